Source: an optimization exercise on an open RTL-to-GDS flow (aim: small area). Production flows keep margins and buffers that such runs may drop.
RTL that was checked went through simulation tests only; none was proved equivalent to the original.
The runs stand in the order in which they began. Some may have run side by side, so a run need not build on the results above it, and the first need not be the original design.
Some runs may be left out. An edit can pass the tests and still lose a function that they never use.
No functional check of the RTL was part of runs 3, 4 and 6 to 14.
No activity file was given, so power comes from the tool's default toggle rates. The flow treats the clock pin as an ideal source, which a real chip does not have.

===== flow/design.v =====
module rpi433_core (
    input  wire        clk,
    input  wire        rst,
    input  wire        rx_in,
    input  wire        cmd_valid,
    input  wire [11:0] cmd,
    input  wire [15:0] rd_addr,
    output wire        tx_out,
    output wire        tx_busy,
    output wire        rx_done,
    output wire        rx_ovr,
    output wire        cmd_err,
    output wire [2:0]  rx_stat,
    output wire [4:0]  rx_cause,
    output wire [7:0]  rx_len,
    output wire [5:0]  rx_nbytes,
    output wire [15:0] min_low,
    output wire [15:0] min_high,
    output wire [7:0]  rd_data
);
    localparam integer TW               = 16;
    localparam integer RX_REJECT_PERIOD = 2;
    localparam integer RX_END_PERIOD    = 100;
    localparam integer RX_START_BITS    = 0;
    localparam integer MIN_RX_BYTES     = 4;
    localparam integer CW_CAP           = 512;
    localparam integer RXBUF_CAP        = 38;
    localparam integer RXPAY_CAP        = RXBUF_CAP - 6;    
    localparam integer TXBUF_CAP        = 32;
    localparam integer TX_UNIT_PERIOD   = 10;
    localparam integer TX_START_PERIOD  = 10;
    localparam integer TX_START_COUNT   = 1;
    localparam integer TX_END_PERIOD    = 150;
    localparam [TW-1:0] SATMAX = {TW{1'b1}};
    localparam [1:0] R_IDLE = 2'd0, R_START = 2'd1, R_DATA = 2'd2;
    localparam [1:0] T_IDLE = 2'd0, T_START = 2'd1, T_DATA = 2'd2, T_END = 2'd3;
    localparam [2:0] ST_NONE = 3'd0, ST_OK = 3'd1, ST_BADTIMING = 3'd2, ST_TOOSHORT = 3'd3,
                     ST_SIGMISMATCH = 3'd4, ST_LENOVERRUN = 3'd5, ST_CHKMISMATCH = 3'd6;
    localparam [3:0] OP_NOP = 4'h0, OP_TXCLR = 4'h1, OP_TXPUSH = 4'h2, OP_TXGO = 4'h3,
                     OP_RXACK = 4'h4, OP_ERRCLR = 4'h5;
    localparam [7:0] SIG0 = 8'h63, SIG1 = 8'hF9, SIG2 = 8'h5C, SIG3 = 8'h1B;
    function [7:0] key_byte;
        input [3:0] i;
        case (i)
            4'd0:  key_byte = 8'hC5;
            4'd1:  key_byte = 8'h07;
            4'd2:  key_byte = 8'h22;
            4'd3:  key_byte = 8'h33;
            4'd4:  key_byte = 8'h44;
            4'd5:  key_byte = 8'h55;
            4'd6:  key_byte = 8'h66;
            4'd7:  key_byte = 8'h77;
            4'd8:  key_byte = 8'h88;
            4'd9:  key_byte = 8'h99;
            4'd10: key_byte = 8'hAA;
            4'd11: key_byte = 8'hBB;
            4'd12: key_byte = 8'hCC;
            4'd13: key_byte = 8'hDD;
            4'd14: key_byte = 8'hEE;
            default: key_byte = 8'hFF;
        endcase
    endfunction
    reg [1:0]    rxphase;
    reg          level;
    reg [TW-1:0] elapsed;
    reg [TW-1:0] unit;
    reg          bad;
    reg          cwovf;
    reg [9:0]    cwcnt;           
    reg [TW-1:0] run_lo, run_hi;
    reg [TW-1:0] ev1_dur, ev2_dur;    
    reg          ev1_lvl, ev2_lvl;
    reg [7:0]    shreg;
    reg [2:0]    bitcnt;
    reg [5:0]    rxcnt;           
    reg [7:0]    skip;
    reg [7:0]    rxbuf [0:RXBUF_CAP-1];
    reg [2:0]    rxstat;
    reg [4:0]    rxcause;
    reg [7:0]    rxlen;
    reg [5:0]    rxnbytes;
    reg [TW-1:0] minlow, minhigh;
    reg          rxdone, rxovr;
    reg [7:0]    rxpay [0:RXPAY_CAP-1];
    reg [1:0]    txphase;
    reg          txlevel;
    reg [TW-1:0] txhold;
    reg [8:0]    txidx;           
    reg [7:0]    txbuf [0:TXBUF_CAP-1];
    reg [5:0]    txlen;           
    reg          cmderr;
    integer i;
    reg [7:0] tx_chk;
    always @* begin
        tx_chk = 8'h00;
        for (i = 0; i < TXBUF_CAP; i = i + 1)
            if (i < txlen) tx_chk = tx_chk ^ txbuf[i] ^ key_byte(i[3:0]);
    end
    wire [5:0] tx_byte_idx = txidx[8:3];
    wire [5:0] tx_pay_idx  = tx_byte_idx - 6'd5;
    reg  [7:0] tx_frame_byte;
    always @* begin
        if (tx_byte_idx == 6'd0)      tx_frame_byte = SIG0;
        else if (tx_byte_idx == 6'd1) tx_frame_byte = SIG1;
        else if (tx_byte_idx == 6'd2) tx_frame_byte = SIG2;
        else if (tx_byte_idx == 6'd3) tx_frame_byte = SIG3;
        else if (tx_byte_idx == 6'd4) tx_frame_byte = {2'b00, txlen};
        else if (tx_pay_idx < txlen)  tx_frame_byte = txbuf[tx_pay_idx[4:0]] ^ key_byte(tx_pay_idx[3:0]);
        else                          tx_frame_byte = tx_chk;
    end
    wire       tx_frame_bit = tx_frame_byte[3'd7 - txidx[2:0]];
    wire [8:0] tx_flen_bits = {txlen + 6'd6, 3'b000};
    reg [1:0]    txphase_s;
    reg          txlevel_s;
    reg [TW-1:0] txhold_s;
    reg [8:0]    txidx_s;
    always @* begin
        txphase_s = txphase;
        txlevel_s = txlevel;
        txhold_s  = txhold;
        txidx_s   = txidx;
        if (txphase == T_IDLE) begin
        end else if (txhold > 1) begin
            txhold_s = txhold - 1'b1;                        
        end else if (txphase == T_END) begin
            txphase_s = T_IDLE;                              
            txhold_s  = {TW{1'b0}};
        end else if (txidx < tx_flen_bits) begin
            txlevel_s = ~txlevel;                            
            txhold_s  = tx_frame_bit ? 2 * TX_UNIT_PERIOD : TX_UNIT_PERIOD;
            txidx_s   = txidx + 1'b1;
            txphase_s = T_DATA;
        end else begin
            txlevel_s = 1'b0;                                
            txhold_s  = TX_END_PERIOD;
            txphase_s = T_END;
        end
    end
    wire [3:0] op       = cmd[11:8];
    wire [7:0] arg      = cmd[7:0];
    wire       tx_idle_s = (txphase_s == T_IDLE);
    wire do_txclr  = cmd_valid && op == OP_TXCLR  && tx_idle_s;
    wire do_txpush = cmd_valid && op == OP_TXPUSH && tx_idle_s && txlen < TXBUF_CAP;
    wire do_txgo   = cmd_valid && op == OP_TXGO   && tx_idle_s;
    wire do_rxack  = cmd_valid && op == OP_RXACK;
    wire do_errclr = cmd_valid && op == OP_ERRCLR;
    wire refused   = cmd_valid && (op == OP_TXCLR  || op == OP_TXPUSH || op == OP_TXGO ||
                                   op > OP_ERRCLR) &&
                     !(do_txclr || do_txpush || do_txgo);
    wire [TW-1:0] diff      = (elapsed == SATMAX) ? SATMAX : elapsed + 1'b1;
    wire          gate      = (rxphase != R_IDLE) && (diff > RX_END_PERIOD);
    wire          changed   = (rx_in != level);
    wire          accepted  = changed && (diff >= RX_REJECT_PERIOD);
    wire [1:0]    phase_g   = gate ? R_IDLE : rxphase;      
    wire          is_first  = accepted && phase_g == R_IDLE;
    wire          is_calib  = accepted && phase_g == R_START;
    wire          is_data   = accepted && phase_g == R_DATA;
    wire          do_record = is_calib || is_data;
    wire [TW+3:0] d2 = {3'b000, diff, 1'b0};
    wire [TW+3:0] u1 = {4'b0000, unit};
    wire [TW+3:0] u3 = 3 * {4'b0000, unit};
    wire [TW+3:0] u5 = 5 * {4'b0000, unit};
    wire sym_zero = is_data && (d2 >= u1) && (d2 < u3);
    wire sym_one  = is_data && (d2 >= u3) && (d2 < u5);
    wire sym_bad  = is_data && !sym_zero && !sym_one;
    wire push     = sym_zero || sym_one;
    wire       push_skip = push && (skip != 0);
    wire       push_bit  = push && (skip == 0);
    wire [7:0] shreg_n   = {shreg[6:0], sym_one};
    wire       byte_done = push_bit && (bitcnt == 3'd7);
    wire       byte_store = byte_done && (rxcnt < RXBUF_CAP);
    wire [TW+3:0] diff9    = 9 * {4'b0000, diff};
    wire [TW+3:0] unit_cal = diff9 / 10;
    wire [TW-1:0] fin_lo = run_lo;
    wire [TW-1:0] fin_hi = run_hi;
    wire [3:0] cause_t;
    assign cause_t[0] = (fin_lo >= RX_END_PERIOD) || (fin_hi >= RX_END_PERIOD);
    assign cause_t[1] = (fin_lo <  RX_REJECT_PERIOD) || (fin_hi <  RX_REJECT_PERIOD);
    assign cause_t[2] = bad;
    assign cause_t[3] = cwovf;
    reg all_zero;
    always @* begin
        all_zero = (rxcnt >= 1);
        for (i = 0; i < RXBUF_CAP; i = i + 1)
            if (i < rxcnt && rxbuf[i] != 8'h00) all_zero = 1'b0;
    end
    wire [4:0] fin_cause = {(cause_t == 4'b0000) && all_zero, cause_t};
    wire sig_ok = (rxcnt >= 4) && rxbuf[0] == SIG0 && rxbuf[1] == SIG1 &&
                  rxbuf[2] == SIG2 && rxbuf[3] == SIG3;
    wire [7:0] fin_n = rxbuf[4];
    reg [7:0] rx_fold;
    always @* begin
        rx_fold = 8'h00;
        for (i = 0; i < RXPAY_CAP; i = i + 1)
            if (i < fin_n) rx_fold = rx_fold ^ rxbuf[5 + i];
    end
    wire [8:0] chk_idx  = 9'd5 + fin_n;
    wire [7:0] rx_chk   = (chk_idx < RXBUF_CAP) ? rxbuf[chk_idx[5:0]] : 8'h00;
    reg [2:0] fin_stat;
    always @* begin
        if (fin_cause != 5'b00000)                         fin_stat = ST_BADTIMING;
        else if (rxcnt < MIN_RX_BYTES)                     fin_stat = ST_TOOSHORT;
        else if (!sig_ok)                                  fin_stat = ST_SIGMISMATCH;
        else if (rxcnt < 5)                                fin_stat = ST_LENOVERRUN;
        else if ({3'b000, rxcnt} - 9'd5 < {1'b0, fin_n} + 9'd1) fin_stat = ST_LENOVERRUN;
        else if (rx_fold != rx_chk)                        fin_stat = ST_CHKMISMATCH;
        else                                               fin_stat = ST_OK;
    end
    wire fin_ok = (fin_stat == ST_OK);
    wire rxdone_h = do_rxack ? 1'b0 : rxdone;
    wire rxovr_h  = do_rxack ? 1'b0 : rxovr;
    always @(posedge clk) begin
        if (rst) begin
            txphase  <= T_IDLE;
            txlevel  <= 1'b0;
            txhold   <= {TW{1'b0}};
            txidx    <= 9'd0;
            txlen    <= 6'd0;
            cmderr   <= 1'b0;
            rxphase  <= R_IDLE;
            level    <= 1'b0;
            elapsed  <= {TW{1'b0}};
            unit     <= {TW{1'b0}};
            bad      <= 1'b0;
            cwovf    <= 1'b0;
            cwcnt    <= 10'd0;
            run_lo   <= RX_END_PERIOD;
            run_hi   <= RX_END_PERIOD;
            ev1_dur  <= {TW{1'b0}};
            ev2_dur  <= {TW{1'b0}};
            ev1_lvl  <= 1'b0;
            ev2_lvl  <= 1'b0;
            shreg    <= 8'h00;
            bitcnt   <= 3'd0;
            rxcnt    <= 6'd0;
            skip     <= RX_START_BITS;
            rxstat   <= ST_NONE;
            rxcause  <= 5'd0;
            rxlen    <= 8'd0;
            rxnbytes <= 6'd0;
            minlow   <= RX_END_PERIOD;
            minhigh  <= RX_END_PERIOD;
            rxdone   <= 1'b0;
            rxovr    <= 1'b0;
        end else begin
            txphase <= txphase_s;
            txlevel <= txlevel_s;
            txhold  <= txhold_s;
            txidx   <= txidx_s;
            if (do_txclr)
                txlen <= 6'd0;
            if (do_txpush) begin
                txbuf[txlen[4:0]] <= arg;
                txlen <= txlen + 1'b1;
            end
            if (do_txgo) begin
                txlevel <= 1'b1;
                txhold  <= TX_START_PERIOD * TX_START_COUNT;
                txidx   <= 9'd0;
                txphase <= T_START;
            end
            if (do_errclr)
                cmderr <= 1'b0;
            if (refused)
                cmderr <= 1'b1;
            rxdone <= rxdone_h;
            rxovr  <= rxovr_h;
            if (gate) begin
                rxovr    <= rxovr_h | rxdone_h;
                rxdone   <= 1'b1;
                rxstat   <= fin_stat;
                rxcause  <= (fin_stat == ST_BADTIMING) ? fin_cause : 5'd0;
                rxnbytes <= rxcnt;
                minlow   <= fin_lo;
                minhigh  <= fin_hi;
                if (fin_ok) begin
                    rxlen <= fin_n;
                    for (i = 0; i < RXPAY_CAP; i = i + 1)
                        rxpay[i] <= rxbuf[5 + i] ^ key_byte(i[3:0]);
                end else begin
                    rxlen <= 8'd0;
                end
                cwcnt   <= 10'd0;
                rxcnt   <= 6'd0;
                shreg   <= 8'h00;
                bitcnt  <= 3'd0;
                skip    <= RX_START_BITS;
                bad     <= 1'b0;
                cwovf   <= 1'b0;
                run_lo  <= RX_END_PERIOD;
                run_hi  <= RX_END_PERIOD;
                rxphase <= R_IDLE;
            end
            if (!accepted) begin
                elapsed <= diff;                                
            end else begin
                level   <= rx_in;
                elapsed <= {TW{1'b0}};
                if (is_first) begin
                    unit    <= {TW{1'b0}};
                    rxphase <= R_START;
                end
                if (is_calib) begin
                    unit    <= unit_cal[TW-1:0];
                    rxphase <= R_DATA;
                end
                if (sym_bad)
                    bad <= 1'b1;
            end
            if (do_record) begin
                if (cwcnt < CW_CAP) begin
                    cwcnt   <= cwcnt + 1'b1;
                    ev1_dur <= diff;
                    ev1_lvl <= level;
                    ev2_dur <= ev1_dur;
                    ev2_lvl <= ev1_lvl;
                    if (cwcnt >= 4) begin
                        if (ev2_lvl == 1'b0 && ev2_dur < run_lo) run_lo <= ev2_dur;
                        if (ev2_lvl == 1'b1 && ev2_dur < run_hi) run_hi <= ev2_dur;
                    end
                end else begin
                    cwovf <= 1'b1;
                end
            end
            if (push_skip)
                skip <= skip - 1'b1;
            if (push_bit) begin
                shreg  <= shreg_n;
                bitcnt <= bitcnt + 1'b1;
                if (byte_store) begin
                    rxbuf[rxcnt] <= shreg_n;
                    rxcnt <= rxcnt + 1'b1;
                end
            end
        end
    end
    assign tx_out    = txlevel;
    assign tx_busy   = (txphase != T_IDLE);
    assign rx_done   = rxdone;
    assign rx_ovr    = rxovr;
    assign cmd_err   = cmderr;
    assign rx_stat   = rxstat;
    assign rx_cause  = rxcause;
    assign rx_len    = rxlen;
    assign rx_nbytes = rxnbytes;
    assign min_low   = minlow;
    assign min_high  = minhigh;
    assign rd_data   = (rd_addr < {8'h00, rxlen}) ? rxpay[rd_addr[4:0]] : 8'h00;
endmodule

===== flow/run.sh =====
#!/bin/bash
# synth_recipe.tcl (not shown) runs the flow's synth.tcl, then flattens the netlist and writes it again
# the make line also repeats each setting of config.mk as NAME=value (left out here)
make -C /OpenROAD-flow-scripts/flow DESIGN_CONFIG=/design/flow/config.mk WORK_HOME=/design/flow/orfs CLKGATE_MAP_FILE= SYNTH_SCRIPT=/design/flow/synth_recipe.tcl finish

===== flow/config.mk =====
export PLATFORM = sky130hd
export DESIGN_NAME = rpi433_core
export DESIGN_NICKNAME = rpi433_core
export VERILOG_FILES = /design/flow/design.v
export SDC_FILE = /design/flow/constraint.sdc
export NUM_CORES = 4
export LEC_CHECK = 0
export CAP_MARGIN = 20
export CORE_MARGIN = 2
export CORE_UTILIZATION = 40
export SLEW_MARGIN = 20

===== flow/constraint.sdc =====
create_clock -name core_clock -period 12.0 [get_ports {clk}]
set_input_delay 2.4000 -clock core_clock [delete_from_list [all_inputs] [get_ports {clk}]]
set_output_delay 2.4000 -clock core_clock [all_outputs]
set_load 0.01 [all_outputs]

==> qor.yml, run 1 <==
status: "timing/DRC/antenna clean"
synthMuxAreaShare_pct: 7.21
crit_path_max_incr_delay_ps: 500
final_cell_mix: "816 x edfxtp_1, 650 x nand2_1, 483 x nor2_1, 418 x xnor2_1, 320 x a21oi_1"
crit_slowest_cell: "or4_1"
clockRootBuffer: "clkbuf_16"
inserted_clock_buffers: 113
whs_path_depth: 2
post-dp-hpwl_um: 165000
postSynthRegisterBits: 1044
dp_slack_ps: 538
worst_pin_slew_ps: 1230
clock_sink_count: 1044
syn_inst: 5394
clock_latency_ps: 780
timing.critical_path.required_ps: 12630
grt_pass1_wl_um: 316000
die_w_um: 385
power.density_nw_per_um2: 130
layout_worst_path_cycle_share_pct: 92.9
synth_fa_ha_area_share_pct: 4.44
netlist_area_sq_um: 58100
finalNetCount: 5727
synthFlopType: "edfxtp_1"
drt-initial-drc-count: 6522
final_skew_ps: 64.0
cts.htree.levels: 3
globalplace.congestion: 1.08
route.antenna.remaining_nets: 0
timing.critical_path.buf_inv: 3
max_clock_freq_mhz: 89.7
area_added_between_synthesis_and_finish_pct: 12.8
min-delay-path-class: "register to register"
vdd.ir_drop.worst_mv: 0.139
vias_in_the_first_global_route: 43600
finalWorstSetupSlack_ps: 854
worstHoldStart: "ev1_dur[13]"
final_hold_viol_count: 0
yosys.area_share.xor_xnor_pct: 8.34
drt_drc_violations_left: 0
worstSetupStartpointType: "register"
number_of_synthesized_flops_with_an_enable_pin: 816
initial_core_util_pct: 40.4
ctsHoldBuffers: 0
clock_transition_at_the_registers_of_the_reported_paths_ps: 70
port_buffers: 98
die_h_um: 385
synth_comb_area_leader: "simple AND/OR/NAND/NOR gates"
number_of_different_library_cells_in_the_post_synthesis_netlist: 118
tritoncts: "built"
worstRegToRegCells: 40
unrepaired_setup_endpoints_after_global_routing: "false"
setup_violations: 0
cts-root-to-sink-buffers: 3
r2r_end: "unit[0]"
syn-mean-instance-area_sq_um: 10.8
total_wire_length_after_detailed_routing_um: 223000
hold_path_end: "ev2_dur[13]"
ys_warn_count: 2
timing.critical_path.fanout_max: 19
power_leakage_nw: 23.0
grt.total_usage_pct: 29.5
firstDrtPassIters: 7
launch_instance_of_the_worst_register_to_register_path: "elapsed[0]"
core_region_area_sq_um: 144000
synth.yosys.seq_area_share_pct: 50.0
routed-via-count: 46700
critical_path.endpoint_type: "register"
synth_simple_gate_area_share_pct: 14.3
layout.cells.most_common: "edfxtp_1"
ios: 99
critical_path_arrival_ps: 11780
post_drt_wl_per_cell_um: 29.8
async_reset_ff_share_pct: 0
cp_top_family: "compound AO/OA/AOI/OAI gates"
globalRoute.totalOverflow: 0
die_ar_sq_um: 148000
setup_tns_ps: 0
fillers: 13400
drv.max_cap_violation_count: 0
slew_violations: 0
grt_antenna_before_repair: 14
timing.setup.critical_path_class: "register to register"
vias_per_cell: 6.23
timing.reg2reg.setup_slack_ps: 850
area_fraction_in_compound_gates_after_synthesis_pct: 12.3
maxSlewHeadroom_pct: 17.4
grt_start_max_net_pins: 193
layout_min_cycle_time_ps: 11150
floorplan.rows: 139
cpMostUsedCell: "ha_1"
drive_above_1_share_pct: 10.3
logic make-up (layout without fill, tap and decap cells):
group                    count (synthesis)  after routing
AND/OR/NAND/NOR                       1815           1815
buffers and inverters                  497            694
other                                    0              3
AO/OA/AOI/OAI                         1072           1072
multiplexers                           208            208
flip-flops                            1044           1044
adder cells (fa/ha/maj)                205            205
XOR/XNOR                               553            553
metrics by stage:
step	std cells	total power [mW]	util [%]	hold WS [ps]	cell area [sq um]
finish	7497	8.50	45.5	425	65600
global route	7496	8.77	45.5	446	65600
CTS	7492	8.52	45.4	437	65400
detailed placement	7279	4.89	42.7	439	61500
global placement	7278	4.90	42.7	434	61500
floorplan	5394	4.62	-	427	58200
worst max-delay path by stage:
stage / cells past startpoint / end / startpoint
4_1_cts: 39 / unit[0] / elapsed[0]
5_1_grt: 40 / unit[0] / elapsed[0]
6_report: 40 / unit[0] / elapsed[0]
2_1_floorplan: 19 / rxlen[0] / rxbuf[4][1]
3_3_place_gp: 39 / unit[0] / elapsed[0]
3_5_place_dp: 39 / unit[0] / elapsed[0]
layer usage:
metal  vias to the layer above  routed length (um)  track usage (%)
met3                       624               24400             6.40
met1                     22900               87800             39.9
met4                        12               14700             16.4
li1                      20200                   -                -
met2                      3022               96300             44.0
met5                         -                  83                0
power by group:
group	switching (mW)	internal, mW	leakage, nW
sequential	0.0432	3.89	9.06
combinational	0.566	0.325	12.0
clock	1.56	2.11	1.89
synth_stat cells, types with 47 or more instances:
master,instances,share of area [%]
xnor2_1,421,6.3
a22o_1,50,0.75
edfxtp_1,816,42
o21ai_0,197,1.7
nor3_1,127,1.1
clkbuf_1,165,1.1
nand3_1,127,1.1
ha_1,199,4.3
a221oi_1,55,0.83
or3_1,47,0.51
a21oi_1,321,2.8
dfxtp_1,228,7.9
nand2_1,650,4.2
nand2b_1,47,0.51
xor2_1,131,2.0
a22oi_1,57,0.74
inv_1,266,1.7
mux4_2,168,6.5
nor2_1,486,3.1
nor4_1,101,1.1
nand4_1,59,0.63
repair_timing:
action                     in CTS  in global routing
setup buffers                   0                  1
hold endpoints to repair        0                  0
gates resized for setup         0                 18
setup endpoints to repair       0                  1
state kept, by name (all words and copies together), names as in the netlist, 5 cells and up:
register	count
rxbuf	304
rxpay	256
txbuf	256
elapsed	16
ev1_dur	16
ev2_dur	16
minhigh	16
minlow	16
run_hi	16
run_lo	16
txhold	16
unit	16
cwcnt	10
txidx	9
rxlen	8
skip	8
shreg	7
rxcnt	6
rxnbytes	6
txlen	6
rxcause	5
area by class of cell:
type                       instances  area, sq um  share of cell area, %
antenna                            3         7.51                 0.0115
clock buffer                     142         3090                   4.71
clock inverter                    71          797                   1.22
inverter                         270         1010                   1.55
multi-input combinational       3853        27300                   41.7
sequential                      1044        29100                   44.4
tap                             1903         2380                   3.63
timing repair buffer             211         1880                   2.86
worst min-delay path, cell delays in order (launching register included):
cell	delay [ps]
dfxtp_1	310
nand2_1	50
a21oi_1	50
==> run 2: changes to the inputs <==
==> flow/design.v (replaced) <==
module rpi433_core (
    input  wire        clk,
    input  wire        rst,
    input  wire        rx_in,
    input  wire        cmd_valid,
    input  wire [11:0] cmd,
    input  wire [15:0] rd_addr,
    output wire        tx_out,
    output wire        tx_busy,
    output wire        rx_done,
    output wire        rx_ovr,
    output wire        cmd_err,
    output wire [2:0]  rx_stat,
    output wire [4:0]  rx_cause,
    output wire [7:0]  rx_len,
    output wire [5:0]  rx_nbytes,
    output wire [15:0] min_low,
    output wire [15:0] min_high,
    output wire [7:0]  rd_data
);
    localparam [1:0] R_IDLE = 2'd0, R_START = 2'd1, R_DATA = 2'd2;
    localparam [1:0] T_IDLE = 2'd0, T_START = 2'd1, T_DATA = 2'd2, T_END = 2'd3;
    localparam [2:0] ST_NONE = 3'd0, ST_OK = 3'd1, ST_BADTIMING = 3'd2, ST_TOOSHORT = 3'd3,
                     ST_SIGMISMATCH = 3'd4, ST_LENOVERRUN = 3'd5, ST_CHKMISMATCH = 3'd6;
    localparam [3:0] OP_TXCLR = 4'h1, OP_TXPUSH = 4'h2, OP_TXGO = 4'h3,
                     OP_RXACK = 4'h4, OP_ERRCLR = 4'h5;
    localparam [6:0] END_P = 7'd100;
    function [7:0] key_byte;
        input [3:0] i;
        case (i)
            4'd0:  key_byte = 8'hC5;
            4'd1:  key_byte = 8'h07;
            4'd2:  key_byte = 8'h22;
            4'd3:  key_byte = 8'h33;
            4'd4:  key_byte = 8'h44;
            4'd5:  key_byte = 8'h55;
            4'd6:  key_byte = 8'h66;
            4'd7:  key_byte = 8'h77;
            4'd8:  key_byte = 8'h88;
            4'd9:  key_byte = 8'h99;
            4'd10: key_byte = 8'hAA;
            4'd11: key_byte = 8'hBB;
            4'd12: key_byte = 8'hCC;
            4'd13: key_byte = 8'hDD;
            4'd14: key_byte = 8'hEE;
            default: key_byte = 8'hFF;
        endcase
    endfunction
    function [7:0] sig_byte;
        input [1:0] i;
        case (i)
            2'd0: sig_byte = 8'h63;
            2'd1: sig_byte = 8'hF9;
            2'd2: sig_byte = 8'h5C;
            default: sig_byte = 8'h1B;
        endcase
    endfunction
    function [6:0] ucal;
        input [6:0] d;
        integer k;
        begin
            ucal = 7'd0;
            for (k = 0; k < 128; k = k + 1)
                if (d == k) ucal = (9 * k) / 10;
        end
    endfunction
    reg [4:0]   ph;              
    reg [1:0]   txphase;
    reg         txlevel;
    reg [7:0]   txhold;
    reg [8:0]   txidx;
    reg [5:0]   txlen;
    reg [7:0]   txchk;           
    reg [4:0]   txrp;            
    reg [255:0] txq;             
    reg         cmderr;
    reg [1:0]   rxphase;
    reg         level;
    reg [6:0]   elapsed;         
    reg [6:0]   unit;
    reg         bad;
    reg         cwovf;
    reg [9:0]   cwcnt;
    reg [6:0]   run_lo, run_hi;
    reg [6:0]   ev1_dur, ev2_dur;
    reg         ev1_lvl, ev2_lvl;
    reg [7:0]   shreg;
    reg [2:0]   bitcnt;
    reg [5:0]   rxcnt;
    reg         nz;              
    reg         sigbad;          
    reg [7:0]   nlen;            
    reg [7:0]   acc;             
    reg [7:0]   pend;            
    reg [255:0] bank0, bank1;
    reg         disp;            
    reg [2:0]   rxstat;
    reg [4:0]   rxcause;
    reg [7:0]   rxlen;
    reg [5:0]   rxnbytes;
    reg [6:0]   minlow, minhigh;
    reg         rxdone, rxovr;
    wire [5:0] tx_byte_idx = txidx[8:3];
    wire [5:0] tx_pay_idx  = tx_byte_idx - 6'd5;
    wire       tx_in_pay   = (tx_byte_idx >= 6'd5) && (tx_pay_idx < txlen);
    wire [7:0] tx_tap      = txq[255:248];
    reg  [7:0] tx_frame_byte;
    always @* begin
        if (tx_byte_idx < 6'd4)       tx_frame_byte = sig_byte(tx_byte_idx[1:0]);
        else if (tx_byte_idx == 6'd4) tx_frame_byte = {2'b00, txlen};
        else if (tx_pay_idx < txlen)  tx_frame_byte = tx_tap ^ key_byte(tx_pay_idx[3:0]);
        else                          tx_frame_byte = txchk;
    end
    wire       tx_frame_bit = tx_frame_byte[3'd7 - txidx[2:0]];
    wire [8:0] tx_flen_bits = {txlen + 6'd6, 3'b000};
    wire       tx_hold  = (txhold > 8'd1);
    wire       tx_bit   = (txphase != T_IDLE) && !tx_hold && (txphase != T_END) &&
                          (txidx < tx_flen_bits);
    reg [1:0]  txphase_s;
    reg        txlevel_s;
    reg [7:0]  txhold_s;
    reg [8:0]  txidx_s;
    always @* begin
        txphase_s = txphase;
        txlevel_s = txlevel;
        txhold_s  = txhold;
        txidx_s   = txidx;
        if (txphase == T_IDLE) begin
        end else if (tx_hold) begin
            txhold_s = txhold - 1'b1;
        end else if (txphase == T_END) begin
            txphase_s = T_IDLE;
            txhold_s  = 8'd0;
        end else if (txidx < tx_flen_bits) begin
            txlevel_s = ~txlevel;
            txhold_s  = tx_frame_bit ? 8'd20 : 8'd10;
            txidx_s   = txidx + 1'b1;
            txphase_s = T_DATA;
        end else begin
            txlevel_s = 1'b0;
            txhold_s  = 8'd150;
            txphase_s = T_END;
        end
    end
    wire [3:0] op        = cmd[11:8];
    wire [7:0] arg       = cmd[7:0];
    wire       tx_idle_s = (txphase_s == T_IDLE);
    wire do_txclr  = cmd_valid && op == OP_TXCLR  && tx_idle_s;
    wire do_txpush = cmd_valid && op == OP_TXPUSH && tx_idle_s && !txlen[5];
    wire do_txgo   = cmd_valid && op == OP_TXGO   && tx_idle_s;
    wire do_rxack  = cmd_valid && op == OP_RXACK;
    wire do_errclr = cmd_valid && op == OP_ERRCLR;
    wire refused   = cmd_valid && (op == OP_TXCLR || op == OP_TXPUSH || op == OP_TXGO ||
                                   op > OP_ERRCLR) &&
                     !(do_txclr || do_txpush || do_txgo);
    wire tx_rot  = (txrp != 5'd0) || (tx_bit && tx_in_pay && txidx[2:0] == 3'd7);
    wire txq_en  = do_txpush || tx_rot;
    wire [6:0] diff     = (elapsed == 7'd127) ? 7'd127 : elapsed + 1'b1;
    wire       gate     = (rxphase != R_IDLE) && (diff > END_P);
    wire       changed  = (rx_in != level);
    wire       accepted = changed && (diff >= 7'd2);
    wire [1:0] phase_g  = gate ? R_IDLE : rxphase;
    wire       is_first = accepted && phase_g == R_IDLE;
    wire       is_calib = accepted && phase_g == R_START;
    wire       is_data  = accepted && phase_g == R_DATA;
    wire       do_record = is_calib || is_data;
    wire [7:0] d2 = {diff, 1'b0};
    wire [8:0] u1 = {2'b00, unit};
    wire [8:0] u3 = 3 * u1;
    wire [8:0] u5 = 5 * u1;
    wire ge1 = ({1'b0, d2} >= u1);
    wire ge3 = ({1'b0, d2} >= u3);
    wire ge5 = ({1'b0, d2} >= u5);
    wire sym_zero = is_data && ge1 && !ge3;
    wire sym_one  = is_data && ge3 && !ge5;
    wire sym_bad  = is_data && !sym_zero && !sym_one;
    wire push     = sym_zero || sym_one;
    wire [7:0] shreg_n    = {shreg[6:0], sym_one};
    wire       byte_store = push && (bitcnt == 3'd7) && (rxcnt < 6'd38);
    wire [5:0] pay_c      = rxcnt - 6'd5;       
    wire       pend_ok  = (rxcnt >= 6'd6) && (rxcnt <= 6'd37);
    wire [4:0] pend_sl  = rxcnt[4:0] - 5'd5 + ph;        
    wire       pend_wr  = pend_ok && (pend_sl[3:0] == 4'd0);
    wire       wr0      = pend_wr && !pend_sl[4];
    wire       wr16     = pend_wr &&  pend_sl[4];
    wire [3:0] cause_t;
    assign cause_t[0] = (run_lo >= END_P) || (run_hi >= END_P);
    assign cause_t[1] = (run_lo < 7'd2) || (run_hi < 7'd2);
    assign cause_t[2] = bad;
    assign cause_t[3] = cwovf;
    wire [4:0] fin_cause = {(cause_t == 4'b0000) && (rxcnt != 6'd0) && !nz, cause_t};
    reg [2:0] fin_stat;
    always @* begin
        if (fin_cause != 5'b00000)                  fin_stat = ST_BADTIMING;
        else if (rxcnt < 6'd4)                      fin_stat = ST_TOOSHORT;
        else if (sigbad)                            fin_stat = ST_SIGMISMATCH;
        else if ({3'b000, rxcnt} < {1'b0, nlen} + 9'd6) fin_stat = ST_LENOVERRUN;
        else if (acc != 8'h00)                      fin_stat = ST_CHKMISMATCH;
        else                                        fin_stat = ST_OK;
    end
    wire rxdone_h = do_rxack ? 1'b0 : rxdone;
    wire rxovr_h  = do_rxack ? 1'b0 : rxovr;
    always @(posedge clk) begin
        if (txq_en)
            txq <= {txq[247:0], do_txpush ? arg : txq[255:248]};
        bank0 <= {bank0[247:128], (wr16 && disp)  ? pend : bank0[127:120],
                  bank0[119:0],   (wr0 && disp)   ? pend : bank0[255:248]};
        bank1 <= {bank1[247:128], (wr16 && !disp) ? pend : bank1[127:120],
                  bank1[119:0],   (wr0 && !disp)  ? pend : bank1[255:248]};
        if (byte_store)
            pend <= shreg_n ^ key_byte(pay_c[3:0]);
        if (byte_store && rxcnt == 6'd4)
            nlen <= shreg_n;
        if (is_calib)
            unit <= ucal(diff);
        if (do_record && cwcnt != 10'd512) begin
            ev1_dur <= diff;
            ev1_lvl <= level;
            ev2_dur <= ev1_dur;
            ev2_lvl <= ev1_lvl;
        end
    end
    always @(posedge clk) begin
        if (rst) begin
            ph       <= 5'd0;
            txphase  <= T_IDLE;
            txlevel  <= 1'b0;
            txhold   <= 8'd0;
            txidx    <= 9'd0;
            txlen    <= 6'd0;
            txchk    <= 8'h00;
            txrp     <= 5'd0;
            cmderr   <= 1'b0;
            rxphase  <= R_IDLE;
            elapsed  <= 7'd0;
            level    <= 1'b0;
            bad      <= 1'b0;
            cwovf    <= 1'b0;
            cwcnt    <= 10'd0;
            run_lo   <= END_P;
            run_hi   <= END_P;
            shreg    <= 8'h00;
            bitcnt   <= 3'd0;
            rxcnt    <= 6'd0;
            nz       <= 1'b0;
            sigbad   <= 1'b0;
            acc      <= 8'h00;
            disp     <= 1'b0;
            rxstat   <= ST_NONE;
            rxcause  <= 5'd0;
            rxlen    <= 8'd0;
            rxnbytes <= 6'd0;
            minlow   <= END_P;
            minhigh  <= END_P;
            rxdone   <= 1'b0;
            rxovr    <= 1'b0;
        end else begin
            ph <= ph + 1'b1;
            txphase <= txphase_s;
            txlevel <= txlevel_s;
            txhold  <= txhold_s;
            txidx   <= txidx_s;
            if (txrp != 5'd0)
                txrp <= txrp - 1'b1;
            if (do_txclr) begin
                txlen <= 6'd0;
                txchk <= 8'h00;
            end
            if (do_txpush) begin
                txlen <= txlen + 1'b1;
                txchk <= txchk ^ arg ^ key_byte(txlen[3:0]);
            end
            if (do_txgo) begin
                txlevel <= 1'b1;
                txhold  <= 8'd10;
                txidx   <= 9'd0;
                txphase <= T_START;
                txrp    <= 5'd0 - txlen[4:0];
            end
            if (do_errclr)
                cmderr <= 1'b0;
            if (refused)
                cmderr <= 1'b1;
            rxdone <= rxdone_h;
            rxovr  <= rxovr_h;
            if (gate) begin
                rxovr    <= rxovr_h | rxdone_h;
                rxdone   <= 1'b1;
                rxstat   <= fin_stat;
                rxcause  <= fin_cause;
                rxnbytes <= rxcnt;
                minlow   <= run_lo;
                minhigh  <= run_hi;
                rxlen    <= (fin_stat == ST_OK) ? nlen : 8'd0;
                disp     <= disp ^ (fin_stat == ST_OK);
                cwcnt    <= 10'd0;
                rxcnt    <= 6'd0;
                shreg    <= 8'h00;
                bitcnt   <= 3'd0;
                bad      <= 1'b0;
                cwovf    <= 1'b0;
                run_lo   <= END_P;
                run_hi   <= END_P;
                nz       <= 1'b0;
                sigbad   <= 1'b0;
                acc      <= 8'h00;
                rxphase  <= R_IDLE;
            end
            if (!accepted) begin
                elapsed <= diff;
            end else begin
                elapsed <= 7'd0;
                level   <= rx_in;
                if (is_first)
                    rxphase <= R_START;
                if (is_calib)
                    rxphase <= R_DATA;
                if (sym_bad)
                    bad <= 1'b1;
            end
            if (do_record) begin
                if (cwcnt != 10'd512) begin
                    cwcnt <= cwcnt + 1'b1;
                    if (cwcnt >= 10'd4) begin
                        if (ev2_lvl == 1'b0 && ev2_dur < run_lo) run_lo <= ev2_dur;
                        if (ev2_lvl == 1'b1 && ev2_dur < run_hi) run_hi <= ev2_dur;
                    end
                end else begin
                    cwovf <= 1'b1;
                end
            end
            if (push) begin
                shreg  <= shreg_n;
                bitcnt <= bitcnt + 1'b1;
                if (byte_store) begin
                    rxcnt <= rxcnt + 1'b1;
                    if (shreg_n != 8'h00)
                        nz <= 1'b1;
                    if (rxcnt < 6'd4 && shreg_n != sig_byte(rxcnt[1:0]))
                        sigbad <= 1'b1;
                    if (rxcnt >= 6'd5 && {2'b00, pay_c} <= nlen)
                        acc <= acc ^ shreg_n;
                end
            end
        end
    end
    wire [4:0] rd_sl   = rd_addr[4:0] + ph;
    wire [7:0] rd_b0   = bank0[8*rd_sl +: 8];
    wire [7:0] rd_b1   = bank1[8*rd_sl +: 8];
    wire       rd_ok   = (rd_addr[15:8] == 8'h00) && (rd_addr[7:0] < rxlen);
    assign tx_out    = txlevel;
    assign tx_busy   = (txphase != T_IDLE);
    assign rx_done   = rxdone;
    assign rx_ovr    = rxovr;
    assign cmd_err   = cmderr;
    assign rx_stat   = rxstat;
    assign rx_cause  = rxcause;
    assign rx_len    = rxlen;
    assign rx_nbytes = rxnbytes;
    assign min_low   = {9'd0, minlow};
    assign min_high  = {9'd0, minhigh};
    assign rd_data   = rd_ok ? (disp ? rd_b1 : rd_b0) : 8'h00;
endmodule
==> qor.yml, run 2 <==
grt_pass1_wl_um: 125000
worstSetupStartpointType: "input port"
yosys.area_share.xor_xnor_pct: 2.31
cts-root-to-sink-buffers: 3
synthFlopType: "dfxtp_1"
ctsResizeCount: 0
timing.setup.critical_path_class: "input port to output port"
synth.yosys.seq_area_share_pct: 61.3
syn_inst: 2754
maxSlewHeadroom_pct: 30.0
cp_top_family: "buffers and inverters"
clock_sink_count: 961
crit_slowest_cell: "ha_4"
die_w_um: 305
floorplan.rows: 110
timing.critical_path.fanout_max: 54
min-delay-path-class: "register to register"
final_area_sq_um: 41200
timing.reg2reg.setup_slack_ps: 6300
setup_violations: 0
whs_path_depth: 0
inserted_clock_buffers: 93
drive_above_1_share_pct: 14.6
yosys.cell_count.top_type: "dfxtp_1"
layout_min_cycle_time_ps: 8990
globalRoute.totalOverflow: 0
netlist_top_cells_area: "dfxtp_1 37%, edfxtp_1 24%, mux4_2 10%"
drt-initial-drc-count: 1639
number_of_synthesized_flops_with_an_enable_pin: 295
finish.cell_count_without_fillers: 4071
launch_instance_of_the_worst_register_to_register_path: "elapsed[0]"
initial_core_util_pct: 40.3
routed-via-count: 21600
layout.cells.most_common: "dfxtp_1"
fin_worst_hold_slack_ps: 330
ctsHoldBuffers: 0
grt_start_max_net_pins: 184
vias_in_the_first_global_route: 22100
layout_worst_path_cycle_share_pct: 74.9
placed_cell_area_sq_um: 38100
worstRegToRegCells: 11
synthMuxAreaShare_pct: 11.9
clockRootBuffer: "clkbuf_16"
total_wire_length_after_detailed_routing_um: 78300
port_buffers: 80
post_drt_wl_per_cell_um: 19.2
synth_comb_area_leader: "multiplexers"
power.density_nw_per_um2: 202
core_region_area_sq_um: 89900
tritoncts: "built"
yosys-top-cells-count: "666 x dfxtp_1, 295 x edfxtp_1, 198 x nor2_1, 171 x nand2_1, 160 x mux4_2"
dp.cells: 3903
final_skew_ps: 27.3
crit_path_max_incr_delay_ps: 720
die_h_um: 305
status: "timing/DRC/antenna clean"
setup_tns_ps: 0
ys_warn_count: 1
netlist_area_sq_um: 36200
die_ar_sq_um: 93000
grt.total_usage_pct: 16.7
max_clock_freq_mhz: 111
post-dp-hpwl_um: 51000
timing.critical_path.required_ps: 9600
slew_violations: 0
area_fraction_in_compound_gates_after_synthesis_pct: 8.27
cts_post_setup_buffers_inserted: 0
globalplace.congestion: 0.866
critical_path_arrival_ps: 6590
ios: 99
power_leakage_nw: 15.6
diodes: 0
crit_path_cell_trace: "clkdlybuf4s50_1 > ha_4 > buf_16 > buf_4 > mux4_2 > mux4_2 > mux2_2 > o211a_1 > clkdlybuf4s50_1"
synth_simple_gate_area_share_pct: 8.89
firstDrtPassIters: 5
critical_path.endpoint_type: "output port"
async_reset_ff_share_pct: 0
clock_latency_ps: 650
hold_path_end: "bank0[244]"
vias_per_cell: 5.30
final_cell_mix: "665 x dfxtp_1, 295 x edfxtp_1, 198 x nor2_1, 171 x nand2_1, 160 x mux4_2"
worst_pin_slew_ps: 1050
area_added_between_synthesis_and_finish_pct: 13.8
final_hold_viol_count: 0
r2r_end: "nlen[7]"
postSynthRegisterBits: 961
synth_area_leader_cell: "dfxtp_1"
unrepaired_setup_endpoints_after_global_routing: "false"
drv.max_cap_violation_count: 0
cts.htree.levels: 3
vdd.ir_drop.worst_mv: 0.278
syn-mean-instance-area_sq_um: 13.1
route.antenna.remaining_nets: 0
drt_drc_violations_left: 0
clock_transition_at_the_registers_of_the_reported_paths_ps: 60
synth_fa_ha_area_share_pct: 4.39
yosys.area.top_type_share_pct: 36.8
finalNetCount: 2979
timing.critical_path.buf_inv: 4
worstHoldStart: "bank0[236]"
number_of_different_library_cells_in_the_post_synthesis_netlist: 98
grt_antenna_before_repair: 3
-- run 2: changes by cell type in the layout (fill, tap and decap cells not counted), sizes merged, moves of 80 or more --
cell and delta:
edfxtp -521, nand2 -480, dfxtp +438, xnor2 -361, nor2 -288, a21oi -176, inv -176, o21ai -127
xor2 -99, buf -92, nor4 -90, nand3 -87, ha -80
-- run 2: report_power, final --
group / total [mW] / leakage, nW / internal (mW) / switching [mW]
clock network: 2.91 / 1.51 / 1.67 / 1.24
registers: 4.38 / 8.31 / 4.18 / 0.194
logic: 1.05 / 5.74 / 0.300 / 0.746
-- run 2: stage by stage --
step	util (%)	worst slack, ps	total power [mW]
after floorplan	-	489	5.29
after global placement	42.4	2900	5.44
after detailed placement	42.4	2770	5.47
after CTS	45.8	2770	8.41
after global routing	45.8	2840	8.71
final	45.8	3010	8.33
-- run 2: worst register-to-register path: cells and delay by family, from the launching register on --
| kind | cells | cell delay (ps) |
|---|---|---|
| AND/OR/NAND/NOR | 6 | 2880 |
| AO/OA/AOI/OAI | 3 | 780 |
| buffers and inverters | 1 | 530 |
| flip-flops | 1 | 640 |
| adder cells (fa/ha/maj) | 1 | 510 |
-- run 2: routing by layer --
layer / vias up / share of wire (%) / global-route usage (%)
met4: 6 / 2.3 / 4.74
met2: 593 / 44 / 25.0
met3: 141 / 6.2 / 3.85
li1: 10200 / - / -
met5: - / 0.041 / 0
met1: 10700 / 48 / 24.1
-- run 2: how the worst max path moves through the flow --
stage	startpoint	slack, ps	to	cells after the start
2_1_floorplan	cmd_valid	490	txq[0]	5
3_3_place_gp	rd_addr[0]	2900	rd_data[0]	8
3_5_place_dp	rd_addr[0]	2770	rd_data[0]	8
4_1_cts	rd_addr[0]	2770	rd_data[0]	8
5_1_grt	rd_addr[0]	2840	rd_data[5]	10
6_report	rd_addr[0]	3010	rd_data[0]	9
-- run 2: area by class of cell --
| type | instances | area (sq um) |
|---|---|---|
| Sequential cell | 961 | 22200 |
| Tap cell | 1176 | 1470 |
| Fill cell | 7903 | 48700 |
| Inverter | 95 | 357 |
| Clock buffer | 125 | 2620 |
| Clock inverter | 42 | 464 |
| Multi-Input combinational cell | 1571 | 13100 |
| Timing Repair Buffer | 101 | 1000 |
-- run 2: kinds of logic (layout without fill, tap and decap cells) --
| family | count (synthesis) | after routing |
|---|---|---|
| flops | 961 | 961 |
| simple gates | 662 | 662 |
| compound gates | 448 | 448 |
| buf+inv | 239 | 363 |
| mux | 226 | 226 |
| fa+ha+maj | 124 | 124 |
| xor+xnor | 93 | 93 |
| other cells | 1 | 18 |
==> run 3: changes to the inputs <==
==> flow/design.v (replaced) <==
module rpi433_core (
    input  wire        clk,
    input  wire        rst,
    input  wire        rx_in,
    input  wire        cmd_valid,
    input  wire [11:0] cmd,
    input  wire [15:0] rd_addr,
    output wire        tx_out,
    output wire        tx_busy,
    output wire        rx_done,
    output wire        rx_ovr,
    output wire        cmd_err,
    output wire [2:0]  rx_stat,
    output wire [4:0]  rx_cause,
    output wire [7:0]  rx_len,
    output wire [5:0]  rx_nbytes,
    output wire [15:0] min_low,
    output wire [15:0] min_high,
    output wire [7:0]  rd_data
);
    localparam [1:0] R_IDLE = 2'd0, R_START = 2'd1, R_DATA = 2'd2;
    localparam [1:0] T_IDLE = 2'd0, T_RUN = 2'd1, T_FIN = 2'd2, T_END = 2'd3;
    localparam [1:0] G_SIG = 2'd0, G_LEN = 2'd1, G_PAY = 2'd2, G_CHK = 2'd3;
    localparam [2:0] ST_NONE = 3'd0, ST_OK = 3'd1, ST_BADTIMING = 3'd2, ST_TOOSHORT = 3'd3,
                     ST_SIGMISMATCH = 3'd4, ST_LENOVERRUN = 3'd5, ST_CHKMISMATCH = 3'd6;
    localparam [3:0] OP_TXCLR = 4'h1, OP_TXPUSH = 4'h2, OP_TXGO = 4'h3,
                     OP_RXACK = 4'h4, OP_ERRCLR = 4'h5;
    localparam [6:0] END_P = 7'd100;
    function [7:0] key_byte;
        input [3:0] i;
        case (i)
            4'd0:  key_byte = 8'hC5;
            4'd1:  key_byte = 8'h07;
            4'd2:  key_byte = 8'h22;
            4'd3:  key_byte = 8'h33;
            4'd4:  key_byte = 8'h44;
            4'd5:  key_byte = 8'h55;
            4'd6:  key_byte = 8'h66;
            4'd7:  key_byte = 8'h77;
            4'd8:  key_byte = 8'h88;
            4'd9:  key_byte = 8'h99;
            4'd10: key_byte = 8'hAA;
            4'd11: key_byte = 8'hBB;
            4'd12: key_byte = 8'hCC;
            4'd13: key_byte = 8'hDD;
            4'd14: key_byte = 8'hEE;
            default: key_byte = 8'hFF;
        endcase
    endfunction
    function [7:0] sig_byte;
        input [1:0] i;
        case (i)
            2'd0: sig_byte = 8'h63;
            2'd1: sig_byte = 8'hF9;
            2'd2: sig_byte = 8'h5C;
            default: sig_byte = 8'h1B;
        endcase
    endfunction
    reg [4:0]   ph;              
    reg [1:0]   txphase;         
    reg [1:0]   txrg;            
    reg         txlevel;
    reg [7:0]   txhold;
    reg [2:0]   txbc;            
    reg [5:0]   txcnt;           
    reg [5:0]   txlen;
    reg [7:0]   txchk;           
    reg [255:0] txq;             
    reg         cmderr;
    reg [1:0]   rxphase;
    reg         level;
    reg [6:0]   elapsed;         
    reg [6:0]   unit;            
    reg [3:0]   m10;             
    reg         bad;
    reg         cwovf;
    reg [9:0]   cwcnt;
    reg [6:0]   run_lo, run_hi;
    reg [6:0]   ev1_dur, ev2_dur;
    reg [7:0]   sr;              
    reg [5:0]   rxcnt;
    reg         nz;              
    reg         sigbad;          
    reg [7:0]   nlen;            
    reg         dchk;            
    reg [7:0]   acc;             
    reg [7:0]   pend;            
    reg [255:0] bank0, bank1;
    reg         disp;            
    reg [2:0]   rxstat;
    reg [4:0]   rxcause;
    reg [7:0]   rxlen;
    reg [5:0]   rxnbytes;
    reg [6:0]   minlow, minhigh;
    reg         rxdone, rxovr;
    wire [7:0] tx_tap = txq[255:248];
    reg  [7:0] tx_frame_byte;
    always @* begin
        case (txrg)
            G_SIG:   tx_frame_byte = sig_byte(txcnt[1:0]);
            G_LEN:   tx_frame_byte = {2'b00, txlen};
            G_PAY:   tx_frame_byte = tx_tap ^ key_byte(txcnt[3:0]);
            default: tx_frame_byte = txchk;
        endcase
    end
    wire       tx_frame_bit = tx_frame_byte[3'd7 - txbc];
    wire       tx_hold  = (txhold > 8'd1);
    wire       tx_bit   = (txphase == T_RUN) && !tx_hold;      
    wire       tx_bend  = tx_bit && (txbc == 3'd7);           
    wire [5:0] txcnt_p1 = txcnt + 1'b1;
    wire       tx_pay_last = (txcnt_p1 == txlen);
    reg [1:0]  txphase_s;
    always @* begin
        txphase_s = txphase;
        if (txphase == T_IDLE || tx_hold)
            txphase_s = txphase;
        else if (txphase == T_END)
            txphase_s = T_IDLE;
        else if (txphase == T_FIN)
            txphase_s = T_END;
        else if (tx_bend && txrg == G_CHK)
            txphase_s = T_FIN;
    end
    wire [3:0] op        = cmd[11:8];
    wire [7:0] arg       = cmd[7:0];
    wire       tx_idle_s = (txphase_s == T_IDLE);
    wire do_txclr  = cmd_valid && op == OP_TXCLR  && tx_idle_s;
    wire do_txpush = cmd_valid && op == OP_TXPUSH && tx_idle_s && !txlen[5];
    wire do_txgo   = cmd_valid && op == OP_TXGO   && tx_idle_s;
    wire do_rxack  = cmd_valid && op == OP_RXACK;
    wire do_errclr = cmd_valid && op == OP_ERRCLR;
    wire refused   = cmd_valid && (op == OP_TXCLR || op == OP_TXPUSH || op == OP_TXGO ||
                                   op > OP_ERRCLR) &&
                     !(do_txclr || do_txpush || do_txgo);
    wire [5:0] tx_sigpos = {1'b0, txcnt[1:0], txbc} + txlen;
    wire tx_rot  = tx_bit && ((txrg == G_SIG && !tx_sigpos[5]) || (txbc == 3'd7 && txrg == G_PAY));
    wire txq_en  = do_txpush || tx_rot;
    wire [6:0] diff     = (elapsed == 7'd127) ? 7'd127 : elapsed + 1'b1;
    wire       gate     = (rxphase != R_IDLE) && (diff > END_P);
    wire       changed  = (rx_in != level);
    wire       accepted = changed && (diff >= 7'd2);
    wire [1:0] phase_g  = gate ? R_IDLE : rxphase;
    wire       is_first = accepted && phase_g == R_IDLE;
    wire       is_calib = accepted && phase_g == R_START;
    wire       is_data  = accepted && phase_g == R_DATA;
    wire       do_record = is_calib || is_data;
    wire [7:0] ce  = {1'b0, diff} - {2'b00, unit[6:1]} - {7'd0, unit[0]};
    wire ge1 = !ce[7];
    wire ge3 = (ce[6:0] >= unit);
    wire ge5 = ({1'b0, ce[6:0]} >= {unit, 1'b0});
    wire sym_zero = is_data && ge1 && !ge3;
    wire sym_one  = is_data && ge1 &&  ge3 && !ge5;
    wire sym_bad  = is_data && !sym_zero && !sym_one;
    wire push     = sym_zero || sym_one;
    wire [7:0] byte_n     = {sr[6:0], sym_one};
    wire       byte_store = push && sr[7] && (rxcnt < 6'd38);
    wire [5:0] pay_c      = rxcnt - 6'd5;       
    wire       pend_ok  = (rxcnt >= 6'd6) && (rxcnt <= 6'd37);
    wire [4:0] pend_sl  = rxcnt[4:0] - 5'd5 + ph;        
    wire       pend_wr  = pend_ok && (pend_sl[3:0] == 4'd0);
    wire       wr0      = pend_wr && !pend_sl[4];
    wire       wr16     = pend_wr &&  pend_sl[4];
    wire [3:0] cause_t;
    assign cause_t[0] = (run_lo >= END_P) || (run_hi >= END_P);
    assign cause_t[1] = (run_lo < 7'd2) || (run_hi < 7'd2);
    assign cause_t[2] = bad;
    assign cause_t[3] = cwovf;
    wire [4:0] fin_cause = {(cause_t == 4'b0000) && (rxcnt != 6'd0) && !nz, cause_t};
    reg [2:0] fin_stat;
    always @* begin
        if (fin_cause != 5'b00000)   fin_stat = ST_BADTIMING;
        else if (rxcnt < 6'd4)       fin_stat = ST_TOOSHORT;
        else if (sigbad)             fin_stat = ST_SIGMISMATCH;
        else if (!dchk)              fin_stat = ST_LENOVERRUN;
        else if (acc != 8'h00)       fin_stat = ST_CHKMISMATCH;
        else                         fin_stat = ST_OK;
    end
    wire fin_ok = (fin_stat == ST_OK);
    wire rxdone_h = do_rxack ? 1'b0 : rxdone;
    wire rxovr_h  = do_rxack ? 1'b0 : rxovr;
    always @(posedge clk) begin
        if (txq_en)
            txq <= {txq[247:0], do_txpush ? arg : txq[255:248]};
        bank0 <= {bank0[247:128], (wr16 && disp)  ? pend : bank0[127:120],
                  bank0[119:0],   (wr0 && disp)   ? pend : bank0[255:248]};
        bank1 <= {bank1[247:128], (wr16 && !disp) ? pend : bank1[127:120],
                  bank1[119:0],   (wr0 && !disp)  ? pend : bank1[255:248]};
        if (byte_store)
            pend <= byte_n ^ key_byte(pay_c[3:0]);
        if (byte_store && rxcnt == 6'd4)
            nlen <= byte_n;
        if (do_record && !cwcnt[9]) begin
            ev1_dur <= diff;
            ev2_dur <= ev1_dur;
        end
        if (do_txgo) begin
            txhold <= 8'd10;
            txbc   <= 3'd0;
            txcnt  <= 6'd0;
            txrg   <= G_SIG;
        end else if (tx_hold) begin
            txhold <= txhold - 1'b1;
        end else if (txphase == T_FIN) begin
            txhold <= 8'd150;
        end else if (tx_bit) begin
            txhold <= tx_frame_bit ? 8'd20 : 8'd10;
            txbc   <= txbc + 1'b1;
            if (tx_bend) begin
                case (txrg)
                    G_SIG: begin
                        txcnt <= txcnt_p1;
                        if (txcnt[1:0] == 2'd3) begin
                            txrg  <= G_LEN;
                            txcnt <= 6'd0;
                        end
                    end
                    G_LEN: txrg <= (txlen == 6'd0) ? G_CHK : G_PAY;
                    G_PAY: begin
                        txcnt <= txcnt_p1;
                        if (tx_pay_last) txrg <= G_CHK;
                    end
                    default: ;
                endcase
            end
        end
        if (is_first) begin
            unit <= 7'd0;
            m10  <= 4'd1;
        end else if (rxphase == R_START && !accepted) begin
            unit <= unit + (m10 != 4'd0);
            m10  <= (m10 == 4'd9) ? 4'd0 : m10 + 1'b1;
        end
    end
    always @(posedge clk) begin
        if (rst) begin
            ph       <= 5'd0;
            txphase  <= T_IDLE;
            txlevel  <= 1'b0;
            txlen    <= 6'd0;
            txchk    <= 8'h00;
            cmderr   <= 1'b0;
            rxphase  <= R_IDLE;
            level    <= 1'b0;
            elapsed  <= 7'd0;
            bad      <= 1'b0;
            cwovf    <= 1'b0;
            cwcnt    <= 10'd0;
            run_lo   <= END_P;
            run_hi   <= END_P;
            sr       <= 8'h01;
            rxcnt    <= 6'd0;
            nz       <= 1'b0;
            sigbad   <= 1'b0;
            dchk     <= 1'b0;
            acc      <= 8'h00;
            disp     <= 1'b0;
            rxstat   <= ST_NONE;
            rxcause  <= 5'd0;
            rxlen    <= 8'd0;
            rxnbytes <= 6'd0;
            minlow   <= END_P;
            minhigh  <= END_P;
            rxdone   <= 1'b0;
            rxovr    <= 1'b0;
        end else begin
            ph <= ph + 1'b1;
            txphase <= txphase_s;
            if (txphase == T_FIN && !tx_hold)
                txlevel <= 1'b0;
            else if (tx_bit)
                txlevel <= ~txlevel;
            if (do_txclr) begin
                txlen <= 6'd0;
                txchk <= 8'h00;
            end
            if (do_txpush) begin
                txlen <= txlen + 1'b1;
                txchk <= txchk ^ arg ^ key_byte(txlen[3:0]);
            end
            if (do_txgo) begin
                txlevel <= 1'b1;
                txphase <= T_RUN;
            end
            if (do_errclr)
                cmderr <= 1'b0;
            if (refused)
                cmderr <= 1'b1;
            rxdone <= rxdone_h;
            rxovr  <= rxovr_h;
            if (gate) begin
                rxovr    <= rxovr_h | rxdone_h;
                rxdone   <= 1'b1;
                rxstat   <= fin_stat;
                rxcause  <= fin_cause;
                rxnbytes <= rxcnt;
                minlow   <= run_lo;
                minhigh  <= run_hi;
                rxlen    <= fin_ok ? nlen : 8'd0;
                disp     <= disp ^ fin_ok;
                cwcnt    <= 10'd0;
                rxcnt    <= 6'd0;
                sr       <= 8'h01;
                bad      <= 1'b0;
                cwovf    <= 1'b0;
                run_lo   <= END_P;
                run_hi   <= END_P;
                nz       <= 1'b0;
                sigbad   <= 1'b0;
                dchk     <= 1'b0;
                acc      <= 8'h00;
                rxphase  <= R_IDLE;
            end
            if (!accepted) begin
                elapsed <= diff;
            end else begin
                elapsed <= 7'd0;
                level   <= rx_in;
                if (is_first)
                    rxphase <= R_START;
                if (is_calib)
                    rxphase <= R_DATA;
                if (sym_bad)
                    bad <= 1'b1;
            end
            if (do_record) begin
                if (!cwcnt[9]) begin
                    cwcnt <= cwcnt + 1'b1;
                    if (cwcnt[8:2] != 7'd0) begin
                        if (!level && ev2_dur < run_lo) run_lo <= ev2_dur;
                        if ( level && ev2_dur < run_hi) run_hi <= ev2_dur;
                    end
                end else begin
                    cwovf <= 1'b1;
                end
            end
            if (push) begin
                sr <= sr[7] ? 8'h01 : byte_n;
                if (byte_store) begin
                    rxcnt <= rxcnt + 1'b1;
                    if (byte_n != 8'h00)
                        nz <= 1'b1;
                    if (rxcnt < 6'd4 && byte_n != sig_byte(rxcnt[1:0]))
                        sigbad <= 1'b1;
                    if (rxcnt >= 6'd5 && !dchk) begin
                        acc <= acc ^ byte_n;
                        if ({2'b00, pay_c} == nlen)
                            dchk <= 1'b1;
                    end
                end
            end
        end
    end
    wire [4:0] rd_sl   = rd_addr[4:0] + ph;
    wire [7:0] rd_b0   = bank0[8*rd_sl +: 8];
    wire [7:0] rd_b1   = bank1[8*rd_sl +: 8];
    wire       rd_ok   = (rd_addr[15:8] == 8'h00) && (rd_addr[7:0] < rxlen);
    assign tx_out    = txlevel;
    assign tx_busy   = (txphase != T_IDLE);
    assign rx_done   = rxdone;
    assign rx_ovr    = rxovr;
    assign cmd_err   = cmderr;
    assign rx_stat   = rxstat;
    assign rx_cause  = rxcause;
    assign rx_len    = rxlen;
    assign rx_nbytes = rxnbytes;
    assign min_low   = {9'd0, minlow};
    assign min_high  = {9'd0, minhigh};
    assign rd_data   = rd_ok ? (disp ? rd_b1 : rd_b0) : 8'h00;
endmodule
--- a/flow/config.mk
+++ b/flow/config.mk
@@ -8,4 +8,7 @@
 export CAP_MARGIN = 20
 export CORE_MARGIN = 2
 export CORE_UTILIZATION = 40
+export CTS_BUF_LIST = sky130_fd_sc_hd__clkbuf_4
+export CTS_CLUSTER_DIAMETER = 30
+export CTS_CLUSTER_SIZE = 9
 export SLEW_MARGIN = 20
==> qor.yml, run 3 <==
synth.yosys.seq_area_share_pct: 66.1
worst_pin_slew_ps: 952
r2r_end: "nlen[0]"
power_leakage_nw: 13.7
number_of_synthesized_flops_with_an_enable_pin: 286
worstRegToRegCells: 20
synthFlopType: "dfxtp_1"
worstHoldStart: "bank0[10]"
initial_core_util_pct: 40.3
netSwitchingPower_mw: 1.61
grt_pass1_wl_um: 103000
final_cell_mix: "680 x dfxtp_1, 286 x edfxtp_1, 195 x clkbuf_4, 161 x mux4_2, 152 x nand2_1"
whs_path_depth: 0
drt-initial-drc-count: 1110
core_region_area_sq_um: 83400
layout_min_cycle_time_ps: 8920
critical_path_arrival_ps: 6520
vias_per_cell: 5.07
intPower_mw: 4.82
post_drt_wl_per_cell_um: 17.1
yosys-top-cells-count: "681 x dfxtp_1, 286 x edfxtp_1, 161 x mux4_2, 152 x nand2_1, 133 x nor2_1"
clock_transition_at_the_registers_of_the_reported_paths_ps: 90
max_clock_freq_mhz: 112
finalNetCount: 2632
routed-via-count: 18800
syn-mean-instance-area_sq_um: 14.3
critical_path.endpoint_type: "output port"
power.share.sequential_pct: 54.0
ys_warn_count: 1
grt_antenna_before_repair: 2
swShare_pct: 25.0
cts_post_setup_buffers_inserted: 0
maxSlewHeadroom_pct: 36.5
tritoncts: "built"
layout_worst_path_cycle_share_pct: 74.3
netlist_top_cells_area: "dfxtp_1 41%, edfxtp_1 26%, mux4_2 11%"
timing.setup.critical_path_class: "input port to output port"
area_added_between_synthesis_and_finish_pct: 12.7
total_wire_length_after_detailed_routing_um: 63600
setup_violations: 0
p_clk_share_pct: 36.5
grt.total_usage_pct: 15.0
setup_tns_ps: 0
vias_in_the_first_global_route: 19500
drv.max_cap_violation_count: 0
ctsHoldBuffers: 0
drt_drc_violations_left: 0
die_ar_sq_um: 86400
timing.critical_path.required_ps: 9600
number_of_different_library_cells_in_the_post_synthesis_netlist: 86
vdd.ir_drop.worst_mv: 0.113
postSynthRegisterBits: 967
synth_area_leader_cell: "dfxtp_1"
clock_sink_count: 967
timing.critical_path.fanout_max: 68
route.antenna.remaining_nets: 0
ctsResizeCount: 0
drive_above_1_share_pct: 19.1
fillers: 7339
unrepaired_setup_endpoints_after_global_routing: "false"
clock_latency_ps: 1020
async_reset_ff_share_pct: 0
placed_cell_area_sq_um: 35500
cts-root-to-sink-buffers: 3
launch_instance_of_the_worst_register_to_register_path: "elapsed[0]"
min-delay-path-class: "register to register"
clockRootBuffer: "clkbuf_4"
final_hold_viol_count: 0
die_h_um: 294
ios: 99
post-dp-hpwl_um: 39500
netlist_area_sq_um: 33600
die_w_um: 294
timing.reg2reg.setup_slack_ps: 6710
power.density_nw_per_um2: 170
port_buffers: 80
firstDrtPassIters: 5
yosys.cell_count.top_type: "dfxtp_1"
final_skew_ps: 57.7
syn_inst: 2349
inserted_clock_buffers: 160
globalRoute.totalOverflow: 0
worstSetupStartpointType: "input port"
final_area_sq_um: 37900
hold_path_end: "bank0[18]"
cts.htree.levels: 4
slew_violations: 0
status: "timing/DRC/antenna clean"
layout.cells.most_common: "dfxtp_1"
yosys.area.top_type_share_pct: 40.6
comb_power_share_pct: 9.4
grt_start_max_net_pins: 185
floorplan.rows: 106
globalplace.congestion: 0.825
[run 3: changes by cell type after synthesis, moves of 16 or more]
cell,previous run,this run
and3_1,26,4
nor3_1,66,30
o21a_1,24,8
o21ai_0,73,35
a21oi_1,147,93
nand2_1,171,152
nor2_1,198,133
ha_1,119,83
[run 3: layer usage]
layer  part of all wire (%)  GRT usage [%]  up-vias
li1                       -              -     8972
met5                      0              0        -
met4                    2.7           6.92        0
met2                     47           23.8      391
met3                    4.1           3.15      124
met1                     47           19.7     9360
[run 3: power groups by stage]
| stage | Sequential [mW] | Clock (mW) | Combinational [mW] |
|---|---|---|---|
| after floorplan | 3.53 | 0 | 0.470 |
| after global placement | 3.55 | 0 | 0.585 |
| after detailed placement | 3.55 | 0 | 0.602 |
| after CTS | 3.48 | 2.44 | 0.605 |
| after global routing | 3.49 | 2.58 | 0.680 |
| final | 3.48 | 2.35 | 0.606 |
[run 3: critical path, cell delays in order]
cell and delay (ps):
clkdlybuf4s50_1 480, ha_4 880, buf_4 890, mux4_2 420, mux4_2 500, mux2i_1 190, o22ai_1 100, clkdlybuf4s50_1 600
[run 3: worst max-delay path by stage]
stage,start,to,slack [ps],cells past startpoint
after floorplan,txhold[2],txq[0],2930,5
after global placement,rd_addr[0],rd_data[1],3150,8
after detailed placement,rd_addr[0],rd_data[4],3050,8
after CTS,rd_addr[0],rd_data[4],3050,8
after global routing,rd_addr[0],rd_data[4],2910,8
final,rd_addr[0],rd_data[4],3080,8
[run 3: kinds of logic after synthesis]
logic type / share of synthesized area, %
flops: 66.1
simple gates: 7.20
compound gates: 5.44
mux: 13.0
buf+inv: 2.59
fa+ha+maj: 3.36
xor+xnor: 2.31
other cells: 0.0112
[run 3: area by class of cell]
type	instances	area [sq um]	share of cell area, %
multi-input combinational	1192	10700	28.1
clock inverter	85	882	2.33
inverter	93	349	0.921
clock buffer	195	1460	3.86
sequential	967	22200	58.7
timing repair buffer	99	955	2.52
tap	1080	1350	3.57
antenna	4	10.0	0.0264
[run 3: metrics by stage]
step | hold slack [ps] | setup WS (ps) | util (%) | instances | power, mW
2_1_floorplan | 326 | 2930 | - | 2366 | 4.00
3_3_place_gp | 330 | 3150 | 42.6 | 3430 | 4.13
3_5_place_dp | 332 | 3050 | 42.6 | 3431 | 4.15
4_1_cts | 310 | 3050 | 45.4 | 3711 | 6.52
5_1_grt | 317 | 2910 | 45.4 | 3715 | 6.75
6_report | 298 | 3080 | 45.4 | 3715 | 6.43
==> run 4: changes to the inputs <==
--- a/flow/config.mk
+++ b/flow/config.mk
@@ -8,7 +8,7 @@
 export CAP_MARGIN = 20
 export CORE_MARGIN = 2
 export CORE_UTILIZATION = 40
-export CTS_BUF_LIST = sky130_fd_sc_hd__clkbuf_4
-export CTS_CLUSTER_DIAMETER = 30
-export CTS_CLUSTER_SIZE = 9
+export CTS_BUF_LIST = sky130_fd_sc_hd__clkbuf_8
+export CTS_CLUSTER_DIAMETER = 50
+export CTS_CLUSTER_SIZE = 18
 export SLEW_MARGIN = 20
==> qor.yml, run 4 <==
status: "timing/DRC/antenna clean"
final_cell_mix: "680 x dfxtp_1, 286 x edfxtp_1, 161 x mux4_2, 152 x nand2_1, 133 x nor2_1"
clock_transition_at_the_registers_of_the_reported_paths_ps: 110
ctsResizeCount: 0
die_ar_sq_um: 86400
area_added_between_synthesis_and_finish_pct: 10.9
total_power_mw: 6.04
drt-initial-drc-count: 1176
worstHoldStart: "bank1[221]"
setup_violations: 0
tritoncts: "built"
route.antenna.remaining_nets: 0
power_leakage_nw: 13.3
dp.cells: 3431
clockRootBuffer: "clkbuf_8"
firstDrtPassIters: 5
min-delay-path-class: "register to register"
layout_min_cycle_time_ps: 8910
area_fraction_in_compound_gates_after_synthesis_pct: 5.44
syn-mean-instance-area_sq_um: 14.3
synthMuxAreaShare_pct: 13.0
ios: 99
cp_top_family: "buffers and inverters"
number_of_synthesized_flops_with_an_enable_pin: 286
vdd.ir_drop.worst_mv: 0.0944
drive_above_1_share_pct: 15.2
ctsHoldBuffers: 0
synth_area_leader_cell: "dfxtp_1"
critical_path.endpoint_type: "output port"
syn_inst: 2349
yosys.cell_count.top_type: "dfxtp_1"
hold_path_end: "bank1[229]"
whs_path_depth: 0
placed_cell_area_sq_um: 35500
grt_antenna_before_repair: 1
slew_violations: 0
worst_pin_slew_ps: 963
final_hold_viol_count: 0
die_w_um: 294
netlist_top_cells_area: "dfxtp_1 41%, edfxtp_1 26%, mux4_2 11%"
power.density_nw_per_um2: 162
finalNetCount: 2553
finish.cell_count_without_fillers: 3573
timing.reg2reg.setup_slack_ps: 6600
vias_in_the_first_global_route: 18700
drv.max_cap_violation_count: 0
clock_latency_ps: 680
grt_pass1_wl_um: 101000
globalRoute.totalOverflow: 0
cts_post_setup_buffers_inserted: 0
final_area_sq_um: 37300
crit_path_max_incr_delay_ps: 860
netlist_area_sq_um: 33600
fillers: 7316
setup_tns_ps: 0
synth_comb_area_leader: "multiplexers"
maxSlewHeadroom_pct: 35.8
max_clock_freq_mhz: 112
cts.htree.levels: 3
total_wire_length_after_detailed_routing_um: 62100
routed-via-count: 18200
worstSetupStartpointType: "input port"
worstRegToRegCells: 20
grt.total_usage_pct: 14.5
synth.yosys.seq_area_share_pct: 66.1
unrepaired_setup_endpoints_after_global_routing: "false"
inserted_clock_buffers: 81
timing.critical_path.required_ps: 9600
clock_sink_count: 967
globalplace.congestion: 0.825
yosys.area.top_type_share_pct: 40.6
layout_worst_path_cycle_share_pct: 74.3
post_drt_wl_per_cell_um: 17.4
number_of_different_library_cells_in_the_post_synthesis_netlist: 86
synth_fa_ha_area_share_pct: 3.36
crit_path_cell_trace: "clkdlybuf4s50_1 > ha_4 > buf_4 > mux4_2 > mux4_2 > mux2i_1 > o22ai_1 > clkdlybuf4s50_1"
crit_slowest_cell: "buf_4"
post-dp-hpwl_um: 39500
final_skew_ps: 28.1
core_region_area_sq_um: 83400
yosys.area_share.xor_xnor_pct: 2.31
launch_instance_of_the_worst_register_to_register_path: "elapsed[0]"
cts-root-to-sink-buffers: 3
vias_per_cell: 5.10
critical_path_arrival_ps: 6510
final_core_util_pct: 44.7
synth_simple_gate_area_share_pct: 7.20
layout.cells.most_common: "dfxtp_1"
die_h_um: 294
synthFlopType: "dfxtp_1"
ys_warn_count: 1
initial_core_util_pct: 40.3
async_reset_ff_share_pct: 0
postSynthRegisterBits: 967
yosys-top-cells-count: "681 x dfxtp_1, 286 x edfxtp_1, 161 x mux4_2, 152 x nand2_1, 133 x nor2_1"
floorplan.rows: 106
timing.setup.critical_path_class: "input port to output port"
drt_drc_violations_left: 0
grt_start_max_net_pins: 185
r2r_end: "nlen[1]"
port_buffers: 80
timing.critical_path.fanout_max: 68
timing.critical_path.buf_inv: 3
run 4: changes by cell type in the layout (fill, tap and decap cells not counted), sizes merged:
cell      previous run  this run
inv                 95       116
clkinvlp            10         7
diode                4         1
clkinv              56        20
bufinv              17         6
clkbuf             195        85
run 4: cell type report:
| cell class | instances | area, sq um | area share [%] |
|---|---|---|---|
| Antenna cell | 1 | 2.50 | 0.00671 |
| Clock buffer | 85 | 1170 | 3.14 |
| Clock inverter | 56 | 582 | 1.56 |
| Inverter | 93 | 349 | 0.936 |
| Multi-Input combinational cell | 1192 | 10700 | 28.6 |
| Sequential cell | 967 | 22200 | 59.6 |
| Tap cell | 1080 | 1350 | 3.62 |
| Timing Repair Buffer | 99 | 955 | 2.56 |
run 4: metrics by stage:
step,setup WS [ps],hold slack (ps)
global placement,3150,330
CTS,3050,341
finish,3090,338
global route,2910,339
floorplan,2930,326
detailed placement,3050,332
run 4: logic make-up (layout without fill, tap and decap cells):
| family | count (synthesis) | after routing |
|---|---|---|
| adder cells (fa/ha/maj) | 88 | 88 |
| AO/OA/AOI/OAI | 275 | 275 |
| multiplexers | 231 | 231 |
| AND/OR/NAND/NOR | 493 | 493 |
| buffers and inverters | 207 | 333 |
| flip-flops | 967 | 967 |
| XOR/XNOR | 87 | 87 |
| other | 1 | 19 |
run 4: layer usage:
| metal | vias to the layer above | wire [um] | global-route usage, % |
|---|---|---|---|
| li1 | 8705 | - | - |
| met4 | 0 | 1500 | 4.27 |
| met2 | 292 | 29000 | 23.4 |
| met1 | 9093 | 29400 | 19.8 |
| met3 | 116 | 2210 | 2.72 |
| met5 | - | 0 | 0 |
run 4: worst max-delay path by stage:
stage	slack, ps	from	endpoint	cells past startpoint
after floorplan	2930	txhold[2]	txq[0]	5
after global placement	3150	rd_addr[0]	rd_data[1]	8
after detailed placement	3050	rd_addr[0]	rd_data[4]	8
after CTS	3050	rd_addr[0]	rd_data[4]	8
after global routing	2910	rd_addr[0]	rd_data[4]	8
final	3090	rd_addr[0]	rd_data[4]	8
run 4: report_power, final:
part / switching (mW) / internal, mW / total, mW
Sequential: 0.0637 / 3.41 / 3.48
Clock: 1.12 / 0.840 / 1.96
Combinational: 0.359 / 0.248 / 0.607
==> run 5: changes to the inputs <==
--- a/flow/design.v
+++ b/flow/design.v
@@ -351,8 +351,16 @@
         end
     end
     wire [4:0] rd_sl   = rd_addr[4:0] + ph;
-    wire [7:0] rd_b0   = bank0[8*rd_sl +: 8];
-    wire [7:0] rd_b1   = bank1[8*rd_sl +: 8];
+    reg  [7:0] rd_b0, rd_b1;
+    integer q;
+    always @* begin
+        rd_b0 = 8'h00;
+        rd_b1 = 8'h00;
+        for (q = 0; q < 32; q = q + 1) begin
+            rd_b0 = rd_b0 | ({8{rd_sl == q && !disp}} & bank0[8*q +: 8]);
+            rd_b1 = rd_b1 | ({8{rd_sl == q &&  disp}} & bank1[8*q +: 8]);
+        end
+    end
     wire       rd_ok   = (rd_addr[15:8] == 8'h00) && (rd_addr[7:0] < rxlen);
     assign tx_out    = txlevel;
     assign tx_busy   = (txphase != T_IDLE);
@@ -365,5 +373,5 @@
     assign rx_nbytes = rxnbytes;
     assign min_low   = {9'd0, minlow};
     assign min_high  = {9'd0, minhigh};
-    assign rd_data   = rd_ok ? (disp ? rd_b1 : rd_b0) : 8'h00;
+    assign rd_data   = rd_ok ? (rd_b1 | rd_b0) : 8'h00;
 endmodule
==> qor.yml, run 5 <==
status: "timing/DRC/antenna clean"
post_drt_wl_per_cell_um: 23.0
vias_per_cell: 5.60
clock_latency_ps: 770
final_area_sq_um: 37800
total_wire_length_after_detailed_routing_um: 91000
vdd.ir_drop.worst_mv: 0.107
synthFlopType: "dfxtp_1"
initial_core_util_pct: 40.2
drv.max_cap_violation_count: 0
cts.htree.levels: 3
launch_instance_of_the_worst_register_to_register_path: "elapsed[0]"
hold_path_end: "bank0[169]"
inserted_clock_buffers: 99
drt_drc_violations_left: 0
critical_path.endpoint_type: "output port"
syn-mean-instance-area_sq_um: 12.3
clock_transition_at_the_registers_of_the_reported_paths_ps: 90
dp.cells: 3768
firstDrtPassIters: 8
synth_area_leader_cell: "dfxtp_1"
ys_warn_count: 1
power_leakage_nw: 14.0
number_of_synthesized_flops_with_an_enable_pin: 286
worstRegToRegCells: 16
worstSetupStartpointType: "input port"
die_w_um: 293
core_region_area_sq_um: 83300
globalplace.congestion: 0.919
yosys.area.top_type_share_pct: 40.7
synth.yosys.seq_area_share_pct: 66.3
post-dp-hpwl_um: 58100
grt_start_max_net_pins: 98
finish.cell_count_without_fillers: 3956
die_h_um: 293
placed_cell_area_sq_um: 35400
critical_path_arrival_ps: 7700
finalWorstSetupSlack_ps: 1900
dp_slack_ps: 1960
finalNetCount: 2908
ios: 99
ctsResizeCount: 0
unrepaired_setup_endpoints_after_global_routing: "false"
yosys-top-cells-count: "681 x dfxtp_1, 286 x edfxtp_1, 163 x nand3_1, 160 x nand2_1, 125 x clkbuf_1"
cts-root-to-sink-buffers: 3
whs_path_depth: 0
netlist_area_sq_um: 33500
timing.reg2reg.setup_slack_ps: 6390
final_cell_mix: "681 x dfxtp_1, 286 x edfxtp_1, 163 x nand3_1, 160 x nand2_1, 107 x nor2_1"
power.density_nw_per_um2: 172
grt_antenna_before_repair: 2
number_of_different_library_cells_in_the_post_synthesis_netlist: 91
area_added_between_synthesis_and_finish_pct: 12.7
final_skew_ps: 60.7
floorplan.rows: 106
setup_violations: 0
tritoncts: "built"
layout_worst_path_cycle_share_pct: 84.1
yosys.cell_count.top_type: "dfxtp_1"
setup_tns_ps: 0
final_core_util_pct: 45.3
async_reset_ff_share_pct: 0
grt.total_usage_pct: 20.9
clockRootBuffer: "clkbuf_8"
routed-via-count: 22200
route.antenna.remaining_nets: 0
globalRoute.totalOverflow: 0
layout.cells.most_common: "dfxtp_1"
postSynthRegisterBits: 967
layout_min_cycle_time_ps: 10100
netlist_top_cells_area: "dfxtp_1 41%, edfxtp_1 26%, ha_1 3.1%"
max_clock_freq_mhz: 99.0
r2r_end: "nlen[0]"
drt-initial-drc-count: 1853
clock_sink_count: 967
vias_in_the_first_global_route: 22300
maxSlewHeadroom_pct: 15.8
slew_violations: 0
timing.critical_path.required_ps: 9600
port_buffers: 80
worst_pin_slew_ps: 1260
total_power_mw: 6.48
cts_post_setup_buffers_inserted: 0
final_hold_viol_count: 0
fillers: 7491
ctsHoldBuffers: 0
timing.critical_path.fanout_max: 30
min-delay-path-class: "register to register"
worstHoldStart: "bank0[161]"
timing.setup.critical_path_class: "input port to output port"
grt_pass1_wl_um: 137000
die_ar_sq_um: 86100
fin_worst_hold_slack_ps: 313
drive_above_1_share_pct: 11.0
syn_inst: 2718
## run 5: cell count changes in the layout (fill, tap and decap cells not counted), sizes merged, moves of 18 or more
cell,change
xnor2,-18
a22oi,+89
nand2b,+18
a31oi,+28
nor2,-24
and2,+35
mux4,-160
a32oi,+98
and3,+44
nand3,+116
nor3,+20
nand4,+22
buf,+21
## run 5: per-layer routing
| layer | up-vias | part of all wire, % | global-route usage, % |
|---|---|---|---|
| met5 | - | 0 | 0 |
| li1 | 10100 | - | - |
| met2 | 924 | 45 | 33.3 |
| met1 | 10900 | 43 | 27.2 |
| met3 | 274 | 7.0 | 3.96 |
| met4 | 0 | 5.2 | 10.4 |
## run 5: area by class of cell
type / count / area, sq um / share of cell area, %
inverters: 85 / 319 / 0.845
well taps: 1080 / 1350 / 3.58
multi-input cells: 1516 / 10400 / 27.5
repair buffers: 120 / 1110 / 2.95
clock inverters: 85 / 968 / 2.56
flip-flops and latches: 967 / 22200 / 58.8
clock buffers: 102 / 1400 / 3.72
diodes: 1 / 2.50 / 0.00663
## run 5: cells by family (layout without fill, tap and decap cells)
family / Yosys count / count (layout) / synth area share (%)
buffers and inverters: 252 / 392 / 3.24
adders and majority gates: 87 / 87 / 3.34
xor gates and xnor gates: 83 / 83 / 2.17
DFF: 967 / 967 / 66.3
and+or+nand+nor: 773 / 773 / 12.1
AOI/OAI and AO/OA: 492 / 492 / 10.8
muxes: 63 / 63 / 2.06
other: 1 / 19 / 0.0112
## run 5: critical path, cell delays in order
cell and delay [ps]:
clkdlybuf4s50_1 430, ha_1 240, fa_1 430, a21o_1 190
a21oi_2 480, mux2i_4 980, buf_4 390, and2_1 640
a32oi_1 120, nand3_1 140, nor3_1 60, a31oi_1 520
clkdlybuf4s50_1 660
## run 5: report_power, final
group / internal [mW] / switching, mW / total [mW] / leakage, nW
Combinational: 0.229 / 0.407 / 0.636 / 4.75
Sequential: 3.41 / 0.0595 / 3.47 / 8.06
Clock: 0.998 / 1.37 / 2.37 / 1.18
## run 5: worst max path at each step
| stage | end | startpoint |
|---|---|---|
| 2_1_floorplan | txq[0] | txlen[1] |
| 4_1_cts | rd_data[6] | rd_addr[0] |
| 3_5_place_dp | rd_data[6] | rd_addr[0] |
| 6_report | rd_data[1] | rd_addr[0] |
| 5_1_grt | rd_data[6] | rd_addr[0] |
| 3_3_place_gp | rd_data[6] | rd_addr[0] |
==> run 6: changes to the inputs <==
--- a/flow/design.v
+++ b/flow/design.v
@@ -56,6 +56,7 @@
             default: sig_byte = 8'h1B;
         endcase
     endfunction
+    integer     q;
     reg [4:0]   ph;              
     reg [1:0]   txphase;         
     reg [1:0]   txrg;            
@@ -65,7 +66,10 @@
     reg [5:0]   txcnt;           
     reg [5:0]   txlen;
     reg [7:0]   txchk;           
-    reg [255:0] txq;             
+    reg [255:0] txr;             
+    reg [7:0]   txp;             
+    reg         txpv;            
+    reg [7:0]   txn;             
     reg         cmderr;
     reg [1:0]   rxphase;
     reg         level;
@@ -93,13 +97,12 @@
     reg [5:0]   rxnbytes;
     reg [6:0]   minlow, minhigh;
     reg         rxdone, rxovr;
-    wire [7:0] tx_tap = txq[255:248];
     reg  [7:0] tx_frame_byte;
     always @* begin
         case (txrg)
             G_SIG:   tx_frame_byte = sig_byte(txcnt[1:0]);
             G_LEN:   tx_frame_byte = {2'b00, txlen};
-            G_PAY:   tx_frame_byte = tx_tap ^ key_byte(txcnt[3:0]);
+            G_PAY:   tx_frame_byte = txn ^ key_byte(txcnt[3:0]);
             default: tx_frame_byte = txchk;
         endcase
     end
@@ -132,9 +135,13 @@
     wire refused   = cmd_valid && (op == OP_TXCLR || op == OP_TXPUSH || op == OP_TXGO ||
                                    op > OP_ERRCLR) &&
                      !(do_txclr || do_txpush || do_txgo);
-    wire [5:0] tx_sigpos = {1'b0, txcnt[1:0], txbc} + txlen;
-    wire tx_rot  = tx_bit && ((txrg == G_SIG && !tx_sigpos[5]) || (txbc == 3'd7 && txrg == G_PAY));
-    wire txq_en  = do_txpush || tx_rot;
+    wire [4:0] tx_wsl   = txlen[4:0] + ph + {4'd0, !txpv};    
+    wire       tx_podd  = !(txlen[0] ^ ph[0]);                  
+    wire       tx_dir   = do_txpush && !tx_podd;
+    wire       tx_we    = txpv || tx_dir;
+    wire [7:0] tx_wd    = txpv ? txp : arg;
+    wire [4:0] tx_rsl   = txcnt[4:0] + ph;
+    wire       tx_fetch = (tx_rsl[2:0] == 3'd7) && (txrg == G_LEN || (txrg == G_PAY && txbc == 3'd0));
     wire [6:0] diff     = (elapsed == 7'd127) ? 7'd127 : elapsed + 1'b1;
     wire       gate     = (rxphase != R_IDLE) && (diff > END_P);
     wire       changed  = (rx_in != level);
@@ -179,8 +186,12 @@
     wire rxdone_h = do_rxack ? 1'b0 : rxdone;
     wire rxovr_h  = do_rxack ? 1'b0 : rxovr;
     always @(posedge clk) begin
-        if (txq_en)
-            txq <= {txq[247:0], do_txpush ? arg : txq[255:248]};
+        for (q = 0; q < 32; q = q + 1)
+            txr[8*q +: 8] <= (q[0] == 1'b0 && tx_we && tx_wsl[4:1] == q[4:1]) ? tx_wd
+                                                                           : txr[8*((q+31)%32) +: 8];
+        txp <= arg;
+        if (tx_fetch)
+            txn <= txr[8*{tx_rsl[4:3], 3'd7} +: 8];
         bank0 <= {bank0[247:128], (wr16 && disp)  ? pend : bank0[127:120],
                   bank0[119:0],   (wr0 && disp)   ? pend : bank0[255:248]};
         bank1 <= {bank1[247:128], (wr16 && !disp) ? pend : bank1[127:120],
@@ -237,6 +248,7 @@
             txphase  <= T_IDLE;
             txlevel  <= 1'b0;
             txlen    <= 6'd0;
+            txpv     <= 1'b0;
             txchk    <= 8'h00;
             cmderr   <= 1'b0;
             rxphase  <= R_IDLE;
@@ -269,6 +281,7 @@
                 txlevel <= 1'b0;
             else if (tx_bit)
                 txlevel <= ~txlevel;
+            txpv <= do_txpush && tx_podd;
             if (do_txclr) begin
                 txlen <= 6'd0;
                 txchk <= 8'h00;
@@ -352,7 +365,6 @@
     end
     wire [4:0] rd_sl   = rd_addr[4:0] + ph;
     reg  [7:0] rd_b0, rd_b1;
-    integer q;
     always @* begin
         rd_b0 = 8'h00;
         rd_b1 = 8'h00;
==> qor.yml, run 6 <==
globalRoute.totalOverflow: 0
drt-initial-drc-count: 2173
die_w_um: 292
die_h_um: 292
finalNetCount: 3075
final_hold_viol_count: 0
routed-via-count: 23000
cp_top_family: "buffers and inverters"
port_buffers: 80
crit_path_max_incr_delay_ps: 750
slew_violations: 0
layout_min_cycle_time_ps: 9940
final_area_sq_um: 37200
power.density_nw_per_um2: 177
timing.critical_path.buf_inv: 4
power_leakage_nw: 14.7
floorplan.rows: 105
critical_path_depth: 14
grt_pass1_wl_um: 146000
ctsHoldBuffers: 0
grt.total_usage_pct: 22.8
drv.max_cap_violation_count: 0
timing.critical_path.required_ps: 9600
fin_worst_hold_slack_ps: 303
cts.htree.levels: 3
route.antenna.remaining_nets: 0
timing.setup.critical_path_class: "input port to output port"
number_of_different_library_cells_in_the_post_synthesis_netlist: 75
crit_path_cell_trace: "clkdlybuf4s50_1 > ha_1 > fa_1 > a21o_1 > a21oi_1 > buf_4 > mux2i_4 > buf_4 > and2_0 > a22oi_1 > nand3_1 > nor4_1 > a31oi_1 > clkdlybuf4s50_1"
core_region_area_sq_um: 82000
crit_slowest_cell: "mux2i_4"
max_clock_freq_mhz: 101
synth_area_leader_cell: "dfxtp_1"
async_reset_ff_share_pct: 0
maxSlewHeadroom_pct: 25.6
min-delay-path-class: "register to register"
unrepaired_setup_endpoints_after_global_routing: "false"
grt_antenna_before_repair: 9
setup_violations: 0
syn_inst: 2901
final_core_util_pct: 45.4
syn-mean-instance-area_sq_um: 11.4
vdd.ir_drop.worst_mv: 0.107
die_ar_sq_um: 85000
ys_warn_count: 1
status: "timing/DRC/antenna clean"
timing.critical_path.fanout_max: 32
vias_in_the_first_global_route: 22600
whs_path_depth: 0
worstSetupStartpointType: "input port"
critical_path.endpoint_type: "output port"
critical_path_arrival_ps: 7540
netlist_area_sq_um: 33100
tritoncts: "built"
initial_core_util_pct: 40.4
number_of_synthesized_flops_with_an_enable_pin: 38
ios: 99
drt_drc_violations_left: 0
dp.cells: 3920
final_skew_ps: 78.0
globalplace.congestion: 0.949
vias_per_cell: 5.59
layout_worst_path_cycle_share_pct: 82.8
inserted_clock_buffers: 97
synth.yosys.seq_area_share_pct: 60.7
clock_latency_ps: 780
clock_sink_count: 984
drive_above_1_share_pct: 14.0
placed_cell_area_sq_um: 34900
yosys.cell_count.top_type: "dfxtp_1"
fillers: 7621
post_drt_wl_per_cell_um: 24.1
worstRegToRegCells: 17
finish.cell_count_without_fillers: 4106
grt_start_max_net_pins: 71
layout.cells.most_common: "dfxtp_1"
final_cell_mix: "946 x dfxtp_1, 168 x mux2_2, 161 x nand2_1, 142 x nor2_1, 127 x a22oi_1"
setup_tns_ps: 0
area_added_between_synthesis_and_finish_pct: 12.6
cts_post_setup_buffers_inserted: 0
yosys.area.top_type_share_pct: 57.3
yosys-top-cells-count: "946 x dfxtp_1, 168 x mux2_2, 161 x nand2_1, 146 x nor2_1, 140 x clkbuf_1"
synthFlopType: "dfxtp_1"
postSynthRegisterBits: 984
clockRootBuffer: "clkbuf_8"
ctsResizeCount: 0
clock_transition_at_the_registers_of_the_reported_paths_ps: 110
netlist_top_cells_area: "dfxtp_1 57%, mux2_2 5.7%, edfxtp_1 3.4%"
worst_pin_slew_ps: 1110
total_wire_length_after_detailed_routing_um: 99100
post-dp-hpwl_um: 67100
cts-root-to-sink-buffers: 3
firstDrtPassIters: 7
==> run 6: changes by cell type in the layout (fill, tap and decap cells not counted), sizes merged, moves of 9 or more <==
cell,previous run,this run
edfxtp,286,38
xnor2,43,57
o21ai,35,47
nand2b,38,21
dfxtp,681,946
nor3,53,33
nor2,111,148
mux2,34,168
mux4,1,10
a22oi,100,127
and2,42,53
nand3b,19,6
nand3,164,107
a2111oi,17,26
==> run 6: final timing paths <==
kind / start / to / slack (ps)
hold reg to reg: bank1[87] / bank1[95] / 300
setup reg to reg: elapsed[0] / nlen[6] / 6440
hold / removal: bank1[87] / bank1[95] / 300
setup / recovery: rd_addr[0] / rd_data[5] / 2060
==> run 6: cell type report <==
type                    instances  area [sq um]  share of cell area, %
inverters                      85           319                  0.857
multi-input cells            1667         12100                   32.4
well taps                    1070          1340                   3.59
clock inverters                75           873                   2.34
diodes                          4          10.0                 0.0269
flip-flops and latches        984         20100                   53.9
clock buffers                 107          1470                   3.95
repair buffers                114          1070                   2.88
==> run 6: cell families after synthesis <==
logic type      Yosys count  synth area share [%]
compound gates          530                  11.4
xor+xnor                103                  2.73
fa+ha+maj                95                  3.72
buf+inv                 267                  3.31
flops                   984                  60.7
mux                     205                  7.22
other cells               1                0.0113
simple gates            716                  10.9
==> run 6: report_power, final <==
| part | internal [mW] | leakage (nW) | switching (mW) |
|---|---|---|---|
| sequential | 3.37 | 7.95 | 0.0682 |
| clock | 1.07 | 1.19 | 1.34 |
| combinational | 0.284 | 5.53 | 0.452 |
==> run 6: stage by stage <==
stage	setup WS [ps]	total power, mW
2_1_floorplan	4270	4.01
3_3_place_gp	1980	4.20
3_5_place_dp	2190	4.24
4_1_cts	2180	6.62
5_1_grt	1970	6.85
6_report	2060	6.58
==> run 6: layer usage <==
metal	GRT usage [%]	routed length, um	vias to the layer above
met2	35.5	43800	1046
met1	30.5	42800	11100
li1	-	-	10500
met3	5.19	8160	285
met5	0	56	-
met4	9.22	4250	8
==> run 7: changes to the inputs <==
--- a/flow/design.v
+++ b/flow/design.v
@@ -364,15 +364,8 @@
         end
     end
     wire [4:0] rd_sl   = rd_addr[4:0] + ph;
-    reg  [7:0] rd_b0, rd_b1;
-    always @* begin
-        rd_b0 = 8'h00;
-        rd_b1 = 8'h00;
-        for (q = 0; q < 32; q = q + 1) begin
-            rd_b0 = rd_b0 | ({8{rd_sl == q && !disp}} & bank0[8*q +: 8]);
-            rd_b1 = rd_b1 | ({8{rd_sl == q &&  disp}} & bank1[8*q +: 8]);
-        end
-    end
+    wire [7:0] rd_b0   = bank0[8*rd_sl +: 8];
+    wire [7:0] rd_b1   = bank1[8*rd_sl +: 8];
     wire       rd_ok   = (rd_addr[15:8] == 8'h00) && (rd_addr[7:0] < rxlen);
     assign tx_out    = txlevel;
     assign tx_busy   = (txphase != T_IDLE);
@@ -385,5 +378,5 @@
     assign rx_nbytes = rxnbytes;
     assign min_low   = {9'd0, minlow};
     assign min_high  = {9'd0, minhigh};
-    assign rd_data   = rd_ok ? (rd_b1 | rd_b0) : 8'h00;
+    assign rd_data   = rd_ok ? (disp ? rd_b1 : rd_b0) : 8'h00;
 endmodule
==> qor.yml, run 7 <==
total_power_mw: 6.33
placed_cell_area_sq_um: 35400
multi_input_gate_area_sq_um: 12700
maxSlewHeadroom_pct: 35.8
cts_post_setup_buffers_inserted: 0
route.antenna.remaining_nets: 0
grt_start_max_net_pins: 91
ios: 99
clock_sink_count: 984
power_leakage_nw: 14.3
clock_transition_at_the_registers_of_the_reported_paths_ps: 100
final_skew_ps: 71.3
initial_core_util_pct: 40.2
layout.cells.most_common: "dfxtp_1"
number_of_synthesized_flops_with_an_enable_pin: 38
clock_latency_ps: 760
timing.critical_path.fanout_max: 9
drive_above_1_share_pct: 19.3
final_area_sq_um: 37500
vias_per_cell: 5.17
cts.htree.levels: 3
crit_slowest_cell: "nor3b_2"
unrepaired_setup_endpoints_after_global_routing: "false"
timing.setup.critical_path_class: "input port to output port"
postSynthRegisterBits: 984
status: "timing/DRC/antenna clean"
syn-mean-instance-area_sq_um: 12.9
area_added_between_synthesis_and_finish_pct: 11.8
die_ar_sq_um: 86300
p_clk_share_pct: 35.4
dp.cells: 3654
synth_area_leader_cell: "dfxtp_1"
layout_min_cycle_time_ps: 9010
setup_violations: 0
netlist_top_cells_area: "dfxtp_1 56%, mux4_2 10%, mux2_2 5.4%"
total_wire_length_after_detailed_routing_um: 70500
tritoncts: "built"
async_reset_ff_share_pct: 0
area.sequential_sq_um: 20100
syn_inst: 2594
max_clock_freq_mhz: 111
synth.yosys.seq_area_share_pct: 59.8
globalRoute.totalOverflow: 0
firstDrtPassIters: 5
drt_drc_violations_left: 0
comb_power_share_pct: 10.3
crit_path_max_incr_delay_ps: 840
worstSetupStartpointType: "input port"
clockRootBuffer: "clkbuf_8"
grt_antenna_before_repair: 1
yosys.area.top_type_share_pct: 56.4
ctsResizeCount: 0
netSwitchingPower_mw: 1.71
vdd.ir_drop.worst_mv: 0.133
floorplan.rows: 106
final_cell_mix: "945 x dfxtp_1, 161 x mux2_2, 152 x mux4_2, 133 x nor2_1, 115 x nand2_1"
post_drt_wl_per_cell_um: 18.4
yosys-top-cells-count: "946 x dfxtp_1, 161 x mux2_2, 152 x mux4_2, 136 x nor2_1, 115 x nand2_1"
critical_path.endpoint_type: "output port"
timing.critical_path.required_ps: 9600
die_w_um: 294
fillers: 7480
crit_path_cell_trace: "clkdlybuf4s50_1 > or4_1 > a2111oi_0 > o211ai_1 > or3b_1 > nor3b_2 > a22oi_1 > o211ai_1 > clkdlybuf4s50_1"
drv.max_cap_violation_count: 0
grt.total_usage_pct: 16.4
ctsHoldBuffers: 0
final_hold_viol_count: 0
grt_pass1_wl_um: 113000
synthFlopType: "dfxtp_1"
swShare_pct: 27.1
core_region_area_sq_um: 83400
finish.cell_count_without_fillers: 3826
yosys.cell_count.top_type: "dfxtp_1"
layout_worst_path_cycle_share_pct: 75.1
die_h_um: 294
inserted_clock_buffers: 92
globalplace.congestion: 0.830
finalNetCount: 2794
ys_warn_count: 1
intPower_mw: 4.61
number_of_different_library_cells_in_the_post_synthesis_netlist: 88
min-delay-path-class: "register to register"
netlist_area_sq_um: 33600
routed-via-count: 19800
critical_path_arrival_ps: 6610
slew_violations: 0
power.share.sequential_pct: 54.2
vias_in_the_first_global_route: 20300
worst_pin_slew_ps: 958
setup_tns_ps: 0
port_buffers: 80
drt-initial-drc-count: 1211
post-dp-hpwl_um: 47000
power.density_nw_per_um2: 169
cts-root-to-sink-buffers: 3
## run 7: logic make-up after synthesis
| family | share of synthesized area (%) |
|---|---|
| AO/OA/AOI/OAI | 6.17 |
| XOR/XNOR | 2.48 |
| adder cells (fa/ha/maj) | 3.64 |
| buffers and inverters | 2.83 |
| flip-flops | 59.8 |
| multiplexers | 17.5 |
| other | 0.0112 |
| AND/OR/NAND/NOR | 7.57 |
## run 7: per-stage QoR
| stage | hold slack (ps) | utilization, % | setup slack [ps] |
|---|---|---|---|
| 6_report | 297 | 45.0 | 2990 |
| 5_1_grt | 293 | 45.0 | 2780 |
| 4_1_cts | 288 | 45.0 | 2960 |
| 3_5_place_dp | 312 | 42.4 | 2950 |
| 3_3_place_gp | 310 | 42.4 | 2980 |
| 2_1_floorplan | 310 | - | 4710 |
## run 7: cell type report
| type | count | share of cell area [%] |
|---|---|---|
| flip-flops and latches | 984 | 53.5 |
| multi-input cells | 1397 | 33.7 |
| well taps | 1080 | 3.60 |
| clock buffers | 96 | 3.52 |
| repair buffers | 95 | 2.46 |
| clock inverters | 75 | 2.20 |
| inverters | 98 | 0.980 |
| diodes | 1 | 0.00667 |
## run 7: power groups by stage
| stage | Sequential [mW] | Clock, mW | Combinational [mW] |
|---|---|---|---|
| 6_report | 3.43 | 2.24 | 0.654 |
| 5_1_grt | 3.44 | 2.44 | 0.737 |
| 4_1_cts | 3.43 | 2.31 | 0.655 |
| 3_5_place_dp | 3.51 | 0 | 0.651 |
| 3_3_place_gp | 3.50 | 0 | 0.627 |
| 2_1_floorplan | 3.48 | 0 | 0.499 |
## run 7: per-layer routing
metal	routed length, um	global-route usage [%]	vias up
li1	-	-	9413
met1	32800	22.4	9792
met2	32300	26.1	454
met3	3500	3.36	115
met4	1850	5.40	0
met5	0	0	-
## run 7: path summary, 6_finish.rpt
check        slack, ps         end  cells past startpoint  startpoint
min                300     txr[43]                      0     txr[35]
max               2990  rd_data[0]                      9  rd_addr[9]
min reg2reg        300     txr[43]                      0     txr[35]
max reg2reg       5500     nlen[5]                     19  elapsed[0]
## run 7: critical path: cells and delay by family
kind,cells,cell delay (ps)
AND/OR/NAND/NOR,3,2040
AO/OA/AOI/OAI,4,1130
buffers and inverters,2,1030
==> run 8: changes to the inputs <==
==> flow/flow/run.sh (new file) <==
#!/bin/bash
# Standard layout, with the smallest buffer on the ports and no dummy clock loads.
set -euo pipefail
export BUFFER_PORTS_ARGS="-buffer_cell sky130_fd_sc_hd__buf_1"
export CTS_ARGS="-sink_clustering_enable -repair_clock_nets -sink_clustering_size 18 -sink_clustering_max_diameter 50 -buf_list sky130_fd_sc_hd__clkbuf_8 -dont_use_dummy_load"
bash standard.sh > flow.log 2>&1
==> flow/standard.sh (new file) <==
#!/bin/bash
# synth_recipe.tcl (not shown) runs the flow's synth.tcl, then flattens the netlist and writes it again
# the make line also repeats each setting of config.mk as NAME=value (left out here)
make -C /OpenROAD-flow-scripts/flow DESIGN_CONFIG=/design/flow/config.mk WORK_HOME=/design/flow/orfs CLKGATE_MAP_FILE= SYNTH_SCRIPT=/design/flow/synth_recipe.tcl "${@:-finish}"
removed: flow/run.sh
==> qor.yml, run 8 <==
status: "timing/DRC/antenna clean"
area.sequential_sq_um: 20100
layout.cells.most_common: "dfxtp_1"
inserted_clock_buffers: 94
setup_violations: 0
syn-mean-instance-area_sq_um: 12.9
dp.cells: 3657
cts_post_setup_buffers_inserted: 0
power_leakage_nw: 13.7
die_h_um: 294
grt.total_usage_pct: 16.2
worstSetupStartpointType: "input port"
async_reset_ff_share_pct: 0
tritoncts: "built"
timing.critical_path.fanout_max: 9
layout_worst_path_cycle_share_pct: 68.1
globalRoute.totalOverflow: 0
vias_in_the_first_global_route: 20100
netlist_area_sq_um: 33600
timing.setup.critical_path_class: "input port to output port"
port_buffers: 80
floorplan.rows: 106
min-delay-path-class: "register to register"
syn_inst: 2594
route.antenna.remaining_nets: 0
layout_min_cycle_time_ps: 8170
cts.htree.levels: 3
vdd.ir_drop.worst_mv: 0.112
synth.yosys.seq_area_share_pct: 59.8
initial_core_util_pct: 40.2
finish.cell_count_without_fillers: 3752
final_hold_viol_count: 0
grt_start_max_net_pins: 57
firstDrtPassIters: 5
drt_drc_violations_left: 0
die_w_um: 294
drt-initial-drc-count: 1093
critical_path_arrival_ps: 5770
number_of_synthesized_flops_with_an_enable_pin: 38
clock_transition_at_the_registers_of_the_reported_paths_ps: 100
power.density_nw_per_um2: 160
timing.critical_path.required_ps: 9600
post-dp-hpwl_um: 47200
globalplace.congestion: 0.850
worst_pin_slew_ps: 979
drv.max_cap_violation_count: 0
whs_path_depth: 0
final_skew_ps: 122
yosys.area.top_type_share_pct: 56.4
placed_cell_area_sq_um: 34900
setup_tns_ps: 0
grt_pass1_wl_um: 112000
synthFlopType: "dfxtp_1"
worstRegToRegCells: 19
area_added_between_synthesis_and_finish_pct: 7.81
number_of_different_library_cells_in_the_post_synthesis_netlist: 88
critical_path.endpoint_type: "output port"
netlist_top_cells_area: "dfxtp_1 56%, mux4_2 10%, mux2_2 5.4%"
ctsResizeCount: 0
clock_sink_count: 984
max_clock_freq_mhz: 122
ys_warn_count: 1
routed-via-count: 19600
vias_per_cell: 5.22
final_cell_mix: "945 x dfxtp_1, 161 x mux2_2, 152 x mux4_2, 133 x nor2_1, 115 x nand2_1"
finalNetCount: 2799
unrepaired_setup_endpoints_after_global_routing: "false"
core_region_area_sq_um: 83400
ctsHoldBuffers: 0
slew_violations: 0
multi_input_gate_area_sq_um: 12700
post_drt_wl_per_cell_um: 18.5
maxSlewHeadroom_pct: 34.7
clock_latency_ps: 740
ios: 99
final_area_sq_um: 36200
fillers: 7549
clockRootBuffer: "clkbuf_8"
yosys-top-cells-count: "946 x dfxtp_1, 161 x mux2_2, 152 x mux4_2, 136 x nor2_1, 115 x nand2_1"
synth_area_leader_cell: "dfxtp_1"
postSynthRegisterBits: 984
drive_above_1_share_pct: 17.1
die_ar_sq_um: 86300
cts-root-to-sink-buffers: 3
yosys.cell_count.top_type: "dfxtp_1"
total_wire_length_after_detailed_routing_um: 69400
grt_antenna_before_repair: 1
run 8: cell counts after synthesis:
Identical to the previous run, type by type.
run 8: final timing paths:
path / start / endpoint / slack, ps
worst max-delay path: rd_addr[9] / rd_data[0] / 3830
worst min-delay path: txr[83] / txr[91] / 240
worst max register to register: elapsed[0] / nlen[6] / 5400
worst min register to register: txr[83] / txr[91] / 240
run 8: area by class of cell:
class	instances	share of cell area, %
diodes	1	0.00691
clock buffers	94	3.57
inverters	98	1.02
multi-input cells	1397	35.0
flip-flops and latches	984	55.5
well taps	1080	3.73
repair buffers	98	1.21
run 8: cell families (layout without fill, tap and decap cells):
| group | Yosys count | after routing | share of synthesized area [%] |
|---|---|---|---|
| muxes | 373 | 373 | 17.5 |
| other | 1 | 19 | 0.0112 |
| DFF | 984 | 984 | 59.8 |
| adders and majority gates | 94 | 94 | 3.64 |
| buffers and inverters | 230 | 290 | 2.83 |
| AOI/OAI and AO/OA | 312 | 312 | 6.17 |
| xor gates and xnor gates | 95 | 95 | 2.48 |
| and+or+nand+nor | 505 | 505 | 7.57 |
run 8: through the flow:
step           power (mW)  worst slack [ps]  util, %  hold WS (ps)
2_1_floorplan        3.98              4710        -           310
3_3_place_gp         4.12              3910     41.8           310
3_5_place_dp         4.15              3840     41.8           312
4_1_cts              5.84              3840     43.4           228
5_1_grt              6.05              3630     43.4           232
6_report             5.78              3830     43.4           242
run 8: worst max-delay path, stage by stage:
cell and delay, ps:
buf_1 60, or4_1 500, a2111oi_0 390, o211ai_1 260, or3b_1 700, nor3b_2 810
a22oi_1 210, o211ai_1 240, buf_1 190
run 8: routing by layer:
layer	up-vias	GRT usage [%]	routed length, um
met5	-	0	0
met4	0	4.68	1540
met3	127	2.76	2860
met2	387	26.1	32200
met1	9720	22.4	32700
li1	9334	-	-
run 8: where the power goes:
part	internal (mW)	switching (mW)
clock network	0.694	1.01
logic	0.265	0.375
registers	3.36	0.0695
==> run 9: changes to the inputs <==
==> flow/flow/run.sh (replaced) <==
#!/bin/bash
# Standard layout, with the smallest buffer on the ports and no dummy clock loads.
set -euo pipefail
export BUFFER_PORTS_ARGS="-buffer_cell sky130_fd_sc_hd__buf_1"
export CTS_ARGS="-sink_clustering_enable -repair_clock_nets -sink_clustering_size 36 -sink_clustering_max_diameter 40 -buf_list sky130_fd_sc_hd__clkbuf_16 -dont_use_dummy_load"
bash standard.sh > flow.log 2>&1
==> qor.yml, run 9 <==
timing.setup.critical_path_class: "input port to output port"
globalplace.congestion: 0.850
vdd.ir_drop.worst_mv: 0.117
final_area_sq_um: 37800
area.sequential_sq_um: 20100
post_drt_wl_per_cell_um: 18.5
ctsResizeCount: 0
layout.cells.most_common: "dfxtp_1"
core_region_area_sq_um: 83400
timing.critical_path.buf_inv: 2
grt_start_max_net_pins: 57
synth.yosys.seq_area_share_pct: 59.8
diodes: 0
critical_path.endpoint_type: "output port"
setup_tns_ps: 0
unrepaired_setup_endpoints_after_global_routing: "false"
power_leakage_nw: 14.5
final_skew_ps: 122
critical_path_arrival_ps: 5780
cp_top_family: "simple AND/OR/NAND/NOR gates"
timing.critical_path.required_ps: 9600
yosys.cell_count.top_type: "dfxtp_1"
power.density_nw_per_um2: 182
cts.htree.levels: 3
min-delay-path-class: "register to register"
globalRoute.totalOverflow: 0
finalWorstSetupSlack_ps: 3820
synthFlopType: "dfxtp_1"
timing.critical_path.fanout_max: 9
area_added_between_synthesis_and_finish_pct: 12.4
number_of_synthesized_flops_with_an_enable_pin: 38
netlist_area_sq_um: 33600
initial_core_util_pct: 40.2
syn-mean-instance-area_sq_um: 12.9
die_ar_sq_um: 86300
grt_pass1_wl_um: 113000
finalNetCount: 2819
drt-initial-drc-count: 1102
firstDrtPassIters: 5
inserted_clock_buffers: 114
drv.max_cap_violation_count: 0
placed_cell_area_sq_um: 34900
number_of_different_library_cells_in_the_post_synthesis_netlist: 88
worst_pin_slew_ps: 987
worstRegToRegCells: 19
worst_setup_path_startpoint: "rd_addr[9]"
grt_antenna_before_repair: 0
routed-via-count: 19700
max_clock_freq_mhz: 122
cts_post_setup_buffers_inserted: 0
async_reset_ff_share_pct: 0
whs_path_depth: 0
synth_area_leader_cell: "dfxtp_1"
tritoncts: "built"
vias_per_cell: 5.22
yosys.area.top_type_share_pct: 56.4
cts-root-to-sink-buffers: 3
crit_path_max_incr_delay_ps: 800
slew_violations: 0
syn_inst: 2594
launch_instance_of_the_worst_register_to_register_path: "elapsed[0]"
die_h_um: 294
yosys-top-cells-count: "946 x dfxtp_1, 161 x mux2_2, 152 x mux4_2, 136 x nor2_1, 115 x nand2_1"
critical_path.endpoint: "rd_data[0]"
drt_drc_violations_left: 0
layout_worst_path_cycle_share_pct: 68.1
postSynthRegisterBits: 984
grt.total_usage_pct: 16.3
worstSetupStartpointType: "input port"
clock_latency_ps: 700
vias_in_the_first_global_route: 20300
die_w_um: 294
final_hold_viol_count: 0
fillers: 7378
layout_min_cycle_time_ps: 8180
clockRootBuffer: "clkbuf_16"
clock_sink_count: 984
port_buffers: 80
ios: 99
netlist_top_cells_area: "dfxtp_1 56%, mux4_2 10%, mux2_2 5.4%"
r2r_end: "nlen[3]"
timing.reg2reg.setup_slack_ps: 5380
drive_above_1_share_pct: 17.8
dp_slack_ps: 3840
total_wire_length_after_detailed_routing_um: 69900
multi_input_gate_area_sq_um: 12700
ys_warn_count: 1
status: "timing/DRC/antenna clean"
fin_worst_hold_slack_ps: 230
ctsHoldBuffers: 0
final_cell_mix: "945 x dfxtp_1, 161 x mux2_2, 152 x mux4_2, 133 x nor2_1, 115 x nand2_1"
crit_slowest_cell: "nor3b_2"
setup_violations: 0
route.antenna.remaining_nets: 0
floorplan.rows: 106
critical_path_depth: 9
crit_path_cell_trace: "buf_1 > or4_1 > a2111oi_0 > o211ai_1 > or3b_1 > nor3b_2 > a22oi_1 > o211ai_1 > buf_1"
clock_transition_at_the_registers_of_the_reported_paths_ps: 60
post-dp-hpwl_um: 47200
maxSlewHeadroom_pct: 34.2
[run 9: layout make-up]
| class | count | area share [%] |
|---|---|---|
| Sequential cell | 984 | 53.2 |
| Multi-Input combinational cell | 1397 | 33.5 |
| Clock buffer | 114 | 7.56 |
| Tap cell | 1080 | 3.58 |
| Timing Repair Buffer | 98 | 1.16 |
| Inverter | 98 | 0.974 |
[run 9: how the worst min path moves through the flow]
stage	slack, ps	endpoint	start
final	230	bank0[204]	bank0[196]
after global routing	240	bank0[204]	bank0[196]
after CTS	220	bank0[204]	bank0[196]
after detailed placement	310	txr[62]	txr[54]
after global placement	310	txr[218]	txr[210]
after floorplan	310	txr[104]	txr[96]
[run 9: cell families after synthesis]
group / share of synthesized area [%]
flip-flops: 59.8
XOR/XNOR: 2.48
AO/OA/AOI/OAI: 6.17
buffers and inverters: 2.83
multiplexers: 17.5
adder cells (fa/ha/maj): 3.64
other: 0.0112
AND/OR/NAND/NOR: 7.57
[run 9: per-stage QoR]
| stage | power, mW | cells | utilization [%] |
|---|---|---|---|
| 2_1_floorplan | 3.98 | 2611 | - |
| 3_3_place_gp | 4.12 | 3657 | 41.8 |
| 3_5_place_dp | 4.15 | 3657 | 41.8 |
| 4_1_cts | 6.95 | 3771 | 45.2 |
| 5_1_grt | 7.17 | 3771 | 45.3 |
| 6_report | 6.87 | 3771 | 45.3 |
[run 9: routing by layer]
metal / wire [um] / track usage (%) / up-vias
met5: 0 / 0 / -
met1: 32800 / 22.5 / 9775
li1: - / - / 9391
met4: 1680 / 5.10 / 0
met3: 2870 / 2.71 / 124
met2: 32500 / 26.3 / 386
[run 9: where the power goes]
part	internal, mW	switching, mW	leakage [nW]
combinational	0.265	0.379	5.08
clock	1.64	1.15	1.40
sequential	3.37	0.0704	7.97
total	5.28	1.60	14.5
==> run 10: changes to the inputs <==
==> flow/flow/run.sh (replaced) <==
#!/bin/bash
# Standard layout, with the smallest buffer on the ports and no dummy clock loads.
set -euo pipefail
export BUFFER_PORTS_ARGS="-buffer_cell sky130_fd_sc_hd__buf_1"
export CTS_ARGS="-sink_clustering_enable -repair_clock_nets -sink_clustering_size 28 -sink_clustering_max_diameter 40 -buf_list sky130_fd_sc_hd__clkbuf_16 -dont_use_dummy_load"
bash standard.sh > flow.log 2>&1
==> qor.yml, run 10 <==
syn-mean-instance-area_sq_um: 12.9
grt_antenna_before_repair: 0
layout_worst_path_cycle_share_pct: 68.6
setup_violations: 0
clock_transition_at_the_registers_of_the_reported_paths_ps: 60
crit_slowest_cell: "nor3b_2"
number_of_synthesized_flops_with_an_enable_pin: 38
synth_area_leader_cell: "dfxtp_1"
cts-root-to-sink-buffers: 3
core_region_area_sq_um: 83400
die_h_um: 294
placed_cell_area_sq_um: 34900
vias_in_the_first_global_route: 20300
async_reset_ff_share_pct: 0
diodes: 0
worst_pin_slew_ps: 984
slew_violations: 0
status: "timing/DRC/antenna clean"
layout_min_cycle_time_ps: 8230
number_of_different_library_cells_in_the_post_synthesis_netlist: 88
timing.critical_path.buf_inv: 2
netlist_area_sq_um: 33600
total_wire_length_after_detailed_routing_um: 69900
min-delay-path-class: "register to register"
crit_path_max_incr_delay_ps: 830
critical_path.endpoint_type: "output port"
maxSlewHeadroom_pct: 34.4
syn_inst: 2594
setup_tns_ps: 0
yosys.area.top_type_share_pct: 56.4
die_w_um: 294
area_added_between_synthesis_and_finish_pct: 12.5
grt_pass1_wl_um: 113000
cts.htree.levels: 3
post-dp-hpwl_um: 47200
clock_latency_ps: 710
timing.setup.critical_path_class: "input port to output port"
final_hold_viol_count: 0
timing.critical_path.required_ps: 9600
finish.cell_count_without_fillers: 3772
final_core_util_pct: 45.3
fillers: 7381
final_skew_ps: 121
die_ar_sq_um: 86300
grt.total_usage_pct: 16.3
globalRoute.totalOverflow: 0
drt-initial-drc-count: 1102
ios: 99
floorplan.rows: 106
yosys-top-cells-count: "946 x dfxtp_1, 161 x mux2_2, 152 x mux4_2, 136 x nor2_1, 115 x nand2_1"
cts_post_setup_buffers_inserted: 0
timing.critical_path.fanout_max: 9
firstDrtPassIters: 5
port_buffers: 80
power_leakage_nw: 14.5
yosys.cell_count.top_type: "dfxtp_1"
synth.yosys.seq_area_share_pct: 59.8
cp_top_family: "simple AND/OR/NAND/NOR gates"
drive_above_1_share_pct: 17.8
vdd.ir_drop.worst_mv: 0.119
ctsResizeCount: 0
max_clock_freq_mhz: 122
dp.cells: 3657
globalplace.congestion: 0.850
final_cell_mix: "945 x dfxtp_1, 161 x mux2_2, 152 x mux4_2, 133 x nor2_1"
power.density_nw_per_um2: 182
initial_core_util_pct: 40.2
clock_sink_count: 984
synthFlopType: "dfxtp_1"
vias_per_cell: 5.22
postSynthRegisterBits: 984
route.antenna.remaining_nets: 0
post_drt_wl_per_cell_um: 18.5
tritoncts: "built"
final_area_sq_um: 37800
grt_start_max_net_pins: 57
ys_warn_count: 1
critical_path_arrival_ps: 5830
clockRootBuffer: "clkbuf_16"
ctsHoldBuffers: 0
drv.max_cap_violation_count: 0
unrepaired_setup_endpoints_after_global_routing: "false"
worstSetupStartpointType: "input port"
netlist_top_cells_area: "dfxtp_1 56%, mux4_2 10%, mux2_2 5.4%"
finalNetCount: 2820
layout.cells.most_common: "dfxtp_1"
crit_path_cell_trace: "buf_1 > or4_1 > a2111oi_0 > o211ai_1 > or3b_1 > nor3b_2 > a22oi_1 > o211ai_1 > buf_1"
inserted_clock_buffers: 115
fin_worst_hold_slack_ps: 232
drt_drc_violations_left: 0
routed-via-count: 19700
run 10: cell type report:
class	instances	area, sq um	area share, %
multi-input cells	1397	12700	33.5
well taps	1080	1350	3.58
clock buffers	115	2880	7.62
flip-flops and latches	984	20100	53.2
inverters	98	368	0.974
repair buffers	98	439	1.16
run 10: worst register-to-register path: cells and delay by family (launching register included):
| family | cells | cell delay, ps |
|---|---|---|
| flops | 1 | 340 |
| fa+ha+maj | 4 | 1400 |
| compound gates | 6 | 1300 |
| simple gates | 8 | 2990 |
| xor+xnor | 1 | 180 |
run 10: kinds of logic after synthesis:
logic type | share of synthesized area (%)
multiplexers | 17.5
flip-flops | 59.8
adder cells (fa/ha/maj) | 3.64
AO/OA/AOI/OAI | 6.17
buffers and inverters | 2.83
AND/OR/NAND/NOR | 7.57
other | 0.0112
XOR/XNOR | 2.48
run 10: worst paths after layout:
| path | end | cells after the start | startpoint | slack (ps) |
|---|---|---|---|---|
| worst min register to register | bank0[204] | 0 | bank0[196] | 230 |
| worst max register to register | nlen[1] | 19 | elapsed[0] | 5390 |
| worst max-delay path | rd_data[0] | 9 | rd_addr[9] | 3770 |
| worst min-delay path | bank0[204] | 0 | bank0[196] | 230 |
run 10: stage by stage:
stage / power, mW / worst slack, ps
final: 6.89 / 3770
after global routing: 7.18 / 3600
after CTS: 6.96 / 3790
after detailed placement: 4.15 / 3840
after global placement: 4.12 / 3910
after floorplan: 3.98 / 4710
run 10: power by group:
| group | internal, mW | switching [mW] | total [mW] |
|---|---|---|---|
| Clock | 1.65 | 1.15 | 2.81 |
| Sequential | 3.37 | 0.0698 | 3.44 |
| Combinational | 0.265 | 0.376 | 0.641 |
| Total | 5.29 | 1.60 | 6.89 |
run 10: metal layers:
layer	routed length [um]	GRT usage (%)	vias up
met5	0	0	-
met4	1630	5.11	0
met3	2720	2.64	113
met2	32600	26.3	376
met1	33000	22.5	9799
li1	-	-	9388
==> run 11: changes to the inputs <==
==> flow/flow/run.sh (replaced) <==
#!/bin/bash
# Standard layout, with the smallest buffer on the ports and no dummy clock loads.
set -euo pipefail
export BUFFER_PORTS_ARGS="-buffer_cell sky130_fd_sc_hd__buf_1"
export CTS_ARGS="-sink_clustering_enable -repair_clock_nets -sink_clustering_size 20 -sink_clustering_max_diameter 45 -buf_list sky130_fd_sc_hd__clkbuf_8 -dont_use_dummy_load"
bash standard.sh > flow.log 2>&1
==> qor.yml, run 11 <==
synthMuxAreaShare_pct: 17.5
yosys.cell_count.top_type: "dfxtp_1"
setup_tns_ps: 0
postSynthRegisterBits: 984
timing.setup.critical_path_class: "input port to output port"
total_wire_length_after_detailed_routing_um: 69500
synth_area_leader_cell: "dfxtp_1"
area.sequential_sq_um: 20100
clock_latency_ps: 750
grt_start_max_net_pins: 57
ios: 99
cts_post_setup_buffers_inserted: 0
floorplan.rows: 106
port_buffers: 80
synth_fa_ha_area_share_pct: 3.64
multi_input_gate_area_sq_um: 12700
final_hold_viol_count: 0
clock_sink_count: 984
final_skew_ps: 117
critical_path_arrival_ps: 5760
netlist_area_sq_um: 33600
critical_path.endpoint_type: "output port"
die_w_um: 294
die_h_um: 294
ys_warn_count: 1
layout_worst_path_cycle_share_pct: 68.0
finalNetCount: 2809
area_fraction_in_compound_gates_after_synthesis_pct: 6.17
vdd.ir_drop.worst_mv: 0.112
synthFlopType: "dfxtp_1"
drive_above_1_share_pct: 17.5
globalRoute.totalOverflow: 0
vias_in_the_first_global_route: 20200
status: "timing/DRC/antenna clean"
ctsHoldBuffers: 0
inserted_clock_buffers: 104
drt_drc_violations_left: 0
area_added_between_synthesis_and_finish_pct: 8.22
clockRootBuffer: "clkbuf_8"
max_clock_freq_mhz: 123
number_of_synthesized_flops_with_an_enable_pin: 38
synth.yosys.seq_area_share_pct: 59.8
layout.cells.most_common: "dfxtp_1"
yosys.area_share.xor_xnor_pct: 2.48
final_cell_mix: "945 x dfxtp_1, 161 x mux2_2, 152 x mux4_2, 133 x nor2_1, 115 x nand2_1"
setup_violations: 0
ctsResizeCount: 0
die_ar_sq_um: 86300
tritoncts: "built"
async_reset_ff_share_pct: 0
timing.critical_path.fanout_max: 9
cts-root-to-sink-buffers: 3
number_of_different_library_cells_in_the_post_synthesis_netlist: 88
synth_simple_gate_area_share_pct: 7.57
unrepaired_setup_endpoints_after_global_routing: "false"
worstSetupStartpointType: "input port"
syn-mean-instance-area_sq_um: 12.9
netlist_top_cells_area: "dfxtp_1 56%, mux4_2 10%, mux2_2 5.4%"
route.antenna.remaining_nets: 0
final_area_sq_um: 36300
synth_comb_area_leader: "multiplexers"
grt_pass1_wl_um: 112000
power.density_nw_per_um2: 161
grt.total_usage_pct: 16.2
layout_min_cycle_time_ps: 8160
yosys.area.top_type_share_pct: 56.4
placed_cell_area_sq_um: 34900
post_drt_wl_per_cell_um: 18.5
power_leakage_nw: 13.8
grt_antenna_before_repair: 1
fillers: 7566
timing.critical_path.required_ps: 9600
core_region_area_sq_um: 83400
routed-via-count: 19600
worst_pin_slew_ps: 979
clock_transition_at_the_registers_of_the_reported_paths_ps: 90
min-delay-path-class: "register to register"
globalplace.congestion: 0.850
post-dp-hpwl_um: 47200
drv.max_cap_violation_count: 0
vias_per_cell: 5.21
yosys-top-cells-count: "946 x dfxtp_1, 161 x mux2_2, 152 x mux4_2, 136 x nor2_1, 115 x nand2_1"
cts.htree.levels: 3
drt-initial-drc-count: 995
firstDrtPassIters: 5
maxSlewHeadroom_pct: 34.7
slew_violations: 0
initial_core_util_pct: 40.2
syn_inst: 2594
[run 11: metrics by stage]
| step | util, % | power (mW) | cells | hold slack [ps] | setup WS [ps] |
|---|---|---|---|---|---|
| finish | 43.6 | 5.86 | 3762 | 257 | 3840 |
| global route | 43.6 | 6.15 | 3762 | 253 | 3630 |
| CTS | 43.5 | 5.93 | 3761 | 245 | 3840 |
| detailed placement | 41.8 | 4.15 | 3657 | 312 | 3840 |
| global placement | 41.8 | 4.12 | 3657 | 310 | 3910 |
| floorplan | - | 3.98 | 2611 | 310 | 4710 |
[run 11: worst paths after layout]
kind | depth (start not counted) | slack, ps | startpoint | endpoint
worst max-delay path | 9 | 3840 | rd_addr[9] | rd_data[0]
worst min-delay path | 0 | 260 | bank0[41] | bank0[49]
worst max register to register | 19 | 5340 | elapsed[0] | nlen[1]
worst min register to register | 0 | 260 | bank0[41] | bank0[49]
[run 11: logic make-up (layout without fill, tap and decap cells)]
kind of cell             Yosys count  in the layout
AND/OR/NAND/NOR                  505            505
buffers and inverters            230            300
other                              1             19
multiplexers                     373            373
flip-flops                       984            984
adder cells (fa/ha/maj)           94             94
AO/OA/AOI/OAI                    312            312
XOR/XNOR                          95             95
[run 11: final cells by class]
cell class | count | area share, %
Sequential cell | 984 | 55.3
Tap cell | 1080 | 3.72
Antenna cell | 1 | 0.00689
Timing Repair Buffer | 98 | 1.21
Multi-Input combinational cell | 1397 | 34.8
Inverter | 98 | 1.01
Clock buffer | 104 | 3.94
[run 11: worst max-delay path, stage by stage]
cell	delay, ps
buf_1	70
or4_1	500
a2111oi_0	390
o211ai_1	250
or3b_1	700
nor3b_2	800
a22oi_1	210
o211ai_1	230
buf_1	190
[run 11: power by group]
group	switching [mW]	internal (mW)	leakage, nW
Clock	1.02	0.764	0.748
Combinational	0.377	0.265	5.08
Sequential	0.0697	3.36	7.97
Total	1.47	4.39	13.8
[run 11: layer usage]
metal  global-route usage (%)  vias to the layer above  wire length, um
met1                     22.4                     9731            32900
met3                     2.82                      121             2730
met4                     4.83                        0             1550
met2                     26.1                      386            32300
li1                         -                     9360                -
met5                        0                        -                0
==> run 12: changes to the inputs <==
==> flow/flow/run.sh (replaced) <==
#!/bin/bash
# Standard layout, with the smallest buffer on the ports and no dummy clock loads.
set -euo pipefail
export BUFFER_PORTS_ARGS="-buffer_cell sky130_fd_sc_hd__buf_1"
export CTS_ARGS="-sink_clustering_enable -repair_clock_nets -sink_clustering_size 26 -sink_clustering_max_diameter 70 -buf_list sky130_fd_sc_hd__clkbuf_16 -dont_use_dummy_load"
bash standard.sh > flow.log 2>&1
==> qor.yml, run 12 <==
critical_path_arrival_ps: 5800
vias_in_the_first_global_route: 19700
slew_violations: 0
cts-root-to-sink-buffers: 3
die_ar_sq_um: 86300
netSwitchingPower_mw: 1.42
number_of_synthesized_flops_with_an_enable_pin: 38
total_power_mw: 5.79
yosys.area.top_type_share_pct: 56.4
worstSetupStartpointType: "input port"
ios: 99
routed-via-count: 19300
firstDrtPassIters: 5
comb_power_share_pct: 11.1
diodes: 0
globalRoute.totalOverflow: 0
post_drt_wl_per_cell_um: 18.5
dp_slack_ps: 3840
final_hold_viol_count: 0
clock_transition_at_the_registers_of_the_reported_paths_ps: 100
timing.critical_path.fanout_max: 9
synth.yosys.seq_area_share_pct: 59.8
drt_drc_violations_left: 0
total_wire_length_after_detailed_routing_um: 68700
setup_violations: 0
tritoncts: "built"
dp.cells: 3657
vdd.ir_drop.worst_mv: 0.125
ys_warn_count: 1
crit_path_cell_trace: "buf_1 > or4_1 > a2111oi_0 > o211ai_1 > or3b_1 > nor3b_2 > a22oi_1 > o211ai_1 > buf_1"
ctsHoldBuffers: 0
timing.critical_path.required_ps: 9600
number_of_different_library_cells_in_the_post_synthesis_netlist: 88
netlist_top_cells_area: "dfxtp_1 56%, mux4_2 10%, mux2_2 5.4%"
postSynthRegisterBits: 984
min-delay-path-class: "register to register"
syn_inst: 2594
area_added_between_synthesis_and_finish_pct: 7.67
setup_tns_ps: 0
globalplace.congestion: 0.850
unrepaired_setup_endpoints_after_global_routing: "false"
grt.total_usage_pct: 16.0
power.share.sequential_pct: 59.3
grt_pass1_wl_um: 111000
drv.max_cap_violation_count: 0
yosys.cell_count.top_type: "dfxtp_1"
clockRootBuffer: "clkbuf_16"
finish.cell_count_without_fillers: 3707
drt-initial-drc-count: 1134
final_cell_mix: "945 x dfxtp_1, 161 x mux2_2, 152 x mux4_2, 133 x nor2_1, 115 x nand2_1"
die_h_um: 294
crit_slowest_cell: "nor3b_2"
ctsResizeCount: 0
cts_post_setup_buffers_inserted: 0
max_clock_freq_mhz: 122
grt_antenna_before_repair: 0
async_reset_ff_share_pct: 0
clock_sink_count: 984
post-dp-hpwl_um: 47200
finalWorstSetupSlack_ps: 3800
floorplan.rows: 106
route.antenna.remaining_nets: 0
vias_per_cell: 5.20
status: "timing/DRC/antenna clean"
p_clk_share_pct: 29.6
synthFlopType: "dfxtp_1"
power_leakage_nw: 13.7
inserted_clock_buffers: 50
cts.htree.levels: 2
yosys-top-cells-count: "946 x dfxtp_1, 161 x mux2_2, 152 x mux4_2, 136 x nor2_1, 115 x nand2_1"
fillers: 7537
grt_start_max_net_pins: 57
synth_area_leader_cell: "dfxtp_1"
power.density_nw_per_um2: 160
intPower_mw: 4.37
port_buffers: 80
crit_path_max_incr_delay_ps: 850
drive_above_1_share_pct: 15.8
swShare_pct: 24.5
syn-mean-instance-area_sq_um: 12.9
layout.cells.most_common: "dfxtp_1"
die_w_um: 294
clock_latency_ps: 650
timing.setup.critical_path_class: "input port to output port"
core_region_area_sq_um: 83400
maxSlewHeadroom_pct: 34.4
finalNetCount: 2755
worst_pin_slew_ps: 984
layout_min_cycle_time_ps: 8200
area.sequential_sq_um: 20100
netlist_area_sq_um: 33600
final_skew_ps: 96.0
initial_core_util_pct: 40.2
critical_path.endpoint_type: "output port"
layout_worst_path_cycle_share_pct: 68.3
multi_input_gate_area_sq_um: 12700
-- run 12: critical path, delay by kind of cell --
kind | cells | cell delay (ps)
AND/OR/NAND/NOR | 3 | 2040
AO/OA/AOI/OAI | 4 | 1100
buffers and inverters | 2 | 250
-- run 12: metal layers --
metal  vias up  track usage (%)  wire (um)  part of all wire, %
met5         -                0          0                    0
met3        76             2.15       2480                  3.6
met4         0             3.40       1080                  1.6
li1       9248                -          -                    -
met1      9639             22.6      33000                   48
met2       328             26.1      32100                   47
-- run 12: area by class of cell --
type	count	area share, %
Clock buffer	50	3.46
Timing Repair Buffer	98	1.21
Inverter	98	1.02
Multi-Input combinational cell	1397	35.0
Tap cell	1080	3.74
Sequential cell	984	55.6
-- run 12: final timing paths --
path / startpoint / endpoint / slack (ps) / cells after the start
max: rd_addr[9] / rd_data[0] / 3800 / 9
min: bank0[107] / bank0[115] / 290 / 0
max reg2reg: elapsed[0] / nlen[3] / 5420 / 19
min reg2reg: bank0[107] / bank0[115] / 290 / 0
-- run 12: power groups by stage --
stage                     clock, mW  combinational [mW]  sequential [mW]
after floorplan                   0               0.499             3.48
after global placement            0               0.621             3.50
after detailed placement          0               0.643             3.51
after CTS                      1.77               0.647             3.43
after global routing           1.89               0.727             3.44
final                          1.72               0.641             3.43
-- run 12: logic make-up after synthesis --
kind of cell / synth area share (%)
flip-flops: 59.8
AND/OR/NAND/NOR: 7.57
multiplexers: 17.5
AO/OA/AOI/OAI: 6.17
buffers and inverters: 2.83
XOR/XNOR: 2.48
adder cells (fa/ha/maj): 3.64
other: 0.0112
-- run 12: through the flow --
| stage | cell area, sq um | hold slack (ps) | utilization, % |
|---|---|---|---|
| 2_1_floorplan | 33600 | 310 | - |
| 3_3_place_gp | 34900 | 310 | 41.8 |
| 3_5_place_dp | 34900 | 312 | 41.8 |
| 4_1_cts | 36100 | 289 | 43.3 |
| 5_1_grt | 36100 | 289 | 43.3 |
| 6_report | 36100 | 291 | 43.3 |
==> run 13: changes to the inputs <==
--- a/flow/design.v
+++ b/flow/design.v
@@ -63,7 +63,7 @@
     reg         txlevel;
     reg [7:0]   txhold;
     reg [2:0]   txbc;            
-    reg [5:0]   txcnt;           
+    reg [4:0]   txcnt;           
     reg [5:0]   txlen;
     reg [7:0]   txchk;           
     reg [255:0] txr;             
@@ -110,8 +110,8 @@
     wire       tx_hold  = (txhold > 8'd1);
     wire       tx_bit   = (txphase == T_RUN) && !tx_hold;      
     wire       tx_bend  = tx_bit && (txbc == 3'd7);           
-    wire [5:0] txcnt_p1 = txcnt + 1'b1;
-    wire       tx_pay_last = (txcnt_p1 == txlen);
+    wire [4:0] txcnt_p1 = txcnt + 1'b1;
+    wire       tx_pay_last = (txcnt_p1 == txlen[4:0]);    
     reg [1:0]  txphase_s;
     always @* begin
         txphase_s = txphase;
@@ -140,7 +140,7 @@
     wire       tx_dir   = do_txpush && !tx_podd;
     wire       tx_we    = txpv || tx_dir;
     wire [7:0] tx_wd    = txpv ? txp : arg;
-    wire [4:0] tx_rsl   = txcnt[4:0] + ph;
+    wire [4:0] tx_rsl   = txcnt + ph;
     wire       tx_fetch = (tx_rsl[2:0] == 3'd7) && (txrg == G_LEN || (txrg == G_PAY && txbc == 3'd0));
     wire [6:0] diff     = (elapsed == 7'd127) ? 7'd127 : elapsed + 1'b1;
     wire       gate     = (rxphase != R_IDLE) && (diff > END_P);
@@ -186,12 +186,14 @@
     wire rxdone_h = do_rxack ? 1'b0 : rxdone;
     wire rxovr_h  = do_rxack ? 1'b0 : rxovr;
     always @(posedge clk) begin
-        for (q = 0; q < 32; q = q + 1)
-            txr[8*q +: 8] <= (q[0] == 1'b0 && tx_we && tx_wsl[4:1] == q[4:1]) ? tx_wd
-                                                                           : txr[8*((q+31)%32) +: 8];
+        for (q = 0; q < 32; q = q + 2)
+            txr[8*q +: 8] <= ~((tx_we && tx_wsl[4:1] == q[4:1]) ? (q[1] ? tx_wd : ~tx_wd)
+                                                              : txr[8*((q+31)%32) +: 8]);
+        for (q = 1; q < 32; q = q + 2)
+            txr[8*q +: 8] <= txr[8*(q-1) +: 8];
         txp <= arg;
         if (tx_fetch)
-            txn <= txr[8*{tx_rsl[4:3], 3'd7} +: 8];
+            txn <= ~txr[8*{tx_rsl[4:3], 3'd7} +: 8];      
         bank0 <= {bank0[247:128], (wr16 && disp)  ? pend : bank0[127:120],
                   bank0[119:0],   (wr0 && disp)   ? pend : bank0[255:248]};
         bank1 <= {bank1[247:128], (wr16 && !disp) ? pend : bank1[127:120],
@@ -207,7 +209,7 @@
         if (do_txgo) begin
             txhold <= 8'd10;
             txbc   <= 3'd0;
-            txcnt  <= 6'd0;
+            txcnt  <= 5'd0;
             txrg   <= G_SIG;
         end else if (tx_hold) begin
             txhold <= txhold - 1'b1;
@@ -222,7 +224,7 @@
                         txcnt <= txcnt_p1;
                         if (txcnt[1:0] == 2'd3) begin
                             txrg  <= G_LEN;
-                            txcnt <= 6'd0;
+                            txcnt <= 5'd0;
                         end
                     end
                     G_LEN: txrg <= (txlen == 6'd0) ? G_CHK : G_PAY;
@@ -364,8 +366,15 @@
         end
     end
     wire [4:0] rd_sl   = rd_addr[4:0] + ph;
-    wire [7:0] rd_b0   = bank0[8*rd_sl +: 8];
-    wire [7:0] rd_b1   = bank1[8*rd_sl +: 8];
+    reg  [7:0] rd_b0, rd_b1;
+    always @* begin
+        rd_b0 = 8'h00;
+        rd_b1 = 8'h00;
+        for (q = 0; q < 32; q = q + 1) begin
+            rd_b0 = rd_b0 | ({8{rd_sl == q && !disp}} & bank0[8*q +: 8]);
+            rd_b1 = rd_b1 | ({8{rd_sl == q &&  disp}} & bank1[8*q +: 8]);
+        end
+    end
     wire       rd_ok   = (rd_addr[15:8] == 8'h00) && (rd_addr[7:0] < rxlen);
     assign tx_out    = txlevel;
     assign tx_busy   = (txphase != T_IDLE);
@@ -378,5 +387,5 @@
     assign rx_nbytes = rxnbytes;
     assign min_low   = {9'd0, minlow};
     assign min_high  = {9'd0, minhigh};
-    assign rd_data   = rd_ok ? (disp ? rd_b1 : rd_b0) : 8'h00;
+    assign rd_data   = rd_ok ? (rd_b1 | rd_b0) : 8'h00;
 endmodule
==> flow/flow/run.sh (replaced) <==
#!/bin/bash
# Layout flow: the standard flow (standard.sh) with three changes.
#  1. Synthesis is the standard one, but ABC maps the logic with flow/abc_map.script
#     (area-recovering mapping rounds) instead of ORFS's abc_speed.script. Registers are
#     mapped before ABC runs, so they are the standard synthesis's registers.
#  2. Ports are buffered with sky130_fd_sc_hd__buf_1.
#  3. CTS uses clkbuf_16 with larger sink clusters and inserts no dummy loads.
# Each step's output goes to a log file in this folder.
set -euo pipefail
here=$(pwd)
rm -rf "$here/scripts_abc"
cp -r "$FLOW_HOME/scripts" "$here/scripts_abc"
cp "$here/flow/abc_map.script" "$here/scripts_abc/abc_speed.script"
export BUFFER_PORTS_ARGS="-buffer_cell sky130_fd_sc_hd__buf_1"
export CTS_ARGS="-sink_clustering_enable -repair_clock_nets -sink_clustering_size 26 -sink_clustering_max_diameter 70 -buf_list sky130_fd_sc_hd__clkbuf_16 -dont_use_dummy_load"
SCRIPTS_DIR="$here/scripts_abc" bash standard.sh synth > "$here/synth.log" 2>&1
bash standard.sh > "$here/layout.log" 2>&1
==> flow/flow/abc_map.script (new file) <==
&get -n
&st
&dc2
&dch -f
&nf -R 1000 -p -F 8 -A 4
&st
&syn2
&dc2
&if -g -K 6
&synch2
&nf -R 1000 -p -F 8 -A 4
&st
&syn2
&if -g -K 6
&synch2
&nf -R 1000 -p -F 8 -A 4
&st
&dc2
&dch -f
&nf -R 1000 -p -F 8 -A 4
&put
topo
stime -c
dnsize -c
==> qor.yml, run 13 <==
status: "timing/DRC/antenna clean"
initial_core_util_pct: 40.4
number_of_synthesized_flops_with_an_enable_pin: 38
die_w_um: 281
maxSlewHeadroom_pct: 21.0
setup_tns_ps: 0
critical_path.endpoint_type: "output port"
layout.cells.most_common: "dfxtp_1"
yosys.area.top_type_share_pct: 61.6
netlist_area_sq_um: 30700
grt_util_met1_pct: 31.0
syn_inst: 2681
route.antenna.remaining_nets: 0
vias_in_the_first_global_route: 21100
worstSetupStartpointType: "input port"
setup_violations: 0
finalNetCount: 3009
ctsHoldBuffers: 0
critical_path_arrival_ps: 6960
placed_cell_area_sq_um: 32800
grt_pass1_wl_um: 136000
ios: 99
grt.total_usage_pct: 23.0
clock_transition_at_the_registers_of_the_reported_paths_ps: 100
final_core_util_pct: 45.0
unrepaired_setup_endpoints_after_global_routing: "false"
drv.max_cap_violation_count: 0
grt_antenna_before_repair: 2
min-delay-path-class: "register to register"
grt_use_met2_pct: 35.7
async_reset_ff_share_pct: 0
die_h_um: 281
vdd.ir_drop.worst_mv: 0.166
drt_drc_violations_left: 0
total_wire_length_after_detailed_routing_um: 92000
globalRoute.totalOverflow: 0
area_added_between_synthesis_and_finish_pct: 11.2
cts.htree.levels: 2
fin_worst_hold_slack_ps: 300
final_area_sq_um: 34200
met3_usage_pct: 5.65
inserted_clock_buffers: 52
power_leakage_nw: 13.0
floorplan.rows: 101
post-dp-hpwl_um: 65700
netlist_top_cells_area: "dfxtp_1 62%, edfxtp_1 3.7%, ha_1 3.6%"
layout_min_cycle_time_ps: 9360
cts-root-to-sink-buffers: 3
globalRoute.busiestLayer: "met2"
routed-via-count: 21800
timing.critical_path.fanout_max: 16
synth_area_leader_cell: "dfxtp_1"
die_ar_sq_um: 79000
globalplace.congestion: 0.995
firstDrtPassIters: 9
worst_pin_slew_ps: 1180
post_drt_wl_per_cell_um: 23.5
cts_post_setup_buffers_inserted: 0
ctsResizeCount: 0
synth.yosys.seq_area_share_pct: 65.3
timing.critical_path.required_ps: 9600
tritoncts: "built"
drt-initial-drc-count: 2695
max_clock_freq_mhz: 107
clock_sink_count: 983
timing.setup.critical_path_class: "input port to output port"
vias_per_cell: 5.57
synthFlopType: "dfxtp_1"
yosys-top-cells-count: "945 x dfxtp_1, 292 x nor2_1, 203 x nand2_1, 169 x a21oi_1, 122 x o21ai_0"
clockRootBuffer: "clkbuf_16"
postSynthRegisterBits: 983
final_cell_mix: "945 x dfxtp_1, 282 x nor2_1, 203 x nand2_1, 169 x a21oi_1, 122 x o21ai_0"
drive_above_1_share_pct: 5.10
port_buffers: 80
clock_latency_ps: 650
layout_worst_path_cycle_share_pct: 78.0
ys_warn_count: 1
grt_start_max_net_pins: 47
yosys.cell_count.top_type: "dfxtp_1"
number_of_different_library_cells_in_the_post_synthesis_netlist: 59
final_skew_ps: 106
diodes: 0
core_region_area_sq_um: 75900
final_hold_viol_count: 0
syn-mean-instance-area_sq_um: 11.5
power.density_nw_per_um2: 171
slew_violations: 0
run 13: cell types whose count changed in the layout (fill, tap and decap cells not counted), moves of 13 or more:
cell / change
a222oi_1: +91
a22o_1: +38
a221oi_1: +21
mux4_2: -144
a21oi_1: +63
nand2_1: +88
o21ai_0: +86
mux2_2: -161
clkinv_1: +103
inv_1: -95
nor2_1: +149
a22oi_1: +44
buf_4: +48
nor4_1: +13
run 13: final cells by class:
| type | count | area (sq um) |
|---|---|---|
| well taps | 1030 | 1290 |
| repair buffers | 149 | 855 |
| inverters | 103 | 387 |
| flip-flops and latches | 983 | 20100 |
| clock buffers | 52 | 1300 |
| multi-input cells | 1594 | 10300 |
| fillers | 6937 | 41800 |
run 13: cells by family (layout without fill, tap and decap cells):
group	after synthesis	count (layout)	share of synthesized area (%)
buf+inv	121	304	1.70
compound gates	614	614	13.7
xor+xnor	73	73	2.08
mux	67	67	2.67
simple gates	728	728	10.5
other cells	1	18	0.0122
flops	983	983	65.3
fa+ha+maj	94	94	3.98
run 13: power breakdown:
group	internal, mW	switching, mW	leakage, nW
logic	0.249	0.396	4.32
registers	3.37	0.0738	8.02
clock network	0.769	0.998	0.641
total	4.39	1.47	13.0
run 13: path summary, 6_finish.rpt:
path                                 start    endpoint  slack (ps)  cells past startpoint
worst max-delay path            rd_addr[0]  rd_data[1]        2640                     15
worst min-delay path               txr[96]    txr[104]         300                      0
worst max register to register  elapsed[0]      acc[7]        6230                     23
worst min register to register     txr[96]    txr[104]         300                      0
run 13: layer usage:
layer | share of wire (%) | vias to the layer above
met5 | 0 | -
met1 | 42 | 10400
met2 | 44 | 1091
met4 | 4.4 | 0
met3 | 9.7 | 256
li1 | - | 10000
run 13: worst max-delay path: stages:
cell and delay, ps:
buf_1 100, ha_1 230, fa_1 440, a21o_1 200
a21oi_1 170, xnor2_1 340, or2_0 720, nor2_1 500
a22o_1 300, a221oi_1 220, nand3_1 110, or4_1 490
nor4_1 450, nor2_1 110, buf_1 160
run 13: through the flow:
stage | setup slack (ps) | std cells | power, mW
2_1_floorplan | 4060 | 2698 | 3.96
3_3_place_gp | 2690 | 3855 | 4.12
3_5_place_dp | 2750 | 3855 | 4.16
4_1_cts | 2740 | 3907 | 5.89
5_1_grt | 2470 | 3911 | 6.12
6_report | 2640 | 3911 | 5.86
==> run 14: changes to the inputs <==
==> flow/flow/run.sh (replaced) <==
#!/bin/bash
# Layout flow: the standard flow (standard.sh) with three changes.
#  1. Synthesis is the standard one, but ABC maps the logic with flow/abc_map.script
#     (area-recovering mapping rounds) instead of ORFS's abc_speed.script, and adders
#     are left to ABC (no ADDER_MAP_FILE) instead of being mapped to ha/fa cells first.
#     Registers are mapped before ABC runs, so they are the standard synthesis's
#     registers.
#  2. Ports are buffered with sky130_fd_sc_hd__buf_1.
#  3. CTS uses clkbuf_16 with larger sink clusters and inserts no dummy loads.
# Each step's output goes to a log file in this folder.
set -euo pipefail
here=$(pwd)
rm -rf "$here/scripts_abc"
cp -r "$FLOW_HOME/scripts" "$here/scripts_abc"
cp "$here/flow/abc_map.script" "$here/scripts_abc/abc_speed.script"
export BUFFER_PORTS_ARGS="-buffer_cell sky130_fd_sc_hd__buf_1"
export CTS_ARGS="-sink_clustering_enable -repair_clock_nets -sink_clustering_size 26 -sink_clustering_max_diameter 70 -buf_list sky130_fd_sc_hd__clkbuf_16 -dont_use_dummy_load"
SCRIPTS_DIR="$here/scripts_abc" ADDER_MAP_FILE= bash standard.sh synth > "$here/synth.log" 2>&1
bash standard.sh > "$here/layout.log" 2>&1
==> qor.yml, run 14 <==
postSynthRegisterBits: 983
r2r_end: "acc[5]"
clock_latency_ps: 650
launch_instance_of_the_worst_register_to_register_path: "elapsed[1]"
synthFlopType: "dfxtp_1"
port_buffers: 80
synth.yosys.seq_area_share_pct: 67.0
whs_path_depth: 0
syn_inst: 2578
async_reset_ff_share_pct: 0
drt-initial-drc-count: 2826
hold_path_end: "bank0[112]"
drive_above_1_share_pct: 5.56
maxSlewHeadroom_pct: 12.6
crit_slowest_cell: "or2_0"
cts-root-to-sink-buffers: 3
unrepaired_setup_endpoints_after_global_routing: "false"
timing.critical_path.required_ps: 9600
yosys-top-cells-count: "945 x dfxtp_1, 237 x nor2_1, 223 x nand2_1, 136 x a21oi_1, 112 x o21ai_0"
area_added_between_synthesis_and_finish_pct: 11.4
firstDrtPassIters: 9
number_of_different_library_cells_in_the_post_synthesis_netlist: 55
grt_antenna_before_repair: 3
yosys.area.top_type_share_pct: 63.2
post-dp-hpwl_um: 63300
finish.cell_count_without_fillers: 3756
power_leakage_nw: 12.6
tritoncts: "built"
floorplan.rows: 100
yosys.cell_count.top_type: "dfxtp_1"
fillers: 6892
drt_drc_violations_left: 0
vias_per_cell: 5.70
die_ar_sq_um: 77100
critical_path_arrival_ps: 7220
timing.critical_path.buf_inv: 2
syn-mean-instance-area_sq_um: 11.6
clockRootBuffer: "clkbuf_16"
cts.htree.levels: 2
critical_path.endpoint_type: "output port"
worstSetupStartpointType: "input port"
final_skew_ps: 112
number_of_synthesized_flops_with_an_enable_pin: 38
timing.setup.critical_path_class: "input port to output port"
max_clock_freq_mhz: 104
ctsResizeCount: 0
ctsHoldBuffers: 0
min-delay-path-class: "register to register"
slew_violations: 0
die_w_um: 278
layout.cells.most_common: "dfxtp_1"
total_wire_length_after_detailed_routing_um: 90600
routed-via-count: 21400
dp.cells: 3702
timing.critical_path.fanout_max: 16
cp_top_family: "simple AND/OR/NAND/NOR gates"
finalNetCount: 2820
crit_path_max_incr_delay_ps: 810
drv.max_cap_violation_count: 0
vdd.ir_drop.worst_mv: 0.150
worstRegToRegCells: 17
cpMostUsedCell: "nor2_1"
worstHoldStart: "bank0[104]"
synth_area_leader_cell: "dfxtp_1"
setup_violations: 0
route.antenna.remaining_nets: 0
grt_pass1_wl_um: 133000
timing.reg2reg.setup_slack_ps: 6360
final_core_util_pct: 44.9
final_hold_viol_count: 0
vias_in_the_first_global_route: 20600
netlist_area_sq_um: 29900
setup_tns_ps: 0
initial_core_util_pct: 40.3
crit_path_cell_trace: "buf_1 > nor2_1 > o21ai_0 > maj3_1 > maj3_1 > xnor2_1 > or2_0 > nor2_1 > a221oi_1 > nand3_1 > nor4_1 > nand4_1 > nor3_1 > nor2_1 > buf_1"
post_drt_wl_per_cell_um: 24.1
grt_start_max_net_pins: 59
power.density_nw_per_um2: 171
ys_warn_count: 1
layout_min_cycle_time_ps: 9620
ios: 99
netlist_top_cells_area: "dfxtp_1 63%, edfxtp_1 3.8%, nor2_1 3.0%"
core_region_area_sq_um: 74300
layout_worst_path_cycle_share_pct: 80.2
clock_sink_count: 983
clock_transition_at_the_registers_of_the_reported_paths_ps: 100
die_h_um: 278
worst_pin_slew_ps: 1310
final_cell_mix: "945 x dfxtp_1, 226 x nor2_1, 223 x nand2_1, 136 x a21oi_1, 112 x o21ai_0"
status: "timing/DRC/antenna clean"
globalplace.congestion: 1.02
cts_post_setup_buffers_inserted: 0
grt.total_usage_pct: 22.9
inserted_clock_buffers: 52
globalRoute.totalOverflow: 0
[run 14: cell types whose count changed after synthesis, sizes merged, moves of 10 or more]
cell	change
ha	-88
mux2i	+57
nor2	-55
clkinv	-48
a21oi	-33
nand2	+20
xor2	+14
a31oi	+13
o22ai	+12
o21ai	-10
xnor2	-10
[run 14: worst max-delay path by stage]
stage | end | from | depth (start not counted)
finish | rd_data[1] | rd_addr[1] | 15
global route | rd_data[1] | rd_addr[1] | 15
CTS | rd_data[1] | rd_addr[1] | 15
detailed placement | rd_data[1] | rd_addr[1] | 15
global placement | rd_data[1] | rd_addr[1] | 15
floorplan | rd_data[1] | rd_addr[1] | 14
[run 14: through the flow]
| stage | worst slack [ps] | cell area, sq um | hold slack [ps] | power (mW) |
|---|---|---|---|---|
| after CTS | 2670 | 33300 | 255 | 5.72 |
| after global placement | 2720 | 32000 | 310 | 3.97 |
| final | 2380 | 33300 | 263 | 5.69 |
| after global routing | 2170 | 33300 | 254 | 5.90 |
| after floorplan | 4010 | 30000 | 310 | 3.84 |
| after detailed placement | 2670 | 32000 | 312 | 3.99 |
[run 14: layout make-up]
type | count | area [sq um] | area share, %
Timing Repair Buffer | 157 | 892 | 2.68
Antenna cell | 1 | 2.50 | 0.00750
Inverter | 55 | 206 | 0.619
Sequential cell | 983 | 20100 | 60.2
Clock buffer | 52 | 1300 | 3.90
Multi-Input combinational cell | 1539 | 9670 | 29.0
Tap cell | 969 | 1210 | 3.64
[run 14: layer usage]
layer / track usage, % / part of all wire, %
met1: 31.0 / 42
met2: 35.7 / 44
met3: 5.12 / 9.6
met4: 8.95 / 4.6
met5: 0 / 0.014
[run 14: cells by family after synthesis]
logic type                 share of synthesized area [%]
DFF                                                 67.0
buffers and inverters                               1.14
adders and majority gates                          0.167
muxes                                               4.50
AOI/OAI and AO/OA                                   14.2
xor gates and xnor gates                            2.25
other                                             0.0125
and+or+nand+nor                                     10.7
[run 14: where the power goes]
group          internal [mW]  total [mW]  switching (mW)
clock network          0.769        1.77           0.998
registers               3.43        3.52          0.0894
logic                  0.152       0.400           0.248
total                   4.35        5.69            1.34
[run 14: worst reg2reg max path, cell delays in order (launching register included)]
cell,delay (ps)
dfxtp_1,510
and3_1,310
and3_1,250
nand2_1,120
nand2b_1,160
xor2_1,410
o21ai_0,240
nor2_1,250
mux2i_1,320
o221ai_1,150
nand3_1,140
nor2_1,70
o21ai_0,610
and2_0,560
nand3_1,360
a211oi_2,640
nand2_1,180
o31ai_1,270
==> run 15: changes to the inputs <==
--- a/flow/design.v
+++ b/flow/design.v
@@ -28,33 +28,11 @@
     localparam [6:0] END_P = 7'd100;
     function [7:0] key_byte;
         input [3:0] i;
-        case (i)
-            4'd0:  key_byte = 8'hC5;
-            4'd1:  key_byte = 8'h07;
-            4'd2:  key_byte = 8'h22;
-            4'd3:  key_byte = 8'h33;
-            4'd4:  key_byte = 8'h44;
-            4'd5:  key_byte = 8'h55;
-            4'd6:  key_byte = 8'h66;
-            4'd7:  key_byte = 8'h77;
-            4'd8:  key_byte = 8'h88;
-            4'd9:  key_byte = 8'h99;
-            4'd10: key_byte = 8'hAA;
-            4'd11: key_byte = 8'hBB;
-            4'd12: key_byte = 8'hCC;
-            4'd13: key_byte = 8'hDD;
-            4'd14: key_byte = 8'hEE;
-            default: key_byte = 8'hFF;
-        endcase
+        key_byte = (i[3:1] != 3'd0) ? {i, i} : (i[0] ? 8'h07 : 8'hC5);
     endfunction
     function [7:0] sig_byte;
         input [1:0] i;
-        case (i)
-            2'd0: sig_byte = 8'h63;
-            2'd1: sig_byte = 8'hF9;
-            2'd2: sig_byte = 8'h5C;
-            default: sig_byte = 8'h1B;
-        endcase
+        sig_byte = i[1] ? (i[0] ? 8'h1B : 8'h5C) : (i[0] ? 8'hF9 : 8'h63);
     endfunction
     integer     q;
     reg [4:0]   ph;              
@@ -97,12 +75,13 @@
     reg [5:0]   rxnbytes;
     reg [6:0]   minlow, minhigh;
     reg         rxdone, rxovr;
+    wire [7:0] tx_enc = txn ^ key_byte(txcnt[3:0]);        
     reg  [7:0] tx_frame_byte;
     always @* begin
         case (txrg)
             G_SIG:   tx_frame_byte = sig_byte(txcnt[1:0]);
             G_LEN:   tx_frame_byte = {2'b00, txlen};
-            G_PAY:   tx_frame_byte = txn ^ key_byte(txcnt[3:0]);
+            G_PAY:   tx_frame_byte = tx_enc;
             default: tx_frame_byte = txchk;
         endcase
     end
@@ -206,6 +185,10 @@
             ev1_dur <= diff;
             ev2_dur <= ev1_dur;
         end
+        if (do_txgo)
+            txchk <= 8'h00;
+        else if (tx_bend && txrg == G_PAY)
+            txchk <= txchk ^ tx_enc;
         if (do_txgo) begin
             txhold <= 8'd10;
             txbc   <= 3'd0;
@@ -251,7 +234,6 @@
             txlevel  <= 1'b0;
             txlen    <= 6'd0;
             txpv     <= 1'b0;
-            txchk    <= 8'h00;
             cmderr   <= 1'b0;
             rxphase  <= R_IDLE;
             level    <= 1'b0;
@@ -284,14 +266,10 @@
             else if (tx_bit)
                 txlevel <= ~txlevel;
             txpv <= do_txpush && tx_podd;
-            if (do_txclr) begin
+            if (do_txclr)
                 txlen <= 6'd0;
-                txchk <= 8'h00;
-            end
-            if (do_txpush) begin
+            if (do_txpush)
                 txlen <= txlen + 1'b1;
-                txchk <= txchk ^ arg ^ key_byte(txlen[3:0]);
-            end
             if (do_txgo) begin
                 txlevel <= 1'b1;
                 txphase <= T_RUN;
--- a/flow/config.mk
+++ b/flow/config.mk
@@ -8,7 +8,5 @@
 export CAP_MARGIN = 20
 export CORE_MARGIN = 2
 export CORE_UTILIZATION = 40
-export CTS_BUF_LIST = sky130_fd_sc_hd__clkbuf_8
-export CTS_CLUSTER_DIAMETER = 50
-export CTS_CLUSTER_SIZE = 18
+export GPL_TIMING_DRIVEN = 0
 export SLEW_MARGIN = 20
==> qor.yml, run 15 <==
status: "timing/DRC/antenna clean"
timing.critical_path.fanout_max: 16
timing.critical_path.required_ps: 9600
finish.cell_count_without_fillers: 3698
initial_core_util_pct: 40.4
route.antenna.remaining_nets: 0
swShare_pct: 23.5
worstSetupStartpointType: "input port"
dp.cells: 3649
firstDrtPassIters: 19
cts.htree.levels: 2
area.sequential_sq_um: 19700
multi_input_gate_area_sq_um: 9810
yosys.cell_count.top_type: "dfxtp_1"
tritoncts: "built"
dp_slack_ps: 2840
drv.max_cap_violation_count: 0
vias_per_cell: 5.72
routed-via-count: 21200
setup_violations: 0
layout_worst_path_cycle_share_pct: 77.1
post-dp-hpwl_um: 57700
drt-initial-drc-count: 3090
drt_drc_violations_left: 0
unrepaired_setup_endpoints_after_global_routing: "false"
slew_violations: 0
floorplan.rows: 99
yosys-top-cells-count: "929 x dfxtp_1, 275 x nor2_1, 225 x nand2_1, 134 x a21oi_1, 105 x o21ai_0"
number_of_different_library_cells_in_the_post_synthesis_netlist: 61
worst_pin_slew_ps: 1180
grt.total_usage_pct: 22.6
power.share.sequential_pct: 62.9
p_clk_share_pct: 30.6
worstRegToRegCells: 16
min-delay-path-class: "register to register"
ctsResizeCount: 0
layout.cells.most_common: "dfxtp_1"
ctsHoldBuffers: 0
synth_area_leader_cell: "dfxtp_1"
cts-root-to-sink-buffers: 3
vias_in_the_first_global_route: 20200
max_clock_freq_mhz: 108
number_of_synthesized_flops_with_an_enable_pin: 38
core_region_area_sq_um: 73100
critical_path_arrival_ps: 6850
timing.setup.critical_path_class: "input port to output port"
inserted_clock_buffers: 48
power.density_nw_per_um2: 169
finalNetCount: 2773
async_reset_ff_share_pct: 0
ys_warn_count: 1
clockRootBuffer: "clkbuf_16"
die_h_um: 276
fillers: 6732
drive_above_1_share_pct: 6.79
finalWorstSetupSlack_ps: 2750
syn-mean-instance-area_sq_um: 11.5
setup_tns_ps: 0
clock_transition_at_the_registers_of_the_reported_paths_ps: 100
area_added_between_synthesis_and_finish_pct: 11.3
die_ar_sq_um: 76000
syn_inst: 2571
grt_pass1_wl_um: 129000
port_buffers: 80
cts_post_setup_buffers_inserted: 0
clock_latency_ps: 660
globalplace.congestion: 0.916
grt_start_max_net_pins: 40
critical_path.endpoint_type: "output port"
ios: 99
netlist_area_sq_um: 29500
final_hold_viol_count: 0
whs_path_depth: 0
yosys.area.top_type_share_pct: 63.0
grt_antenna_before_repair: 2
diodes: 0
postSynthRegisterBits: 967
netlist_top_cells_area: "dfxtp_1 63%, edfxtp_1 3.9%, nor2_1 3.5%"
synthFlopType: "dfxtp_1"
vdd.ir_drop.worst_mv: 0.116
maxSlewHeadroom_pct: 21.3
globalRoute.totalOverflow: 0
comb_power_share_pct: 6.5
synth.yosys.seq_area_share_pct: 66.8
power_leakage_nw: 12.2
netSwitchingPower_mw: 1.30
intPower_mw: 4.24
final_cell_mix: "929 x dfxtp_1, 225 x nand2_1, 202 x nor2_1, 134 x a21oi_1, 103 x o21ai_0"
final_skew_ps: 97.7
layout_min_cycle_time_ps: 9250
total_wire_length_after_detailed_routing_um: 87300
die_w_um: 276
clock_sink_count: 967
post_drt_wl_per_cell_um: 23.6
total_power_mw: 5.55
run 15: cell count changes after synthesis, sizes merged, moves of 10 or more:
cell   before  now
a22oi      60   70
a31oi      25   14
dfxtp     945  929
nand3      58   69
nor2      237  275
nor3       37   51
xor2       43   25
run 15: final timing paths:
kind                            slack, ps       start         end
worst max-delay path                 2750  rd_addr[1]  rd_data[6]
worst min-delay path                  270  bank1[132]  bank1[140]
worst max register to register       6850  elapsed[1]      acc[4]
worst min register to register        270  bank1[132]  bank1[140]
run 15: area by class of cell:
| class | instances | share of cell area, % |
|---|---|---|
| well taps | 959 | 3.65 |
| repair buffers | 103 | 1.86 |
| inverters | 49 | 0.559 |
| flip-flops and latches | 967 | 60.0 |
| multi-input cells | 1554 | 29.8 |
| plain buffers | 18 | 0.411 |
| clock buffers | 48 | 3.65 |
run 15: through the flow:
step / util [%] / hold WS [ps] / area, sq um
after floorplan: - / 310 / 29600
after global placement: 42.6 / 310 / 31100
after detailed placement: 43.3 / 312 / 31700
after CTS: 45.0 / 275 / 32900
after global routing: 45.0 / 290 / 32900
final: 45.0 / 270 / 32900
run 15: power groups by stage:
stage | clock (mW) | combinational, mW | sequential (mW)
after floorplan | 0 | 0.245 | 3.53
after global placement | 0 | 0.329 | 3.56
after detailed placement | 0 | 0.354 | 3.56
after CTS | 1.72 | 0.356 | 3.49
after global routing | 1.83 | 0.401 | 3.51
final | 1.70 | 0.360 | 3.49
run 15: cells by family (layout without fill, tap and decap cells):
| kind of cell | after synthesis | in the layout | synth area share (%) |
|---|---|---|---|
| other | 1 | 18 | 0.0127 |
| and+or+nand+nor | 755 | 755 | 11.4 |
| AOI/OAI and AO/OA | 590 | 590 | 14.1 |
| xor gates and xnor gates | 67 | 67 | 1.99 |
| adders and majority gates | 8 | 8 | 0.271 |
| muxes | 116 | 116 | 4.41 |
| DFF | 967 | 967 | 66.8 |
| buffers and inverters | 67 | 218 | 1.08 |
run 15: routing by layer:
metal  vias up  GRT usage [%]  part of all wire [%]
met4         2           6.52                   2.9
met3       187           6.50                    11
li1       9659              -                     -
met2      1048           34.5                    43
met1     10300           31.2                    43
met5         -              0                 0.015
run 15: worst max-delay path, stage by stage:
cell	delay (ps)
buf_1	150
nor2_1	170
o21ai_0	210
maj3_1	470
maj3_1	380
xnor2_1	170
nand2b_1	570
nor2_2	1110
a222oi_1	220
nand4_1	200
nor4_1	70
a31oi_1	510
buf_1	220
==> run 16: changes to the inputs <==
==> flow/flow/run.sh (replaced) <==
#!/bin/bash
# Layout flow: the standard flow (standard.sh) with these changes.
#  1. Synthesis is the standard one, but ABC maps the logic with flow/abc_map.script
#     (area-recovering mapping rounds) instead of ORFS's abc_speed.script, and adders
#     are left to ABC (no ADDER_MAP_FILE) instead of being mapped to ha/fa cells first.
#     Registers are mapped before ABC runs, so they are the standard synthesis's
#     registers.
#  2. Ports are buffered with sky130_fd_sc_hd__buf_1.
#  3. CTS uses clkbuf_16 with larger sink clusters and inserts no dummy loads.
#  4. The buffers synthesis puts on pass-through (constant) outputs are removed at
#     floorplan (REMOVE_ABC_BUFFERS), as timing-driven placement would otherwise do.
# Each step's output goes to a log file in this folder.
set -euo pipefail
here=$(pwd)
rm -rf "$here/scripts_abc"
cp -r "$FLOW_HOME/scripts" "$here/scripts_abc"
cp "$here/flow/abc_map.script" "$here/scripts_abc/abc_speed.script"
export REMOVE_ABC_BUFFERS=1
export BUFFER_PORTS_ARGS="-buffer_cell sky130_fd_sc_hd__buf_1"
export CTS_ARGS="-sink_clustering_enable -repair_clock_nets -sink_clustering_size 30 -sink_clustering_max_diameter 80 -buf_list sky130_fd_sc_hd__clkbuf_16 -dont_use_dummy_load"
SCRIPTS_DIR="$here/scripts_abc" ADDER_MAP_FILE= bash standard.sh synth > "$here/synth.log" 2>&1
bash standard.sh > "$here/layout.log" 2>&1
--- a/flow/config.mk
+++ b/flow/config.mk
@@ -5,8 +5,8 @@
 export SDC_FILE = /design/flow/constraint.sdc
 export NUM_CORES = 4
 export LEC_CHECK = 0
-export CAP_MARGIN = 20
+export CAP_MARGIN = 10
 export CORE_MARGIN = 2
 export CORE_UTILIZATION = 40
 export GPL_TIMING_DRIVEN = 0
-export SLEW_MARGIN = 20
+export SLEW_MARGIN = 10
==> qor.yml, run 16 <==
dp_slack_ps: 2460
tritoncts: "built"
inserted_clock_buffers: 42
ios: 99
cts.htree.levels: 2
vdd.ir_drop.worst_mv: 0.100
clock_latency_ps: 630
synth.yosys.seq_area_share_pct: 66.8
netlist_area_sq_um: 29500
critical_path.endpoint_type: "output port"
setup_tns_ps: 0
timing.setup.critical_path_class: "input port to output port"
die_h_um: 276
drv.max_cap_violation_count: 1
slew_violations: 9
status: "failed layout checks"
cts-root-to-sink-buffers: 3
grt_antenna_before_repair: 3
comb_power_share_pct: 6.6
die_ar_sq_um: 76000
initial_core_util_pct: 40.4
area_added_between_synthesis_and_finish_pct: 10.4
setup_violations: 0
port_buffers: 80
synth_area_leader_cell: "dfxtp_1"
globalRoute.totalOverflow: 0
async_reset_ff_share_pct: 0
drive_above_1_share_pct: 5.36
grt_util_met1_pct: 31.6
power.share.sequential_pct: 64.2
grt.total_usage_pct: 22.5
ctsHoldBuffers: 0
drt-initial-drc-count: 2820
max_clock_freq_mhz: 105
timing.reg2reg.setup_slack_ps: 6690
clock_sink_count: 967
maxSlewHeadroom_pct: -2.47
critical_path_arrival_ps: 7160
post-dp-hpwl_um: 58700
met3_usage_pct: 4.93
worstRegToRegCells: 19
grt_start_max_net_pins: 41
total_wire_length_after_detailed_routing_um: 87500
final_cell_mix: "929 x dfxtp_1, 225 x nand2_1, 221 x nor2_1, 134 x a21oi_1, 104 x o21ai_0"
globalRoute.busiestLayer: "met2"
unrepaired_setup_endpoints_after_global_routing: "false"
timing.critical_path.required_ps: 9600
layout.cells.most_common: "dfxtp_1"
worstSetupStartpointType: "input port"
ys_warn_count: 1
postSynthRegisterBits: 967
placed_cell_area_sq_um: 31500
yosys-top-cells-count: "929 x dfxtp_1, 275 x nor2_1, 225 x nand2_1, 134 x a21oi_1, 105 x o21ai_0"
globalplace.congestion: 0.922
number_of_synthesized_flops_with_an_enable_pin: 38
finalWorstSetupSlack_ps: 2440
die_w_um: 276
yosys.cell_count.top_type: "dfxtp_1"
timing.critical_path.fanout_max: 16
worst_pin_slew_ps: 1530
syn-mean-instance-area_sq_um: 11.5
layout_min_cycle_time_ps: 9560
cts_post_setup_buffers_inserted: 0
final_area_sq_um: 32600
routed-via-count: 21300
min-delay-path-class: "register to register"
netlist_top_cells_area: "dfxtp_1 63%, edfxtp_1 3.9%, nor2_1 3.5%"
grt_pass1_wl_um: 128000
clockRootBuffer: "clkbuf_16"
grt_use_met2_pct: 34.0
violatedChecks: "max-capacitance violations, max-slew violations"
synthFlopType: "dfxtp_1"
floorplan.rows: 99
layout_worst_path_cycle_share_pct: 79.7
fillers: 6786
power_leakage_nw: 12.1
vias_per_cell: 5.80
p_clk_share_pct: 29.2
final_hold_viol_count: 0
core_region_area_sq_um: 73100
ctsResizeCount: 0
yosys.area.top_type_share_pct: 63.0
diodes: 0
finalNetCount: 2756
firstDrtPassIters: 17
route.antenna.remaining_nets: 0
swShare_pct: 23.5
netSwitchingPower_mw: 1.28
whs_path_depth: 0
final_skew_ps: 120
clock_transition_at_the_registers_of_the_reported_paths_ps: 100
syn_inst: 2571
number_of_different_library_cells_in_the_post_synthesis_netlist: 61
post_drt_wl_per_cell_um: 23.8
drt_drc_violations_left: 0
intPower_mw: 4.16
power.density_nw_per_um2: 167
vias_in_the_first_global_route: 20100
[run 16: cell counts after synthesis]
Identical to the previous run, type by type.
[run 16: kinds of logic (layout without fill, tap and decap cells)]
family                     count (synthesis)  after routing  share of synthesized area, %
DFF                                      967            967                          66.8
and+or+nand+nor                          755            755                          11.4
AOI/OAI and AO/OA                        590            590                          14.1
muxes                                    116            116                          4.41
xor gates and xnor gates                  67             67                          1.99
buffers and inverters                     67            201                          1.08
adders and majority gates                  8              8                         0.271
other                                      1             18                        0.0127
[run 16: worst paths after layout]
| check | from | end |
|---|---|---|
| max | rd_addr[1] | rd_data[2] |
| min | txr[241] | txr[249] |
| max reg2reg | elapsed[0] | acc[3] |
| min reg2reg | txr[241] | txr[249] |
[run 16: layer usage]
| layer | up-vias | wire length, um | part of all wire [%] |
|---|---|---|---|
| met5 | - | 13 | 0.015 |
| met1 | 10400 | 37700 | 43 |
| li1 | 9664 | - | - |
| met4 | 2 | 3440 | 3.9 |
| met3 | 232 | 8610 | 9.8 |
| met2 | 1029 | 37700 | 43 |
[run 16: through the flow]
step	util [%]	hold WS, ps	power (mW)	cells
global placement	42.4	310	3.88	3609
floorplan	-	310	3.77	2570
global route	44.6	260	5.63	3681
finish	44.6	262	5.44	3681
detailed placement	43.1	312	3.91	3637
CTS	44.6	261	5.46	3679
[run 16: worst max-delay path: stages]
cell and delay, ps:
buf_1 170, nor2_1 180, o21ai_0 190, maj3_1 460
maj3_1 390, xnor2_1 300, nand2b_1 720, nor2_1 560
a22o_1 370, a221oi_1 330, nand3_1 110, or4_1 390
nor4_1 290, nor2_1 100, buf_1 200
[run 16: final cells by class]
class,instances,area (sq um),area share (%)
multi-input cells,1554,9740,29.9
inverters,49,184,0.564
repair buffers,110,692,2.12
flip-flops and latches,967,19700,60.5
well taps,959,1200,3.68
clock buffers,42,1050,3.22
[run 16: power groups by stage]
stage | logic, mW | clock network (mW) | registers [mW]
2_1_floorplan | 0.240 | 0 | 3.53
3_3_place_gp | 0.324 | 0 | 3.56
3_5_place_dp | 0.352 | 0 | 3.56
4_1_cts | 0.354 | 1.62 | 3.49
5_1_grt | 0.394 | 1.73 | 3.51
6_report | 0.359 | 1.59 | 3.49
==> run 17: changes to the inputs <==
--- a/flow/config.mk
+++ b/flow/config.mk
@@ -7,6 +7,7 @@
 export LEC_CHECK = 0
 export CAP_MARGIN = 10
 export CORE_MARGIN = 2
-export CORE_UTILIZATION = 40
+export CORE_UTILIZATION = 55
 export GPL_TIMING_DRIVEN = 0
+export PLACE_DENSITY = 0.7
 export SLEW_MARGIN = 10
==> qor.yml, run 17 <==
final_hold_viol_count: 0
grt_start_max_net_pins: 46
drive_above_1_share_pct: 4.07
firstDrtPassIters: 12
diodes: 0
post_drt_wl_per_cell_um: 24.2
netlist_area_sq_um: 29500
critical_path_arrival_ps: 7050
drt_drc_violations_left: 0
grt.total_usage_pct: 28.6
dp_slack_ps: 2680
final_skew_ps: 83.9
globalRoute.totalOverflow: 0
vdd.ir_drop.worst_mv: 0.105
clock_sink_count: 967
die_ar_sq_um: 55600
cts_post_setup_buffers_inserted: 0
finalWorstSetupSlack_ps: 2550
timing.critical_path.required_ps: 9600
final_core_util_pct: 60.5
syn_inst: 2571
timing.setup.critical_path_class: "input port to output port"
grt_antenna_before_repair: 0
drt-initial-drc-count: 2980
final_cell_mix: "929 x dfxtp_1, 241 x nor2_1, 225 x nand2_1, 134 x a21oi_1, 104 x o21ai_0"
ctsResizeCount: 0
clockRootBuffer: "clkbuf_16"
timing.critical_path.fanout_max: 16
drv.max_cap_violation_count: 6
cts.htree.levels: 2
routed-via-count: 21300
number_of_synthesized_flops_with_an_enable_pin: 38
crit_slowest_cell: "nor2_1"
slew_violations: 45
yosys-top-cells-count: "929 x dfxtp_1, 275 x nor2_1, 225 x nand2_1, 134 x a21oi_1, 105 x o21ai_0"
postSynthRegisterBits: 967
finalNetCount: 2739
floorplan.rows: 84
hold_path_end: "bank1[61]"
post-dp-hpwl_um: 54200
layout.cells.most_common: "dfxtp_1"
ctsHoldBuffers: 0
die_h_um: 236
cts-root-to-sink-buffers: 3
worst_pin_slew_ps: 1540
area_added_between_synthesis_and_finish_pct: 8.22
power.density_nw_per_um2: 168
critical_path.endpoint_type: "output port"
worstSetupStartpointType: "input port"
unrepaired_setup_endpoints_after_global_routing: "false"
total_wire_length_after_detailed_routing_um: 82200
min-delay-path-class: "register to register"
ys_warn_count: 1
layout_min_cycle_time_ps: 9450
synth_area_leader_cell: "dfxtp_1"
syn-mean-instance-area_sq_um: 11.5
vias_per_cell: 6.29
inserted_clock_buffers: 40
yosys.area.top_type_share_pct: 63.0
worstHoldStart: "bank1[53]"
setup_tns_ps: 0
async_reset_ff_share_pct: 0
globalplace.congestion: 0.957
r2r_end: "acc[5]"
netlist_top_cells_area: "dfxtp_1 63%, edfxtp_1 3.9%, nor2_1 3.5%"
die_w_um: 236
yosys.cell_count.top_type: "dfxtp_1"
max_clock_freq_mhz: 106
maxSlewHeadroom_pct: -3.30
synth.yosys.seq_area_share_pct: 66.8
crit_path_cell_trace: "buf_1 > nor2_1 > o21ai_0 > maj3_1 > maj3_1 > xnor2_1 > nand2_1 > nor2_1 > a222oi_1 > nand4_1 > nor4_1 > a21oi_1 > buf_1"
route.antenna.remaining_nets: 0
power_leakage_nw: 12.0
layout_worst_path_cycle_share_pct: 78.7
timing.reg2reg.setup_slack_ps: 6930
tritoncts: "built"
whs_path_depth: 0
core_region_area_sq_um: 52900
vias_in_the_first_global_route: 19800
crit_path_max_incr_delay_ps: 1280
total_power_mw: 5.38
setup_violations: 0
synthFlopType: "dfxtp_1"
launch_instance_of_the_worst_register_to_register_path: "elapsed[0]"
ios: 99
clock_transition_at_the_registers_of_the_reported_paths_ps: 120
number_of_different_library_cells_in_the_post_synthesis_netlist: 61
violatedChecks: "max-capacitance violations, max-slew violations"
fin_worst_hold_slack_ps: 305
clock_latency_ps: 630
status: "failed layout checks"
initial_core_util_pct: 55.9
worstRegToRegCells: 18
port_buffers: 80
grt_pass1_wl_um: 121000
-- run 17: cell counts after synthesis --
Identical to the previous run, type by type.
-- run 17: final cells by class --
type                    count  area [sq um]
fillers                  4302         20900
flip-flops and latches    967         19700
multi-input cells        1554          9690
clock buffers              40          1000
well taps                 688           861
repair buffers             95           495
inverters                  49           184
-- run 17: power breakdown --
part | total, mW | leakage (nW) | internal [mW] | switching (mW)
sequential | 3.49 | 7.91 | 3.39 | 0.0924
combinational | 0.353 | 3.58 | 0.130 | 0.222
clock | 1.54 | 0.493 | 0.603 | 0.940
-- run 17: cells by family after synthesis --
logic type                 after synthesis  synth area share [%]
AOI/OAI and AO/OA                      590                  14.1
xor gates and xnor gates                67                  1.99
adders and majority gates                8                 0.271
buffers and inverters                   67                  1.08
DFF                                    967                  66.8
muxes                                  116                  4.41
other                                    1                0.0127
and+or+nand+nor                        755                  11.4
-- run 17: worst max-delay path by stage --
stage,from,end
final,rd_addr[1],rd_data[1]
after floorplan,rd_addr[1],rd_data[2]
after CTS,rd_addr[1],rd_data[2]
after global placement,rd_addr[1],rd_data[1]
after global routing,rd_addr[1],rd_data[2]
after detailed placement,rd_addr[1],rd_data[2]
-- run 17: critical path: cells and delay by family --
kind | cells | cell delay (ps)
fa+ha+maj | 2 | 840
compound gates | 3 | 890
xor+xnor | 1 | 300
buf+inv | 2 | 360
simple gates | 5 | 2240
-- run 17: stage by stage --
stage / cell area, sq um / instances
4_1_cts: 31900 / 3390
5_1_grt: 32000 / 3393
3_3_place_gp: 30600 / 3338
6_report: 32000 / 3393
2_1_floorplan: 29500 / 2570
3_5_place_dp: 30900 / 3350
-- run 17: metal layers --
layer	vias to the layer above	wire length (um)	track usage (%)
met2	1227	35000	42.6
met1	10300	34400	39.9
met3	226	9490	8.37
li1	9615	-	-
met4	0	3250	9.88
met5	-	0	0
==> run 18: changes to the inputs <==
==> flow/config.mk (replaced) <==
export PLATFORM = sky130hd
export DESIGN_NAME = rpi433_core
export DESIGN_NICKNAME = rpi433_core
export VERILOG_FILES = /design/flow/design.v
export SDC_FILE = /design/flow/constraint.sdc
export NUM_CORES = 4
export LEC_CHECK = 0
export CAP_MARGIN = 20
export CORE_MARGIN = 2
export CORE_UTILIZATION = 40
export GPL_TIMING_DRIVEN = 0
export SLEW_MARGIN = 20
==> qor.yml, run 18 <==
finalNetCount: 2751
timing.critical_path.required_ps: 9600
cts_post_setup_buffers_inserted: 0
vdd.ir_drop.worst_mv: 0.119
drt-initial-drc-count: 2869
floorplan.rows: 99
grt_start_max_net_pins: 31
route.antenna.remaining_nets: 0
clock_latency_ps: 650
globalRoute.totalOverflow: 0
power.density_nw_per_um2: 167
area.sequential_sq_um: 19700
port_buffers: 80
drive_above_1_share_pct: 6.04
dp.cells: 3634
ios: 99
power_leakage_nw: 12.1
min-delay-path-class: "register to register"
setup_tns_ps: 0
total_power_mw: 5.44
tritoncts: "built"
layout_min_cycle_time_ps: 9430
post_drt_wl_per_cell_um: 23.7
timing.setup.critical_path_class: "input port to output port"
number_of_different_library_cells_in_the_post_synthesis_netlist: 61
synthFlopType: "dfxtp_1"
status: "timing/DRC/antenna clean"
ys_warn_count: 1
worst_setup_path_startpoint: "rd_addr[1]"
postSynthRegisterBits: 967
cts.htree.levels: 2
launch_instance_of_the_worst_register_to_register_path: "elapsed[1]"
layout.cells.most_common: "dfxtp_1"
routed-via-count: 21000
drv.max_cap_violation_count: 0
cts-root-to-sink-buffers: 3
vias_in_the_first_global_route: 20100
fin_worst_hold_slack_ps: 285
ctsResizeCount: 0
grt.total_usage_pct: 22.5
ctsHoldBuffers: 0
critical_path.endpoint_type: "output port"
synth.yosys.seq_area_share_pct: 66.8
netlist_area_sq_um: 29500
grt_pass1_wl_um: 128000
unrepaired_setup_endpoints_after_global_routing: "false"
multi_input_gate_area_sq_um: 9800
syn-mean-instance-area_sq_um: 11.5
firstDrtPassIters: 19
maxSlewHeadroom_pct: 19.4
final_core_util_pct: 44.7
layout_worst_path_cycle_share_pct: 78.6
die_h_um: 276
final_cell_mix: "929 x dfxtp_1, 225 x nand2_1, 201 x nor2_1, 134 x a21oi_1, 103 x o21ai_0"
fillers: 6750
drt_drc_violations_left: 0
worstHoldStart: "bank1[61]"
post-dp-hpwl_um: 58800
async_reset_ff_share_pct: 0
netlist_top_cells_area: "dfxtp_1 63%, edfxtp_1 3.9%, nor2_1 3.5%"
synth_area_leader_cell: "dfxtp_1"
slew_violations: 0
yosys.cell_count.top_type: "dfxtp_1"
worstSetupStartpointType: "input port"
finish.cell_count_without_fillers: 3677
syn_inst: 2571
worst_pin_slew_ps: 1200
total_wire_length_after_detailed_routing_um: 87100
critical_path_arrival_ps: 7030
inserted_clock_buffers: 42
final_hold_viol_count: 0
clock_sink_count: 967
area_added_between_synthesis_and_finish_pct: 10.5
grt_antenna_before_repair: 2
number_of_synthesized_flops_with_an_enable_pin: 38
die_ar_sq_um: 76000
globalplace.congestion: 0.922
clockRootBuffer: "clkbuf_16"
final_skew_ps: 95.6
yosys.area.top_type_share_pct: 63.0
core_region_area_sq_um: 73100
max_clock_freq_mhz: 106
yosys-top-cells-count: "929 x dfxtp_1, 275 x nor2_1, 225 x nand2_1, 134 x a21oi_1, 105 x o21ai_0"
vias_per_cell: 5.72
clock_transition_at_the_registers_of_the_reported_paths_ps: 110
die_w_um: 276
setup_violations: 0
initial_core_util_pct: 40.4
timing.critical_path.fanout_max: 16
==> run 18: final timing paths <==
kind | end | slack (ps) | cells past startpoint
max | rd_data[2] | 2570 | 15
min | bank1[69] | 280 | 0
max reg2reg | acc[4] | 6640 | 16
min reg2reg | bank1[69] | 280 | 0
==> run 18: cells by family after synthesis <==
kind of cell | synth area share (%)
AO/OA/AOI/OAI | 14.1
XOR/XNOR | 1.99
adder cells (fa/ha/maj) | 0.271
buffers and inverters | 1.08
flip-flops | 66.8
multiplexers | 4.41
other | 0.0127
AND/OR/NAND/NOR | 11.4
==> run 18: area by class of cell <==
| type | instances | share of cell area (%) |
|---|---|---|
| Antenna cell | 1 | 0.00767 |
| Clock buffer | 42 | 3.22 |
| Inverter | 49 | 0.564 |
| Multi-Input combinational cell | 1554 | 30.0 |
| Sequential cell | 967 | 60.5 |
| Tap cell | 959 | 3.68 |
| Timing Repair Buffer | 105 | 2.01 |
==> run 18: metrics by stage <==
step                area, sq um  worst slack [ps]
finish                    32600              2570
global route              32600              2380
CTS                       32600              2630
detailed placement        31600              2650
global placement          31000              2690
floorplan                 29500              4070
==> run 18: worst max-delay path, stage by stage <==
cell,delay (ps)
buf_1,170
nor2_1,180
o21ai_0,190
maj3_1,460
maj3_1,380
xnor2_1,300
nand2b_1,780
nor2_2,390
a22o_1,330
a221oi_1,340
nand3_1,110
or4_1,390
nor4_1,290
nor2_1,90
buf_1,200
==> run 18: per-layer routing <==
metal	up-vias	wire length [um]	track usage, %
met4	0	3470	7.95
met2	974	37500	34.3
met1	10200	37500	31.1
li1	9656	-	-
met5	-	0	0
met3	228	8620	5.46
==> run 18: power breakdown <==
group / switching (mW) / total, mW / internal [mW] / leakage, nW
Combinational: 0.228 / 0.361 / 0.133 / 3.65
Clock: 0.956 / 1.59 / 0.631 / 0.518
Sequential: 0.0954 / 3.49 / 3.39 / 7.91
Total: 1.28 / 5.44 / 4.16 / 12.1
==> run 19: changes to the inputs <==
--- a/flow/config.mk
+++ b/flow/config.mk
@@ -7,6 +7,7 @@
 export LEC_CHECK = 0
 export CAP_MARGIN = 20
 export CORE_MARGIN = 2
-export CORE_UTILIZATION = 40
+export CORE_UTILIZATION = 55
 export GPL_TIMING_DRIVEN = 0
+export PLACE_DENSITY = 0.7
 export SLEW_MARGIN = 20
==> qor.yml, run 19 <==
drive_above_1_share_pct: 5.36
max_clock_freq_mhz: 106
vdd.ir_drop.worst_mv: 0.109
vias_in_the_first_global_route: 19800
routed-via-count: 21300
die_w_um: 236
maxSlewHeadroom_pct: 9.58
final_hold_viol_count: 0
synth_area_leader_cell: "dfxtp_1"
clockRootBuffer: "clkbuf_16"
post_drt_wl_per_cell_um: 24.2
route.antenna.remaining_nets: 0
min-delay-path-class: "register to register"
met3_usage_pct: 7.00
timing.critical_path.fanout_max: 16
drt_drc_violations_left: 0
layout_worst_path_cycle_share_pct: 78.3
netlist_area_sq_um: 29500
power.density_nw_per_um2: 168
timing.critical_path.required_ps: 9600
synthMuxAreaShare_pct: 4.41
worstSetupStartpointType: "input port"
yosys-top-cells-count: "929 x dfxtp_1, 275 x nor2_1, 225 x nand2_1, 134 x a21oi_1, 105 x o21ai_0"
drv.max_cap_violation_count: 0
cts-root-to-sink-buffers: 3
diodes: 0
die_ar_sq_um: 55600
finalNetCount: 2741
synth_comb_area_leader: "compound AO/OA/AOI/OAI gates"
synthFlopType: "dfxtp_1"
worstHoldStart: "txr[214]"
port_buffers: 80
syn-mean-instance-area_sq_um: 11.5
clock_transition_at_the_registers_of_the_reported_paths_ps: 100
synth.yosys.seq_area_share_pct: 66.8
yosys.area_share.xor_xnor_pct: 1.99
final_skew_ps: 61.8
crit_path_cell_trace: "buf_1 > nor2_1 > o21ai_0 > maj3_1 > maj3_1 > xnor2_1 > nand2b_1 > nor2_2 > a222oi_1 > nand3_1 > or4_1 > nor4_1 > nor2_1 > buf_1"
grt_util_met1_pct: 40.4
synth_simple_gate_area_share_pct: 11.4
cp_top_family: "simple AND/OR/NAND/NOR gates"
layout.cells.most_common: "dfxtp_1"
die_h_um: 236
vias_per_cell: 6.27
final_cell_mix: "929 x dfxtp_1, 225 x nand2_1, 211 x nor2_1, 134 x a21oi_1, 104 x o21ai_0"
layout_min_cycle_time_ps: 9390
cts_post_setup_buffers_inserted: 0
firstDrtPassIters: 12
number_of_synthesized_flops_with_an_enable_pin: 38
grt_start_max_net_pins: 35
clock_latency_ps: 620
area_added_between_synthesis_and_finish_pct: 8.66
timing.critical_path.buf_inv: 2
grt_use_met2_pct: 43.3
number_of_different_library_cells_in_the_post_synthesis_netlist: 61
ios: 99
launch_instance_of_the_worst_register_to_register_path: "elapsed[0]"
tritoncts: "built"
critical_path.endpoint_type: "output port"
yosys.area.top_type_share_pct: 63.0
final_area_sq_um: 32100
worst_pin_slew_ps: 1350
comb_power_share_pct: 6.6
core_region_area_sq_um: 52900
power_leakage_nw: 12.0
cts.htree.levels: 2
grt_antenna_before_repair: 2
async_reset_ff_share_pct: 0
dp_slack_ps: 2700
setup_tns_ps: 0
power.share.sequential_pct: 64.8
setup_violations: 0
crit_slowest_cell: "nand2b_1"
ctsHoldBuffers: 0
area_fraction_in_compound_gates_after_synthesis_pct: 14.1
p_clk_share_pct: 28.6
ctsResizeCount: 0
globalRoute.totalOverflow: 0
crit_path_max_incr_delay_ps: 790
postSynthRegisterBits: 967
swShare_pct: 23.3
netlist_top_cells_area: "dfxtp_1 63%, edfxtp_1 3.9%, nor2_1 3.5%"
finalWorstSetupSlack_ps: 2610
timing.setup.critical_path_class: "input port to output port"
ys_warn_count: 1
total_wire_length_after_detailed_routing_um: 82200
post-dp-hpwl_um: 54500
globalplace.congestion: 0.957
globalRoute.busiestLayer: "met2"
grt_pass1_wl_um: 122000
syn_inst: 2571
synth_fa_ha_area_share_pct: 0.271
status: "timing/DRC/antenna clean"
inserted_clock_buffers: 40
total_power_mw: 5.39
floorplan.rows: 84
drt-initial-drc-count: 3042
slew_violations: 0
placed_cell_area_sq_um: 31000
intPower_mw: 4.13
netSwitchingPower_mw: 1.26
unrepaired_setup_endpoints_after_global_routing: "false"
yosys.cell_count.top_type: "dfxtp_1"
clock_sink_count: 967
grt.total_usage_pct: 28.7
worst_setup_path_startpoint: "rd_addr[1]"
critical_path_arrival_ps: 6990
initial_core_util_pct: 55.9
run 19: stage by stage:
step	hold slack, ps	instances	utilization, %
final	311	3395	60.7
after global routing	305	3395	60.7
after CTS	310	3394	60.6
after detailed placement	312	3354	58.7
after global placement	310	3338	57.9
after floorplan	310	2570	-
run 19: area by class of cell:
type	count	area [sq um]
timing repair buffer	97	531
inverter	49	184
tap	688	861
clock buffer	40	1000
fill	4279	20800
multi-input combinational	1554	9780
sequential	967	19700
run 19: logic make-up after synthesis:
group           count (synthesis)
compound gates                590
other cells                     1
xor+xnor                       67
flops                         967
fa+ha+maj                       8
simple gates                  755
mux                           116
buf+inv                        67
run 19: path summary, 6_finish.rpt:
kind / end / slack, ps / depth (start not counted)
hold reg to reg: txr[222] / 310 / 0
setup reg to reg: acc[5] / 6900 / 18
setup / recovery: rd_data[2] / 2610 / 14
hold / removal: txr[222] / 310 / 0
run 19: power by group through the flow:
stage	Combinational [mW]	Sequential (mW)	Clock, mW
global route	0.391	3.51	1.66
CTS	0.348	3.49	1.56
global placement	0.320	3.55	0
floorplan	0.240	3.53	0
detailed placement	0.346	3.56	0
finish	0.356	3.49	1.54
run 19: layer usage:
| layer | wire length, um | share of wire [%] |
|---|---|---|
| met1 | 34500 | 42 |
| met4 | 3390 | 4.1 |
| met5 | 21 | 0.026 |
| met3 | 8880 | 11 |
| met2 | 35400 | 43 |
==> run 20: changes to the inputs <==
--- a/flow/config.mk
+++ b/flow/config.mk
@@ -7,7 +7,7 @@
 export LEC_CHECK = 0
 export CAP_MARGIN = 20
 export CORE_MARGIN = 2
-export CORE_UTILIZATION = 55
+export CORE_UTILIZATION = 65
 export GPL_TIMING_DRIVEN = 0
-export PLACE_DENSITY = 0.7
+export PLACE_DENSITY = 0.8
 export SLEW_MARGIN = 20
==> qor.yml, run 20 <==
post-dp-hpwl_um: 53200
die_ar_sq_um: 47200
launch_instance_of_the_worst_register_to_register_path: "elapsed[0]"
finish.cell_count_without_fillers: 3298
setup_tns_ps: 0
tritoncts: "built"
min-delay-path-class: "register to register"
clockRootBuffer: "clkbuf_16"
syn-mean-instance-area_sq_um: 11.5
port_buffers: 80
intPower_mw: 4.11
m1WireLength_um: 32300
timing.reg2reg.setup_slack_ps: 6970
yosys.area.top_type_share_pct: 63.0
die_h_um: 217
synthFlopType: "dfxtp_1"
drive_above_1_share_pct: 5.08
placed_cell_area_sq_um: 30800
comb_power_share_pct: 6.6
synth_area_leader_cell: "dfxtp_1"
layout_worst_path_cycle_share_pct: 78.9
crit_path_max_incr_delay_ps: 1180
worstHoldStart: "txr[177]"
slew_violations: 0
power.share.sequential_pct: 65.1
final_cell_mix: "929 x dfxtp_1, 225 x nand2_1, 208 x nor2_1, 134 x a21oi_1, 103 x o21ai_0"
grt.total_usage_pct: 34.2
clock_latency_ps: 630
core_region_area_sq_um: 45100
worstSetupStartpointType: "input port"
final_hold_viol_count: 0
critical_path.endpoint: "rd_data[1]"
fin_worst_hold_slack_ps: 298
maxSlewHeadroom_pct: 6.18
netlist_area_sq_um: 29500
firstDrtPassIters: 10
worst_setup_path_startpoint: "rd_addr[1]"
route.antenna.remaining_nets: 0
ios: 99
finalNetCount: 2731
wl_met3_um: 9850
unrepaired_setup_endpoints_after_global_routing: "false"
top_signal_layer_used: "met5"
yosys.cell_count.top_type: "dfxtp_1"
final_skew_ps: 91.4
cts-root-to-sink-buffers: 3
drv.max_cap_violation_count: 0
timing.critical_path.required_ps: 9600
area.sequential_sq_um: 19700
initial_core_util_pct: 65.5
critical_path_arrival_ps: 7060
total_wire_length_after_detailed_routing_um: 81900
floorplan.rows: 78
ctsHoldBuffers: 0
r2r_end: "acc[5]"
postSynthRegisterBits: 967
critical_path_depth: 14
grt_antenna_before_repair: 4
layout_min_cycle_time_ps: 9460
syn_inst: 2571
ys_warn_count: 1
drt-initial-drc-count: 3234
multi_input_gate_area_sq_um: 9780
wl_met2_um: 35400
timing.setup.critical_path_class: "input port to output port"
vdd.ir_drop.worst_mv: 0.144
swShare_pct: 23.3
p_clk_share_pct: 28.3
netSwitchingPower_mw: 1.25
power.density_nw_per_um2: 168
routed-via-count: 21600
grt_pass1_wl_um: 121000
timing.critical_path.fanout_max: 16
number_of_different_library_cells_in_the_post_synthesis_netlist: 61
globalRoute.totalOverflow: 0
max_clock_freq_mhz: 106
timing.critical_path.buf_inv: 2
fillers: 3302
vias_in_the_first_global_route: 20300
die_w_um: 217
dp.cells: 3258
final_core_util_pct: 70.6
crit_path_cell_trace: "buf_1 > nor2_1 > o21ai_0 > maj3_1 > maj3_1 > xnor2_1 > nand2_1 > nor2_1 > a222oi_1 > and4_1 > nand3_1 > nor4_1 > a21oi_1 > buf_1"
worstRegToRegCells: 18
crit_slowest_cell: "nor2_1"
cts.htree.levels: 2
synth.yosys.seq_area_share_pct: 66.8
critical_path.endpoint_type: "output port"
netlist_top_cells_area: "dfxtp_1 63%, edfxtp_1 3.9%, nor2_1 3.5%"
post_drt_wl_per_cell_um: 24.8
clock_transition_at_the_registers_of_the_reported_paths_ps: 100
cp_top_family: "simple AND/OR/NAND/NOR gates"
cts_post_setup_buffers_inserted: 0
async_reset_ff_share_pct: 0
layout.cells.most_common: "dfxtp_1"
final_area_sq_um: 31800
inserted_clock_buffers: 39
clock_sink_count: 967
grt_start_max_net_pins: 41
status: "timing/DRC/antenna clean"
ctsResizeCount: 0
globalplace.congestion: 0.959
yosys-top-cells-count: "929 x dfxtp_1, 275 x nor2_1, 225 x nand2_1, 134 x a21oi_1, 105 x o21ai_0"
area_added_between_synthesis_and_finish_pct: 7.81
number_of_synthesized_flops_with_an_enable_pin: 38
power_leakage_nw: 11.9
drt_drc_violations_left: 0
setup_violations: 0
worst_pin_slew_ps: 1400
vias_per_cell: 6.55
run 20: power by group through the flow:
stage               combinational [mW]  clock (mW)  sequential [mW]
finish                           0.352        1.52             3.49
detailed placement               0.341           0             3.56
global route                     0.390        1.62             3.51
CTS                              0.344        1.52             3.49
global placement                 0.317           0             3.55
floorplan                        0.240           0             3.53
run 20: how the worst min path moves through the flow:
stage | to | cells past startpoint
final | txr[185] | 0
after CTS | txr[185] | 0
after global routing | txr[9] | 0
after detailed placement | txr[141] | 0
after floorplan | txr[104] | 0
after global placement | txr[123] | 0
run 20: final cells by class:
type / count / area share (%)
timing repair buffer: 88 / 1.30
antenna: 1 / 0.00786
inverter: 49 / 0.577
sequential: 967 / 62.0
tap: 600 / 2.36
clock buffer: 39 / 3.06
multi-input combinational: 1554 / 30.7
run 20: metal layers:
| metal | global-route usage (%) | vias up |
|---|---|---|
| met5 | 0 | - |
| met3 | 9.78 | 346 |
| met1 | 45.6 | 10300 |
| li1 | - | 9612 |
| met4 | 16.1 | 4 |
| met2 | 51.6 | 1339 |
run 20: cells by family (layout without fill, tap and decap cells):
family,count (synthesis),in the layout,synth area share [%]
DFF,967,967,66.8
and+or+nand+nor,755,755,11.4
AOI/OAI and AO/OA,590,590,14.1
muxes,116,116,4.41
xor gates and xnor gates,67,67,1.99
buffers and inverters,67,176,1.08
adders and majority gates,8,8,0.271
other,1,19,0.0127
run 20: worst reg2reg max path, delay by kind of cell (launching register included):
kind | cells | cell delay (ps)
AO/OA/AOI/OAI | 8 | 1990
buffers and inverters | 1 | 220
AND/OR/NAND/NOR | 8 | 2170
XOR/XNOR | 1 | 170
flip-flops | 1 | 380
run 20: metrics by stage:
step                      power, mW  setup WS [ps]
after floorplan                3.77           4070
after global placement         3.87           2800
after detailed placement       3.90           2740
after CTS                      5.35           2730
after global routing           5.52           2480
final                          5.36           2540
==> run 21: changes to the inputs <==
--- a/flow/design.v
+++ b/flow/design.v
@@ -45,7 +45,6 @@
     reg [5:0]   txlen;
     reg [7:0]   txchk;           
     reg [255:0] txr;             
-    reg [7:0]   txp;             
     reg         txpv;            
     reg [7:0]   txn;             
     reg         cmderr;
@@ -53,12 +52,12 @@
     reg         level;
     reg [6:0]   elapsed;         
     reg [6:0]   unit;            
-    reg [3:0]   m10;             
     reg         bad;
     reg         cwovf;
     reg [9:0]   cwcnt;
     reg [6:0]   run_lo, run_hi;
-    reg [6:0]   ev1_dur, ev2_dur;
+    reg [6:0]   ev1_dur, ev2_dur;    
+    wire [3:0]  m10 = ev2_dur[3:0];
     reg [7:0]   sr;              
     reg [5:0]   rxcnt;
     reg         nz;              
@@ -118,7 +117,7 @@
     wire       tx_podd  = !(txlen[0] ^ ph[0]);                  
     wire       tx_dir   = do_txpush && !tx_podd;
     wire       tx_we    = txpv || tx_dir;
-    wire [7:0] tx_wd    = txpv ? txp : arg;
+    wire [7:0] tx_wd    = txpv ? txchk : arg;
     wire [4:0] tx_rsl   = txcnt + ph;
     wire       tx_fetch = (tx_rsl[2:0] == 3'd7) && (txrg == G_LEN || (txrg == G_PAY && txbc == 3'd0));
     wire [6:0] diff     = (elapsed == 7'd127) ? 7'd127 : elapsed + 1'b1;
@@ -170,7 +169,6 @@
                                                               : txr[8*((q+31)%32) +: 8]);
         for (q = 1; q < 32; q = q + 2)
             txr[8*q +: 8] <= txr[8*(q-1) +: 8];
-        txp <= arg;
         if (tx_fetch)
             txn <= ~txr[8*{tx_rsl[4:3], 3'd7} +: 8];      
         bank0 <= {bank0[247:128], (wr16 && disp)  ? pend : bank0[127:120],
@@ -184,9 +182,15 @@
         if (do_record && !cwcnt[9]) begin
             ev1_dur <= diff;
             ev2_dur <= ev1_dur;
+        end else if (is_first) begin
+            ev2_dur[3:0] <= 4'd1;
+        end else if (rxphase == R_START && !accepted) begin
+            ev2_dur[3:0] <= (m10 == 4'd9) ? 4'd0 : m10 + 1'b1;
         end
         if (do_txgo)
             txchk <= 8'h00;
+        else if (tx_idle_s)
+            txchk <= arg;
         else if (tx_bend && txrg == G_PAY)
             txchk <= txchk ^ tx_enc;
         if (do_txgo) begin
@@ -219,13 +223,10 @@
                 endcase
             end
         end
-        if (is_first) begin
+        if (is_first)
             unit <= 7'd0;
-            m10  <= 4'd1;
-        end else if (rxphase == R_START && !accepted) begin
+        else if (rxphase == R_START && !accepted)
             unit <= unit + (m10 != 4'd0);
-            m10  <= (m10 == 4'd9) ? 4'd0 : m10 + 1'b1;
-        end
     end
     always @(posedge clk) begin
         if (rst) begin
--- a/flow/flow/run.sh
+++ b/flow/flow/run.sh
@@ -17,6 +17,6 @@
 cp "$here/flow/abc_map.script" "$here/scripts_abc/abc_speed.script"
 export REMOVE_ABC_BUFFERS=1
 export BUFFER_PORTS_ARGS="-buffer_cell sky130_fd_sc_hd__buf_1"
-export CTS_ARGS="-sink_clustering_enable -repair_clock_nets -sink_clustering_size 30 -sink_clustering_max_diameter 80 -buf_list sky130_fd_sc_hd__clkbuf_16 -dont_use_dummy_load"
+export CTS_ARGS="-sink_clustering_enable -repair_clock_nets -sink_clustering_size 34 -sink_clustering_max_diameter 60 -buf_list sky130_fd_sc_hd__clkbuf_16 -dont_use_dummy_load"
 SCRIPTS_DIR="$here/scripts_abc" ADDER_MAP_FILE= bash standard.sh synth > "$here/synth.log" 2>&1
 bash standard.sh > "$here/layout.log" 2>&1
==> qor.yml, run 21 <==
status: "timing/DRC/antenna clean"
synth.yosys.seq_area_share_pct: 66.5
number_of_different_library_cells_in_the_post_synthesis_netlist: 60
layout_min_cycle_time_ps: 9450
crit_path_max_incr_delay_ps: 730
final_area_sq_um: 31900
grt_pass1_wl_um: 122000
grt.total_usage_pct: 34.5
final_cell_mix: "917 x dfxtp_1, 210 x nor2_1, 198 x nand2_1, 123 x a21oi_1, 102 x o21ai_0"
ctsResizeCount: 0
power_leakage_nw: 12.2
syn-mean-instance-area_sq_um: 11.6
min-delay-path-class: "register to register"
number_of_synthesized_flops_with_an_enable_pin: 38
yosys.cell_count.top_type: "dfxtp_1"
inserted_clock_buffers: 45
crit_slowest_cell: "nand2b_1"
ctsHoldBuffers: 0
netlist_area_sq_um: 29300
timing.reg2reg.setup_slack_ps: 6140
setup_tns_ps: 0
swShare_pct: 23.9
final_hold_viol_count: 0
globalplace.congestion: 0.998
die_ar_sq_um: 46800
final_skew_ps: 62.2
critical_path.endpoint: "rd_data[4]"
clockRootBuffer: "clkbuf_16"
p_clk_share_pct: 29.2
synthFlopType: "dfxtp_1"
postSynthRegisterBits: 955
drive_above_1_share_pct: 5.37
netSwitchingPower_mw: 1.32
initial_core_util_pct: 66.0
timing.critical_path.required_ps: 9600
synth_area_leader_cell: "dfxtp_1"
clock_sink_count: 955
tritoncts: "built"
critical_path_arrival_ps: 7050
fillers: 3076
worstRegToRegCells: 18
routed-via-count: 21400
critical_path.endpoint_type: "output port"
dp.cells: 3210
port_buffers: 80
floorplan.rows: 77
r2r_end: "acc[2]"
placed_cell_area_sq_um: 30700
finalNetCount: 2699
drt-initial-drc-count: 3356
cts_post_setup_buffers_inserted: 0
drt_drc_violations_left: 0
setup_violations: 0
ys_warn_count: 1
final_core_util_pct: 71.7
syn_inst: 2522
timing.critical_path.fanout_max: 16
clock_latency_ps: 630
ios: 99
layout_worst_path_cycle_share_pct: 78.8
total_wire_length_after_detailed_routing_um: 82400
max_clock_freq_mhz: 106
drv.max_cap_violation_count: 0
clock_transition_at_the_registers_of_the_reported_paths_ps: 110
post-dp-hpwl_um: 54700
die_h_um: 216
grt_antenna_before_repair: 3
cts-root-to-sink-buffers: 3
power.share.sequential_pct: 62.8
cts.htree.levels: 2
route.antenna.remaining_nets: 0
post_drt_wl_per_cell_um: 25.3
unrepaired_setup_endpoints_after_global_routing: "false"
worst_setup_path_startpoint: "rd_addr[1]"
launch_instance_of_the_worst_register_to_register_path: "elapsed[5]"
maxSlewHeadroom_pct: 11.5
globalRoute.totalOverflow: 0
netlist_top_cells_area: "dfxtp_1 63%, edfxtp_1 3.9%, nor2_1 3.4%"
slew_violations: 0
vdd.ir_drop.worst_mv: 0.135
die_w_um: 216
layout.cells.most_common: "dfxtp_1"
crit_path_cell_trace: "buf_1 > nor2_1 > o21ai_0 > maj3_1 > maj3_1 > xnor2_1 > nand2b_1 > nor2_1 > buf_4 > a22o_1 > a221oi_1 > nand3_1 > nor4_1 > nand4_1 > o31a_1 > buf_1"
vias_per_cell: 6.58
intPower_mw: 4.19
finish.cell_count_without_fillers: 3259
yosys.area.top_type_share_pct: 62.6
async_reset_ff_share_pct: 0
yosys-top-cells-count: "917 x dfxtp_1, 266 x nor2_1, 198 x nand2_1, 124 x a21oi_1, 102 x o21ai_0"
firstDrtPassIters: 10
core_region_area_sq_um: 44400
fin_worst_hold_slack_ps: 313
area_added_between_synthesis_and_finish_pct: 8.62
timing.setup.critical_path_class: "input port to output port"
worstSetupStartpointType: "input port"
vias_in_the_first_global_route: 20200
power.density_nw_per_um2: 173
worst_pin_slew_ps: 1320
grt_start_max_net_pins: 35
comb_power_share_pct: 8.0
## run 21: worst min-delay path by stage
stage	slack (ps)	to	depth (start not counted)	startpoint
after global routing	320	bank0[241]	0	bank0[233]
after global placement	310	txr[238]	0	txr[230]
final	310	txr[170]	0	txr[162]
after detailed placement	310	txr[174]	0	txr[166]
after floorplan	310	txr[104]	0	txr[96]
after CTS	320	txr[170]	0	txr[162]
## run 21: cell families (layout without fill, tap and decap cells)
group | after synthesis | count (layout) | synth area share [%]
mux | 116 | 116 | 4.44
simple gates | 713 | 713 | 11.1
other cells | 1 | 20 | 0.0128
fa+ha+maj | 14 | 14 | 0.478
flops | 955 | 955 | 66.5
buf+inv | 58 | 184 | 0.973
compound gates | 597 | 597 | 14.5
xor+xnor | 68 | 68 | 2.03
## run 21: metal layers
layer	routed length (um)	vias to the layer above	part of all wire, %	GRT usage, %
met3	10700	306	13	9.95
li1	-	9511	-	-
met4	4200	2	5.1	14.5
met2	35300	1398	43	51.4
met1	32200	10200	39	47.4
met5	13	-	0.016	0
## run 21: worst max-delay path: cells and delay by family
family / cells / cell delay (ps)
AOI/OAI and AO/OA: 4 / 1010
xor gates and xnor gates: 1 / 310
adders and majority gates: 2 / 850
buffers and inverters: 3 / 550
and+or+nand+nor: 6 / 1920
## run 21: cell type report
type / instances / area, sq um / area share (%)
sequential: 955 / 19500 / 61.2
inverter: 40 / 150 / 0.471
tap: 592 / 741 / 2.32
timing repair buffer: 99 / 518 / 1.63
multi-input combinational: 1526 / 9820 / 30.8
clock buffer: 45 / 1130 / 3.53
antenna: 2 / 5.00 / 0.0157
## run 21: power by group through the flow
stage / clock network [mW] / logic, mW / registers, mW
6_report: 1.60 / 0.442 / 3.46
3_3_place_gp: 0 / 0.400 / 3.52
4_1_cts: 1.60 / 0.431 / 3.46
2_1_floorplan: 0 / 0.306 / 3.49
5_1_grt: 1.71 / 0.481 / 3.48
3_5_place_dp: 0 / 0.428 / 3.53
## run 21: stage by stage
stage	setup slack [ps]	power, mW
CTS	2380	5.49
global placement	2810	3.92
finish	2550	5.50
global route	2400	5.67
floorplan	3850	3.79
detailed placement	2390	3.95
==> run 22: changes to the inputs <==
--- a/flow/flow/run.sh
+++ b/flow/flow/run.sh
@@ -17,6 +17,6 @@
 cp "$here/flow/abc_map.script" "$here/scripts_abc/abc_speed.script"
 export REMOVE_ABC_BUFFERS=1
 export BUFFER_PORTS_ARGS="-buffer_cell sky130_fd_sc_hd__buf_1"
-export CTS_ARGS="-sink_clustering_enable -repair_clock_nets -sink_clustering_size 34 -sink_clustering_max_diameter 60 -buf_list sky130_fd_sc_hd__clkbuf_16 -dont_use_dummy_load"
+export CTS_ARGS="-sink_clustering_enable -repair_clock_nets -sink_clustering_size 30 -sink_clustering_max_diameter 80 -buf_list sky130_fd_sc_hd__clkbuf_16 -dont_use_dummy_load"
 SCRIPTS_DIR="$here/scripts_abc" ADDER_MAP_FILE= bash standard.sh synth > "$here/synth.log" 2>&1
 bash standard.sh > "$here/layout.log" 2>&1
==> qor.yml, run 22 <==
timing.setup.critical_path_class: "input port to output port"
min-delay-path-class: "register to register"
postSynthRegisterBits: 955
syn-mean-instance-area_sq_um: 11.6
grt_start_max_net_pins: 34
intPower_mw: 4.10
globalRoute.totalOverflow: 0
drv.max_cap_violation_count: 0
cts.htree.levels: 2
crit_slowest_cell: "nand2b_1"
swShare_pct: 24.1
total_power_mw: 5.41
vdd.ir_drop.worst_mv: 0.144
grt.total_usage_pct: 34.6
drt-initial-drc-count: 3511
vias_per_cell: 6.58
unrepaired_setup_endpoints_after_global_routing: "false"
drive_above_1_share_pct: 5.15
synthFlopType: "dfxtp_1"
grt_pass1_wl_um: 122000
worst_pin_slew_ps: 1280
area_added_between_synthesis_and_finish_pct: 8.10
die_ar_sq_um: 46800
final_hold_viol_count: 0
die_w_um: 216
floorplan.rows: 77
timing.critical_path.required_ps: 9600
crit_path_cell_trace: "buf_1 > nor2_1 > o21ai_0 > maj3_1 > maj3_1 > xnor2_1 > nand2b_1 > nor2_2 > a22o_1 > a221oi_1 > nand3_1 > or4_1 > nor4_1 > nor2b_1 > buf_1"
final_area_sq_um: 31700
final_cell_mix: "917 x dfxtp_1, 209 x nor2_1, 198 x nand2_1, 123 x a21oi_1, 102 x o21ai_0"
maxSlewHeadroom_pct: 14.1
async_reset_ff_share_pct: 0
netSwitchingPower_mw: 1.31
globalplace.congestion: 0.998
tritoncts: "built"
final_skew_ps: 73.4
post-dp-hpwl_um: 54700
worstSetupStartpointType: "input port"
cp_top_family: "simple AND/OR/NAND/NOR gates"
timing.critical_path.buf_inv: 2
vias_in_the_first_global_route: 20100
synth.yosys.seq_area_share_pct: 66.5
setup_violations: 0
total_wire_length_after_detailed_routing_um: 82500
ios: 99
yosys.area.top_type_share_pct: 62.6
ctsHoldBuffers: 0
drt_drc_violations_left: 0
finish.cell_count_without_fillers: 3253
inserted_clock_buffers: 39
setup_tns_ps: 0
number_of_different_library_cells_in_the_post_synthesis_netlist: 60
critical_path_arrival_ps: 7020
die_h_um: 216
netlist_area_sq_um: 29300
layout_min_cycle_time_ps: 9420
ctsResizeCount: 0
layout_worst_path_cycle_share_pct: 78.5
clockRootBuffer: "clkbuf_16"
firstDrtPassIters: 12
clock_transition_at_the_registers_of_the_reported_paths_ps: 110
slew_violations: 0
power.share.sequential_pct: 63.9
power.density_nw_per_um2: 171
p_clk_share_pct: 27.9
number_of_synthesized_flops_with_an_enable_pin: 38
clock_latency_ps: 640
yosys-top-cells-count: "917 x dfxtp_1, 266 x nor2_1, 198 x nand2_1, 124 x a21oi_1, 102 x o21ai_0"
comb_power_share_pct: 8.1
routed-via-count: 21400
post_drt_wl_per_cell_um: 25.4
cts_post_setup_buffers_inserted: 0
core_region_area_sq_um: 44400
synth_area_leader_cell: "dfxtp_1"
critical_path.endpoint_type: "output port"
crit_path_max_incr_delay_ps: 740
syn_inst: 2522
port_buffers: 80
initial_core_util_pct: 66.0
timing.critical_path.fanout_max: 16
max_clock_freq_mhz: 106
dp.cells: 3210
route.antenna.remaining_nets: 0
grt_antenna_before_repair: 3
placed_cell_area_sq_um: 30700
status: "timing/DRC/antenna clean"
yosys.cell_count.top_type: "dfxtp_1"
clock_sink_count: 955
finalNetCount: 2692
layout.cells.most_common: "dfxtp_1"
netlist_top_cells_area: "dfxtp_1 63%, edfxtp_1 3.9%, nor2_1 3.4%"
cts-root-to-sink-buffers: 3
fin_worst_hold_slack_ps: 298
ys_warn_count: 1
power_leakage_nw: 12.1
[run 22: cell counts after synthesis]
No cell type changed its count.
[run 22: worst register-to-register path, delay by kind of cell, from the launching register on]
family,cells,cell delay (ps)
compound gates,6,1570
buf+inv,1,240
flops,1,540
xor+xnor,1,280
fa+ha+maj,1,390
simple gates,9,2720
[run 22: kinds of logic after synthesis]
family	share of synthesized area, %
AOI/OAI and AO/OA	14.5
xor gates and xnor gates	2.03
adders and majority gates	0.478
buffers and inverters	0.973
DFF	66.5
muxes	4.44
other	0.0128
and+or+nand+nor	11.1
[run 22: worst paths after layout]
path | startpoint | end | slack, ps | depth (start not counted)
min | bank0[179] | bank0[187] | 300 | 0
min reg2reg | bank0[179] | bank0[187] | 300 | 0
max reg2reg | elapsed[5] | acc[4] | 6210 | 18
max | rd_addr[1] | rd_data[1] | 2580 | 15
[run 22: stage by stage]
stage	utilization [%]	worst slack [ps]
6_report	71.4	2580
5_1_grt	71.4	2420
4_1_cts	71.3	2380
3_5_place_dp	69.1	2390
3_3_place_gp	68.2	2810
2_1_floorplan	-	3850
[run 22: cell type report]
class                           instances  area [sq um]
Antenna cell                            3          7.51
Clock buffer                           39           976
Fill cell                            3108         12700
Inverter                               40           150
Multi-Input combinational cell       1526          9820
Sequential cell                       955         19500
Tap cell                              592           741
Timing Repair Buffer                   98           510
[run 22: layer usage]
layer | vias up | global-route usage (%) | share of wire, %
met5 | - | 0 | 0.058
met4 | 2 | 14.7 | 5.0
met3 | 322 | 10.0 | 13
met2 | 1370 | 51.3 | 43
met1 | 10200 | 47.5 | 39
li1 | 9484 | - | -
[run 22: power groups by stage]
stage                     sequential (mW)  combinational [mW]  clock (mW)
final                                3.46               0.441        1.51
after global routing                 3.48               0.480        1.61
after CTS                            3.46               0.430        1.50
after detailed placement             3.53               0.428           0
after global placement               3.52               0.400           0
after floorplan                      3.49               0.306           0
==> run 23: changes to the inputs <==
--- a/flow/config.mk
+++ b/flow/config.mk
@@ -7,7 +7,7 @@
 export LEC_CHECK = 0
 export CAP_MARGIN = 20
 export CORE_MARGIN = 2
-export CORE_UTILIZATION = 65
+export CORE_UTILIZATION = 75
 export GPL_TIMING_DRIVEN = 0
-export PLACE_DENSITY = 0.8
+export PLACE_DENSITY = 0.88
 export SLEW_MARGIN = 20
==> qor.yml, run 23 <==
status: "timing/DRC/antenna clean"
critical_path.endpoint_type: "output port"
initial_core_util_pct: 75.9
unrepaired_setup_endpoints_after_global_routing: "false"
yosys.cell_count.top_type: "dfxtp_1"
grt.total_usage_pct: 41.3
whs_path_depth: 0
die_w_um: 202
syn_inst: 2522
setup_violations: 0
comb_power_share_pct: 8.3
port_buffers: 80
hold_path_end: "bank1[193]"
worstSetupStartpointType: "input port"
final_cell_mix: "917 x dfxtp_1, 206 x nor2_1, 198 x nand2_1, 123 x a21oi_1, 102 x o21ai_0"
setup_tns_ps: 0
power.share.sequential_pct: 64.1
grt_pass1_wl_um: 126000
die_ar_sq_um: 40700
final_skew_ps: 73.1
yosys.area.top_type_share_pct: 62.6
post-dp-hpwl_um: 54900
layout_worst_path_cycle_share_pct: 78.7
slew_violations: 0
grt_start_max_net_pins: 31
yosys-top-cells-count: "917 x dfxtp_1, 266 x nor2_1, 198 x nand2_1, 124 x a21oi_1, 102 x o21ai_0"
globalplace.congestion: 0.971
floorplan.rows: 72
clock_latency_ps: 620
launch_instance_of_the_worst_register_to_register_path: "elapsed[1]"
final_core_util_pct: 81.6
crit_slowest_cell: "nand2b_1"
finalNetCount: 2686
max_clock_freq_mhz: 106
clock_transition_at_the_registers_of_the_reported_paths_ps: 110
route.antenna.remaining_nets: 0
intPower_mw: 4.09
netSwitchingPower_mw: 1.32
ctsResizeCount: 0
layout_min_cycle_time_ps: 9440
grt_antenna_before_repair: 1
ys_warn_count: 1
async_reset_ff_share_pct: 0
cts.htree.levels: 2
synth.yosys.seq_area_share_pct: 66.5
vias_per_cell: 6.91
crit_path_cell_trace: "buf_1 > nor2_1 > o21ai_0 > maj3_1 > maj3_1 > xnor2_1 > nand2b_1 > nor2_1 > a22o_1 > a221oi_1 > nand3_1 > nor4_1 > nand4_1 > o31a_1 > buf_1"
die_h_um: 202
post_drt_wl_per_cell_um: 26.9
netlist_top_cells_area: "dfxtp_1 63%, edfxtp_1 3.9%, nor2_1 3.4%"
crit_path_max_incr_delay_ps: 760
inserted_clock_buffers: 38
timing.critical_path.fanout_max: 16
min-delay-path-class: "register to register"
postSynthRegisterBits: 955
routed-via-count: 21900
swShare_pct: 24.4
timing.reg2reg.setup_slack_ps: 6080
synthFlopType: "dfxtp_1"
r2r_end: "acc[5]"
critical_path_arrival_ps: 7040
vias_in_the_first_global_route: 20700
syn-mean-instance-area_sq_um: 11.6
layout.cells.most_common: "dfxtp_1"
finalWorstSetupSlack_ps: 2560
area_added_between_synthesis_and_finish_pct: 7.58
clockRootBuffer: "clkbuf_16"
drv.max_cap_violation_count: 0
drt-initial-drc-count: 3643
worstHoldStart: "bank1[185]"
cts-root-to-sink-buffers: 3
synth_area_leader_cell: "dfxtp_1"
worstRegToRegCells: 18
maxSlewHeadroom_pct: 10.9
p_clk_share_pct: 27.7
ios: 99
timing.critical_path.buf_inv: 2
final_hold_viol_count: 0
cts_post_setup_buffers_inserted: 0
netlist_area_sq_um: 29300
power.density_nw_per_um2: 172
number_of_synthesized_flops_with_an_enable_pin: 38
worst_pin_slew_ps: 1330
drive_above_1_share_pct: 5.02
core_region_area_sq_um: 38600
firstDrtPassIters: 9
timing.setup.critical_path_class: "input port to output port"
fin_worst_hold_slack_ps: 308
total_wire_length_after_detailed_routing_um: 85500
dp_slack_ps: 2830
ctsHoldBuffers: 0
power_leakage_nw: 12.0
number_of_different_library_cells_in_the_post_synthesis_netlist: 60
vdd.ir_drop.worst_mv: 0.135
globalRoute.totalOverflow: 0
clock_sink_count: 955
drt_drc_violations_left: 0
cp_top_family: "simple AND/OR/NAND/NOR gates"
tritoncts: "built"
timing.critical_path.required_ps: 9600
## run 23: cell counts after synthesis
Identical to the previous run, type by type.
## run 23: logic make-up after synthesis
group / synth area share [%]
AOI/OAI and AO/OA: 14.5
adders and majority gates: 0.478
muxes: 4.44
xor gates and xnor gates: 2.03
other: 0.0128
DFF: 66.5
and+or+nand+nor: 11.1
buffers and inverters: 0.973
## run 23: area by class of cell
type	count	area, sq um
Tap cell	518	648
Sequential cell	955	19500
Clock buffer	38	951
Timing Repair Buffer	93	465
Inverter	40	150
Fill cell	2213	7090
Multi-Input combinational cell	1526	9830
Antenna cell	3	7.51
## run 23: worst reg2reg max path, stage by stage (launching register included)
cell      delay [ps]
dfxtp_1          430
and3_1           320
nor2b_1          240
nor3_1            80
or2_0            350
a222oi_1         260
o21bai_1         280
clkinv_1         220
maj3_1           380
nand2_1          120
nor2_1            70
nor2_1           190
xor2_1           260
a21oi_1          100
a21oi_1          360
and3_1           670
nor3b_2          940
a22oi_1          210
a311oi_1         390
## run 23: layer usage
layer | track usage [%] | wire, um
met1 | 56.5 | 32800
met5 | 0 | 0
met2 | 62.2 | 37300
met4 | 17.9 | 4200
met3 | 11.6 | 11200
## run 23: power groups by stage
stage	logic, mW	registers, mW	clock network (mW)
2_1_floorplan	0.306	3.49	0
3_3_place_gp	0.399	3.51	0
3_5_place_dp	0.431	3.53	0
4_1_cts	0.436	3.46	1.48
5_1_grt	0.487	3.48	1.59
6_report	0.447	3.47	1.50
## run 23: worst max path at each step
stage | startpoint | to | slack, ps | cells after the start
after floorplan | rd_addr[1] | rd_data[2] | 3850 | 12
after CTS | rd_addr[1] | rd_data[4] | 2810 | 15
after global routing | rd_addr[1] | rd_data[4] | 2430 | 15
after global placement | rd_addr[1] | rd_data[5] | 2860 | 14
final | rd_addr[1] | rd_data[4] | 2560 | 15
after detailed placement | rd_addr[1] | rd_data[4] | 2830 | 15
## run 23: through the flow
step           cell area, sq um  std cells  total power [mW]
6_report                  31600       3173              5.41
5_1_grt                   31500       3171              5.56
4_1_cts                   31500       3170              5.37
3_5_place_dp              30600       3132              3.96
3_3_place_gp              30200       3119              3.91
2_1_floorplan             29300       2521              3.79
==> run 24: changes to the inputs <==
--- a/flow/design.v
+++ b/flow/design.v
@@ -18,7 +18,6 @@
     output wire [15:0] min_high,
     output wire [7:0]  rd_data
 );
-    localparam [1:0] R_IDLE = 2'd0, R_START = 2'd1, R_DATA = 2'd2;
     localparam [1:0] T_IDLE = 2'd0, T_RUN = 2'd1, T_FIN = 2'd2, T_END = 2'd3;
     localparam [1:0] G_SIG = 2'd0, G_LEN = 2'd1, G_PAY = 2'd2, G_CHK = 2'd3;
     localparam [2:0] ST_NONE = 3'd0, ST_OK = 3'd1, ST_BADTIMING = 3'd2, ST_TOOSHORT = 3'd3,
@@ -48,7 +47,7 @@
     reg         txpv;            
     reg [7:0]   txn;             
     reg         cmderr;
-    reg [1:0]   rxphase;
+    reg         rxact;           
     reg         level;
     reg [6:0]   elapsed;         
     reg [6:0]   unit;            
@@ -121,13 +120,13 @@
     wire [4:0] tx_rsl   = txcnt + ph;
     wire       tx_fetch = (tx_rsl[2:0] == 3'd7) && (txrg == G_LEN || (txrg == G_PAY && txbc == 3'd0));
     wire [6:0] diff     = (elapsed == 7'd127) ? 7'd127 : elapsed + 1'b1;
-    wire       gate     = (rxphase != R_IDLE) && (diff > END_P);
+    wire       gate     = rxact && (diff > END_P);
+    wire       rx_start = rxact && (cwcnt == 10'd0);      
     wire       changed  = (rx_in != level);
     wire       accepted = changed && (diff >= 7'd2);
-    wire [1:0] phase_g  = gate ? R_IDLE : rxphase;
-    wire       is_first = accepted && phase_g == R_IDLE;
-    wire       is_calib = accepted && phase_g == R_START;
-    wire       is_data  = accepted && phase_g == R_DATA;
+    wire       is_first = accepted && (gate || !rxact);
+    wire       is_calib = accepted && !gate && rx_start;
+    wire       is_data  = accepted && !gate && rxact && !rx_start;
     wire       do_record = is_calib || is_data;
     wire [7:0] ce  = {1'b0, diff} - {2'b00, unit[6:1]} - {7'd0, unit[0]};
     wire ge1 = !ce[7];
@@ -184,7 +183,7 @@
             ev2_dur <= ev1_dur;
         end else if (is_first) begin
             ev2_dur[3:0] <= 4'd1;
-        end else if (rxphase == R_START && !accepted) begin
+        end else if (rx_start && !accepted) begin
             ev2_dur[3:0] <= (m10 == 4'd9) ? 4'd0 : m10 + 1'b1;
         end
         if (do_txgo)
@@ -225,7 +224,7 @@
         end
         if (is_first)
             unit <= 7'd0;
-        else if (rxphase == R_START && !accepted)
+        else if (rx_start && !accepted)
             unit <= unit + (m10 != 4'd0);
     end
     always @(posedge clk) begin
@@ -236,7 +235,7 @@
             txlen    <= 6'd0;
             txpv     <= 1'b0;
             cmderr   <= 1'b0;
-            rxphase  <= R_IDLE;
+            rxact    <= 1'b0;
             level    <= 1'b0;
             elapsed  <= 7'd0;
             bad      <= 1'b0;
@@ -302,7 +301,7 @@
                 sigbad   <= 1'b0;
                 dchk     <= 1'b0;
                 acc      <= 8'h00;
-                rxphase  <= R_IDLE;
+                rxact    <= 1'b0;
             end
             if (!accepted) begin
                 elapsed <= diff;
@@ -310,9 +309,7 @@
                 elapsed <= 7'd0;
                 level   <= rx_in;
                 if (is_first)
-                    rxphase <= R_START;
-                if (is_calib)
-                    rxphase <= R_DATA;
+                    rxact <= 1'b1;
                 if (sym_bad)
                     bad <= 1'b1;
             end
==> qor.yml, run 24 <==
comb_power_share_pct: 7.6
initial_core_util_pct: 76.0
launch_instance_of_the_worst_register_to_register_path: "elapsed[0]"
dp.cells: 3159
maxSlewHeadroom_pct: 9.81
post_drt_wl_per_cell_um: 27.5
swShare_pct: 24.1
crit_path_cell_trace: "buf_1 > nand2_1 > o21ai_0 > maj3_1 > maj3_1 > xnor2_1 > or2_1 > nor2_1 > a222oi_1 > nand3_1 > nor4_1 > nand4_1 > nor3_1 > nor2_1 > buf_1"
yosys.cell_count.top_type: "dfxtp_1"
max_clock_freq_mhz: 107
port_buffers: 80
route.antenna.remaining_nets: 0
layout_min_cycle_time_ps: 9320
worst_setup_path_startpoint: "rd_addr[0]"
yosys.area.top_type_share_pct: 62.4
power.density_nw_per_um2: 166
critical_path_arrival_ps: 6920
die_h_um: 202
ctsResizeCount: 0
timing.setup.critical_path_class: "input port to output port"
floorplan.rows: 72
final_core_util_pct: 81.9
die_ar_sq_um: 40800
worstSetupStartpointType: "input port"
worst_pin_slew_ps: 1350
firstDrtPassIters: 9
synth_area_leader_cell: "dfxtp_1"
final_skew_ps: 59.5
fin_worst_hold_slack_ps: 295
inserted_clock_buffers: 38
m1WireLength_um: 31500
finish.cell_count_without_fillers: 3199
crit_path_max_incr_delay_ps: 660
grt.total_usage_pct: 42.7
crit_slowest_cell: "or2_1"
netlist_area_sq_um: 29400
globalRoute.totalOverflow: 0
total_wire_length_after_detailed_routing_um: 87900
grt_pass1_wl_um: 130000
setup_tns_ps: 0
cts.htree.levels: 2
drt-initial-drc-count: 3242
die_w_um: 202
top_signal_layer_used: "met4"
wl_met2_um: 39500
synthFlopType: "dfxtp_1"
critical_path.endpoint_type: "output port"
netSwitchingPower_mw: 1.26
ys_warn_count: 1
status: "timing/DRC/antenna clean"
unrepaired_setup_endpoints_after_global_routing: "false"
drv.max_cap_violation_count: 0
syn_inst: 2547
clock_transition_at_the_registers_of_the_reported_paths_ps: 100
p_clk_share_pct: 28.5
slew_violations: 0
drt_drc_violations_left: 0
post-dp-hpwl_um: 57600
clock_latency_ps: 620
setup_violations: 0
routed-via-count: 22100
power.share.sequential_pct: 63.9
netlist_top_cells_area: "dfxtp_1 62%, edfxtp_1 3.9%, nor2_1 3.4%"
area_added_between_synthesis_and_finish_pct: 7.72
grt_start_max_net_pins: 33
ctsHoldBuffers: 0
finalNetCount: 2714
ios: 99
vias_per_cell: 6.91
cts_post_setup_buffers_inserted: 0
timing.critical_path.fanout_max: 16
vdd.ir_drop.worst_mv: 0.145
drive_above_1_share_pct: 5.11
number_of_different_library_cells_in_the_post_synthesis_netlist: 56
tritoncts: "built"
postSynthRegisterBits: 954
cts-root-to-sink-buffers: 3
min-delay-path-class: "register to register"
yosys-top-cells-count: "916 x dfxtp_1, 263 x nor2_1, 193 x nand2_1, 141 x a21oi_1, 111 x o21ai_0"
wl_met3_um: 11400
grt_antenna_before_repair: 3
number_of_synthesized_flops_with_an_enable_pin: 38
layout.cells.most_common: "dfxtp_1"
core_region_area_sq_um: 38600
clockRootBuffer: "clkbuf_16"
vias_in_the_first_global_route: 21300
synth.yosys.seq_area_share_pct: 66.3
syn-mean-instance-area_sq_um: 11.5
globalplace.congestion: 0.973
final_cell_mix: "916 x dfxtp_1, 202 x nor2_1, 193 x nand2_1, 141 x a21oi_1, 111 x o21ai_0"
worstHoldStart: "txr[243]"
intPower_mw: 3.99
fillers: 2217
clock_sink_count: 954
timing.critical_path.required_ps: 9600
final_hold_viol_count: 0
async_reset_ff_share_pct: 0
layout_worst_path_cycle_share_pct: 77.6
power_leakage_nw: 12.1
run 24: cell types whose count changed after synthesis, moves of 10 or more:
cell and change:
a22oi_1 -12, nor3_1 +10, a21oi_1 +17, o31ai_1 +11, nand4_1 -17, a221oi_1 +11
nand3_1 +25
run 24: path summary, 6_finish.rpt:
| path | slack [ps] | to | cells past startpoint |
|---|---|---|---|
| hold / removal | 300 | txr[251] | 0 |
| hold reg to reg | 300 | txr[251] | 0 |
| setup / recovery | 2680 | rd_data[2] | 15 |
| setup reg to reg | 6490 | acc[7] | 20 |
run 24: worst max-delay path, delay by kind of cell:
family | cells | cell delay (ps)
AO/OA/AOI/OAI | 2 | 750
adder cells (fa/ha/maj) | 2 | 830
AND/OR/NAND/NOR | 8 | 2320
buffers and inverters | 2 | 340
XOR/XNOR | 1 | 270
run 24: layout make-up:
class	count	area (sq um)	area share [%]
antenna	1	2.50	0.00791
timing repair buffer	96	484	1.53
inverter	46	173	0.546
clock buffer	38	951	3.01
multi-input combinational	1546	9900	31.3
tap	518	648	2.05
sequential	954	19500	61.6
run 24: metal layers:
| metal | GRT usage [%] | vias up |
|---|---|---|
| met5 | 0 | - |
| met4 | 21.6 | 0 |
| met3 | 11.7 | 404 |
| met2 | 66.8 | 1627 |
| met1 | 54.8 | 10500 |
| li1 | - | 9546 |
run 24: cells by family (layout without fill, tap and decap cells):
family | Yosys count | after routing | synth area share [%]
buf+inv | 64 | 180 | 1.05
xor+xnor | 74 | 74 | 2.21
other cells | 1 | 19 | 0.0128
fa+ha+maj | 10 | 10 | 0.341
simple gates | 722 | 722 | 11.1
mux | 118 | 118 | 4.51
flops | 954 | 954 | 66.3
compound gates | 604 | 604 | 14.5
run 24: power by group through the flow:
stage          registers [mW]  clock network [mW]  logic (mW)
2_1_floorplan            3.39                   0       0.273
3_3_place_gp             3.41                   0       0.358
3_5_place_dp             3.42                   0       0.385
4_1_cts                  3.35                1.48       0.389
5_1_grt                  3.36                1.58       0.437
6_report                 3.35                1.50       0.401
run 24: per-stage QoR:
stage,setup WS [ps],power [mW],cell area (sq um)
after floorplan,4110,3.66,29300
after global placement,2990,3.77,30300
after detailed placement,2470,3.80,30700
after CTS,2380,5.21,31600
after global routing,2560,5.38,31600
final,2680,5.25,31600
==> run 25: changes to the inputs <==
--- a/flow/design.v
+++ b/flow/design.v
@@ -44,7 +44,8 @@
     reg [5:0]   txlen;
     reg [7:0]   txchk;           
     reg [255:0] txr;             
-    reg         txpv;            
+    reg [7:0]   txs2, txs3;      
+    reg         txv1, txv2, txv3;    
     reg [7:0]   txn;             
     reg         cmderr;
     reg         rxact;           
@@ -112,11 +113,17 @@
     wire refused   = cmd_valid && (op == OP_TXCLR || op == OP_TXPUSH || op == OP_TXGO ||
                                    op > OP_ERRCLR) &&
                      !(do_txclr || do_txpush || do_txgo);
-    wire [4:0] tx_wsl   = txlen[4:0] + ph + {4'd0, !txpv};    
-    wire       tx_podd  = !(txlen[0] ^ ph[0]);                  
-    wire       tx_dir   = do_txpush && !tx_podd;
-    wire       tx_we    = txpv || tx_dir;
-    wire [7:0] tx_wd    = txpv ? txchk : arg;
+    wire [1:0] tx_n2    = 2'd1 + {1'b0, txv1};
+    wire [1:0] tx_n3    = 2'd1 + {1'b0, txv1} + {1'b0, txv2};
+    wire [1:0] tx_base  = txlen[1:0] + ph[1:0] + 2'd1;        
+    wire       tx_c0    = do_txpush && (tx_base == 2'd0);
+    wire       tx_c1    = txv1 && (tx_base == 2'd1);
+    wire       tx_c2    = txv2 && (tx_base == tx_n2);
+    wire       tx_c3    = txv3 && (tx_base == tx_n3);
+    wire       tx_we    = tx_c0 || tx_c1 || tx_c2 || tx_c3;
+    wire [1:0] tx_nsel  = tx_c0 ? 2'd0 : tx_c1 ? 2'd1 : tx_c2 ? tx_n2 : tx_n3;
+    wire [4:0] tx_wsl   = txlen[4:0] + ph + 5'd1 - {3'd0, tx_nsel};    
+    wire [7:0] tx_wd    = tx_c0 ? arg : tx_c1 ? txchk : tx_c2 ? txs2 : txs3;
     wire [4:0] tx_rsl   = txcnt + ph;
     wire       tx_fetch = (tx_rsl[2:0] == 3'd7) && (txrg == G_LEN || (txrg == G_PAY && txbc == 3'd0));
     wire [6:0] diff     = (elapsed == 7'd127) ? 7'd127 : elapsed + 1'b1;
@@ -163,11 +170,14 @@
     wire rxdone_h = do_rxack ? 1'b0 : rxdone;
     wire rxovr_h  = do_rxack ? 1'b0 : rxovr;
     always @(posedge clk) begin
-        for (q = 0; q < 32; q = q + 2)
-            txr[8*q +: 8] <= ~((tx_we && tx_wsl[4:1] == q[4:1]) ? (q[1] ? tx_wd : ~tx_wd)
-                                                              : txr[8*((q+31)%32) +: 8]);
-        for (q = 1; q < 32; q = q + 2)
-            txr[8*q +: 8] <= txr[8*(q-1) +: 8];
+        for (q = 0; q < 32; q = q + 1)
+            if (q % 4 == 0)
+                txr[8*q +: 8] <= ~((tx_we && tx_wsl[4:2] == q[4:2]) ? (q[2] ? tx_wd : ~tx_wd)
+                                                                  : txr[8*((q+31)%32) +: 8]);
+            else
+                txr[8*q +: 8] <= txr[8*(q-1) +: 8];
+        txs2 <= txchk;
+        txs3 <= txs2;
         if (tx_fetch)
             txn <= ~txr[8*{tx_rsl[4:3], 3'd7} +: 8];      
         bank0 <= {bank0[247:128], (wr16 && disp)  ? pend : bank0[127:120],
@@ -233,7 +243,9 @@
             txphase  <= T_IDLE;
             txlevel  <= 1'b0;
             txlen    <= 6'd0;
-            txpv     <= 1'b0;
+            txv1     <= 1'b0;
+            txv2     <= 1'b0;
+            txv3     <= 1'b0;
             cmderr   <= 1'b0;
             rxact    <= 1'b0;
             level    <= 1'b0;
@@ -265,7 +277,9 @@
                 txlevel <= 1'b0;
             else if (tx_bit)
                 txlevel <= ~txlevel;
-            txpv <= do_txpush && tx_podd;
+            txv1 <= do_txpush;
+            txv2 <= txv1 && !do_txclr;
+            txv3 <= txv2 && !do_txclr;
             if (do_txclr)
                 txlen <= 6'd0;
             if (do_txpush)
==> qor.yml, run 25 <==
status: "timing/DRC/antenna clean"
timing.critical_path.fanout_max: 16
timing.reg2reg.setup_slack_ps: 5510
netSwitchingPower_mw: 1.31
number_of_different_library_cells_in_the_post_synthesis_netlist: 59
die_ar_sq_um: 40600
critical_path.endpoint_type: "output port"
timing.critical_path.buf_inv: 2
total_wire_length_after_detailed_routing_um: 86700
syn_inst: 2524
dp_slack_ps: 2900
whs_path_depth: 0
fillers: 2260
routed-via-count: 21700
comb_power_share_pct: 8.8
clock_latency_ps: 620
wl_met2_um: 40300
crit_slowest_cell: "nor2_1"
grt_start_max_net_pins: 44
layout_min_cycle_time_ps: 9300
setup_violations: 0
top_signal_layer_used: "met5"
area_added_between_synthesis_and_finish_pct: 7.35
clock_sink_count: 972
vias_per_cell: 6.84
tritoncts: "built"
timing.critical_path.required_ps: 9600
async_reset_ff_share_pct: 0
worstHoldStart: "bank1[4]"
globalplace.congestion: 0.996
grt_pass1_wl_um: 128000
finalWorstSetupSlack_ps: 2700
globalRoute.totalOverflow: 0
swShare_pct: 24.5
crit_path_max_incr_delay_ps: 1160
worstSetupStartpointType: "input port"
cts.htree.levels: 2
intPower_mw: 4.06
die_h_um: 201
yosys-top-cells-count: "934 x dfxtp_1, 275 x nor2_1, 182 x a21oi_1, 175 x nand2_1, 93 x a222oi_1"
power_leakage_nw: 11.6
hold_path_end: "bank1[12]"
yosys.area.top_type_share_pct: 63.9
postSynthRegisterBits: 972
initial_core_util_pct: 75.9
ios: 99
cts-root-to-sink-buffers: 3
max_clock_freq_mhz: 108
vdd.ir_drop.worst_mv: 0.160
syn-mean-instance-area_sq_um: 11.6
critical_path_depth: 13
ctsResizeCount: 0
grt.total_usage_pct: 42.2
synthFlopType: "dfxtp_1"
drive_above_1_share_pct: 4.61
setup_tns_ps: 0
worstRegToRegCells: 18
ys_warn_count: 1
layout_worst_path_cycle_share_pct: 77.5
wl_met3_um: 9550
r2r_end: "acc[3]"
final_hold_viol_count: 0
final_cell_mix: "934 x dfxtp_1, 214 x nor2_1, 180 x a21oi_1, 175 x nand2_1, 93 x a222oi_1"
synth_area_leader_cell: "dfxtp_1"
slew_violations: 0
vias_in_the_first_global_route: 21200
port_buffers: 80
unrepaired_setup_endpoints_after_global_routing: "false"
critical_path_arrival_ps: 6900
m1WireLength_um: 30200
route.antenna.remaining_nets: 0
inserted_clock_buffers: 38
timing.setup.critical_path_class: "input port to output port"
netlist_area_sq_um: 29300
p_clk_share_pct: 27.8
ctsHoldBuffers: 0
core_region_area_sq_um: 38600
grt_antenna_before_repair: 3
layout.cells.most_common: "dfxtp_1"
drt-initial-drc-count: 3302
min-delay-path-class: "register to register"
die_w_um: 201
maxSlewHeadroom_pct: 9.63
yosys.cell_count.top_type: "dfxtp_1"
cts_post_setup_buffers_inserted: 0
finalNetCount: 2683
post_drt_wl_per_cell_um: 27.4
floorplan.rows: 72
firstDrtPassIters: 10
number_of_synthesized_flops_with_an_enable_pin: 38
drt_drc_violations_left: 0
clock_transition_at_the_registers_of_the_reported_paths_ps: 110
cp_top_family: "simple AND/OR/NAND/NOR gates"
power.density_nw_per_um2: 171
final_skew_ps: 62.4
post-dp-hpwl_um: 56300
netlist_top_cells_area: "dfxtp_1 64%, edfxtp_1 3.9%, nor2_1 3.5%"
drv.max_cap_violation_count: 0
worst_pin_slew_ps: 1350
crit_path_cell_trace: "buf_1 > nor2_1 > o21ai_0 > maj3_1 > maj3_1 > xnor2_1 > nand2b_1 > nor2_1 > a222oi_1 > nand3_1 > nor4_1 > a21boi_0 > buf_1"
power.share.sequential_pct: 63.4
clockRootBuffer: "clkbuf_16"
launch_instance_of_the_worst_register_to_register_path: "elapsed[3]"
synth.yosys.seq_area_share_pct: 67.8
## run 25: worst reg2reg max path, stage by stage (launching register included)
cell and delay (ps):
dfxtp_1 580, nand4_1 420, nand2b_1 330, nand2_1 130, nand2_1 140, o22ai_1 180
o21ai_0 210, nand2_1 220, nand3_1 130, nand2_1 170, xor2_1 360, a21oi_1 130
o21ai_0 870, nand3_1 660, a311oi_4 1000, and2_0 490, nand2_1 150, nand3_1 130
o31ai_1 80
## run 25: how the worst max path moves through the flow
stage            endpoint        from  slack [ps]
2_1_floorplan  rd_data[6]  rd_addr[1]        3820
3_3_place_gp   rd_data[0]  rd_addr[1]        2820
3_5_place_dp   rd_data[6]  rd_addr[1]        2900
4_1_cts        rd_data[6]  rd_addr[1]        2880
5_1_grt        rd_data[4]  rd_addr[1]        2550
6_report       rd_data[1]  rd_addr[1]        2700
## run 25: area by class of cell
class	instances	area, sq um	area share [%]
Multi-Input combinational cell	1510	9390	29.9
Antenna cell	1	2.50	0.00797
Tap cell	518	648	2.06
Inverter	41	154	0.490
Clock buffer	38	951	3.03
Timing Repair Buffer	88	420	1.34
Sequential cell	972	19800	63.2
## run 25: cell families after synthesis
logic type                 after synthesis  synth area share [%]
AOI/OAI and AO/OA                      632                  15.2
xor gates and xnor gates                72                  2.16
adders and majority gates               13                 0.445
buffers and inverters                   59                 0.988
DFF                                    972                  67.8
muxes                                   50                  2.19
other                                    1                0.0128
and+or+nand+nor                        725                  11.2
## run 25: metal layers
layer  GRT usage [%]  vias up
li1                -     9456
met1            50.4    10300
met3            10.9      463
met4            27.4        2
met2            68.2     1442
met5               0        -
## run 25: power by group through the flow
stage          Sequential [mW]  Combinational [mW]  Clock [mW]
5_1_grt                   3.42               0.509        1.58
2_1_floorplan             3.45               0.318           0
6_report                  3.41               0.472        1.50
4_1_cts                   3.40               0.458        1.48
3_5_place_dp              3.48               0.449           0
3_3_place_gp              3.47               0.409           0
## run 25: stage by stage
stage | total power [mW] | cell area, sq um | hold slack (ps) | util [%] | instances
6_report | 5.38 | 31400 | 300 | 81.4 | 3168
5_1_grt | 5.51 | 31400 | 311 | 81.4 | 3168
4_1_cts | 5.34 | 31400 | 306 | 81.4 | 3167
3_5_place_dp | 3.92 | 30400 | 312 | 78.9 | 3129
3_3_place_gp | 3.88 | 30100 | 310 | 78.1 | 3121
2_1_floorplan | 3.77 | 29200 | 310 | - | 2523
==> run 26: changes to the inputs <==
--- a/flow/flow/run.sh
+++ b/flow/flow/run.sh
@@ -17,6 +17,6 @@
 cp "$here/flow/abc_map.script" "$here/scripts_abc/abc_speed.script"
 export REMOVE_ABC_BUFFERS=1
 export BUFFER_PORTS_ARGS="-buffer_cell sky130_fd_sc_hd__buf_1"
-export CTS_ARGS="-sink_clustering_enable -repair_clock_nets -sink_clustering_size 30 -sink_clustering_max_diameter 80 -buf_list sky130_fd_sc_hd__clkbuf_16 -dont_use_dummy_load"
+export CTS_ARGS="-sink_clustering_enable -repair_clock_nets -sink_clustering_size 32 -sink_clustering_max_diameter 80 -buf_list sky130_fd_sc_hd__clkbuf_16 -dont_use_dummy_load"
 SCRIPTS_DIR="$here/scripts_abc" ADDER_MAP_FILE= bash standard.sh synth > "$here/synth.log" 2>&1
 bash standard.sh > "$here/layout.log" 2>&1
==> qor.yml, run 26 <==
synthFlopType: "dfxtp_1"
netlist_top_cells_area: "dfxtp_1 64%, edfxtp_1 3.9%, nor2_1 3.5%"
initial_core_util_pct: 75.9
layout_worst_path_cycle_share_pct: 77.9
grt_start_max_net_pins: 44
yosys.cell_count.top_type: "dfxtp_1"
max_clock_freq_mhz: 107
r2r_end: "acc[3]"
power.share.sequential_pct: 63.6
drive_above_1_share_pct: 4.57
area_added_between_synthesis_and_finish_pct: 7.19
globalRoute.totalOverflow: 0
yosys-top-cells-count: "934 x dfxtp_1, 275 x nor2_1, 182 x a21oi_1, 175 x nand2_1, 93 x a222oi_1"
routed-via-count: 21800
worstSetupStartpointType: "input port"
final_skew_ps: 59.1
clock_sink_count: 972
post-dp-hpwl_um: 56300
timing.setup.critical_path_class: "input port to output port"
grt_pass1_wl_um: 129000
status: "timing/DRC/antenna clean"
finish.cell_count_without_fillers: 3166
slew_violations: 0
crit_path_cell_trace: "buf_1 > nor2_1 > o21ai_0 > maj3_1 > maj3_1 > xnor2_1 > nand2_1 > nor2_1 > a22oi_1 > nand4_1 > nor4_1 > a21boi_0 > buf_1"
launch_instance_of_the_worst_register_to_register_path: "elapsed[3]"
intPower_mw: 4.03
route.antenna.remaining_nets: 0
maxSlewHeadroom_pct: 8.79
netSwitchingPower_mw: 1.32
synth.yosys.seq_area_share_pct: 67.8
die_w_um: 201
inserted_clock_buffers: 36
worst_pin_slew_ps: 1360
timing.critical_path.required_ps: 9600
cts-root-to-sink-buffers: 3
synth_area_leader_cell: "dfxtp_1"
comb_power_share_pct: 8.8
critical_path.endpoint: "rd_data[0]"
vdd.ir_drop.worst_mv: 0.187
netlist_area_sq_um: 29300
timing.critical_path.fanout_max: 16
syn_inst: 2524
post_drt_wl_per_cell_um: 27.5
worstRegToRegCells: 18
grt_antenna_before_repair: 3
worst_setup_path_startpoint: "rd_addr[1]"
ys_warn_count: 1
die_h_um: 201
final_cell_mix: "934 x dfxtp_1, 213 x nor2_1, 180 x a21oi_1, 175 x nand2_1, 93 x a222oi_1"
clockRootBuffer: "clkbuf_16"
core_region_area_sq_um: 38600
vias_per_cell: 6.87
layout.cells.most_common: "dfxtp_1"
multi_input_gate_area_sq_um: 9390
min-delay-path-class: "register to register"
finalNetCount: 2681
setup_tns_ps: 0
power.density_nw_per_um2: 171
drv.max_cap_violation_count: 0
firstDrtPassIters: 10
unrepaired_setup_endpoints_after_global_routing: "false"
grt.total_usage_pct: 42.5
final_hold_viol_count: 0
cts_post_setup_buffers_inserted: 0
clock_latency_ps: 620
vias_in_the_first_global_route: 21300
floorplan.rows: 72
crit_slowest_cell: "nor2_1"
clock_transition_at_the_registers_of_the_reported_paths_ps: 120
dp.cells: 3129
number_of_synthesized_flops_with_an_enable_pin: 38
setup_violations: 0
tritoncts: "built"
area.sequential_sq_um: 19800
die_ar_sq_um: 40600
cts.htree.levels: 2
postSynthRegisterBits: 972
critical_path.endpoint_type: "output port"
async_reset_ff_share_pct: 0
fillers: 2250
drt-initial-drc-count: 3347
port_buffers: 80
layout_min_cycle_time_ps: 9340
number_of_different_library_cells_in_the_post_synthesis_netlist: 59
ctsResizeCount: 0
syn-mean-instance-area_sq_um: 11.6
p_clk_share_pct: 27.5
crit_path_max_incr_delay_ps: 1150
yosys.area.top_type_share_pct: 63.9
power_leakage_nw: 11.5
ios: 99
total_wire_length_after_detailed_routing_um: 87200
swShare_pct: 24.7
critical_path_arrival_ps: 6940
ctsHoldBuffers: 0
timing.reg2reg.setup_slack_ps: 5590
drt_drc_violations_left: 0
globalplace.congestion: 0.996
-- run 26: cell count changes in the layout (fill, tap and decap cells not counted), sizes merged --
cell and change:
clkbuf -2
-- run 26: cells by family (layout without fill, tap and decap cells) --
family,Yosys count,after routing,share of synthesized area [%]
buffers and inverters,59,165,0.988
AO/OA/AOI/OAI,632,632,15.2
flip-flops,972,972,67.8
AND/OR/NAND/NOR,725,725,11.2
other,1,19,0.0128
XOR/XNOR,72,72,2.16
adder cells (fa/ha/maj),13,13,0.445
multiplexers,50,50,2.19
-- run 26: through the flow --
stage	utilization [%]	total power [mW]	hold slack, ps	setup slack, ps	cell area, sq um
2_1_floorplan	-	3.77	310	3820	29200
3_3_place_gp	78.1	3.88	310	2820	30100
3_5_place_dp	78.9	3.92	312	2900	30400
4_1_cts	81.3	5.32	332	2900	31300
5_1_grt	81.3	5.49	335	2610	31400
6_report	81.3	5.36	321	2660	31400
-- run 26: layout make-up --
cell class / count / share of cell area, %
Antenna cell: 1 / 0.00798
Clock buffer: 36 / 2.87
Timing Repair Buffer: 88 / 1.34
Multi-Input combinational cell: 1510 / 29.9
Tap cell: 518 / 2.07
Sequential cell: 972 / 63.3
Inverter: 41 / 0.491
-- run 26: metal layers --
layer,up-vias,wire [um],share of wire [%],track usage (%)
li1,9462,-,-,-
met1,10300,30900,35,51.8
met2,1516,40400,46,68.0
met3,449,9120,10,9.54
met4,2,6730,7.7,28.7
met5,-,13,0.015,0
-- run 26: critical path: cells and delay by family --
family,cells,cell delay (ps)
buf+inv,2,320
xor+xnor,1,260
fa+ha+maj,2,830
compound gates,3,1070
simple gates,5,2060
-- run 26: power groups by stage --
| stage | Sequential (mW) | Clock [mW] | Combinational, mW |
|---|---|---|---|
| after floorplan | 3.45 | 0 | 0.318 |
| after global placement | 3.47 | 0 | 0.409 |
| after detailed placement | 3.48 | 0 | 0.449 |
| after CTS | 3.40 | 1.45 | 0.457 |
| after global routing | 3.42 | 1.56 | 0.511 |
| final | 3.41 | 1.48 | 0.473 |
-- run 26: worst min path at each step --
stage,end,startpoint,slack (ps),cells after the start
after floorplan,txr[104],txr[96],310,0
after global placement,txr[190],txr[182],310,0
after detailed placement,txr[118],txr[110],310,0
after CTS,bank1[140],bank1[132],330,0
after global routing,bank1[12],bank1[4],330,0
final,txr[221],txr[213],320,0

[afterwards: timing with drivers on the ports]
Ports are ideal in the flow. The routed layouts listed here were re-timed in OpenROAD. Step 1 assumes that a clkbuf_16 drives the clock port and a buf_2 every other input. Step 2 also shifts input and output timing later by t, the mid clock arrival at the registers, as if the neighbouring blocks saw the same clock. Slacks: no drivers / after step 1 / after step 2; pairs: no drivers / after step 1.
run | t, ns | setup slack, ns | latest minus earliest clock arrival (ns)
run 1 | 0.832 | 0.854 / 0.854 / 0.854 | 0.067 / 0.066
run 2 | 0.694 | 3.013 / 2.987 / 2.987 | 0.028 / 0.028
run 3 | 1.046 | 3.085 / 3.064 / 3.064 | 0.068 / 0.069
run 4 | 0.729 | 3.089 / 3.068 / 3.068 | 0.033 / 0.034
run 5 | 0.788 | 1.902 / 1.882 / 1.882 | 0.079 / 0.079
run 6 | 0.803 | 2.062 / 1.988 / 1.988 | 0.083 / 0.082
run 7 | 0.780 | 2.989 / 2.957 / 2.957 | 0.082 / 0.082
run 8 | 0.742 | 3.831 / 3.807 / 3.807 | 0.133 / 0.133
run 9 | 0.697 | 3.824 / 3.801 / 3.801 | 0.137 / 0.137
run 10 | 0.700 | 3.770 / 3.747 / 3.747 | 0.136 / 0.135
run 11 | 0.744 | 3.843 / 3.820 / 3.820 | 0.147 / 0.146
run 12 | 0.662 | 3.800 / 3.777 / 3.777 | 0.150 / 0.150
run 13 | 0.676 | 2.644 / 2.620 / 2.620 | 0.130 / 0.129
run 14 | 0.669 | 2.377 / 2.335 / 2.335 | 0.122 / 0.121
run 15 | 0.669 | 2.746 / 2.721 / 2.721 | 0.101 / 0.101
run 16 | 0.654 | 2.438 / 2.417 / 2.417 | 0.158 / 0.158
run 17 | 0.652 | 2.553 / 2.530 / 2.530 | 0.087 / 0.086
run 18 | 0.660 | 2.570 / 2.550 / 2.550 | 0.120 / 0.120
run 19 | 0.654 | 2.609 / 2.588 / 2.588 | 0.073 / 0.072
run 20 | 0.649 | 2.537 / 2.516 / 2.516 | 0.101 / 0.100
run 21 | 0.663 | 2.548 / 2.483 / 2.483 | 0.068 / 0.068
run 22 | 0.655 | 2.580 / 2.517 / 2.517 | 0.102 / 0.102
run 23 | 0.645 | 2.556 / 2.497 / 2.497 | 0.078 / 0.078
run 24 | 0.653 | 2.683 / 2.663 / 2.663 | 0.061 / 0.061
run 25 | 0.650 | 2.698 / 2.665 / 2.665 | 0.067 / 0.066
run 26 | 0.654 | 2.655 / 2.622 / 2.622 | 0.070 / 0.071
The setup slack of run 6, which loses most, moves by -0.074 ns with the drivers and by -0.074 ns with both steps.
